This is an optimization exercise on Yosys and OpenROAD, whose aim is small area, a short achievable clock period and few clock cycles per item, not a production implementation.
Where RTL was checked, it was by simulation tests only, not by an equivalence proof against the original.
Order is by start time. A run may have started before the one above it ended, and the first run may already hold edits.
The series may have gaps, and a smaller design here may also do less where the tests do not look.
Function not checked in run 2: the RTL went through the layout flow alone.

<file path="flow/config.mk">
export PLATFORM = sky130hd
export DESIGN_NAME = nasccl_schedgen
export DESIGN_NICKNAME = nasccl_schedgen
export VERILOG_FILES = /design/flow/design.v
export SDC_FILE = /design/flow/constraint.sdc
export NUM_CORES = 8
export LEC_CHECK = 0
export CAP_MARGIN = 20
export CORE_MARGIN = 2
export CORE_UTILIZATION = 40
export SLEW_MARGIN = 20
</file>
<file path="flow/constraint.sdc">
create_clock -name core_clock -period 10.0 [get_ports {clk}]
set_input_delay 2.0000 -clock core_clock [delete_from_list [all_inputs] [get_ports {clk}]]
set_output_delay 2.0000 -clock core_clock [all_outputs]
set_load 0.01 [all_outputs]
</file>
<file path="flow/design.v">
module sha256_core (
    input  wire         clk,
    input  wire         rst,
    input  wire         start,
    input  wire [255:0] state_in,
    input  wire [511:0] block_in,
    output wire         busy,
    output reg          done,
    output wire [255:0] digest
);
    reg  [255:0] h_in;                  
    reg  [31:0]  a, b, c, d, e, f, g, h;
    reg  [31:0]  w [0:15];              
    reg  [5:0]   round;
    reg          running;
    assign busy = running;
    reg  [31:0]  k_t;
    always @(*) begin
        case (round)
            6'd0:  k_t = 32'h428a2f98; 6'd1:  k_t = 32'h71374491;
            6'd2:  k_t = 32'hb5c0fbcf; 6'd3:  k_t = 32'he9b5dba5;
            6'd4:  k_t = 32'h3956c25b; 6'd5:  k_t = 32'h59f111f1;
            6'd6:  k_t = 32'h923f82a4; 6'd7:  k_t = 32'hab1c5ed5;
            6'd8:  k_t = 32'hd807aa98; 6'd9:  k_t = 32'h12835b01;
            6'd10: k_t = 32'h243185be; 6'd11: k_t = 32'h550c7dc3;
            6'd12: k_t = 32'h72be5d74; 6'd13: k_t = 32'h80deb1fe;
            6'd14: k_t = 32'h9bdc06a7; 6'd15: k_t = 32'hc19bf174;
            6'd16: k_t = 32'he49b69c1; 6'd17: k_t = 32'hefbe4786;
            6'd18: k_t = 32'h0fc19dc6; 6'd19: k_t = 32'h240ca1cc;
            6'd20: k_t = 32'h2de92c6f; 6'd21: k_t = 32'h4a7484aa;
            6'd22: k_t = 32'h5cb0a9dc; 6'd23: k_t = 32'h76f988da;
            6'd24: k_t = 32'h983e5152; 6'd25: k_t = 32'ha831c66d;
            6'd26: k_t = 32'hb00327c8; 6'd27: k_t = 32'hbf597fc7;
            6'd28: k_t = 32'hc6e00bf3; 6'd29: k_t = 32'hd5a79147;
            6'd30: k_t = 32'h06ca6351; 6'd31: k_t = 32'h14292967;
            6'd32: k_t = 32'h27b70a85; 6'd33: k_t = 32'h2e1b2138;
            6'd34: k_t = 32'h4d2c6dfc; 6'd35: k_t = 32'h53380d13;
            6'd36: k_t = 32'h650a7354; 6'd37: k_t = 32'h766a0abb;
            6'd38: k_t = 32'h81c2c92e; 6'd39: k_t = 32'h92722c85;
            6'd40: k_t = 32'ha2bfe8a1; 6'd41: k_t = 32'ha81a664b;
            6'd42: k_t = 32'hc24b8b70; 6'd43: k_t = 32'hc76c51a3;
            6'd44: k_t = 32'hd192e819; 6'd45: k_t = 32'hd6990624;
            6'd46: k_t = 32'hf40e3585; 6'd47: k_t = 32'h106aa070;
            6'd48: k_t = 32'h19a4c116; 6'd49: k_t = 32'h1e376c08;
            6'd50: k_t = 32'h2748774c; 6'd51: k_t = 32'h34b0bcb5;
            6'd52: k_t = 32'h391c0cb3; 6'd53: k_t = 32'h4ed8aa4a;
            6'd54: k_t = 32'h5b9cca4f; 6'd55: k_t = 32'h682e6ff3;
            6'd56: k_t = 32'h748f82ee; 6'd57: k_t = 32'h78a5636f;
            6'd58: k_t = 32'h84c87814; 6'd59: k_t = 32'h8cc70208;
            6'd60: k_t = 32'h90befffa; 6'd61: k_t = 32'ha4506ceb;
            6'd62: k_t = 32'hbef9a3f7; default: k_t = 32'hc67178f2;
        endcase
    end
    wire [31:0] s1   = {e[5:0], e[31:6]} ^ {e[10:0], e[31:11]} ^ {e[24:0], e[31:25]};
    wire [31:0] ch   = (e & f) ^ (~e & g);
    wire [31:0] t1   = h + s1 + ch + k_t + w[0];
    wire [31:0] s0   = {a[1:0], a[31:2]} ^ {a[12:0], a[31:13]} ^ {a[21:0], a[31:22]};
    wire [31:0] maj  = (a & b) ^ (a & c) ^ (b & c);
    wire [31:0] t2   = s0 + maj;
    wire [31:0] ls0  = {w[1][6:0], w[1][31:7]} ^ {w[1][17:0], w[1][31:18]} ^ (w[1] >> 3);
    wire [31:0] ls1  = {w[14][16:0], w[14][31:17]} ^ {w[14][18:0], w[14][31:19]} ^ (w[14] >> 10);
    wire [31:0] wnew = ls1 + w[9] + ls0 + w[0];
    assign digest = {h_in[255:224] + a, h_in[223:192] + b,
                     h_in[191:160] + c, h_in[159:128] + d,
                     h_in[127:96]  + e, h_in[95:64]    + f,
                     h_in[63:32]   + g, h_in[31:0]     + h};
    integer i;
    always @(posedge clk) begin
        if (rst) begin
            running <= 1'b0;
            done    <= 1'b0;
            round   <= 6'd0;
        end else begin
            done <= 1'b0;
            if (start && !running) begin
                running <= 1'b1;
                round   <= 6'd0;
            end else if (running) begin
                round <= round + 6'd1;
                if (round == 6'd63) begin
                    running <= 1'b0;
                    done    <= 1'b1;
                end
            end
        end
    end
    always @(posedge clk) begin
        if (start && !running) begin
            h_in <= state_in;
            {a, b, c, d, e, f, g, h} <= state_in;
            for (i = 0; i < 16; i = i + 1)
                w[i] <= block_in[511 - 32*i -: 32];
        end else if (running) begin
            h <= g;
            g <= f;
            f <= e;
            e <= d + t1;
            d <= c;
            c <= b;
            b <= a;
            a <= t1 + t2;
            for (i = 0; i < 15; i = i + 1)
                w[i] <= w[i+1];
            w[15] <= wnew;
        end
    end
endmodule
module nasccl_schedgen (
    input  wire         clk,
    input  wire         rst,
    input  wire         start,
    input  wire [13:0]  table_count,
    input  wire [10:0]  seed_len,
    output wire         idle,
    input  wire         seed_valid,
    input  wire [7:0]   seed_data,
    output wire         seed_ready,
    output reg          out_valid,
    output reg  [255:0] out_data,
    input  wire         out_ready
);
    localparam [255:0] SHA256_IV = {
        32'h6a09e667, 32'hbb67ae85, 32'h3c6ef372, 32'ha54ff53a,
        32'h510e527f, 32'h9b05688c, 32'h1f83d9ab, 32'h5be0cd19};
    localparam [3:0] S_IDLE = 4'd0,    
                     S_SEED = 4'd1,    
                     S_SBLK = 4'd2,    
                     S_SPAD = 4'd3,    
                     S_SFIN = 4'd4,    
                     S_KEY  = 4'd5,    
                     S_I1   = 4'd6,    
                     S_I2   = 4'd7,    
                     S_O1   = 4'd8,    
                     S_O2   = 4'd9,    
                     S_OUT  = 4'd10;   
    reg [3:0]   state;
    reg [16:0]  total;         
    reg [16:0]  ctr;           
    reg [7:0]   xor_byte;      
    reg [10:0]  slen;          
    reg [10:0]  cnt;           
    reg         pad_final;     
    reg [511:0] blk;           
    reg [511:0] key;           
    reg [255:0] hcur;          
    reg [255:0] inner;         
    reg         core_start;
    wire        core_busy;
    wire        core_done;
    wire [255:0] core_digest;
    reg  [255:0] core_state;
    reg  [511:0] core_block;
    assign idle       = (state == S_IDLE);
    assign seed_ready = (state == S_SEED);
    wire [8:0] tc_fold = {3'b000, table_count[13:8]} + {1'b0, table_count[7:0]};
    wire [7:0] tc_mod  = tc_fold[8]             ? tc_fold[7:0] + 8'd1 :
                         (tc_fold[7:0] == 8'hff) ? 8'd0 : tc_fold[7:0];
    wire [5:0] pad_pos = cnt[5:0];    
    always @(*) begin
        case (state)
            S_I1: begin
                core_state = SHA256_IV;
                core_block = key ^ {64{8'h36}};
            end
            S_I2: begin
                core_state = hcur;
                core_block = {47'd0, ctr, 8'h80, 376'd0, 64'd576};
            end
            S_O1: begin
                core_state = SHA256_IV;
                core_block = key ^ {64{8'h5c}};
            end
            S_O2: begin
                core_state = hcur;
                core_block = {inner, 8'h80, 184'd0, 64'd768};
            end
            default: begin
                core_state = hcur;
                core_block = blk;
            end
        endcase
    end
    sha256_core u_core (
        .clk      (clk),
        .rst      (rst),
        .start    (core_start),
        .state_in (core_state),
        .block_in (core_block),
        .busy     (core_busy),
        .done     (core_done),
        .digest   (core_digest)
    );
    always @(posedge clk) begin
        if (rst) begin
            state      <= S_IDLE;
            core_start <= 1'b0;
            out_valid  <= 1'b0;
        end else begin
            core_start <= 1'b0;
            case (state)
                S_IDLE: begin
                    if (start) begin
                        total     <= {table_count, 3'b000};
                        ctr       <= 17'd0;
                        xor_byte  <= tc_mod;
                        slen      <= seed_len;
                        cnt       <= 11'd0;
                        blk       <= 512'd0;
                        hcur      <= SHA256_IV;
                        pad_final <= 1'b0;
                        state     <= (seed_len == 11'd0) ? S_KEY : S_SEED;
                    end
                end
                S_SEED: begin
                    if (seed_valid) begin
                        blk[511 - 8*pad_pos -: 8] <= seed_data ^ xor_byte;
                        cnt <= cnt + 11'd1;
                        if (slen > 11'd64 && pad_pos == 6'd63) begin
                            core_start <= 1'b1;
                            state      <= S_SBLK;
                        end else if (cnt + 11'd1 == slen) begin
                            state <= (slen > 11'd64) ? S_SPAD : S_KEY;
                        end
                    end
                end
                S_SBLK: begin
                    if (core_done) begin
                        hcur  <= core_digest;
                        blk   <= 512'd0;
                        state <= (cnt == slen) ? S_SPAD : S_SEED;
                    end
                end
                S_SPAD: begin
                    blk[511 - 8*pad_pos -: 8] <= 8'h80;
                    if (pad_pos < 6'd56) begin
                        blk[63:0] <= {50'd0, slen, 3'b000};
                        pad_final <= 1'b1;
                    end
                    core_start <= 1'b1;
                    state      <= S_SFIN;
                end
                S_SFIN: begin
                    if (core_done) begin
                        if (pad_final) begin
                            key        <= {core_digest, 256'd0};
                            core_start <= 1'b1;
                            state      <= S_I1;
                        end else begin
                            hcur       <= core_digest;
                            blk        <= {448'd0, 50'd0, slen, 3'b000};
                            pad_final  <= 1'b1;
                            core_start <= 1'b1;
                        end
                    end
                end
                S_KEY: begin
                    key        <= blk;
                    core_start <= 1'b1;
                    state      <= S_I1;
                end
                S_I1: begin
                    if (core_done) begin
                        hcur       <= core_digest;
                        core_start <= 1'b1;
                        state      <= S_I2;
                    end
                end
                S_I2: begin
                    if (core_done) begin
                        inner      <= core_digest;
                        core_start <= 1'b1;
                        state      <= S_O1;
                    end
                end
                S_O1: begin
                    if (core_done) begin
                        hcur       <= core_digest;
                        core_start <= 1'b1;
                        state      <= S_O2;
                    end
                end
                S_O2: begin
                    if (core_done) begin
                        out_data  <= core_digest;
                        out_valid <= 1'b1;
                        state     <= S_OUT;
                    end
                end
                S_OUT: begin
                    if (out_ready) begin
                        out_valid <= 1'b0;
                        ctr       <= ctr + 17'd1;
                        if (ctr + 17'd1 == total) begin
                            state <= S_IDLE;
                        end else begin
                            core_start <= 1'b1;
                            state      <= S_I1;
                        end
                    end
                end
                default: state <= S_IDLE;
            endcase
        end
    end
endmodule
</file>
<file path="flow/run.sh">
#!/bin/bash
# synth_recipe.tcl (not shown) runs the flow's synth.tcl, then flattens the netlist and writes it again
# the make line also repeats each setting of config.mk as NAME=value (left out here)
make -C /OpenROAD-flow-scripts/flow DESIGN_CONFIG=/design/flow/config.mk WORK_HOME=/design/flow/orfs CLKGATE_MAP_FILE= SYNTH_SCRIPT=/design/flow/synth_recipe.tcl finish
</file>
==> metrics.cfg, run 1 <==
[worst_setup_path]
crit_fanout = 6
rr_startpoint = u_core.e[26]
r2r_cells = 31
cp-startpoint = u_core.e[26]
worstPathRequired_ns = 10.68
crit_top_cell = fa_1
cp_slowest_stage_delay_ns = 0.59
critPathKind = register to register
cp-start-kind = register
critPathCapture = u_core.a[31]
r2r_end = u_core.a[31]
reg2reg_slack_ns = 0.89
worstSetupEndpointType = register
worstPathArrival_ns = 9.79
crit_slowest_cell = edfxtp_1

[yosys]
synth_nets = 13800
yosysMostFrequentCell = edfxtp_1
synth_cell_types = 104
syn-instance-count = 13100
synth_area_um2 = 150000
yosysSeqAreaShare_pct = 58.2
yosysTopAreaCellShare_pct = 57.6
yosys.area.top_type = edfxtp_1
avgSynthCellArea_um2 = 11.4
synthTopCellsByCount = edfxtp_1 (2878), nand2_1 (1397), o21ai_0 (1340)
ys.flop_type = edfxtp_1
synth_edf_count = 2878
yosys-top-cells-area = edfxtp_1 (58%), o21ai_0 (4.5%), nand2_1 (3.5%), ha_1 (3.3%), fa_1 (2.6%)
async_flop_share_pct = 0
ys.warnings.count = 3
synth_seq_cells = 2924

[finish]
final_nets = 13900
final_cell_count_no_fill = 18600
syn2layout_area_growth_pct = 13.6
drive_gt1_share_pct = 8.21

[detailed_routing]
ant_nets = 0
dr.pass1.iters = 9
viasPerCell = 6.26
drtIter0Drc = 18900
routed_wl_um = 656000
routedWlPerCell_um = 35.3
via_count = 116000
drc = 0

[placed_design]
dp_hpwl_um = 468000
globalplace.congestion = 1.00
dp.cells = 17900
port_buffers = 296

[global_routing]
gr-max-usage-layer = met2
grt_pass1_wl_um = 889000
met3_usage_pct = 9.04
grt_pass1_vias = 107000
grt_use_met1_pct = 43.7
grt_overflow = 0
antenna_found_initial = 96
met2_usage_pct = 49.0
grt_use_total_pct = 33.5
grt_start_max_net_pins = 203

[worst_hold_path]
hp-class = register to register

[timing]
fmax_mhz = 110
rsz0062_at_grt = no
finalSetupViolCount = 0
fin_crit_sh_pct = 91.1
hold_viol = 0
drv_slew = 0
finalClockSkew_ns = 0.0630
hold_ws_ns = 0.496
maxSlewHeadroom_pct = 9.24
min_period_ns = 9.11
worst_pin_slew_ns = 1.36

[floorplan]
dieArea_um2 = 380000
die_h_um = 616
die_w_um = 616
start_util_pct = 40.2
rows = 224
io_pins = 297
core-area_um2 = 373000

[cts]
cts_tree = done
cts.sinks = 2924
htree_num_levels = 5
cts_max_path_buffers = 4
cts_made_buffers = 331
cts-root-buf = clkbuf_16
post_cts_buffers = 0
clkLatencyLatePin_ns = 0.98
cts-hold-fix-buffers = 0
clk_pin_slew_worst_paths_ns = 0.07
cts_resized = 0

[run_status]
run_status = timing/DRC/antenna clean

[run]
maxCapViolations = 0

-- routing by layer --
metal	share of wire, %	routed length [um]
met1	38	247000
met2	43	280000
met3	12	78000
met4	7.7	50400
met5	0.067	437
-- cell type report --
| class | instances | area [um2] |
|---|---|---|
| antenna | 64 | 160 |
| clock buffer | 409 | 8650 |
| clock inverter | 194 | 2300 |
| fill | 34400 | 202000 |
| inverter | 696 | 2630 |
| multi-input combinational | 8735 | 57700 |
| sequential | 2924 | 87400 |
| tap | 4972 | 6220 |
| timing repair buffer | 556 | 5320 |
-- stage by stage --
stage          instance area [um2]  setup TNS [ns]  setup slack, ns  utilization, %
2_1_floorplan               150000        -9013.78            -5.59               -
6_report                    170000               0            0.887            45.7
4_1_cts                     170000               0             1.04            45.7
3_3_place_gp                159000               0             1.18            42.7
5_1_grt                     170000               0            0.531            45.7
3_5_place_dp                159000               0             1.12            42.7
-- sequential cells by signal, summed over array words and instances (netlist names), 256 cells and up --
register     flops
out_data       256
key            512
inner          256
u_core.w       512
blk            512
u_core.h_in    256
hcur           256
-- worst min-delay path by stage --
stage / to / depth (start not counted) / startpoint / slack, ns
2_1_floorplan: u_core.done / 2 / u_core.round[5] / 0.45
3_3_place_gp: u_core.h_in[214] / 1 / hcur[214] / 0.50
3_5_place_dp: u_core.h_in[141] / 1 / hcur[141] / 0.51
4_1_cts: u_core.h_in[114] / 1 / hcur[114] / 0.49
5_1_grt: u_core.h_in[192] / 1 / hcur[192] / 0.53
6_report: u_core.h_in[114] / 1 / hcur[114] / 0.50
-- critical path: cells and delay by family (launching register included) --
kind                       cells  cell delay, ns
xor gates and xnor gates       4            1.20
and+or+nand+nor                5            0.84
buffers and inverters          4            0.33
adders and majority gates      7            3.04
AOI/OAI and AO/OA             11            2.78
DFF                            1            0.59
-- kinds of logic (layout without fill, tap and decap cells) --
group | count (synthesis) | after routing | share of synthesized area, %
buf+inv | 1461 | 1855 | 3.72
mux | 294 | 294 | 2.13
flops | 2924 | 2924 | 58.2
xor+xnor | 662 | 662 | 3.87
other cells | 0 | 64 | 0
fa+ha+maj | 609 | 609 | 6.04
compound gates | 3551 | 3551 | 14.9
simple gates | 3619 | 3619 | 11.1
-- placed cells by master, fill, tap and decap left out, types with 296 or more instances in the layout --
master,n
a21oi_1,762
and3_1,370
clkbuf_16,332
clkdlybuf4s50_1,296
edfxtp_1,2878
ha_1,400
inv_1,689
nand2_1,1386
nor2_1,782
o21ai_0,1332
xnor2_1,375
Testbench counts, summed over its fixed seeds: cycles 191,593, items 712.
Power of run 1 is not shown: default switching activity piles up to over one toggle a cycle in this logic, so the estimate is an artifact.
==> run 2, diff against run 1 <==
==> flow/design.v (replaced) <==
module sha256_core (
    input  wire         clk,
    input  wire         st_ld,
    input  wire [255:0] st_val,
    input  wire         w_ld,
    input  wire [511:0] w_val,
    input  wire         w_ins,
    input  wire [31:0]  ins_val,
    input  wire         rnd_en,
    input  wire         ff_en,
    input  wire         ffn,         
    input  wire [31:0]  x_nx,
    input  wire [31:0]  y_nx,
    input  wire [31:0]  k_nx,        
    output wire [255:0] st,
    output wire [31:0]  w0
);
    reg [31:0] a, b, c, d, e, f, g, h;
    reg [31:0] w [0:15];
    reg [31:0] p, q;
    assign st = {a, b, c, d, e, f, g, h};
    assign w0 = w[0];
    wire [31:0] s1  = {e[5:0], e[31:6]} ^ {e[10:0], e[31:11]} ^ {e[24:0], e[31:25]};
    wire [31:0] ch  = (e & f) ^ (~e & g);
    wire [31:0] s0  = {a[1:0], a[31:2]} ^ {a[12:0], a[31:13]} ^ {a[21:0], a[31:22]};
    wire [31:0] mj  = (a & b) | (c & (a | b));
    wire [31:0] x1s = s1 ^ ch ^ s0;
    wire [31:0] x1c = ((s1 & ch) | (s0 & (s1 | ch))) << 1;
    wire [31:0] x2s = x1s ^ x1c ^ p;
    wire [31:0] x2c = ((x1s & x1c) | (p & (x1s | x1c))) << 1;
    wire [31:0] x3s = x2s ^ x2c ^ mj;
    wire [31:0] x3c = ((x2s & x2c) | (mj & (x2s | x2c))) << 1;
    wire [31:0] a_rnd = x3s + x3c;
    wire [31:0] y1s = s1 ^ ch ^ q;
    wire [31:0] y1c = ((s1 & ch) | (q & (s1 | ch))) << 1;
    wire [31:0] e_rnd = y1s + y1c;
    wire [31:0] ls0  = {w[1][6:0], w[1][31:7]} ^ {w[1][17:0], w[1][31:18]} ^ (w[1] >> 3);
    wire [31:0] ls1  = {w[14][16:0], w[14][31:17]} ^ {w[14][18:0], w[14][31:19]} ^ (w[14] >> 10);
    wire [31:0] wnew = ls1 + w[9] + ls0 + w[0];
    wire        shift = rnd_en | ff_en;
    wire [31:0] a_nx = st_ld ? st_val[255:224] : rnd_en ? a_rnd : ff_en ? p : a;
    wire [31:0] b_nx = st_ld ? st_val[223:192] : shift ? a : b;
    wire [31:0] c_nx = st_ld ? st_val[191:160] : shift ? b : c;
    wire [31:0] d_nx = st_ld ? st_val[159:128] : shift ? c : d;
    wire [31:0] e_nx = st_ld ? st_val[127:96]  : rnd_en ? e_rnd : ff_en ? q : e;
    wire [31:0] f_nx = st_ld ? st_val[95:64]   : shift ? e : f;
    wire [31:0] g_nx = st_ld ? st_val[63:32]   : shift ? f : g;
    wire [31:0] h_nx = st_ld ? st_val[31:0]    : shift ? g : h;
    wire        wsh   = rnd_en | w_ins;
    wire [31:0] w0_nx = w_ld ? w_val[511:480] : wsh ? w[1] : w[0];
    wire [31:0] p_nx = (ffn ? d_nx : h_nx) + (ffn ? x_nx : w0_nx) + (ffn ? 32'd0 : k_nx);
    wire [31:0] q_nx = h_nx + (ffn ? y_nx : w0_nx) + (ffn ? 32'd0 : d_nx) + (ffn ? 32'd0 : k_nx);
    integer i;
    always @(posedge clk) begin
        a <= a_nx; b <= b_nx; c <= c_nx; d <= d_nx;
        e <= e_nx; f <= f_nx; g <= g_nx; h <= h_nx;
        p <= p_nx;
        q <= q_nx;
        if (w_ld) begin
            for (i = 0; i < 16; i = i + 1)
                w[i] <= w_val[511 - 32*i -: 32];
        end else if (wsh) begin
            for (i = 0; i < 15; i = i + 1)
                w[i] <= w[i+1];
            w[15] <= w_ins ? ins_val : wnew;
        end
    end
endmodule
module nasccl_schedgen (
    input  wire         clk,
    input  wire         rst,
    input  wire         start,
    input  wire [13:0]  table_count,
    input  wire [10:0]  seed_len,
    output wire         idle,
    input  wire         seed_valid,
    input  wire [7:0]   seed_data,
    output wire         seed_ready,
    output reg          out_valid,
    output wire [255:0] out_data,
    input  wire         out_ready
);
    localparam [255:0] SHA256_IV = {
        32'h6a09e667, 32'hbb67ae85, 32'h3c6ef372, 32'ha54ff53a,
        32'h510e527f, 32'h9b05688c, 32'h1f83d9ab, 32'h5be0cd19};
    localparam [3:0] S_IDLE  = 4'd0,    
                     S_INIT  = 4'd1,    
                     S_COLL  = 4'd2,    
                     S_CMP   = 4'd3,    
                     S_WB    = 4'd4,    
                     S_KDIST = 4'd5,    
                     S_ROT   = 4'd6,    
                     S_L0    = 4'd7,    
                     S_HAND  = 4'd8;    
    localparam [1:0] C_BLK = 2'd0, C_KEY = 2'd1, C_ITEM = 2'd2;
    reg  [3:0]   state;
    reg          idle_r;
    reg  [13:0]  tc_q;
    reg  [10:0]  sl_q;
    reg  [7:0]   xb;           
    reg          lng;          
    reg          sready;
    reg  [10:0]  cnt_in;       
    reg          bv_q, bl_q;   
    reg  [7:0]   bd_q;
    reg  [23:0]  stage;        
    reg  [1:0]   bpos;
    reg  [3:0]   wcnt;         
    reg          pdone;        
    reg          need80;       
    reg          lenblk;       
    reg          lastblk;      
    reg          first_blk;
    reg          run, ffa;
    reg  [5:0]   rnd, kx;
    reg  [1:0]   ffk;
    reg  [1:0]   ctx;
    reg          ffiv;         
    reg  [16:0]  ctr;          
    reg          a_real, b_real;
    reg  [255:0] ist, ost;     
    wire [255:0] a_st, b_st;
    wire [31:0]  a_w0, b_w0;
    assign idle       = idle_r;
    assign seed_ready = sready;
    assign out_data   = b_st;
    wire [8:0] tc_fold = {3'b000, tc_q[13:8]} + {1'b0, tc_q[7:0]};
    wire [7:0] tc_mod  = tc_fold[8]             ? tc_fold[7:0] + 8'd1 :
                         (tc_fold[7:0] == 8'hff) ? 8'd0 : tc_fold[7:0];
    wire        in_coll = (state == S_COLL);
    wire        pad_b   = in_coll && pdone && (bpos != 2'd0);    
    wire        pad_w   = in_coll && pdone && (bpos == 2'd0);    
    wire        in_rot  = (state == S_ROT);
    wire        push    = bv_q | pad_b;                          
    wire [7:0]  sb      = bv_q ? (bd_q ^ xb) : (need80 ? 8'h80 : 8'h00);
    wire        lenword = lenblk && !need80 && (wcnt == 4'd15);
    wire [31:0] pw      = need80 ? 32'h80000000 :
                          (lng && lenword) ? {18'd0, sl_q, 3'b000} : 32'd0;
    wire        ins     = (push && bpos == 2'd3) || pad_w || in_rot;
    wire [31:0] iword   = in_rot ? ((wcnt[3] == 1'b0) ? b_w0 : 32'd0) :
                          pad_w  ? pw : {stage, sb};
    wire        padx    = !lng || in_rot;
    wire [31:0] ins_a   = iword ^ (padx ? 32'h36363636 : 32'd0);
    wire [31:0] ins_b   = iword ^ (padx ? 32'h5c5c5c5c : 32'd0);
    wire        full    = ins && (wcnt == 4'd15);
    wire        marker  = need80 && (pad_b || pad_w);
    wire hand_go = (state == S_HAND) && !out_valid;
    wire ld_iv   = (state == S_INIT) || (state == S_KDIST);
    wire st_ld   = ld_iv || hand_go;
    wire aw_ld   = (state == S_L0) || hand_go;
    wire bw_ld   = (state == S_KDIST) || hand_go;
    wire ffn     = (run && rnd == 6'd63) || (ffa && ffk != 2'd3);
    wire [1:0] xj = run ? 2'd0 : ffk + 2'd1;      
    reg  [31:0] k_nx;
    always @(*) begin
        case (kx)
            6'd0:  k_nx = 32'h428a2f98; 6'd1:  k_nx = 32'h71374491;
            6'd2:  k_nx = 32'hb5c0fbcf; 6'd3:  k_nx = 32'he9b5dba5;
            6'd4:  k_nx = 32'h3956c25b; 6'd5:  k_nx = 32'h59f111f1;
            6'd6:  k_nx = 32'h923f82a4; 6'd7:  k_nx = 32'hab1c5ed5;
            6'd8:  k_nx = 32'hd807aa98; 6'd9:  k_nx = 32'h12835b01;
            6'd10: k_nx = 32'h243185be; 6'd11: k_nx = 32'h550c7dc3;
            6'd12: k_nx = 32'h72be5d74; 6'd13: k_nx = 32'h80deb1fe;
            6'd14: k_nx = 32'h9bdc06a7; 6'd15: k_nx = 32'hc19bf174;
            6'd16: k_nx = 32'he49b69c1; 6'd17: k_nx = 32'hefbe4786;
            6'd18: k_nx = 32'h0fc19dc6; 6'd19: k_nx = 32'h240ca1cc;
            6'd20: k_nx = 32'h2de92c6f; 6'd21: k_nx = 32'h4a7484aa;
            6'd22: k_nx = 32'h5cb0a9dc; 6'd23: k_nx = 32'h76f988da;
            6'd24: k_nx = 32'h983e5152; 6'd25: k_nx = 32'ha831c66d;
            6'd26: k_nx = 32'hb00327c8; 6'd27: k_nx = 32'hbf597fc7;
            6'd28: k_nx = 32'hc6e00bf3; 6'd29: k_nx = 32'hd5a79147;
            6'd30: k_nx = 32'h06ca6351; 6'd31: k_nx = 32'h14292967;
            6'd32: k_nx = 32'h27b70a85; 6'd33: k_nx = 32'h2e1b2138;
            6'd34: k_nx = 32'h4d2c6dfc; 6'd35: k_nx = 32'h53380d13;
            6'd36: k_nx = 32'h650a7354; 6'd37: k_nx = 32'h766a0abb;
            6'd38: k_nx = 32'h81c2c92e; 6'd39: k_nx = 32'h92722c85;
            6'd40: k_nx = 32'ha2bfe8a1; 6'd41: k_nx = 32'ha81a664b;
            6'd42: k_nx = 32'hc24b8b70; 6'd43: k_nx = 32'hc76c51a3;
            6'd44: k_nx = 32'hd192e819; 6'd45: k_nx = 32'hd6990624;
            6'd46: k_nx = 32'hf40e3585; 6'd47: k_nx = 32'h106aa070;
            6'd48: k_nx = 32'h19a4c116; 6'd49: k_nx = 32'h1e376c08;
            6'd50: k_nx = 32'h2748774c; 6'd51: k_nx = 32'h34b0bcb5;
            6'd52: k_nx = 32'h391c0cb3; 6'd53: k_nx = 32'h4ed8aa4a;
            6'd54: k_nx = 32'h5b9cca4f; 6'd55: k_nx = 32'h682e6ff3;
            6'd56: k_nx = 32'h748f82ee; 6'd57: k_nx = 32'h78a5636f;
            6'd58: k_nx = 32'h84c87814; 6'd59: k_nx = 32'h8cc70208;
            6'd60: k_nx = 32'h90befffa; 6'd61: k_nx = 32'ha4506ceb;
            6'd62: k_nx = 32'hbef9a3f7; default: k_nx = 32'hc67178f2;
        endcase
    end
    reg  [31:0] ax, ay, bx, by, ivx, ivy;
    always @(*) begin
        case (xj)
            2'd0: begin ax = ist[159:128]; ay = ist[31:0];
                        bx = ost[159:128]; by = ost[31:0];
                        ivx = SHA256_IV[159:128]; ivy = SHA256_IV[31:0]; end
            2'd1: begin ax = ist[191:160]; ay = ist[63:32];
                        bx = ost[191:160]; by = ost[63:32];
                        ivx = SHA256_IV[191:160]; ivy = SHA256_IV[63:32]; end
            2'd2: begin ax = ist[223:192]; ay = ist[95:64];
                        bx = ost[223:192]; by = ost[95:64];
                        ivx = SHA256_IV[223:192]; ivy = SHA256_IV[95:64]; end
            default: begin ax = ist[255:224]; ay = ist[127:96];
                        bx = ost[255:224]; by = ost[127:96];
                        ivx = SHA256_IV[255:224]; ivy = SHA256_IV[127:96]; end
        endcase
    end
    wire [511:0] a_wval = {32'd0, 15'd0, ctr, 32'h80000000, 384'd0, 32'd576};
    wire [511:0] b_wval = {a_st, 32'h80000000, 192'd0, 32'd768};
    sha256_core u_a (
        .clk     (clk),
        .st_ld   (st_ld),
        .st_val  (ld_iv ? SHA256_IV : ist),
        .w_ld    (aw_ld),
        .w_val   (a_wval),
        .w_ins   (ins),
        .ins_val (ins_a),
        .rnd_en  (run),
        .ff_en   (ffa),
        .ffn     (ffn),
        .x_nx    (ffiv ? ivx : ax),
        .y_nx    (ffiv ? ivy : ay),
        .k_nx    (k_nx),
        .st      (a_st),
        .w0      (a_w0)
    );
    sha256_core u_b (
        .clk     (clk),
        .st_ld   (st_ld),
        .st_val  (ld_iv ? SHA256_IV : ost),
        .w_ld    (bw_ld),
        .w_val   (b_wval),
        .w_ins   (ins),
        .ins_val (ins_b),
        .rnd_en  (run),
        .ff_en   (ffa),
        .ffn     (ffn),
        .x_nx    (ffiv ? ivx : bx),
        .y_nx    (ffiv ? ivy : by),
        .k_nx    (k_nx),
        .st      (b_st),
        .w0      (b_w0)
    );
    wire take   = seed_valid && sready;
    wire cdone  = ffa && (ffk == 2'd3);
    always @(posedge clk) begin
        if (idle_r) begin
            tc_q <= table_count;
            sl_q <= seed_len;
        end
        bd_q <= seed_data;
        bl_q <= (cnt_in + 11'd1 == sl_q);
        if (push)
            stage <= {stage[15:0], sb};
        if (state == S_WB || state == S_L0)
            ist <= a_st;
        if (state == S_L0)
            ost <= b_st;
    end
    always @(posedge clk) begin
        if (rst) begin
            state     <= S_IDLE;
            idle_r    <= 1'b1;
            out_valid <= 1'b0;
            sready    <= 1'b0;
            bv_q      <= 1'b0;
            run       <= 1'b0;
            ffa       <= 1'b0;
            rnd       <= 6'd0;
            kx        <= 6'd0;
            ffk       <= 2'd0;
        end else begin
            bv_q <= take;
            if (take) begin
                cnt_in <= cnt_in + 11'd1;
                if ((cnt_in + 11'd1 == sl_q) || (lng && cnt_in[5:0] == 6'd63))
                    sready <= 1'b0;
            end
            if (run && rnd == 6'd60 && ctx == C_BLK && cnt_in != sl_q)
                sready <= 1'b1;
            if (push) begin
                bpos <= bpos + 2'd1;
                if (bv_q && bl_q)
                    pdone <= 1'b1;
            end
            if (ins)
                wcnt <= wcnt + 4'd1;
            if (full)
                lenblk <= 1'b1;
            else if (marker)
                lenblk <= (wcnt <= 4'd13);
            if (marker)
                need80 <= 1'b0;
            if (run) begin
                rnd <= rnd + 6'd1;
                kx  <= (rnd == 6'd63) ? 6'd0 : kx + 6'd1;
                if (rnd == 6'd63) begin
                    run <= 1'b0;
                    ffa <= 1'b1;
                    ffk <= 2'd0;
                end
            end
            if (ffa) begin
                ffk <= ffk + 2'd1;
                if (ffk == 2'd3)
                    ffa <= 1'b0;
            end
            case (state)
                S_IDLE: begin
                    if (start) begin
                        idle_r <= 1'b0;
                        state  <= S_INIT;
                    end
                end
                S_INIT: begin
                    xb        <= tc_mod;
                    lng       <= (sl_q > 11'd64);
                    need80    <= (sl_q > 11'd64);
                    pdone     <= (sl_q == 11'd0);
                    sready    <= (sl_q != 11'd0);
                    cnt_in    <= 11'd0;
                    bpos      <= 2'd0;
                    wcnt      <= 4'd0;
                    lenblk    <= 1'b0;
                    first_blk <= 1'b1;
                    ctr       <= 17'd0;
                    state     <= S_COLL;
                end
                S_COLL: begin
                    if (full) begin
                        run     <= 1'b1;
                        rnd     <= 6'd0;
                        kx      <= 6'd1;
                        state   <= S_CMP;
                        ctx     <= lng ? C_BLK : C_KEY;
                        ffiv    <= !lng || first_blk;
                        lastblk <= lenword;
                    end
                end
                S_CMP: begin
                    if (cdone) begin
                        case (ctx)
                            C_BLK:  state <= lastblk ? S_KDIST : S_WB;
                            C_KEY:  state <= S_L0;
                            default: begin
                                out_valid <= b_real;
                                state     <= S_HAND;
                            end
                        endcase
                    end
                end
                S_WB: begin
                    first_blk <= 1'b0;
                    state     <= S_COLL;
                end
                S_KDIST: begin
                    wcnt  <= 4'd0;
                    state <= S_ROT;
                end
                S_ROT: begin
                    if (full) begin
                        run   <= 1'b1;
                        rnd   <= 6'd0;
                        kx    <= 6'd1;
                        state <= S_CMP;
                        ctx   <= C_KEY;
                        ffiv  <= 1'b1;
                    end
                end
                S_L0: begin
                    ctr    <= 17'd1;
                    a_real <= 1'b1;
                    b_real <= 1'b0;
                    run    <= 1'b1;
                    rnd    <= 6'd0;
                    kx     <= 6'd1;
                    ctx    <= C_ITEM;
                    ffiv   <= 1'b0;
                    state  <= S_CMP;
                end
                S_HAND: begin
                    if (out_valid) begin
                        if (out_ready) begin
                            out_valid <= 1'b0;
                            if (!a_real) begin
                                idle_r <= 1'b1;
                                state  <= S_IDLE;
                            end
                        end
                    end else begin
                        b_real <= a_real;
                        a_real <= (ctr < {tc_q, 3'b000});
                        ctr    <= ctr + 17'd1;
                        run    <= 1'b1;
                        rnd    <= 6'd0;
                        kx     <= 6'd1;
                        state  <= S_CMP;
                    end
                end
                default: state <= S_IDLE;
            endcase
        end
    end
endmodule
==> metrics.cfg, run 2 <==
[finish]
layout_common_cells = nand2_1 (3166), a21oi_1 (1353), edfxtp_1 (1239), dfxtp_1 (1103), inv_1 (1044)
final.fill_count = 31300  ; -9.2%
drive_gt1_share_pct = 5.49  ; -2.7 points
final_nets = 14800  ; +6.3%
final_cell_count_no_fill = 18400  ; -1.0%
syn2layout_area_growth_pct = 12.3
largestRegisters = u_a.w x512, u_b.w x512
fin_util_pct = 45.1  ; -0.61 points
layout_commonest_cell = nand2_1

[global_routing]
grt_use_total_pct = 30.9  ; -2.6 points
grt_start_max_net_pins = 224  ; +10%
grt_pass1_vias = 97800  ; -8.2%
grt_pass1_wl_um = 739000  ; -17%
grt_overflow = 0  ; unchanged
antenna_found_initial = 45  ; -53%

[yosys]
synth_seq_cells = 2343  ; -20%
synth_area_um2 = 130000  ; -13%
async_flop_share_pct = 0  ; unchanged
synthTopCellsByCount = nand2_1 (3173), a21oi_1 (1358), edfxtp_1 (1239)
avgSynthCellArea_um2 = 9.35  ; -18%
ys.flop_type = edfxtp_1
synth_nets = 14900  ; +8.1%
yosys.area.top_type = edfxtp_1
yosysMostFrequentCell = nand2_1
yosysSeqAreaShare_pct = 45.6  ; -13 points
synth_edf_count = 1239  ; -57%
synth_cell_types = 103  ; -0.96%
yosys-top-cells-area = edfxtp_1 (29%), dfxtp_1 (17%), nand2_1 (9.2%), fa_1 (8.6%), a21oi_1 (5.2%)
syn-instance-count = 13900  ; +6.0%
yosysTopAreaCellShare_pct = 28.6  ; -29 points
ys.warnings.count = 3  ; unchanged

[run_status]
run_status = timing/DRC/antenna clean

[timing]
finalSetupTns_ns = 0  ; unchanged
drv_slew = 0  ; unchanged
hold_viol = 0  ; unchanged
finalSetupViolCount = 0  ; unchanged
rsz0062_at_grt = no
fmax_mhz = 133  ; +22%
finalClockSkew_ns = 0.0672  ; +0.00426 ns
hold_ws_ns = 0.437  ; -0.0582 ns
maxSlewHeadroom_pct = 7.88  ; -1.4 points
worst_pin_slew_ns = 1.38  ; +0.0141 ns
fin_crit_sh_pct = 74.9  ; -16 points
min_period_ns = 7.49  ; -1.62 ns

[worst_setup_path]
r2r_end = u_b.q[30]
cp_slowest_stage_delay_ns = 0.75  ; +0.16 ns
crit_family = simple AND/OR/NAND/NOR gates
crit_fanout = 80  ; +74
worstSetupEndpointType = register
crit_slowest_cell = nor4bb_1
worstPathArrival_ns = 8.28  ; -1.51 ns
cp-start-kind = register
rr_startpoint = state[1]
critPathKind = register to register
crit_buf_inv = 2  ; -2
r2r_cells = 20  ; -35%
reg2reg_slack_ns = 2.51  ; +1.62 ns
worstPathRequired_ns = 10.79  ; +0.11 ns
worstPathCellList = nor3b_2, o21ai_0, nand3_4, buf_12, nand2_1, a31oi_1, and2_1, a21oi_1, fa_1, fa_1, inv_1, ha_1, nand2_1, nor2_1, nor4bb_1, nor2_1, o21ai_0, a211o_1, a21oi_1, xnor2_1

[worst_hold_path]
hold_start = u_b.w[13][8]
whs_path_depth = 2  ; +1
hp-class = register to register
worstHoldEndpoint = u_b.w[12][8]

[run]
maxCapViolations = 0  ; unchanged

[cts]
cts.sinks = 2343  ; -20%
cts_resized = 0  ; unchanged
clk_pin_slew_worst_paths_ns = 0.06  ; about the same
cts_made_buffers = 269  ; -19%
post_cts_buffers = 0  ; unchanged
cts-hold-fix-buffers = 0  ; unchanged
clkLatencyLatePin_ns = 0.94  ; -0.04 ns
cts_tree = done
cts-root-buf = clkbuf_16
htree_num_levels = 5  ; unchanged
cts_max_path_buffers = 4  ; unchanged

[detailed_routing]
via_count = 106000  ; -8.4%
drtIter0Drc = 15500  ; -18%
viasPerCell = 5.79  ; -7.5%
ant_nets = 0  ; unchanged
wl_met3_um = 66400  ; -15%
wl_met1_um = 220000  ; -11%
wl_met2_um = 214000  ; -24%
routedWlPerCell_um = 28.7  ; -19%
routed_wl_um = 526000  ; -20%
drc = 0  ; unchanged
routed.top_layer = met5
dr.pass1.iters = 10  ; +1

[floorplan]
dieArea_um2 = 330000  ; -13%
core-area_um2 = 324000  ; -13%
rows = 209  ; -6.7%
die_w_um = 574  ; -6.9%
die_h_um = 574  ; -6.9%
io_pins = 297  ; unchanged
start_util_pct = 40.2  ; -0.083 points

[placed_design]
dp_hpwl_um = 388000  ; -17%
globalplace.congestion = 1.04  ; +4.1%
port_buffers = 296  ; unchanged
dp.cells = 17900  ; -0.18%

run 2: worst max path at each step:
stage,depth (start not counted),from,to
2_1_floorplan,19,state[3],u_a.q[31]
6_report,20,state[1],u_b.q[30]
4_1_cts,20,state[1],u_b.q[30]
3_5_place_dp,22,run,u_a.q[31]
5_1_grt,22,state[1],u_b.q[31]
3_3_place_gp,21,run,u_a.q[31]
run 2: routing by layer:
metal	track usage, %	vias to the layer above
met5	0	-
met4	12.9	32
met3	8.80	938
met2	43.0	6085
met1	44.6	52500
li1	-	46800
run 2: worst min-delay path: stages, from the launching register on:
cell     delay [ns]
dfxtp_1        0.31
nand2_1        0.05
a21oi_1        0.05
run 2: stage by stage:
step | setup WS, ns | instance area [um2]
floorplan | 0.810 | 130000
global placement | 2.48 | 137000
detailed placement | 2.77 | 137000
CTS | 2.70 | 146000
global route | 2.36 | 146000
finish | 2.51 | 146000
run 2: cell type report:
cell class | count | area (um2) | share of cell area, %
Antenna cell | 14 | 35.0 | 0.0240
Clock buffer | 374 | 7650 | 5.24
Clock inverter | 119 | 1110 | 0.758
Inverter | 1052 | 3970 | 2.72
Multi-Input combinational cell | 9586 | 63400 | 43.4
Sequential cell | 2343 | 59300 | 40.6
Tap cell | 4325 | 5410 | 3.71
Timing Repair Buffer | 544 | 5140 | 3.52
run 2: cell families (layout without fill, tap and decap cells):
group / Yosys count / after routing / share of synthesized area (%)
xor+xnor: 858 / 858 / 5.78
simple gates: 4463 / 4463 / 14.0
mux: 306 / 306 / 2.37
other cells: 0 / 14 / 0
buf+inv: 1976 / 2089 / 5.87
flops: 2343 / 2343 / 45.6
compound gates: 2973 / 2973 / 13.8
fa+ha+maj: 986 / 986 / 12.6
Power of run 2 is left out for the same reason.
==> run 3, diff against run 2 <==
--- a/flow/design.v
+++ b/flow/design.v
@@ -10,6 +10,5 @@
     input  wire         ff_en,
-    input  wire         ffn,         
-    input  wire [31:0]  x_nx,
-    input  wire [31:0]  y_nx,
-    input  wire [31:0]  k_nx,        
+    input  wire [31:0]  k,           
+    input  wire [31:0]  x,
+    input  wire [31:0]  y,
     output wire [255:0] st,
@@ -18,4 +17,4 @@
     reg [31:0] a, b, c, d, e, f, g, h;
-    reg [31:0] w [0:15];
-    reg [31:0] p, q;
+    reg [31:0] w [0:14];
+    reg [31:0] w15s, w15c;
     assign st = {a, b, c, d, e, f, g, h};
@@ -26,41 +25,59 @@
     wire [31:0] mj  = (a & b) | (c & (a | b));
+    wire [31:0] wop = rnd_en ? w[0] : 32'd0;
+    wire [31:0] us  = h ^ k ^ wop;
+    wire [31:0] uc  = ((h & k) | (wop & (h | k))) << 1;
     wire [31:0] x1s = s1 ^ ch ^ s0;
     wire [31:0] x1c = ((s1 & ch) | (s0 & (s1 | ch))) << 1;
-    wire [31:0] x2s = x1s ^ x1c ^ p;
-    wire [31:0] x2c = ((x1s & x1c) | (p & (x1s | x1c))) << 1;
-    wire [31:0] x3s = x2s ^ x2c ^ mj;
-    wire [31:0] x3c = ((x2s & x2c) | (mj & (x2s | x2c))) << 1;
+    wire [31:0] z1s = us ^ uc ^ mj;
+    wire [31:0] z1c = ((us & uc) | (mj & (us | uc))) << 1;
+    wire [31:0] x2s = x1s ^ x1c ^ z1s;
+    wire [31:0] x2c = ((x1s & x1c) | (z1s & (x1s | x1c))) << 1;
+    wire [31:0] x3s = x2s ^ x2c ^ z1c;
+    wire [31:0] x3c = ((x2s & x2c) | (z1c & (x2s | x2c))) << 1;
     wire [31:0] a_rnd = x3s + x3c;
-    wire [31:0] y1s = s1 ^ ch ^ q;
-    wire [31:0] y1c = ((s1 & ch) | (q & (s1 | ch))) << 1;
-    wire [31:0] e_rnd = y1s + y1c;
-    wire [31:0] ls0  = {w[1][6:0], w[1][31:7]} ^ {w[1][17:0], w[1][31:18]} ^ (w[1] >> 3);
-    wire [31:0] ls1  = {w[14][16:0], w[14][31:17]} ^ {w[14][18:0], w[14][31:19]} ^ (w[14] >> 10);
-    wire [31:0] wnew = ls1 + w[9] + ls0 + w[0];
+    wire [31:0] dg  = rnd_en ? d : 32'd0;
+    wire [31:0] s1y = rnd_en ? s1 : y;
+    wire [31:0] chg = rnd_en ? ch : 32'd0;
+    wire [31:0] vs  = dg ^ us ^ uc;
+    wire [31:0] vc  = ((dg & us) | (uc & (dg | us))) << 1;
+    wire [31:0] y1s = s1y ^ chg ^ vs;
+    wire [31:0] y1c = ((s1y & chg) | (vs & (s1y | chg))) << 1;
+    wire [31:0] y2s = y1s ^ y1c ^ vc;
+    wire [31:0] y2c = ((y1s & y1c) | (vc & (y1s | y1c))) << 1;
+    wire [31:0] e_new = y2s + y2c;
+    wire [31:0] ls0 = {w[1][6:0], w[1][31:7]} ^ {w[1][17:0], w[1][31:18]} ^ (w[1] >> 3);
+    wire [31:0] ls1 = {w[14][16:0], w[14][31:17]} ^ {w[14][18:0], w[14][31:19]} ^ (w[14] >> 10);
+    wire [31:0] t1s = ls1 ^ w[9] ^ ls0;
+    wire [31:0] t1c = ((ls1 & w[9]) | (ls0 & (ls1 | w[9]))) << 1;
+    wire [31:0] ns  = t1s ^ t1c ^ w[0];
+    wire [31:0] nc  = ((t1s & t1c) | (w[0] & (t1s | t1c))) << 1;
+    wire [31:0] ca   = ff_en ? d : w15s;
+    wire [31:0] cb   = ff_en ? x : w15c;
+    wire [31:0] csum = ca + cb;
     wire        shift = rnd_en | ff_en;
-    wire [31:0] a_nx = st_ld ? st_val[255:224] : rnd_en ? a_rnd : ff_en ? p : a;
-    wire [31:0] b_nx = st_ld ? st_val[223:192] : shift ? a : b;
-    wire [31:0] c_nx = st_ld ? st_val[191:160] : shift ? b : c;
-    wire [31:0] d_nx = st_ld ? st_val[159:128] : shift ? c : d;
-    wire [31:0] e_nx = st_ld ? st_val[127:96]  : rnd_en ? e_rnd : ff_en ? q : e;
-    wire [31:0] f_nx = st_ld ? st_val[95:64]   : shift ? e : f;
-    wire [31:0] g_nx = st_ld ? st_val[63:32]   : shift ? f : g;
-    wire [31:0] h_nx = st_ld ? st_val[31:0]    : shift ? g : h;
-    wire        wsh   = rnd_en | w_ins;
-    wire [31:0] w0_nx = w_ld ? w_val[511:480] : wsh ? w[1] : w[0];
-    wire [31:0] p_nx = (ffn ? d_nx : h_nx) + (ffn ? x_nx : w0_nx) + (ffn ? 32'd0 : k_nx);
-    wire [31:0] q_nx = h_nx + (ffn ? y_nx : w0_nx) + (ffn ? 32'd0 : d_nx) + (ffn ? 32'd0 : k_nx);
     integer i;
     always @(posedge clk) begin
-        a <= a_nx; b <= b_nx; c <= c_nx; d <= d_nx;
-        e <= e_nx; f <= f_nx; g <= g_nx; h <= h_nx;
-        p <= p_nx;
-        q <= q_nx;
+        if (st_ld) begin
+            {a, b, c, d, e, f, g, h} <= st_val;
+        end else if (shift) begin
+            a <= rnd_en ? a_rnd : csum;
+            b <= a;
+            c <= b;
+            d <= c;
+            e <= e_new;
+            f <= e;
+            g <= f;
+            h <= g;
+        end
         if (w_ld) begin
-            for (i = 0; i < 16; i = i + 1)
-                w[i] <= w_val[511 - 32*i -: 32];
-        end else if (wsh) begin
             for (i = 0; i < 15; i = i + 1)
+                w[i] <= w_val[511 - 32*i -: 32];
+            w15s <= w_val[31:0];
+            w15c <= 32'd0;
+        end else if (rnd_en | w_ins) begin
+            for (i = 0; i < 14; i = i + 1)
                 w[i] <= w[i+1];
-            w[15] <= w_ins ? ins_val : wnew;
+            w[14] <= csum;
+            w15s  <= w_ins ? ins_val : ns;
+            w15c  <= w_ins ? 32'd0 : nc;
         end
@@ -114,3 +131,4 @@
     reg          run, ffa;
-    reg  [5:0]   rnd, kx;
+    reg  [5:0]   rnd;
+    reg  [31:0]  kreg;         
     reg  [1:0]   ffk;
@@ -146,3 +164,3 @@
     wire        marker  = need80 && (pad_b || pad_w);
-    wire hand_go = (state == S_HAND) && !out_valid;
+    wire hand_go = (state == S_HAND) && (!out_valid || out_ready);
     wire ld_iv   = (state == S_INIT) || (state == S_KDIST);
@@ -151,7 +169,6 @@
     wire bw_ld   = (state == S_KDIST) || hand_go;
-    wire ffn     = (run && rnd == 6'd63) || (ffa && ffk != 2'd3);
-    wire [1:0] xj = run ? 2'd0 : ffk + 2'd1;      
-    reg  [31:0] k_nx;
+    wire [1:0] xj = ffk;                           
+    reg  [31:0] k_nx;                              
     always @(*) begin
-        case (kx)
+        case (rnd + 6'd1)
             6'd0:  k_nx = 32'h428a2f98; 6'd1:  k_nx = 32'h71374491;
@@ -219,6 +236,5 @@
         .ff_en   (ffa),
-        .ffn     (ffn),
-        .x_nx    (ffiv ? ivx : ax),
-        .y_nx    (ffiv ? ivy : ay),
-        .k_nx    (k_nx),
+        .k       (kreg),
+        .x       (ffiv ? ivx : ax),
+        .y       (ffiv ? ivy : ay),
         .st      (a_st),
@@ -236,6 +252,5 @@
         .ff_en   (ffa),
-        .ffn     (ffn),
-        .x_nx    (ffiv ? ivx : bx),
-        .y_nx    (ffiv ? ivy : by),
-        .k_nx    (k_nx),
+        .k       (kreg),
+        .x       (ffiv ? ivx : bx),
+        .y       (ffiv ? ivy : by),
         .st      (b_st),
@@ -269,3 +284,3 @@
             rnd       <= 6'd0;
-            kx        <= 6'd0;
+            kreg      <= 32'd0;
             ffk       <= 2'd0;
@@ -295,3 +310,3 @@
                 rnd <= rnd + 6'd1;
-                kx  <= (rnd == 6'd63) ? 6'd0 : kx + 6'd1;
+                kreg <= (rnd == 6'd63) ? 32'd0 : k_nx;
                 if (rnd == 6'd63) begin
@@ -332,3 +347,3 @@
                         rnd     <= 6'd0;
-                        kx      <= 6'd1;
+                        kreg    <= 32'h428a2f98;
                         state   <= S_CMP;
@@ -363,3 +378,3 @@
                         rnd   <= 6'd0;
-                        kx    <= 6'd1;
+                        kreg  <= 32'h428a2f98;
                         state <= S_CMP;
@@ -375,3 +390,3 @@
                     rnd    <= 6'd0;
-                    kx     <= 6'd1;
+                    kreg   <= 32'h428a2f98;
                     ctx    <= C_ITEM;
@@ -381,18 +396,16 @@
                 S_HAND: begin
-                    if (out_valid) begin
-                        if (out_ready) begin
-                            out_valid <= 1'b0;
-                            if (!a_real) begin
-                                idle_r <= 1'b1;
-                                state  <= S_IDLE;
-                            end
+                    if (!out_valid || out_ready) begin
+                        out_valid <= 1'b0;
+                        if (out_valid && !a_real) begin
+                            idle_r <= 1'b1;
+                            state  <= S_IDLE;
+                        end else begin
+                            b_real <= a_real;
+                            a_real <= (ctr < {tc_q, 3'b000});
+                            ctr    <= ctr + 17'd1;
+                            run    <= 1'b1;
+                            rnd    <= 6'd0;
+                            kreg   <= 32'h428a2f98;
+                            state  <= S_CMP;
                         end
-                    end else begin
-                        b_real <= a_real;
-                        a_real <= (ctr < {tc_q, 3'b000});
-                        ctr    <= ctr + 17'd1;
-                        run    <= 1'b1;
-                        rnd    <= 6'd0;
-                        kx     <= 6'd1;
-                        state  <= S_CMP;
                     end
--- a/flow/config.mk
+++ b/flow/config.mk
@@ -7,2 +7,3 @@
 export LEC_CHECK = 0
+export ABC_AREA = 1
 export CAP_MARGIN = 20
@@ -10,2 +11,3 @@
 export CORE_UTILIZATION = 40
+export SETUP_SLACK_MARGIN = 5
 export SLEW_MARGIN = 20
==> metrics.cfg, run 3 <==
[cts]
cts_max_path_buffers = 4  ; unchanged
cts-hold-fix-buffers = 0  ; unchanged
cts_made_buffers = 243  ; -9.7%
cts.sinks = 2271  ; -3.1%
clkLatencyLatePin_ns = 0.95  ; about the same
htree_num_levels = 4  ; -1
cts_tree = done
clk_pin_slew_worst_paths_ns = 0.06  ; about the same
cts-root-buf = clkbuf_16

[finish]
layout_commonest_cell = nand2_1
final.fill_count = 30400  ; -2.6%
syn2layout_area_growth_pct = 17.6
layout_common_cells = nand2_1 (2696), inv_1 (2434), edfxtp_1 (1399), o21ai_0 (986), dfxtp_1 (858)
largestRegisters = u_a.w x480, u_b.w x480
fin_util_pct = 47.3  ; +2.2 points
finalInstanceArea_um2 = 149000  ; +2.3%
drive_gt1_share_pct = 12.0  ; +6.5 points
final_nets = 15300  ; +3.5%

[timing]
fmax_mhz = 192  ; +44%
finalSetupTns_ns = 0  ; unchanged
drv_slew = 0  ; unchanged
rsz0062_at_grt = yes
finalWorstSetupSlack_ns = 4.80  ; +2.29 ns
hold_viol = 0  ; unchanged
worst_pin_slew_ns = 1.26  ; -0.118 ns
finalClockSkew_ns = 0.0643  ; -0.00290 ns
fin_crit_sh_pct = 52.0  ; -23 points
finalSetupViolCount = 0  ; unchanged
maxSlewHeadroom_pct = 15.3  ; +7.4 points
min_period_ns = 5.20  ; -2.29 ns

[global_routing]
grt_use_total_pct = 33.7  ; +2.8 points
grt_overflow = 0  ; unchanged
grt_pass1_vias = 99400  ; +1.6%
grt_pass1_wl_um = 769000  ; +4.2%
antenna_found_initial = 48  ; +6.7%
grt_start_max_net_pins = 203  ; -9.4%

[worst_setup_path]
crit_family = buffers and inverters
rr_startpoint = run
crit_buf_inv = 6  ; +4
r2r_cells = 22  ; +10%
r2r_end = u_a.e[21]
worstPathCellList = clkdlybuf4s50_1, nor2_4, nor2_4, buf_8, clkinv_16, nand2_8, inv_8, nand3_4, buf_6, buf_6
crit_slowest_cell = clkdlybuf4s50_1
cp_slowest_stage_delay_ns = 0.56  ; -0.19 ns
worstSetupEndpointType = register
worstPathRequired_ns = 10.55  ; -0.24 ns
cp-start-kind = primary input
crit_fanout = 80  ; unchanged
critPathKind = primary input to register
worstPathArrival_ns = 5.75  ; -2.53 ns
reg2reg_slack_ns = 4.83  ; +2.32 ns

[yosys]
yosys-top-cells-area = edfxtp_1 (33%), dfxtp_1 (14%), fa_1 (9.7%), nand2_1 (8.5%), inv_1 (7.4%)
synthAdderAreaFrac_pct = 12.1  ; -0.46 points
synthMuxAreaShare_pct = 0  ; -2.4 points
yosysTopAreaCellShare_pct = 33.1  ; +4.5 points
synth_area_um2 = 127000  ; -2.3%
yosysMostFrequentCell = nand2_1
yosys.area.top_type = edfxtp_1
synthTopCellsByCount = nand2_1 (2860), inv_1 (2520), edfxtp_1 (1399)
async_flop_share_pct = 0  ; unchanged
synthXorXnorAreaFrac_pct = 4.06  ; -1.7 points
synth_cell_types = 61  ; -41%
yosysSeqAreaShare_pct = 46.8  ; +1.2 points
synth_nets = 15000  ; +1.2%
avgSynthCellArea_um2 = 8.97  ; -4.0%
synth_compound_area_share_pct = 13.1  ; -0.70 points
ys.warnings.count = 3  ; unchanged
yosys.area_share.simple_pct = 14.0  ; +0.030 points
ys.flop_type = edfxtp_1
synth_edf_count = 1399  ; +13%
synth_seq_cells = 2271  ; -3.1%
synth_comb_area_leader = simple AND/OR/NAND/NOR gates
syn-instance-count = 14200  ; +1.8%

[placed_design]
dp_slack_ns = 2.85  ; +0.0828 ns
post_dp_cell_area_um2 = 134000  ; -2.5%
dp_hpwl_um = 416000  ; +7.3%
globalplace.congestion = 1.03  ; -0.64%
port_buffers = 296  ; unchanged

[detailed_routing]
dr.pass1.iters = 9  ; -1
viasPerCell = 5.76  ; -0.58%
via_count = 108000  ; +1.7%
ant_nets = 0  ; unchanged
drc = 0  ; unchanged
drtIter0Drc = 17100  ; +11%
routed_wl_um = 564000  ; +7.2%
routedWlPerCell_um = 30.1  ; +4.8%

[floorplan]
die_h_um = 567  ; -1.2%
io_pins = 297  ; unchanged
start_util_pct = 40.3  ; +0.095 points
dieArea_um2 = 322000  ; -2.3%
core-area_um2 = 315000  ; -2.5%
rows = 206  ; -1.4%
die_w_um = 567  ; -1.2%

[worst_hold_path]
whs_path_depth = 0  ; -2
hp-class = register to register
hold_start = u_a.c[3]
worstHoldEndpoint = ist[163]

[run_status]
run_status = timing/DRC/antenna clean

[run]
maxCapViolations = 0  ; unchanged

-- run 3: worst max path at each step --
stage	cells past startpoint	endpoint	from
floorplan	9	u_a.a[0]	out_ready
global placement	9	u_b.w[7][29]	out_ready
detailed placement	9	u_b.w[7][29]	out_ready
CTS	19	u_a.e[21]	run
global route	22	u_a.e[19]	run
finish	10	u_b.e[9]	out_ready
-- run 3: logic make-up after synthesis --
| logic type | after synthesis |
|---|---|
| buffers and inverters | 3216 |
| and+or+nand+nor | 4355 |
| DFF | 2271 |
| xor gates and xnor gates | 588 |
| adders and majority gates | 866 |
| AOI/OAI and AO/OA | 2858 |
-- run 3: cell type report --
type                            instances  area (um2)  area share, %
Clock buffer                          318        6700           4.49
Sequential cell                      2271       59500           39.9
Inverter                             2536        9720           6.51
Clock inverter                        131        1470          0.986
Tap cell                             4160        5200           3.49
Timing Repair Buffer                  661        7090           4.75
Antenna cell                           21        52.6         0.0352
Multi-Input combinational cell       8673       59600           39.9
-- run 3: layer usage --
metal / GRT usage [%] / routed length [um] / part of all wire [%]
met2: 46.6 / 225000 / 40
met1: 46.1 / 219000 / 39
met4: 19.0 / 39800 / 7.0
met3: 10.9 / 80100 / 14
met5: 0 / 293 / 0.052
-- run 3: timing repair --
| action | in CTS | in global routing |
|---|---|---|
| pin swaps | 83 | 216 |
| hold endpoints to repair | 0 | 0 |
| resized for setup | 592 | 697 |
| gates cloned | 19 | 9 |
| setup buffers | 96 | 95 |
| endpoints found under the setup margin | 1826 | 615 |
-- run 3: metrics by stage --
step,hold WS [ns],std cells
after floorplan,0.423,14200
after global placement,0.429,18100
after detailed placement,0.432,18100
after CTS,0.437,18600
after global routing,0.449,18800
final,0.436,18800
Testbench counts for the RTL of run 3, summed over its fixed seeds: cycles 56,875, items 712.
Power of run 3 is left out for the same reason.
==> run 4, diff against run 3 <==
==> flow/design.v (replaced) <==
module sha256_core #(
    parameter HOLD = 1
) (
    input  wire         clk,
    input  wire         st_ld,
    input  wire [255:0] st_val,
    input  wire         w_ld,
    input  wire [511:0] w_val,
    input  wire         w_ins,
    input  wire [31:0]  ins_val,
    input  wire         rnd_en,
    input  wire         ff_en,
    input  wire [31:0]  k,           
    input  wire [31:0]  x,
    input  wire [31:0]  y,
    output wire [255:0] st,
    output wire [255:0] fin,
    output wire [31:0]  w0
);
    reg [31:0] a, b, c, d, e, f, g, h;
    reg [31:0] w [0:14];
    reg [31:0] w15s, w15c;
    reg        w15i;             
    assign st = {a, b, c, d, e, f, g, h};
    assign w0 = w[0];
    wire [31:0] s1  = {e[5:0], e[31:6]} ^ {e[10:0], e[31:11]} ^ {e[24:0], e[31:25]};
    wire [31:0] ch  = (e & f) ^ (~e & g);
    wire [31:0] s0  = {a[1:0], a[31:2]} ^ {a[12:0], a[31:13]} ^ {a[21:0], a[31:22]};
    wire [31:0] mj  = (a & b) | (c & (a | b));
    wire [31:0] us  = h ^ k ^ w[0];
    wire [31:0] uc  = ((h & k) | (w[0] & (h | k))) << 1;
    wire [31:0] x1s = s1 ^ ch ^ s0;
    wire [31:0] x1c = ((s1 & ch) | (s0 & (s1 | ch))) << 1;
    wire [31:0] z1s = us ^ uc ^ mj;
    wire [31:0] z1c = ((us & uc) | (mj & (us | uc))) << 1;
    wire [31:0] x2s = x1s ^ x1c ^ z1s;
    wire [31:0] x2c = ((x1s & x1c) | (z1s & (x1s | x1c))) << 1;
    wire [31:0] x3s = x2s ^ x2c ^ z1c;
    wire [31:0] x3c = ((x2s & x2c) | (z1c & (x2s | x2c))) << 1;
    wire [31:0] a_rnd = x3s + x3c;
    wire [31:0] vs  = d ^ us ^ uc;
    wire [31:0] vc  = ((d & us) | (uc & (d | us))) << 1;
    wire [31:0] y1s = s1 ^ ch ^ vs;
    wire [31:0] y1c = ((s1 & ch) | (vs & (s1 | ch))) << 1;
    wire [31:0] y2s = y1s ^ y1c ^ vc;
    wire [31:0] y2c = ((y1s & y1c) | (vc & (y1s | y1c))) << 1;
    wire [31:0] e_new = (ff_en ? h : y2s) + (ff_en ? y : y2c);
    wire [31:0] ls0 = {w[1][6:0], w[1][31:7]} ^ {w[1][17:0], w[1][31:18]} ^ (w[1] >> 3);
    wire [31:0] ls1 = {w[14][16:0], w[14][31:17]} ^ {w[14][18:0], w[14][31:19]} ^ (w[14] >> 10);
    wire [31:0] t1s = ls1 ^ w[9] ^ ls0;
    wire [31:0] t1c = ((ls1 & w[9]) | (ls0 & (ls1 | w[9]))) << 1;
    wire [31:0] ns  = t1s ^ t1c ^ w[0];
    wire [31:0] nc  = ((t1s & t1c) | (w[0] & (t1s | t1c))) << 1;
    wire [31:0] ca   = ff_en ? d : w15s;
    wire [31:0] cb   = ff_en ? x : w15c;
    wire [31:0] csum = ca + cb;
    assign fin = {csum, a, b, c, e_new, e, f, g};
    integer i;
    generate
        if (HOLD) begin : g_hold
            wire shift = rnd_en | ff_en;
            always @(posedge clk) begin
                if (st_ld) begin
                    {a, b, c, d, e, f, g, h} <= st_val;
                end else if (shift) begin
                    a <= rnd_en ? a_rnd : csum;
                    b <= a;
                    c <= b;
                    d <= c;
                    e <= e_new;
                    f <= e;
                    g <= f;
                    h <= g;
                end
                if (w_ld) begin
                    for (i = 0; i < 15; i = i + 1)
                        w[i] <= w_val[511 - 32*i -: 32];
                    w15s <= w_val[31:0];
                    w15c <= 32'd0;
                end else if (rnd_en | w_ins) begin
                    for (i = 0; i < 14; i = i + 1)
                        w[i] <= w[i+1];
                    w[14] <= csum;
                    w15s  <= w_ins ? ins_val : ns;
                    w15c  <= w_ins ? 32'd0 : nc;
                end
            end
        end else begin : g_free
            always @(posedge clk) begin
                if (st_ld) begin
                    {a, b, c, d, e, f, g, h} <= st_val;
                end else begin
                    a <= ff_en ? csum : a_rnd;
                    b <= a;
                    c <= b;
                    d <= c;
                    e <= e_new;
                    f <= e;
                    g <= f;
                    h <= g;
                end
                for (i = 0; i < 14; i = i + 1)
                    w[i] <= w[i+1];
                w[14] <= w15i ? w15s : csum;
                w15s  <= w_ins ? ins_val : ns;
                w15c  <= w_ins ? 32'd0 : nc;
                w15i  <= w_ins;
            end
        end
    endgenerate
endmodule
module nasccl_schedgen (
    input  wire         clk,
    input  wire         rst,
    input  wire         start,
    input  wire [13:0]  table_count,
    input  wire [10:0]  seed_len,
    output wire         idle,
    input  wire         seed_valid,
    input  wire [7:0]   seed_data,
    output wire         seed_ready,
    output reg          out_valid,
    output wire [255:0] out_data,
    input  wire         out_ready
);
    localparam [255:0] SHA256_IV = {
        32'h6a09e667, 32'hbb67ae85, 32'h3c6ef372, 32'ha54ff53a,
        32'h510e527f, 32'h9b05688c, 32'h1f83d9ab, 32'h5be0cd19};
    localparam [31:0]  K0 = 32'h428a2f98;
    localparam [2:0] S_IDLE = 3'd0,    
                     S_INIT = 3'd1,    
                     S_COLL = 3'd2,    
                     S_XFER = 3'd3,    
                     S_ROT  = 3'd4,    
                     S_CMP  = 3'd5,    
                     S_HAND = 3'd6;    
    localparam [1:0] C_BLK = 2'd0, C_KEY = 2'd1, C_ITEM = 2'd2;
    reg  [2:0]   state;
    reg          idle_r;
    reg  [13:0]  tc_q;
    reg  [10:0]  sl_q;
    reg  [7:0]   xb;           
    reg          lng;          
    reg          sready;
    reg  [10:0]  cnt_in;       
    reg          bv_q, bl_q;   
    reg  [7:0]   bd_q;
    reg  [23:0]  stage;        
    reg  [1:0]   bpos;
    reg  [3:0]   wcnt;         
    reg          bfull;        
    reg          pdone;        
    reg          need80;       
    reg          lenblk;       
    reg          lastfull;     
    reg          lastblk;      
    reg          first_blk;
    reg          sdone;        
    reg          run, ffa;
    reg  [5:0]   rnd;
    reg  [1:0]   ffk;
    reg  [1:0]   ctx;
    reg          ffiv;         
    reg  [31:0]  kreg;         
    reg          runb, ffab;   
    reg  [3:0]   xs;           
    reg          mins;         
    reg  [3:0]   mph;          
    reg  [16:0]  ctr;          
    reg          a_real, b_real;
    reg  [255:0] ist, ost;     
    wire [255:0] a_st, b_st, a_fin, b_fin;
    wire [31:0]  a_w0, b_w0;
    assign idle       = idle_r;
    assign seed_ready = sready;
    assign out_data   = b_st;
    wire [8:0] tc_fold = {3'b000, tc_q[13:8]} + {1'b0, tc_q[7:0]};
    wire [7:0] tc_mod  = tc_fold[8]             ? tc_fold[7:0] + 8'd1 :
                         (tc_fold[7:0] == 8'hff) ? 8'd0 : tc_fold[7:0];
    wire        padok   = (state == S_COLL || (state == S_CMP && ctx == C_BLK)) && !bfull && !sdone;
    wire        pad_b   = padok && pdone && (bpos != 2'd0);      
    wire        pad_w   = padok && pdone && (bpos == 2'd0);      
    wire        push    = bv_q | pad_b;                          
    wire [7:0]  sb      = bv_q ? (bd_q ^ xb) : (need80 ? 8'h80 : 8'h00);
    wire        lenword = lenblk && !need80 && (wcnt == 4'd15);
    wire [31:0] pw      = need80 ? 32'h80000000 :
                          (lng && lenword) ? {18'd0, sl_q, 3'b000} : 32'd0;
    wire        sins    = (push && bpos == 2'd3) || pad_w;      
    wire        full    = sins && (wcnt == 4'd15);
    wire        marker  = need80 && (pad_b || pad_w);
    wire        in_rot  = (state == S_ROT);
    wire        in_xfer = (state == S_XFER);
    wire        mv_last = (wcnt == 4'd15);                       
    wire [31:0] rsrc    = (lng && wcnt[3]) ? 32'd0 : b_w0;       
    wire [31:0] mword   = (mph == 4'd1)  ? {15'd0, ctr} :
                          (mph == 4'd2)  ? 32'h80000000 :
                          (mph == 4'd15) ? 32'd576 : 32'd0;
    wire        a_ins   = mins || in_rot || in_xfer;
    wire [31:0] a_insv  = in_xfer ? b_w0 :
                          in_rot  ? (rsrc ^ 32'h36363636) : mword;
    wire        b_ins   = sins || in_rot || in_xfer;
    wire [31:0] b_insv  = in_xfer ? b_w0 :
                          in_rot  ? (rsrc ^ 32'h5c5c5c5c) :
                          pad_w   ? pw : {stage, sb};
    wire cdone   = ffa && (ffk == 2'd3);
    wire hand_go = (state == S_HAND) && (!out_valid || out_ready) && (mph == 4'd15)
                   && !(out_valid && !a_real);
    wire rot_go  = in_rot && mv_last;
    wire xfer_go = in_xfer && mv_last;
    wire a_ld    = hand_go || rot_go || xfer_go;
    wire [255:0] a_ldv = (hand_go || (xfer_go && !first_blk)) ? ist : SHA256_IV;
    wire b_ld    = hand_go || rot_go;
    wire [255:0] b_ldv = hand_go ? ost : SHA256_IV;
    wire bw_ld   = cdone && (ctx == C_ITEM || (ctx == C_BLK && lastblk));
    reg  [31:0] k_nx;                              
    always @(*) begin
        case (rnd + 6'd1)
            6'd0:  k_nx = 32'h428a2f98; 6'd1:  k_nx = 32'h71374491;
            6'd2:  k_nx = 32'hb5c0fbcf; 6'd3:  k_nx = 32'he9b5dba5;
            6'd4:  k_nx = 32'h3956c25b; 6'd5:  k_nx = 32'h59f111f1;
            6'd6:  k_nx = 32'h923f82a4; 6'd7:  k_nx = 32'hab1c5ed5;
            6'd8:  k_nx = 32'hd807aa98; 6'd9:  k_nx = 32'h12835b01;
            6'd10: k_nx = 32'h243185be; 6'd11: k_nx = 32'h550c7dc3;
            6'd12: k_nx = 32'h72be5d74; 6'd13: k_nx = 32'h80deb1fe;
            6'd14: k_nx = 32'h9bdc06a7; 6'd15: k_nx = 32'hc19bf174;
            6'd16: k_nx = 32'he49b69c1; 6'd17: k_nx = 32'hefbe4786;
            6'd18: k_nx = 32'h0fc19dc6; 6'd19: k_nx = 32'h240ca1cc;
            6'd20: k_nx = 32'h2de92c6f; 6'd21: k_nx = 32'h4a7484aa;
            6'd22: k_nx = 32'h5cb0a9dc; 6'd23: k_nx = 32'h76f988da;
            6'd24: k_nx = 32'h983e5152; 6'd25: k_nx = 32'ha831c66d;
            6'd26: k_nx = 32'hb00327c8; 6'd27: k_nx = 32'hbf597fc7;
            6'd28: k_nx = 32'hc6e00bf3; 6'd29: k_nx = 32'hd5a79147;
            6'd30: k_nx = 32'h06ca6351; 6'd31: k_nx = 32'h14292967;
            6'd32: k_nx = 32'h27b70a85; 6'd33: k_nx = 32'h2e1b2138;
            6'd34: k_nx = 32'h4d2c6dfc; 6'd35: k_nx = 32'h53380d13;
            6'd36: k_nx = 32'h650a7354; 6'd37: k_nx = 32'h766a0abb;
            6'd38: k_nx = 32'h81c2c92e; 6'd39: k_nx = 32'h92722c85;
            6'd40: k_nx = 32'ha2bfe8a1; 6'd41: k_nx = 32'ha81a664b;
            6'd42: k_nx = 32'hc24b8b70; 6'd43: k_nx = 32'hc76c51a3;
            6'd44: k_nx = 32'hd192e819; 6'd45: k_nx = 32'hd6990624;
            6'd46: k_nx = 32'hf40e3585; 6'd47: k_nx = 32'h106aa070;
            6'd48: k_nx = 32'h19a4c116; 6'd49: k_nx = 32'h1e376c08;
            6'd50: k_nx = 32'h2748774c; 6'd51: k_nx = 32'h34b0bcb5;
            6'd52: k_nx = 32'h391c0cb3; 6'd53: k_nx = 32'h4ed8aa4a;
            6'd54: k_nx = 32'h5b9cca4f; 6'd55: k_nx = 32'h682e6ff3;
            6'd56: k_nx = 32'h748f82ee; 6'd57: k_nx = 32'h78a5636f;
            6'd58: k_nx = 32'h84c87814; 6'd59: k_nx = 32'h8cc70208;
            6'd60: k_nx = 32'h90befffa; 6'd61: k_nx = 32'ha4506ceb;
            6'd62: k_nx = 32'hbef9a3f7; default: k_nx = 32'hc67178f2;
        endcase
    end
    wire [31:0] ax  = ({32{xs[0]}} & ist[159:128]) | ({32{xs[1]}} & ist[191:160]) |
                      ({32{xs[2]}} & ist[223:192]) | ({32{xs[3]}} & ist[255:224]);
    wire [31:0] ay  = ({32{xs[0]}} & ist[31:0])    | ({32{xs[1]}} & ist[63:32])   |
                      ({32{xs[2]}} & ist[95:64])   | ({32{xs[3]}} & ist[127:96]);
    wire [31:0] bx  = ({32{xs[0]}} & ost[159:128]) | ({32{xs[1]}} & ost[191:160]) |
                      ({32{xs[2]}} & ost[223:192]) | ({32{xs[3]}} & ost[255:224]);
    wire [31:0] by  = ({32{xs[0]}} & ost[31:0])    | ({32{xs[1]}} & ost[63:32])   |
                      ({32{xs[2]}} & ost[95:64])   | ({32{xs[3]}} & ost[127:96]);
    wire [31:0] ivx = ({32{xs[0]}} & SHA256_IV[159:128]) | ({32{xs[1]}} & SHA256_IV[191:160]) |
                      ({32{xs[2]}} & SHA256_IV[223:192]) | ({32{xs[3]}} & SHA256_IV[255:224]);
    wire [31:0] ivy = ({32{xs[0]}} & SHA256_IV[31:0])    | ({32{xs[1]}} & SHA256_IV[63:32])   |
                      ({32{xs[2]}} & SHA256_IV[95:64])   | ({32{xs[3]}} & SHA256_IV[127:96]);
    sha256_core #(.HOLD(0)) u_a (
        .clk     (clk),
        .st_ld   (a_ld),
        .st_val  (a_ldv),
        .w_ld    (1'b0),
        .w_val   (512'd0),
        .w_ins   (a_ins),
        .ins_val (a_insv),
        .rnd_en  (run),
        .ff_en   (ffa),
        .k       (kreg),
        .x       (ffiv ? ivx : ax),
        .y       (ffiv ? ivy : ay),
        .st      (a_st),
        .fin     (a_fin),
        .w0      (a_w0)
    );
    sha256_core #(.HOLD(1)) u_b (
        .clk     (clk),
        .st_ld   (b_ld),
        .st_val  (b_ldv),
        .w_ld    (bw_ld),
        .w_val   ({a_fin, 32'h80000000, 192'd0, 32'd768}),
        .w_ins   (b_ins),
        .ins_val (b_insv),
        .rnd_en  (runb),
        .ff_en   (ffab),
        .k       (kreg),
        .x       (ffiv ? ivx : bx),
        .y       (ffiv ? ivy : by),
        .st      (b_st),
        .fin     (b_fin),
        .w0      (b_w0)
    );
    wire take    = seed_valid && sready;
    wire go      = hand_go || rot_go || xfer_go;      
    always @(posedge clk) begin
        if (idle_r) begin
            tc_q <= table_count;
            sl_q <= seed_len;
        end
        bd_q <= seed_data;
        bl_q <= (cnt_in + 11'd1 == sl_q);
        if (push)
            stage <= {stage[15:0], sb};
        if (cdone && ctx != C_ITEM)
            ist <= a_fin;
        if (cdone && ctx == C_KEY)
            ost <= b_fin;
        kreg <= (run && rnd != 6'd63) ? k_nx : K0;
        xs   <= (run && rnd == 6'd63) ? 4'b0001 : {xs[2:0], 1'b0};
    end
    always @(posedge clk) begin
        if (rst) begin
            state     <= S_IDLE;
            idle_r    <= 1'b1;
            out_valid <= 1'b0;
            sready    <= 1'b0;
            bv_q      <= 1'b0;
            run       <= 1'b0;
            ffa       <= 1'b0;
            runb      <= 1'b0;
            ffab      <= 1'b0;
            rnd       <= 6'd0;
            ffk       <= 2'd0;
            mins      <= 1'b0;
        end else begin
            bv_q <= take;
            if (take) begin
                cnt_in <= cnt_in + 11'd1;
                if ((cnt_in + 11'd1 == sl_q) || (lng && cnt_in[5:0] == 6'd63))
                    sready <= 1'b0;
            end
            if (push) begin
                bpos <= bpos + 2'd1;
                if (bv_q && bl_q)
                    pdone <= 1'b1;
            end
            if (sins)
                wcnt <= wcnt + 4'd1;
            if (full) begin
                bfull    <= 1'b1;
                lastfull <= lenword;
                sdone    <= lenword;
                lenblk   <= 1'b1;
            end else if (marker) begin
                lenblk   <= (wcnt <= 4'd13);
            end
            if (marker)
                need80 <= 1'b0;
            if (go) begin
                run  <= 1'b1;
                runb <= !xfer_go;
                rnd  <= 6'd0;
            end
            if (run) begin
                rnd <= rnd + 6'd1;
                if (rnd == 6'd63) begin
                    run  <= 1'b0;
                    runb <= 1'b0;
                    ffa  <= 1'b1;
                    ffab <= runb;
                    ffk  <= 2'd0;
                end
            end
            if (ffa) begin
                ffk <= ffk + 2'd1;
                if (ffk == 2'd3) begin
                    ffa  <= 1'b0;
                    ffab <= 1'b0;
                end
            end
            if (run && rnd == 6'd52 && ctx != C_BLK) begin
                mins <= 1'b1;
                mph  <= 4'd0;
            end else if (mins) begin
                mph <= mph + 4'd1;
                if (hand_go || state == S_IDLE)
                    mins <= 1'b0;
            end
            case (state)
                S_IDLE: begin
                    if (start) begin
                        idle_r <= 1'b0;
                        state  <= S_INIT;
                    end
                end
                S_INIT: begin
                    xb        <= tc_mod;
                    lng       <= (sl_q > 11'd64);
                    need80    <= (sl_q > 11'd64);
                    pdone     <= (sl_q == 11'd0);
                    sready    <= (sl_q != 11'd0);
                    cnt_in    <= 11'd0;
                    bpos      <= 2'd0;
                    wcnt      <= 4'd0;
                    bfull     <= 1'b0;
                    sdone     <= 1'b0;
                    lenblk    <= 1'b0;
                    first_blk <= 1'b1;
                    ctr       <= 17'd0;
                    a_real    <= 1'b0;
                    state     <= S_COLL;
                end
                S_COLL: begin
                    if (bfull) begin
                        wcnt  <= 4'd0;
                        state <= lng ? S_XFER : S_ROT;
                    end
                end
                S_XFER: begin
                    wcnt <= wcnt + 4'd1;
                    if (mv_last) begin
                        bfull   <= 1'b0;
                        lastblk <= lastfull;
                        ffiv    <= first_blk;
                        ctx     <= C_BLK;
                        sready  <= (cnt_in != sl_q);
                        state   <= S_CMP;
                    end
                end
                S_ROT: begin
                    wcnt <= wcnt + 4'd1;
                    if (mv_last) begin
                        ffiv  <= 1'b1;
                        ctx   <= C_KEY;
                        state <= S_CMP;
                    end
                end
                S_CMP: begin
                    if (cdone) begin
                        case (ctx)
                            C_BLK: begin
                                first_blk <= 1'b0;
                                if (lastblk) begin
                                    wcnt  <= 4'd0;
                                    state <= S_ROT;
                                end else begin
                                    state <= S_COLL;
                                end
                            end
                            C_KEY: begin
                                ffiv  <= 1'b0;
                                ctx   <= C_ITEM;
                                state <= S_HAND;
                            end
                            default: begin
                                out_valid <= b_real;
                                state     <= S_HAND;
                            end
                        endcase
                    end
                end
                S_HAND: begin
                    if (out_valid && out_ready) begin
                        out_valid <= 1'b0;
                        if (!a_real) begin
                            idle_r <= 1'b1;
                            state  <= S_IDLE;
                        end
                    end
                    if (hand_go) begin
                        b_real <= a_real;
                        a_real <= (ctr < {tc_q, 3'b000});
                        ctr    <= ctr + 17'd1;
                        state  <= S_CMP;
                    end
                end
                default: state <= S_IDLE;
            endcase
        end
    end
endmodule
--- a/flow/config.mk
+++ b/flow/config.mk
@@ -11,2 +11,4 @@
 export CORE_UTILIZATION = 40
+export CTS_CLUSTER_DIAMETER = 60
+export CTS_CLUSTER_SIZE = 25
 export SETUP_SLACK_MARGIN = 5
==> metrics.cfg, run 4 <==
[timing]
finalWorstSetupSlack_ns = 5.00  ; +0.200 ns
hold_viol = 0  ; unchanged
maxSlewHeadroom_pct = 10.9  ; -4.3 points
worst_pin_slew_ns = 1.33  ; +0.0740 ns
finalSetupViolCount = 0  ; unchanged
hold_ws_ns = 0.311  ; -0.125 ns
fin_crit_sh_pct = 50.0  ; -2.0 points
min_period_ns = 5.00  ; -0.200 ns
rsz0062_at_grt = yes
drv_slew = 0  ; unchanged
finalClockSkew_ns = 0.0801  ; +0.0158 ns
fmax_mhz = 200  ; +4.0%
finalSetupTns_ns = 0  ; unchanged

[run_status]
run_status = timing/DRC/antenna clean

[yosys]
syn-instance-count = 12700  ; -10%
yosys-top-cells-area = edfxtp_1 (28%), dfxtp_1 (19%), fa_1 (10%), nand2_1 (7.0%), inv_1 (6.4%)
ys.flop_type = dfxtp_1
synth_seq_cells = 2285  ; +0.62%
synth_edf_count = 1133  ; -19%
synth_cell_types = 62  ; +1.6%
async_flop_share_pct = 0  ; unchanged
yosysSeqAreaShare_pct = 47.7  ; +0.85 points
yosysMostFrequentCell = nand2_1
yosysTopAreaCellShare_pct = 28.4  ; -4.7 points
yosys.area.top_type = edfxtp_1
avgSynthCellArea_um2 = 9.44  ; +5.2%
synthTopCellsByCount = nand2_1 (2224), inv_1 (2047), dfxtp_1 (1152)
synth_area_um2 = 120000  ; -5.7%
ys.warnings.count = 5  ; +2
synth_nets = 13600  ; -9.8%

[global_routing]
grt_use_total_pct = 33.4  ; -0.32 points
grt_overflow = 0  ; unchanged
grt_pass1_wl_um = 707000  ; -8.1%
grt_start_max_net_pins = 180  ; -11%
grt_pass1_vias = 90200  ; -9.2%
antenna_found_initial = 53  ; +10%

[run]
maxCapViolations = 0  ; unchanged

[floorplan]
die_w_um = 551  ; -2.9%
io_pins = 297  ; unchanged
dieArea_um2 = 304000  ; -5.7%
rows = 200  ; -2.9%
die_h_um = 551  ; -2.9%
core-area_um2 = 297000  ; -5.8%
start_util_pct = 40.3  ; about the same

[worst_setup_path]
worstPathRequired_ns = 10.77  ; +0.22 ns
crit_fanout = 27  ; -66%
reg2reg_slack_ns = 5.00  ; +0.17 ns
worstPathCellList = buf_4, nor2_1, nand2_1, nand2_1, o21ai_0, ha_1, a21oi_1, inv_1, a21oi_1, o21ai_0, nand3b_1, xor2_2, nand2_1, nand2_1
worstPathArrival_ns = 5.77  ; +0.02 ns
crit_top_cell = nand2_1
worstSetupEndpointType = register
crit_buf_inv = 2  ; -4
cp_slowest_stage_delay_ns = 0.69  ; +0.13 ns
crit_family = simple AND/OR/NAND/NOR gates
critPathKind = register to register
crit_slowest_cell = dfxtp_4
cp-start-kind = register

[placed_design]
dp.cells = 16400  ; -9.4%
dp_hpwl_um = 396000  ; -4.8%
dp_slack_ns = 3.06  ; +0.212 ns
globalplace.congestion = 1.03  ; -0.22%
port_buffers = 296  ; unchanged

[detailed_routing]
routedWlPerCell_um = 30.6  ; +1.7%
dr.pass1.iters = 8  ; -1
ant_nets = 0  ; unchanged
routed_wl_um = 519000  ; -7.9%
via_count = 95000  ; -12%
drc = 0  ; unchanged
viasPerCell = 5.59  ; -2.9%
drtIter0Drc = 12500  ; -27%

[finish]
layout_commonest_cell = nand2_1
syn2layout_area_growth_pct = 13.6
drive_gt1_share_pct = 10.7  ; -1.3 points
largestRegisters = u_a.w x480, u_b.w x480
final_nets = 13800  ; -10%
final_cell_count_no_fill = 17000  ; -9.5%
final.fill_count = 28700  ; -5.7%
layout_common_cells = nand2_1 (2174), inv_1 (2031), edfxtp_1 (1133), dfxtp_1 (1074), o21ai_0 (979)

[cts]
cts_max_path_buffers = 4  ; unchanged
cts_tree = done
htree_num_levels = 4  ; unchanged
cts-root-buf = clkbuf_16
cts.sinks = 2285  ; +0.62%
clk_pin_slew_worst_paths_ns = 0.09  ; +0.03 ns
cts_made_buffers = 187  ; -23%
clkLatencyLatePin_ns = 0.98  ; +0.03 ns

[worst_hold_path]
hp-class = register to register

[run 4: layer usage]
layer / GRT usage [%] / share of wire (%) / vias up
met1: 41.9 / 38 / 46700
met2: 50.8 / 43 / 5397
met4: 21.9 / 7.9 / 32
met5: 0 / 0.036 / -
met3: 8.78 / 11 / 1234
li1: - / - / 41600
[run 4: kinds of logic (layout without fill, tap and decap cells)]
group,Yosys count,after routing,share of synthesized area [%]
compound gates,2550,2550,13.2
xor+xnor,635,635,4.65
fa+ha+maj,850,850,12.7
buf+inv,2739,3070,9.47
flops,2285,2285,47.7
mux,1,1,0.00836
other cells,0,26,0
simple gates,3625,3627,12.3
[run 4: layout make-up]
| cell class | instances | area (um2) | share of cell area, % |
|---|---|---|---|
| inverter | 2068 | 7820 | 5.75 |
| clock inverter | 139 | 1820 | 1.34 |
| timing repair buffer | 663 | 6250 | 4.59 |
| antenna | 26 | 65.1 | 0.0478 |
| sequential | 2285 | 57300 | 42.1 |
| multi-input combinational | 7663 | 53000 | 39.0 |
| clock buffer | 200 | 4870 | 3.58 |
| tap | 3939 | 4930 | 3.62 |
[run 4: timing repair]
| item | 4_1_cts | 5_1_grt |
|---|---|---|
| gates cloned | 2 | 2 |
| gates resized for setup | 246 | 332 |
| pin swaps | 23 | 45 |
| hold buffers | 0 | 0 |
| endpoints found under the setup margin | 704 | 405 |
| setup buffers | 173 | 65 |
[run 4: final timing paths]
kind / depth (start not counted) / to / from
hold / removal: 0 / u_a.w[1][29] / u_a.w[2][29]
setup reg to reg: 14 / u_b.w[0][22] / xs[1]
setup / recovery: 14 / u_b.w[0][22] / xs[1]
hold reg to reg: 0 / u_a.w[1][29] / u_a.w[2][29]
[run 4: metrics by stage]
| step | cell area [um2] | utilization (%) |
|---|---|---|
| 2_1_floorplan | 120000 | - |
| 3_3_place_gp | 125000 | 42.1 |
| 3_5_place_dp | 125000 | 42.1 |
| 4_1_cts | 134000 | 45.2 |
| 5_1_grt | 136000 | 45.7 |
| 6_report | 136000 | 45.8 |
Testbench counts for the RTL of run 4, summed over its fixed seeds: cycles 57,258, items 712.
Power of run 4 is left out for the same reason.
==> run 5, diff against run 4 <==
--- a/flow/design.v
+++ b/flow/design.v
@@ -7,3 +7,3 @@
     input  wire         w_ld,
-    input  wire [511:0] w_val,
+    input  wire [255:0] w_val,
     input  wire         w_ins,
@@ -28,20 +28,20 @@
     wire [31:0] s0  = {a[1:0], a[31:2]} ^ {a[12:0], a[31:13]} ^ {a[21:0], a[31:22]};
-    wire [31:0] mj  = (a & b) | (c & (a | b));
+    wire [31:0] mj  = (a & b) | (a & c) | (b & c);
     wire [31:0] us  = h ^ k ^ w[0];
-    wire [31:0] uc  = ((h & k) | (w[0] & (h | k))) << 1;
+    wire [31:0] uc  = ((h & k) | (h & w[0]) | (k & w[0])) << 1;
     wire [31:0] x1s = s1 ^ ch ^ s0;
-    wire [31:0] x1c = ((s1 & ch) | (s0 & (s1 | ch))) << 1;
+    wire [31:0] x1c = ((s1 & ch) | (s1 & s0) | (ch & s0)) << 1;
     wire [31:0] z1s = us ^ uc ^ mj;
-    wire [31:0] z1c = ((us & uc) | (mj & (us | uc))) << 1;
+    wire [31:0] z1c = ((us & uc) | (us & mj) | (uc & mj)) << 1;
     wire [31:0] x2s = x1s ^ x1c ^ z1s;
-    wire [31:0] x2c = ((x1s & x1c) | (z1s & (x1s | x1c))) << 1;
+    wire [31:0] x2c = ((x1s & x1c) | (x1s & z1s) | (x1c & z1s)) << 1;
     wire [31:0] x3s = x2s ^ x2c ^ z1c;
-    wire [31:0] x3c = ((x2s & x2c) | (z1c & (x2s | x2c))) << 1;
+    wire [31:0] x3c = ((x2s & x2c) | (x2s & z1c) | (x2c & z1c)) << 1;
     wire [31:0] a_rnd = x3s + x3c;
     wire [31:0] vs  = d ^ us ^ uc;
-    wire [31:0] vc  = ((d & us) | (uc & (d | us))) << 1;
+    wire [31:0] vc  = ((d & us) | (d & uc) | (us & uc)) << 1;
     wire [31:0] y1s = s1 ^ ch ^ vs;
-    wire [31:0] y1c = ((s1 & ch) | (vs & (s1 | ch))) << 1;
+    wire [31:0] y1c = ((s1 & ch) | (s1 & vs) | (ch & vs)) << 1;
     wire [31:0] y2s = y1s ^ y1c ^ vc;
-    wire [31:0] y2c = ((y1s & y1c) | (vc & (y1s | y1c))) << 1;
+    wire [31:0] y2c = ((y1s & y1c) | (y1s & vc) | (y1c & vc)) << 1;
     wire [31:0] e_new = (ff_en ? h : y2s) + (ff_en ? y : y2c);
@@ -50,5 +50,5 @@
     wire [31:0] t1s = ls1 ^ w[9] ^ ls0;
-    wire [31:0] t1c = ((ls1 & w[9]) | (ls0 & (ls1 | w[9]))) << 1;
+    wire [31:0] t1c = ((ls1 & w[9]) | (ls1 & ls0) | (w[9] & ls0)) << 1;
     wire [31:0] ns  = t1s ^ t1c ^ w[0];
-    wire [31:0] nc  = ((t1s & t1c) | (w[0] & (t1s | t1c))) << 1;
+    wire [31:0] nc  = ((t1s & t1c) | (t1s & w[0]) | (t1c & w[0])) << 1;
     wire [31:0] ca   = ff_en ? d : w15s;
@@ -75,6 +75,4 @@
                 if (w_ld) begin
-                    for (i = 0; i < 15; i = i + 1)
-                        w[i] <= w_val[511 - 32*i -: 32];
-                    w15s <= w_val[31:0];
-                    w15c <= 32'd0;
+                    for (i = 0; i < 8; i = i + 1)
+                        w[i] <= w_val[255 - 32*i -: 32];
                 end else if (rnd_en | w_ins) begin
@@ -200,5 +198,9 @@
                           in_rot  ? (rsrc ^ 32'h36363636) : mword;
-    wire        b_ins   = sins || in_rot || in_xfer;
+    wire        bconst  = runb && (rnd[5:3] == 3'b111);
+    wire [31:0] cword   = (rnd[2:0] == 3'd0) ? 32'h80000000 :
+                          (rnd[2:0] == 3'd7) ? 32'd768 : 32'd0;
+    wire        b_ins   = sins || in_rot || in_xfer || bconst;
     wire [31:0] b_insv  = in_xfer ? b_w0 :
                           in_rot  ? (rsrc ^ 32'h5c5c5c5c) :
+                          bconst  ? cword :
                           pad_w   ? pw : {stage, sb};
@@ -268,3 +270,3 @@
         .w_ld    (1'b0),
-        .w_val   (512'd0),
+        .w_val   (256'd0),
         .w_ins   (a_ins),
@@ -285,3 +287,3 @@
         .w_ld    (bw_ld),
-        .w_val   ({a_fin, 32'h80000000, 192'd0, 32'd768}),
+        .w_val   (a_fin),
         .w_ins   (b_ins),
==> metrics.cfg, run 5 <==
[timing]
finalSetupTns_ns = 0  ; unchanged
min_period_ns = 5.08  ; +0.0742 ns
finalSetupViolCount = 0  ; unchanged
finalClockSkew_ns = 0.0895  ; +0.00937 ns
drv_slew = 0  ; unchanged
rsz0062_at_grt = yes
maxSlewHeadroom_pct = 15.3  ; +4.3 points
hold_viol = 0  ; unchanged
worst_pin_slew_ns = 1.26  ; -0.0687 ns
fmax_mhz = 197  ; -1.5%
fin_crit_sh_pct = 50.8  ; +0.74 points

[worst_setup_path]
crit_fanout = 30  ; +11%
r2r_end = u_b.a[31]
reg2reg_slack_ns = 4.92  ; -0.07 ns
worstPathRequired_ns = 10.70  ; -0.07 ns
worstPathArrival_ns = 5.77  ; about the same
rr_startpoint = ffiv
cp-start-kind = register
worstSetupEndpointType = register
r2r_cells = 16  ; +2
critPathCapture = u_b.a[31]
cp-startpoint = ffiv
critPathKind = register to register

[placed_design]
port_buffers = 296  ; unchanged
globalplace.congestion = 1.04  ; +1.2%
dp.cells = 15700  ; -4.3%
dp_hpwl_um = 411000  ; +3.8%

[yosys]
synth_edf_count = 1420  ; +25%
yosysTopAreaCellShare_pct = 36.3  ; +7.8 points
yosysMostFrequentCell = nand2_1
syn-instance-count = 11900  ; -6.0%
yosysSeqAreaShare_pct = 51.0  ; +3.3 points
yosys-top-cells-area = edfxtp_1 (36%), dfxtp_1 (15%), fa_1 (10%), nand2_1 (7.3%), inv_1 (5.3%)
avgSynthCellArea_um2 = 9.87  ; +4.5%
synthTopCellsByCount = nand2_1 (2298), inv_1 (1648), edfxtp_1 (1420)
async_flop_share_pct = 0  ; unchanged
synth_cell_types = 69  ; +11%
synth_area_um2 = 118000  ; -1.8%
ys.flop_type = edfxtp_1
yosys.area.top_type = edfxtp_1
synth_seq_cells = 2285  ; unchanged
synth_nets = 12800  ; -5.6%
ys.warnings.count = 5  ; unchanged

[global_routing]
antenna_found_initial = 55  ; +3.8%
grt_overflow = 0  ; unchanged
grt_use_total_pct = 34.7  ; +1.3 points
grt_pass1_vias = 86400  ; -4.2%
grt_pass1_wl_um = 716000  ; +1.3%
grt_start_max_net_pins = 144  ; -20%

[cts]
htree_num_levels = 4  ; unchanged
cts_max_path_buffers = 4  ; unchanged
cts_made_buffers = 195  ; +4.3%
cts.sinks = 2285  ; unchanged
cts-hold-fix-buffers = 0  ; unchanged
cts-root-buf = clkbuf_16
clk_pin_slew_worst_paths_ns = 0.09  ; about the same
cts_tree = done
clkLatencyLatePin_ns = 0.94  ; -0.04 ns

[finish]
final_cell_count_no_fill = 16300  ; -4.2%
layout_commonest_cell = nand2_1
final_nets = 13100  ; -5.1%
layout_common_cells = nand2_1 (2257), inv_1 (1641), edfxtp_1 (1420), o21ai_0 (879)
largestRegisters = u_a.w x480, u_b.w x480
drive_gt1_share_pct = 10.0  ; -0.64 points
syn2layout_area_growth_pct = 14.8

[detailed_routing]
via_count = 93600  ; -1.4%
viasPerCell = 5.75  ; +2.9%
ant_nets = 0  ; unchanged
routed_wl_um = 532000  ; +2.4%
drc = 0  ; unchanged
drtIter0Drc = 15300  ; +22%
routedWlPerCell_um = 32.7  ; +6.9%
dr.pass1.iters = 6  ; -2

[floorplan]
die_w_um = 546  ; -0.89%
die_h_um = 546  ; -0.89%
rows = 199  ; -0.50%
io_pins = 297  ; unchanged
core-area_um2 = 293000  ; -1.4%
dieArea_um2 = 298000  ; -1.8%
start_util_pct = 40.1  ; -0.15 points

[run_status]
run_status = timing/DRC/antenna clean

[run]
maxCapViolations = 0  ; unchanged

[worst_hold_path]
hp-class = register to register

## run 5: final cells by class
| cell class | count | area (um2) |
|---|---|---|
| clock inverter | 147 | 2000 |
| sequential | 2285 | 60200 |
| timing repair buffer | 643 | 6180 |
| fill | 28000 | 158000 |
| multi-input combinational | 7373 | 50200 |
| inverter | 1672 | 6360 |
| antenna | 26 | 65.1 |
| clock buffer | 209 | 5060 |
| tap | 3919 | 4900 |
## run 5: worst min path at each step
| stage | from | cells past startpoint | end |
|---|---|---|---|
| detailed placement | u_a.w[13][19] | 0 | u_a.w[12][19] |
| finish | u_a.w[4][10] | 0 | u_a.w[3][10] |
| global placement | u_a.w[7][1] | 0 | u_a.w[6][1] |
| floorplan | u_a.w[11][0] | 0 | u_a.w[10][0] |
| global route | u_a.w[4][10] | 0 | u_a.w[3][10] |
| CTS | u_a.w[4][10] | 0 | u_a.w[3][10] |
## run 5: cells by family after synthesis
| group | after synthesis | synth area share (%) |
|---|---|---|
| AND/OR/NAND/NOR | 3684 | 12.7 |
| flip-flops | 2285 | 51.0 |
| buffers and inverters | 2264 | 7.95 |
| AO/OA/AOI/OAI | 2205 | 10.7 |
| adder cells (fa/ha/maj) | 854 | 13.0 |
| XOR/XNOR | 626 | 4.66 |
| multiplexers | 1 | 0.00851 |
## run 5: per-stage QoR
stage / area (um2) / hold slack (ns) / util [%] / worst slack [ns]
2_1_floorplan: 118000 / 0.310 / - / 2.17
3_3_place_gp: 124000 / 0.310 / 42.2 / 3.39
3_5_place_dp: 124000 / 0.312 / 42.2 / 3.30
4_1_cts: 133000 / 0.296 / 45.4 / 4.90
5_1_grt: 135000 / 0.307 / 46.0 / 4.84
6_report: 135000 / 0.293 / 46.1 / 4.92
## run 5: timing repair
action | CTS | global route
setup buffers | 136 | 79
gates resized for setup | 312 | 326
cloned | 3 | 0
setup endpoints to repair | 793 | 364
pin swaps | 14 | 47
## run 5: worst max-delay path, stage by stage (launching register included)
cell and delay (ns):
edfxtp_1 0.53, buf_8 0.27, inv_8 0.33, buf_6 0.39, nand2_1 0.53, o21ai_0 0.42
ha_1 0.42, a21oi_1 0.28, o21ai_0 0.18, a21oi_1 0.31, inv_1 0.10, a21oi_2 0.43
nand2_1 0.11, nand2_1 0.10, nand3_1 0.09, nand3_1 0.12, nand2_1 0.06
## run 5: metal layers
metal | vias to the layer above | part of all wire [%] | track usage (%)
met1 | 46600 | 40 | 49.0
met5 | - | 0.041 | 0
met2 | 6326 | 40 | 47.7
met3 | 1105 | 14 | 10.4
met4 | 34 | 6.2 | 17.9
li1 | 39600 | - | -
Testbench counts for the RTL of run 5, summed over its fixed seeds: cycles 57,258, items 712.
Power of run 5 is left out for the same reason.
==> run 6, diff against run 5 <==
--- a/flow/config.mk
+++ b/flow/config.mk
@@ -10,3 +10,3 @@
 export CORE_MARGIN = 2
-export CORE_UTILIZATION = 40
+export CORE_UTILIZATION = 65
 export CTS_CLUSTER_DIAMETER = 60
==> metrics.cfg, run 6 <==
[finish]
final_nets = 13000  ; -0.79%
largestRegisters = u_a.w x480, u_b.w x480
drive_gt1_share_pct = 8.54  ; -1.5 points
final.fill_count = 11900  ; -58%
seq_area_um2 = 60200  ; about the same
multi_input_area_um2 = 50000  ; -0.43%
layout_commonest_cell = nand2_1
syn2layout_area_growth_pct = 11.3
layout_common_cells = nand2_1 (2249), inv_1 (1640), edfxtp_1 (1420), o21ai_0 (890), dfxtp_1 (752)

[worst_setup_path]
worstSetupEndpointType = register
crit_buf_inv = 1  ; -3
crit_fanout = 7  ; -77%
cp_slowest_stage_delay_ns = 0.83  ; +0.30 ns
rr_startpoint = u_b.e[25]
critPathKind = register to register
cp-startpoint = u_b.e[25]
crit_top_cell = nand2_1
crit_slowest_cell = xor2_2
r2r_end = u_b.a[14]
worstPathCellList = inv_1, xor2_2, ha_1, o21bai_1, fa_1, fa_1, ha_2, fa_2, nand2_1, nand2_1, o21a_2, nand2_1, nand2_4, nand2_1, nand2_2, o21ai_0, a31oi_1
reg2reg_slack_ns = 4.55  ; -0.38 ns
crit_family = adder cells
worstPathRequired_ns = 10.63  ; -0.07 ns
r2r_cells = 17  ; +1
worstPathArrival_ns = 6.08  ; +0.31 ns
cp-start-kind = register

[cts]
clk_pin_slew_worst_paths_ns = 0.09  ; about the same
cts-hold-fix-buffers = 0  ; unchanged
cts_made_buffers = 148  ; -24%
clkLatencyLatePin_ns = 0.93  ; about the same
cts.sinks = 2285  ; unchanged
cts-root-buf = clkbuf_16
cts_tree = done
cts_max_path_buffers = 3  ; -1
htree_num_levels = 4  ; unchanged

[timing]
finalSetupViolCount = 0  ; unchanged
fmax_mhz = 183  ; -6.9%
finalSetupTns_ns = 0  ; unchanged
hold_ws_ns = 0.313  ; +0.0205 ns
drv_slew = 0  ; unchanged
rsz0062_at_grt = yes
hold_viol = 0  ; unchanged
finalClockSkew_ns = 0.0961  ; +0.00660 ns
min_period_ns = 5.45  ; +0.379 ns
worst_pin_slew_ns = 1.29  ; +0.0301 ns
fin_crit_sh_pct = 54.5  ; +3.8 points
maxSlewHeadroom_pct = 13.5  ; -1.7 points

[yosys]
synthMuxAreaShare_pct = 0.00851  ; unchanged
synth_nets = 12800  ; unchanged
synthTopCellsByCount = nand2_1 (2298), inv_1 (1648), edfxtp_1 (1420)
yosysTopAreaCellShare_pct = 36.3  ; unchanged
yosysMostFrequentCell = nand2_1
synthAdderAreaFrac_pct = 13.0  ; unchanged
synth_comb_area_leader = adder cells
synth_seq_cells = 2285  ; unchanged
synth_cell_types = 69  ; unchanged
yosys.area.top_type = edfxtp_1
yosysSeqAreaShare_pct = 51.0  ; unchanged
ys.warnings.count = 5  ; unchanged
ys.flop_type = edfxtp_1
yosys-top-cells-area = edfxtp_1 (36%), dfxtp_1 (15%), fa_1 (10%), nand2_1 (7.3%), inv_1 (5.3%)
async_flop_share_pct = 0  ; unchanged
synth_area_um2 = 118000  ; unchanged
yosys.area_share.simple_pct = 12.7  ; unchanged
synthXorXnorAreaFrac_pct = 4.66  ; unchanged
avgSynthCellArea_um2 = 9.87  ; unchanged
synth_compound_area_share_pct = 10.7  ; unchanged
synth_edf_count = 1420  ; unchanged
syn-instance-count = 11900  ; unchanged

[detailed_routing]
drtIter0Drc = 20900  ; +36%
ant_nets = 0  ; unchanged
routed_wl_um = 524000  ; -1.6%
viasPerCell = 6.91  ; +20%
routedWlPerCell_um = 35.8  ; +9.6%
drc = 0  ; unchanged
via_count = 101000  ; +7.9%
dr.pass1.iters = 17  ; +11

[global_routing]
grt_overflow = 0  ; unchanged
grt_start_max_net_pins = 206  ; +43%
grt_pass1_wl_um = 709000  ; -1.1%
grt_use_total_pct = 55.4  ; +21 points
antenna_found_initial = 67  ; +22%
grt_pass1_vias = 95300  ; +10%

[worst_hold_path]
whs_path_depth = 0  ; unchanged
hp-class = register to register
worstHoldEndpoint = u_a.w[2][27]
hold_start = u_a.w[3][27]

[floorplan]
core-area_um2 = 180000  ; -39%
die_h_um = 429  ; -21%
dieArea_um2 = 184000  ; -38%
io_pins = 297  ; unchanged
start_util_pct = 65.3  ; +25 points
rows = 156  ; -22%
die_w_um = 429  ; -21%

[run]
maxCapViolations = 0  ; unchanged

[placed_design]
dp_hpwl_um = 380000  ; -7.8%
port_buffers = 296  ; unchanged
globalplace.congestion = 1.08  ; +3.7%

[run_status]
run_status = timing/DRC/antenna clean

## run 6: timing repair
| item | in CTS | in global routing |
|---|---|---|
| endpoints found under the setup margin | 614 | 439 |
| cloned | 2 | 0 |
| setup buffers | 106 | 75 |
| pin swaps | 7 | 36 |
| gates resized for setup | 190 | 369 |
## run 6: per-stage QoR
stage	setup WS, ns	cell area (um2)	cells	util, %
global route	4.62	131000	14600	72.5
detailed placement	3.49	122000	14100	67.5
floorplan	2.17	118000	11900	-
global placement	3.59	122000	14100	67.5
finish	4.55	131000	14600	72.6
CTS	4.89	129000	14500	71.4
## run 6: cells by family (layout without fill, tap and decap cells)
group / count (synthesis) / count (layout)
flops: 2285 / 2285
compound gates: 2205 / 2206
other cells: 0 / 66
simple gates: 3684 / 3685
buf+inv: 2264 / 2523
fa+ha+maj: 854 / 854
mux: 1 / 1
xor+xnor: 626 / 626
## run 6: worst max-delay path by stage
stage                      to  slack [ns]  cells after the start
global route        u_b.a[30]        4.62                     21
CTS                 u_b.e[24]        4.89                     17
global placement    u_b.f[16]        3.59                      9
floorplan              ctx[0]        2.17                      3
detailed placement  u_b.g[16]        3.49                      9
finish              u_b.a[14]        4.55                     17
## run 6: area by class of cell
class | count | share of cell area, %
timing repair buffer | 588 | 4.47
tap | 2370 | 2.27
clock inverter | 97 | 1.17
multi-input combinational | 7372 | 38.2
antenna | 66 | 0.126
inverter | 1672 | 4.84
sequential | 2285 | 46.0
clock buffer | 166 | 2.93
## run 6: per-layer routing
| layer | wire length (um) | global-route usage, % | vias to the layer above |
|---|---|---|---|
| li1 | - | - | 39300 |
| met1 | 156000 | 62.5 | 47000 |
| met2 | 207000 | 76.2 | 11000 |
| met3 | 89600 | 26.1 | 3655 |
| met4 | 70300 | 53.8 | 44 |
| met5 | 575 | 0.963 | - |
Power of run 6 is left out for the same reason.
==> run 7, diff against run 6 <==
--- a/flow/config.mk
+++ b/flow/config.mk
@@ -10,3 +10,3 @@
 export CORE_MARGIN = 2
-export CORE_UTILIZATION = 65
+export CORE_UTILIZATION = 52
 export CTS_CLUSTER_DIAMETER = 60
==> metrics.cfg, run 7 <==
[yosys]
yosys.area.top_type = edfxtp_1
yosysMostFrequentCell = nand2_1
ys.warnings.count = 5  ; unchanged
synthTopCellsByCount = nand2_1 (2298), inv_1 (1648), edfxtp_1 (1420)
synth_nets = 12800  ; unchanged
synth_seq_cells = 2285  ; unchanged
synth_edf_count = 1420  ; unchanged
synth_area_um2 = 118000  ; unchanged
yosys-top-cells-area = edfxtp_1 (36%), dfxtp_1 (15%), fa_1 (10%), nand2_1 (7.3%), inv_1 (5.3%)
ys.flop_type = edfxtp_1
syn-instance-count = 11900  ; unchanged
yosysSeqAreaShare_pct = 51.0  ; unchanged
synth_cell_types = 69  ; unchanged
yosysTopAreaCellShare_pct = 36.3  ; unchanged
async_flop_share_pct = 0  ; unchanged
avgSynthCellArea_um2 = 9.87  ; unchanged

[timing]
finalSetupViolCount = 0  ; unchanged
worst_pin_slew_ns = 1.38  ; +0.0912 ns
drv_slew = 0  ; unchanged
fin_crit_sh_pct = 51.3  ; -3.3 points
hold_viol = 0  ; unchanged
finalClockSkew_ns = 0.0674  ; -0.0287 ns
finalSetupTns_ns = 0  ; unchanged
fmax_mhz = 195  ; +6.4%
maxSlewHeadroom_pct = 7.74  ; -5.8 points
rsz0062_at_grt = yes
min_period_ns = 5.13  ; -0.328 ns

[finish]
final_nets = 13000  ; +0.37%
layout_common_cells = nand2_1 (2264), inv_1 (1639), edfxtp_1 (1420), o21ai_0 (894), dfxtp_1 (753)
drive_gt1_share_pct = 8.72  ; +0.18 points
largestRegisters = u_a.w x480, u_b.w x480
syn2layout_area_growth_pct = 12.6
finalInstanceArea_um2 = 132000  ; +1.2%
layout_commonest_cell = nand2_1
fin_util_pct = 58.9  ; -14 points

[global_routing]
grt_pass1_vias = 87900  ; -7.7%
grt_pass1_wl_um = 695000  ; -1.9%
antenna_found_initial = 59  ; -12%
grt_overflow = 0  ; unchanged
grt_start_max_net_pins = 171  ; -17%
grt_use_total_pct = 43.9  ; -12 points

[worst_setup_path]
worstSetupEndpointType = register
rr_startpoint = xs[1]
r2r_end = u_b.a[28]
critPathKind = register to register
crit_fanout = 18  ; +11
reg2reg_slack_ns = 4.87  ; +0.33 ns
worstPathRequired_ns = 10.58  ; -0.05 ns
cp-start-kind = register
worstPathArrival_ns = 5.71  ; -0.37 ns
r2r_cells = 16  ; -1

[cts]
clk_pin_slew_worst_paths_ns = 0.10  ; about the same
cts-root-buf = clkbuf_16
htree_num_levels = 4  ; unchanged
cts-hold-fix-buffers = 0  ; unchanged
cts_made_buffers = 168  ; +14%
cts_tree = done
cts.sinks = 2285  ; unchanged
cts_max_path_buffers = 3  ; unchanged
clkLatencyLatePin_ns = 0.88  ; -0.05 ns

[detailed_routing]
drc = 0  ; unchanged
ant_nets = 0  ; unchanged
via_count = 93900  ; -7.1%
routed_wl_um = 515000  ; -1.6%
dr.pass1.iters = 9  ; -8
viasPerCell = 6.14  ; -11%
drtIter0Drc = 14400  ; -31%
routedWlPerCell_um = 33.7  ; -6.0%

[placed_design]
port_buffers = 296  ; unchanged
globalplace.congestion = 1.08  ; -0.76%
post_dp_cell_area_um2 = 122000  ; +0.65%
dp_hpwl_um = 393000  ; +3.7%

[worst_hold_path]
hold_start = u_a.w[10][31]
hp-class = register to register
worstHoldEndpoint = u_a.w[9][31]
whs_path_depth = 0  ; unchanged

[floorplan]
core-area_um2 = 225000  ; +25%
io_pins = 297  ; unchanged
dieArea_um2 = 230000  ; +25%
rows = 174  ; +12%
die_h_um = 480  ; +12%
start_util_pct = 52.3  ; -13 points
die_w_um = 480  ; +12%

[run_status]
run_status = timing/DRC/antenna clean

[run]
maxCapViolations = 0  ; unchanged

run 7: per-layer routing:
| layer | GRT usage [%] | wire, um |
|---|---|---|
| met5 | 0 | 138 |
| met4 | 33.9 | 48100 |
| met3 | 12.1 | 63100 |
| met2 | 63.2 | 217000 |
| met1 | 56.1 | 187000 |
run 7: timing repair:
action / in CTS / in global routing
pin swaps: 7 / 29
setup buffers: 149 / 57
endpoints found under the setup margin: 1054 / 730
resized for setup: 242 / 277
cloned: 3 / 2
run 7: cell families after synthesis:
family / after synthesis / share of synthesized area (%)
buffers and inverters: 2264 / 7.95
DFF: 2285 / 51.0
AOI/OAI and AO/OA: 2205 / 10.7
xor gates and xnor gates: 626 / 4.66
muxes: 1 / 0.00851
adders and majority gates: 854 / 13.0
and+or+nand+nor: 3684 / 12.7
run 7: how the worst max path moves through the flow:
| stage | depth (start not counted) | endpoint | slack [ns] | start |
|---|---|---|---|---|
| floorplan | 3 | ctx[0] | 2.17 | ctx[1] |
| global placement | 11 | u_a.e[26] | 3.20 | out_ready |
| detailed placement | 11 | u_a.e[25] | 3.22 | out_ready |
| CTS | 9 | u_b.e[29] | 4.97 | out_ready |
| global route | 17 | ist[127] | 4.94 | u_a.w[0][3] |
| finish | 16 | u_b.a[28] | 4.87 | xs[1] |
run 7: layout make-up:
class	instances	area [um2]
timing repair buffer	616	6180
inverter	1672	6350
sequential	2285	60200
fill	19300	92500
clock inverter	127	1830
tap	2992	3740
antenna	50	125
multi-input combinational	7372	49800
clock buffer	178	4250
run 7: through the flow:
stage	setup WS [ns]	std cells	hold WS [ns]
finish	4.87	15300	0.327
global placement	3.20	14700	0.310
floorplan	2.17	11900	0.310
detailed placement	3.22	14700	0.312
CTS	4.97	15200	0.322
global route	4.94	15300	0.329
run 7: critical path, cell delays in order (launching register included):
cell and delay [ns]:
dfxtp_4 0.75, inv_4 0.29, buf_6 0.37, nand2_1 0.25
nand2_1 0.50, o21ai_0 0.57, ha_1 0.41, a21oi_1 0.23
nor2_1 0.06, nor2_1 0.18, o21ai_0 0.16, a21oi_1 0.37
nand2_1 0.11, nand2_1 0.11, nand3_1 0.18, nand3_1 0.18
nand2_1 0.06
Power of run 7 is left out for the same reason.
==> run 8, diff against run 7 <==
==> flow/flow/run.sh (new file) <==
#!/bin/bash
# Layout flow: the standard flow (standard.sh) with one change in synthesis:
# the final ABC technology mapping uses flow/abc.script (the ORFS area script
# with a 3000 ps delay target for "map"). Registers, flattening and renaming
# are those of the standard synthesis; every later step is the standard one.
set -euo pipefail
W=$(pwd)

# ORFS synth.tcl, with the ABC arguments pointing at our script
sed "s|^source \$::env(SCRIPTS_DIR)/synth_preamble.tcl\$|&\nset abc_args [list -script $W/flow/abc.script {*}\$lib_args {*}\$lib_dont_use_args -constr \$::env(OBJECTS_DIR)/abc.constr]|" \
    "$FLOW_HOME/scripts/synth.tcl" > "$W/flow_synth.tcl"
grep -q "flow/abc.script" "$W/flow_synth.tcl"

# The standard flow's synthesis wrapper, sourcing the script above
sed "s|source \$::env(SCRIPTS_DIR)/synth.tcl|source $W/flow_synth.tcl|" "$W/synth_recipe.tcl" > "$W/flow_synth_recipe.tcl"
grep -q "flow_synth.tcl" "$W/flow_synth_recipe.tcl"

# standard.sh, using that wrapper
sed "s|SYNTH_SCRIPT=$W/synth_recipe.tcl|SYNTH_SCRIPT=$W/flow_synth_recipe.tcl|" "$W/standard.sh" > "$W/flow_standard.sh"
grep -q "flow_synth_recipe.tcl" "$W/flow_standard.sh"

bash "$W/flow_standard.sh" > "$W/flow_standard.log" 2>&1
test -f "$W/out/final.def"
==> flow/flow/abc.script (new file) <==
strash
dch
map -D 3000 -B 0.9
topo
stime -c
buffer -c
upsize -c
dnsize -c
==> flow/standard.sh (new file) <==
#!/bin/bash
# synth_recipe.tcl (not shown) runs the flow's synth.tcl, then flattens the netlist and writes it again
# the make line also repeats each setting of config.mk as NAME=value (left out here)
make -C /OpenROAD-flow-scripts/flow DESIGN_CONFIG=/design/flow/config.mk WORK_HOME=/design/flow/orfs CLKGATE_MAP_FILE= SYNTH_SCRIPT=/design/flow/synth_recipe.tcl "${@:-finish}"
--- a/flow/config.mk
+++ b/flow/config.mk
@@ -10,3 +10,3 @@
 export CORE_MARGIN = 2
-export CORE_UTILIZATION = 52
+export CORE_UTILIZATION = 40
 export CTS_CLUSTER_DIAMETER = 60
removed: flow/run.sh
==> metrics.cfg, run 8 <==
[run_status]
run_status = timing/DRC/antenna clean

[floorplan]
dieArea_um2 = 293000  ; +28%
die_w_um = 542  ; +13%
io_pins = 297  ; unchanged
die_h_um = 542  ; +13%
core-area_um2 = 288000  ; +28%
rows = 197  ; +13%
start_util_pct = 40.2  ; -12 points

[finish]
largestRegisters = u_a.w x480, u_b.w x480
final_nets = 12500  ; -4.0%
final.fill_count = 26800  ; +39%
layout_common_cells = nand2_1 (1927), inv_1 (1557), edfxtp_1 (1420), o21ai_0 (842), dfxtp_1 (760)
syn2layout_area_growth_pct = 14.9
layout_commonest_cell = nand2_1
drive_gt1_share_pct = 10.3  ; +1.6 points

[detailed_routing]
routedWlPerCell_um = 31.8  ; -5.6%
drc = 0  ; unchanged
via_count = 89300  ; -4.9%
routed_wl_um = 496000  ; -3.8%
viasPerCell = 5.73  ; -6.6%
drtIter0Drc = 11800  ; -18%
ant_nets = 0  ; unchanged
dr.pass1.iters = 7  ; -2

[global_routing]
grt_pass1_vias = 85700  ; -2.5%
grt_pass1_wl_um = 675000  ; -2.8%
grt_start_max_net_pins = 179  ; +4.7%
antenna_found_initial = 61  ; +3.4%
grt_overflow = 0  ; unchanged
grt_use_total_pct = 32.9  ; -11 points

[cts]
cts-hold-fix-buffers = 0  ; unchanged
clk_pin_slew_worst_paths_ns = 0.09  ; about the same
htree_num_levels = 4  ; unchanged
cts_max_path_buffers = 4  ; +1
cts_made_buffers = 184  ; +9.5%
cts.sinks = 2285  ; unchanged
clkLatencyLatePin_ns = 0.93  ; +0.05 ns
cts-root-buf = clkbuf_16
cts_tree = done

[worst_setup_path]
worstPathArrival_ns = 5.85  ; +0.14 ns
crit_top_cell = nand2_1
cp-start-kind = register
rr_startpoint = xs[0]
worstPathCellList = inv_4, buf_6, buf_8, nand2_1, nand2_1, o21ai_0, ha_1, nand2_1, inv_1, nand2_1, nor4_1, nand2_1, nand2_1, xor2_1, nand2_1, nand2_1
worstPathRequired_ns = 10.70  ; +0.12 ns
crit_fanout = 19  ; +1
crit_slowest_cell = xor2_1
reg2reg_slack_ns = 4.85  ; -0.02 ns
cp_slowest_stage_delay_ns = 0.58  ; -0.17 ns
r2r_cells = 16  ; unchanged
critPathKind = register to register
r2r_end = u_b.w[0][30]
worstSetupEndpointType = register

[timing]
rsz0062_at_grt = yes
min_period_ns = 5.15  ; +0.0223 ns
drv_slew = 0  ; unchanged
fin_crit_sh_pct = 51.5  ; +0.22 points
hold_viol = 0  ; unchanged
maxSlewHeadroom_pct = 7.74  ; about the same
finalSetupTns_ns = 0  ; unchanged
finalClockSkew_ns = 0.0906  ; +0.0233 ns
fmax_mhz = 194  ; -0.43%
worst_pin_slew_ns = 1.38  ; +0.0000400 ns
finalSetupViolCount = 0  ; unchanged

[yosys]
yosys-top-cells-area = edfxtp_1 (37%), dfxtp_1 (15%), fa_1 (11%), nand2_1 (6.4%), inv_1 (5.1%)
avgSynthCellArea_um2 = 10.2  ; +3.3%
yosysMostFrequentCell = nand2_1
yosysSeqAreaShare_pct = 51.8  ; +0.85 points
yosysTopAreaCellShare_pct = 36.9  ; +0.61 points
synth_edf_count = 1420  ; unchanged
synth_nets = 12200  ; -4.4%
synthTopCellsByCount = nand2_1 (1970), inv_1 (1571), edfxtp_1 (1420)
synth_seq_cells = 2285  ; unchanged
ys.flop_type = edfxtp_1
async_flop_share_pct = 0  ; unchanged
yosys.area.top_type = edfxtp_1
ys.warnings.count = 5  ; unchanged
synth_area_um2 = 116000  ; -1.6%
syn-instance-count = 11400  ; -4.7%
synth_cell_types = 78  ; +13%

[worst_hold_path]
hp-class = register to register
whs_path_depth = 0  ; unchanged
worstHoldEndpoint = u_a.w[11][17]
hold_start = u_a.w[12][17]

[placed_design]
globalplace.congestion = 1.03  ; -4.1%
dp_hpwl_um = 377000  ; -4.3%
port_buffers = 296  ; unchanged

[run]
maxCapViolations = 0  ; unchanged

run 8: cell types whose count changed after synthesis, moves of 32 or more:
cell and change:
nand2_1 -328, nand3_1 -137, nor2_1 -90, inv_1 -77
o21ai_1 +40, xnor2_1 +32
run 8: logic make-up (layout without fill, tap and decap cells):
| family | Yosys count | after routing | share of synthesized area (%) |
|---|---|---|---|
| buf+inv | 2186 | 2583 | 7.86 |
| other cells | 0 | 53 | 0 |
| simple gates | 3061 | 3061 | 10.6 |
| compound gates | 2290 | 2290 | 11.4 |
| flops | 2285 | 2285 | 51.8 |
| xor+xnor | 676 | 676 | 5.13 |
| fa+ha+maj | 854 | 854 | 13.2 |
| mux | 1 | 1 | 0.00866 |
run 8: final cells by class:
| cell class | instances | area (um2) | area share, % |
|---|---|---|---|
| multi-input combinational | 6882 | 48800 | 36.7 |
| tap | 3781 | 4730 | 3.56 |
| inverter | 1597 | 6040 | 4.55 |
| timing repair buffer | 650 | 6330 | 4.77 |
| timing repair inverter | 1 | 7.51 | 0.00565 |
| sequential | 2285 | 60200 | 45.3 |
| clock buffer | 198 | 4770 | 3.59 |
| antenna | 53 | 133 | 0.0998 |
| clock inverter | 137 | 1920 | 1.45 |
run 8: worst max-delay path by stage:
stage                         endpoint  slack (ns)       from
after floorplan                 ctx[0]        2.25     ctx[1]
after global placement       u_a.a[25]        4.15  out_ready
after detailed placement     u_b.a[22]        4.07      xs[1]
after CTS                 u_b.w[4][19]        4.95    kreg[1]
after global routing      u_b.w[4][26]        4.87    kreg[6]
final                     u_b.w[0][30]        4.85      xs[0]
run 8: metrics by stage:
| step | setup WS, ns | area (um2) | utilization (%) | std cells | hold slack [ns] |
|---|---|---|---|---|---|
| floorplan | 2.25 | 116000 | - | 11400 | 0.310 |
| global placement | 4.15 | 121000 | 42.2 | 15000 | 0.310 |
| detailed placement | 4.07 | 121000 | 42.2 | 15000 | 0.312 |
| CTS | 4.95 | 131000 | 45.4 | 15400 | 0.287 |
| global route | 4.87 | 133000 | 46.2 | 15600 | 0.295 |
| finish | 4.85 | 133000 | 46.2 | 15600 | 0.292 |
run 8: metal layers:
metal | global-route usage (%) | vias up | wire length [um]
met3 | 7.21 | 1240 | 51900
met2 | 49.6 | 5442 | 216000
met4 | 24.3 | 38 | 44800
met5 | 0 | - | 311
li1 | - | 37900 | -
met1 | 41.6 | 44600 | 183000
run 8: worst max-delay path: cells and delay by family, from the launching register on:
kind / cells / cell delay, ns
adders and majority gates: 1 / 0.49
AOI/OAI and AO/OA: 1 / 0.17
and+or+nand+nor: 9 / 1.92
DFF: 1 / 0.53
buffers and inverters: 4 / 1.12
xor gates and xnor gates: 1 / 0.58
run 8: repair_timing:
action / 4_1_cts / 5_1_grt
pin swaps: 20 / 89
cloned: 1 / 1
gates resized for setup: 285 / 374
setup buffers: 150 / 83
endpoints found under the setup margin: 473 / 353
Power of run 8 is left out for the same reason.
==> run 9, diff against run 8 <==
--- a/flow/flow/run.sh
+++ b/flow/flow/run.sh
@@ -1,6 +1,10 @@
 #!/bin/bash
-# Layout flow: the standard flow (standard.sh) with one change in synthesis:
-# the final ABC technology mapping uses flow/abc.script (the ORFS area script
-# with a 3000 ps delay target for "map"). Registers, flattening and renaming
-# are those of the standard synthesis; every later step is the standard one.
+# Layout flow: the standard flow (standard.sh) with two changes:
+#  - synthesis: the final ABC technology mapping uses flow/abc.script (the ORFS
+#    area script with a 3000 ps delay target for "map"). Registers, flattening
+#    and renaming are those of the standard synthesis.
+#  - placement: every input and output port still gets a buffer, but a
+#    sky130_fd_sc_hd__buf_1 (BUFFER_PORTS_ARGS) instead of the default pick.
+# Every other step is the standard one. Tool output goes to flow_standard.log
+# and the ORFS logs under orfs/logs.
 set -euo pipefail
@@ -17,5 +21,8 @@
 
-# standard.sh, using that wrapper
-sed "s|SYNTH_SCRIPT=$W/synth_recipe.tcl|SYNTH_SCRIPT=$W/flow_synth_recipe.tcl|" "$W/standard.sh" > "$W/flow_standard.sh"
+# standard.sh, using that wrapper and the port buffer cell
+sed -e "s|SYNTH_SCRIPT=$W/synth_recipe.tcl|SYNTH_SCRIPT=$W/flow_synth_recipe.tcl|" \
+    -e "s|\"\${@:-finish}\"|\"BUFFER_PORTS_ARGS=-buffer_cell sky130_fd_sc_hd__buf_1\" &|" \
+    "$W/standard.sh" > "$W/flow_standard.sh"
 grep -q "flow_synth_recipe.tcl" "$W/flow_standard.sh"
+grep -q "BUFFER_PORTS_ARGS" "$W/flow_standard.sh"
 
==> metrics.cfg, run 9 <==
[timing]
maxSlewHeadroom_pct = 11.2  ; +3.4 points
min_period_ns = 5.04  ; -0.104 ns
rsz0062_at_grt = yes
drv_slew = 0  ; unchanged
finalSetupViolCount = 0  ; unchanged
fin_crit_sh_pct = 50.4  ; -1.0 points
hold_viol = 0  ; unchanged
finalSetupTns_ns = 0  ; unchanged
worst_pin_slew_ns = 1.33  ; -0.0515 ns
hold_ws_ns = 0.302  ; +0.0104 ns
finalClockSkew_ns = 0.108  ; +0.0170 ns
fmax_mhz = 198  ; +2.1%

[yosys]
yosysSeqAreaShare_pct = 51.8  ; unchanged
syn-instance-count = 11400  ; unchanged
yosysMostFrequentCell = nand2_1
synth_area_um2 = 116000  ; unchanged
ys.flop_type = edfxtp_1
synth_cell_types = 78  ; unchanged
ys.warnings.count = 5  ; unchanged
synthTopCellsByCount = nand2_1 (1970), inv_1 (1571), edfxtp_1 (1420)
synth_nets = 12200  ; unchanged
yosys-top-cells-area = edfxtp_1 (37%), dfxtp_1 (15%), fa_1 (11%), nand2_1 (6.4%), inv_1 (5.1%)
yosys.area.top_type = edfxtp_1
yosysTopAreaCellShare_pct = 36.9  ; unchanged
async_flop_share_pct = 0  ; unchanged
synth_edf_count = 1420  ; unchanged
avgSynthCellArea_um2 = 10.2  ; unchanged
synth_seq_cells = 2285  ; unchanged

[detailed_routing]
ant_nets = 0  ; unchanged
viasPerCell = 5.76  ; +0.52%
routed_wl_um = 503000  ; +1.5%
drtIter0Drc = 12300  ; +4.4%
via_count = 89500  ; +0.26%
dr.pass1.iters = 6  ; -1
drc = 0  ; unchanged
routedWlPerCell_um = 32.4  ; +1.7%

[worst_setup_path]
cp-start-kind = register
r2r_end = ost[126]
worstPathArrival_ns = 5.71  ; -0.14 ns
crit_slowest_cell = fa_1
crit_top_cell = fa_1
r2r_cells = 18  ; +2
rr_startpoint = u_b.h[3]
worstSetupEndpointType = register
reg2reg_slack_ns = 4.96  ; +0.10 ns
critPathKind = register to register
crit_fanout = 3  ; -16
cp_slowest_stage_delay_ns = 0.66  ; +0.08 ns
worstPathRequired_ns = 10.67  ; -0.03 ns
worstPathCellList = fa_1, fa_1, fa_1, inv_1, fa_1, o21ai_0, ha_1, a21oi_2, nand2_2, a21oi_4, inv_1, nand3_1, nand3_2, nand2_1, o211ai_1, a21oi_1, nand2_1, and2_1

[placed_design]
dp.cells = 15000  ; +0.027%
globalplace.congestion = 1.05  ; +1.9%
dp_hpwl_um = 384000  ; +2.0%
port_buffers = 296  ; unchanged

[cts]
cts_tree = done
cts_max_path_buffers = 4  ; unchanged
cts_made_buffers = 183  ; -0.54%
clk_pin_slew_worst_paths_ns = 0.09  ; about the same
clkLatencyLatePin_ns = 0.94  ; about the same
cts.sinks = 2285  ; unchanged
htree_num_levels = 4  ; unchanged
cts-root-buf = clkbuf_16
cts-hold-fix-buffers = 0  ; unchanged

[run_status]
run_status = timing/DRC/antenna clean

[floorplan]
die_w_um = 542  ; unchanged
dieArea_um2 = 293000  ; unchanged
core-area_um2 = 288000  ; unchanged
io_pins = 297  ; unchanged
rows = 197  ; unchanged
start_util_pct = 40.2  ; unchanged
die_h_um = 542  ; unchanged

[global_routing]
grt_start_max_net_pins = 144  ; -20%
grt_pass1_vias = 86000  ; +0.32%
grt_use_total_pct = 33.5  ; +0.58 points
grt_overflow = 0  ; unchanged
grt_pass1_wl_um = 684000  ; +1.3%
antenna_found_initial = 64  ; +4.9%

[finish]
layout_common_cells = nand2_1 (1923), inv_1 (1559), edfxtp_1 (1420), o21ai_0 (841), dfxtp_1 (758)
final_nets = 12500  ; -0.056%
final_cell_count_no_fill = 15500  ; -0.26%
syn2layout_area_growth_pct = 13.3
fin_util_pct = 45.5  ; -0.64 points
layout_commonest_cell = nand2_1
largestRegisters = u_a.w x480, u_b.w x480
drive_gt1_share_pct = 10.5  ; +0.14 points

[worst_hold_path]
worstHoldEndpoint = u_a.w[9][18]
hp-class = register to register
hold_start = u_a.w[10][18]
whs_path_depth = 0  ; unchanged

[run]
maxCapViolations = 0  ; unchanged

## run 9: critical path, delay by kind of cell (launching register included)
family	cells	cell delay [ns]
adders and majority gates	5	2.51
and+or+nand+nor	6	0.65
DFF	1	0.55
AOI/OAI and AO/OA	5	0.90
buffers and inverters	2	0.15
## run 9: repair_timing
| item | CTS | global route |
|---|---|---|
| setup endpoints to repair | 537 | 343 |
| setup buffers | 127 | 95 |
| gates resized for setup | 320 | 358 |
| pin swaps | 41 | 120 |
| gates cloned | 3 | 1 |
## run 9: final cells by class
class / instances / area [um2]
diodes: 23 / 57.6
clock inverters: 136 / 1950
flip-flops and latches: 2285 / 60200
inverters: 1597 / 6040
repair buffers: 644 / 4460
well taps: 3781 / 4730
fillers: 27000 / 157000
multi-input cells: 6883 / 48900
clock buffers: 195 / 4730
## run 9: metal layers
metal	share of wire, %	global-route usage (%)
met4	8.7	24.1
met1	37	42.0
met2	43	49.8
met5	0.057	0
met3	11	9.14
## run 9: per-stage QoR
step / worst slack [ns] / instance area [um2]
final: 4.96 / 131000
after global routing: 4.83 / 131000
after CTS: 4.96 / 129000
after detailed placement: 4.04 / 120000
after global placement: 3.93 / 120000
after floorplan: 2.25 / 116000
## run 9: how the worst max path moves through the flow
| stage | start | to | slack, ns | cells past startpoint |
|---|---|---|---|---|
| 2_1_floorplan | ctx[1] | ctx[0] | 2.25 | 3 |
| 3_3_place_gp | kreg[15] | u_b.w[4][25] | 3.93 | 15 |
| 3_5_place_dp | kreg[15] | u_b.w[4][25] | 4.04 | 15 |
| 4_1_cts | ffa | u_a.w[14][21] | 4.96 | 17 |
| 5_1_grt | u_b.a[7] | u_b.a[31] | 4.83 | 20 |
| 6_report | u_b.h[3] | ost[126] | 4.96 | 18 |
## run 9: cells by family (layout without fill, tap and decap cells)
kind of cell	count (synthesis)	in the layout	share of synthesized area [%]
xor gates and xnor gates	676	676	5.13
muxes	1	1	0.00866
AOI/OAI and AO/OA	2290	2290	11.4
DFF	2285	2285	51.8
adders and majority gates	854	854	13.2
other	0	23	0
and+or+nand+nor	3061	3062	10.6
buffers and inverters	2186	2572	7.86
Power of run 9 is left out for the same reason.
==> run 10, diff against run 9 <==
--- a/flow/flow/run.sh
+++ b/flow/flow/run.sh
@@ -1,10 +1,2 @@
 #!/bin/bash
-# Layout flow: the standard flow (standard.sh) with two changes:
-#  - synthesis: the final ABC technology mapping uses flow/abc.script (the ORFS
-#    area script with a 3000 ps delay target for "map"). Registers, flattening
-#    and renaming are those of the standard synthesis.
-#  - placement: every input and output port still gets a buffer, but a
-#    sky130_fd_sc_hd__buf_1 (BUFFER_PORTS_ARGS) instead of the default pick.
-# Every other step is the standard one. Tool output goes to flow_standard.log
-# and the ORFS logs under orfs/logs.
 set -euo pipefail
@@ -23,3 +15,3 @@
 sed -e "s|SYNTH_SCRIPT=$W/synth_recipe.tcl|SYNTH_SCRIPT=$W/flow_synth_recipe.tcl|" \
-    -e "s|\"\${@:-finish}\"|\"BUFFER_PORTS_ARGS=-buffer_cell sky130_fd_sc_hd__buf_1\" &|" \
+    -e "s|\"\${@:-finish}\"|\"BUFFER_PORTS_ARGS=-buffer_cell sky130_fd_sc_hd__buf_1\" \"CTS_ARGS=-sink_clustering_enable -repair_clock_nets -sink_clustering_size 25 -sink_clustering_max_diameter 60 -dont_use_dummy_load\" &|" \
     "$W/standard.sh" > "$W/flow_standard.sh"
@@ -27,2 +19,3 @@
 grep -q "BUFFER_PORTS_ARGS" "$W/flow_standard.sh"
+grep -q "dont_use_dummy_load" "$W/flow_standard.sh"
 
==> metrics.cfg, run 10 <==
[floorplan]
rows = 197  ; unchanged
die_h_um = 542  ; unchanged
die_w_um = 542  ; unchanged
core-area_um2 = 288000  ; unchanged
start_util_pct = 40.2  ; unchanged
io_pins = 297  ; unchanged
dieArea_um2 = 293000  ; unchanged

[cts]
cts_max_path_buffers = 4  ; unchanged
cts-hold-fix-buffers = 0  ; unchanged
cts_made_buffers = 183  ; unchanged
clk_pin_slew_worst_paths_ns = 0.08  ; about the same
cts-root-buf = clkbuf_16
clkLatencyLatePin_ns = 0.92  ; -0.02 ns
cts.sinks = 2285  ; unchanged
cts_tree = done
htree_num_levels = 4  ; unchanged

[yosys]
syn-instance-count = 11400  ; unchanged
yosysMostFrequentCell = nand2_1
yosys-top-cells-area = edfxtp_1 (37%), dfxtp_1 (15%), fa_1 (11%), nand2_1 (6.4%), inv_1 (5.1%)
yosysTopAreaCellShare_pct = 36.9  ; unchanged
avgSynthCellArea_um2 = 10.2  ; unchanged
yosys.area.top_type = edfxtp_1
synth_seq_cells = 2285  ; unchanged
ys.flop_type = edfxtp_1
synthTopCellsByCount = nand2_1 (1970), inv_1 (1571), edfxtp_1 (1420)
synth_cell_types = 78  ; unchanged
synth_area_um2 = 116000  ; unchanged
synth_nets = 12200  ; unchanged
async_flop_share_pct = 0  ; unchanged
synth_edf_count = 1420  ; unchanged
yosysSeqAreaShare_pct = 51.8  ; unchanged
ys.warnings.count = 5  ; unchanged

[worst_setup_path]
r2r_cells = 16  ; -2
crit_fanout = 5  ; +2
worstPathArrival_ns = 5.76  ; +0.05 ns
worstPathRequired_ns = 10.63  ; -0.04 ns
critPathKind = register to register
cp-start-kind = register
worstSetupEndpointType = register

[detailed_routing]
routedWlPerCell_um = 32.7  ; +0.93%
dr.pass1.iters = 6  ; unchanged
ant_nets = 0  ; unchanged
routed_wl_um = 503000  ; about the same
drc = 0  ; unchanged
via_count = 89500  ; -0.060%
drtIter0Drc = 12700  ; +3.3%
viasPerCell = 5.81  ; +0.90%

[finish]
fin_util_pct = 44.9  ; -0.67 points
final_nets = 12500  ; +0.056%
layout_common_cells = nand2_1 (1919), inv_1 (1555), edfxtp_1 (1420), o21ai_0 (842), dfxtp_1 (757)
syn2layout_area_growth_pct = 11.7
layout_commonest_cell = nand2_1
largestRegisters = u_a.w x480, u_b.w x480
drive_gt1_share_pct = 9.66  ; -0.80 points
finalInstanceArea_um2 = 129000  ; -1.5%

[timing]
min_period_ns = 5.12  ; +0.0791 ns
drv_slew = 0  ; unchanged
hold_viol = 0  ; unchanged
finalSetupTns_ns = 0  ; unchanged
worst_pin_slew_ns = 1.22  ; -0.108 ns
finalClockSkew_ns = 0.147  ; +0.0399 ns
maxSlewHeadroom_pct = 18.1  ; +6.9 points
fmax_mhz = 195  ; -1.5%
finalSetupViolCount = 0  ; unchanged
finalWorstSetupSlack_ns = 4.88  ; -0.0791 ns
rsz0062_at_grt = yes
fin_crit_sh_pct = 51.2  ; +0.79 points

[worst_hold_path]
whs_path_depth = 0  ; unchanged
hp-class = register to register

[global_routing]
grt_overflow = 0  ; unchanged
antenna_found_initial = 64  ; unchanged
grt_start_max_net_pins = 144  ; unchanged
grt_pass1_vias = 85800  ; -0.25%
grt_use_total_pct = 33.5  ; -0.044 points
grt_pass1_wl_um = 683000  ; -0.20%

[placed_design]
dp_slack_ns = 4.04  ; unchanged
post_dp_cell_area_um2 = 120000  ; unchanged
globalplace.congestion = 1.05  ; unchanged
port_buffers = 296  ; unchanged
dp_hpwl_um = 384000  ; unchanged

[run]
maxCapViolations = 0  ; unchanged

[run_status]
run_status = timing/DRC/antenna clean

-- run 10: what timing repair did --
| action | in CTS | in global routing |
|---|---|---|
| setup endpoints to repair | 549 | 366 |
| cloned | 3 | 1 |
| gates resized for setup | 325 | 380 |
| setup buffers | 137 | 91 |
| pin swaps | 43 | 120 |
-- run 10: through the flow --
| step | hold slack, ns | std cells |
|---|---|---|
| 2_1_floorplan | 0.310 | 11400 |
| 3_3_place_gp | 0.310 | 15000 |
| 3_5_place_dp | 0.312 | 15000 |
| 4_1_cts | 0.259 | 15300 |
| 5_1_grt | 0.260 | 15400 |
| 6_report | 0.276 | 15400 |
-- run 10: layout make-up --
type / count / area [um2]
antenna: 16 / 40.0
sequential: 2285 / 60200
fill: 27200 / 159000
timing repair buffer: 651 / 4540
multi-input combinational: 6883 / 49100
inverter: 1597 / 6040
clock buffer: 183 / 4580
tap: 3781 / 4730
-- run 10: cell families after synthesis --
| group | after synthesis | share of synthesized area, % |
|---|---|---|
| and+or+nand+nor | 3061 | 10.6 |
| AOI/OAI and AO/OA | 2290 | 11.4 |
| DFF | 2285 | 51.8 |
| buffers and inverters | 2186 | 7.86 |
| adders and majority gates | 854 | 13.2 |
| xor gates and xnor gates | 676 | 5.13 |
| muxes | 1 | 0.00866 |
-- run 10: per-layer routing --
layer | part of all wire (%) | track usage (%)
met1 | 37 | 42.0
met3 | 12 | 9.10
met2 | 43 | 49.5
met4 | 9.0 | 24.6
met5 | 0.048 | 0
-- run 10: path summary, 6_finish.rpt --
path / startpoint / to / slack [ns]
min: u_a.w[10][18] / u_a.w[9][18] / 0.28
min reg2reg: u_a.w[10][18] / u_a.w[9][18] / 0.28
max: u_b.a[25] / u_b.a[28] / 4.88
max reg2reg: u_b.a[25] / u_b.a[28] / 4.88
-- run 10: critical path, cell delays in order, from the launching register on --
cell,delay (ns)
edfxtp_1,0.44
buf_4,0.19
o21ai_0,0.88
fa_1,0.58
fa_1,0.57
inv_1,0.05
fa_1,0.49
ha_1,0.39
a21oi_1,0.20
o21ai_0,0.17
a21oi_2,0.19
nand3_2,0.12
a21o_1,0.20
a21oi_2,0.17
o21ai_2,0.09
nand3_1,0.07
nand2_1,0.07
Power of run 10 is left out for the same reason.
==> run 11, diff against run 10 <==
--- a/flow/flow/run.sh
+++ b/flow/flow/run.sh
@@ -21,2 +21,7 @@
 
+RV="$W/orfs/results/sky130hd/nasccl_schedgen/base/1_2_yosys.v"
+bash "$W/flow_standard.sh" "$RV" > "$W/flow_synth.log" 2>&1
+cp "$RV" "$RV.synth"
+python3 "$W/flow/pushinv.py" "$RV.synth" "$RV" > "$W/flow_pushinv.log" 2>&1
+touch -r "$RV.synth" "$RV"
 bash "$W/flow_standard.sh" > "$W/flow_standard.log" 2>&1
==> flow/flow/pushinv.py (new file) <==
#!/usr/bin/env python3
"""Push inverters through full-adder cells in a flat Yosys netlist.

A full adder is self-dual: FA(~a, ~b, ~c) = (~sum, ~cout). Synthesis leaves
inverters between chained sky130 fa cells; this pass chooses, for every fa
cell, whether to use it in inverted polarity, so that fewer inverters are
needed, and rewrites the netlist accordingly. Every other cell, every
register and every port keeps its connections' logic values, so the netlist
computes exactly what it did before.

usage: pushinv.py IN.v OUT.v
"""
import re
import sys
from collections import defaultdict

OUTP = {'X', 'Y', 'Q', 'Q_N', 'SUM', 'COUT', 'HI', 'LO'}
INV = 'sky130_fd_sc_hd__inv_1'


def main():
    src, dst = sys.argv[1], sys.argv[2]
    txt = open(src).read()
    m = re.search(r'\n(\s*sky130_fd_sc_hd__\w+\s+\S+\s*\()', txt)
    head = txt[:m.start()]
    tail = txt[txt.rindex('endmodule'):]
    body = txt[m.start():txt.rindex('endmodule')]
    insts = re.findall(r'\s*(sky130_fd_sc_hd__\w+)\s+(\S+)\s*\((.*?)\);', body, re.S)
    if sum(1 for _ in re.finditer(r'\);', body)) != len(insts):
        sys.exit('pushinv: unexpected netlist format')
    cells = []
    for ct, nm, pb in insts:
        pins = [(p, n.strip()) for p, n in re.findall(r'\.(\w+)\(([^()]*)\)', pb)]
        cells.append([ct, nm, pins])

    ports = set()
    for d in re.findall(r'^\s*(?:input|output)\s+(?:\[(\d+):(\d+)\]\s+)?(\S+);', head, re.M):
        hi, lo, name = d
        if hi:
            for b in range(int(lo), int(hi) + 1):
                ports.add('%s[%d]' % (name, b))
        else:
            ports.add(name)

    drv = {}
    for i, (ct, nm, pins) in enumerate(cells):
        for p, n in pins:
            if p in OUTP:
                drv[n] = (i, p)

    def is_inv(i):
        ct = cells[i][0]
        if not (ct.startswith('sky130_fd_sc_hd__inv_') or ct.startswith('sky130_fd_sc_hd__clkinv_')):
            return False
        out = dict(cells[i][2])['Y']
        return out not in ports

    inv = set(i for i in range(len(cells)) if is_inv(i))

    def root(n):
        par = 0
        while n in drv and drv[n][0] in inv:
            n = dict(cells[drv[n][0]][2])['A']
            par ^= 1
        return n, par

    fa = [i for i, c in enumerate(cells) if c[0].startswith('sky130_fd_sc_hd__fa_')]
    faset = set(fa)
    flip = defaultdict(int)
    fa_of_root = {}
    for i in fa:
        for p, n in cells[i][2]:
            if p in ('SUM', 'COUT'):
                fa_of_root[n] = i

    # requirements: root -> [(cell, pin index, parity)]
    req = defaultdict(list)
    for i, (ct, nm, pins) in enumerate(cells):
        if i in inv:
            continue
        for k, (p, n) in enumerate(pins):
            if p in OUTP:
                continue
            r, par = root(n)
            req[r].append((i, k, par))
    # output ports driven through inverters are not possible here (kept above),
    # but a port net may be a root read by nothing: nothing to do for it.

    def src_flip(r):
        i = fa_of_root.get(r)
        return flip[i] if i is not None else 0

    def cost(r):
        s = src_flip(r)
        for (i, k, par) in req[r]:
            if par ^ (flip[i] if i in faset else 0) ^ s:
                return 1
        return 0

    nets_of = defaultdict(set)
    for r in req:
        if r in fa_of_root:
            nets_of[fa_of_root[r]].add(r)
        for (i, k, par) in req[r]:
            if i in faset:
                nets_of[i].add(r)
    for i in fa:
        for p, n in cells[i][2]:
            if p in ('SUM', 'COUT'):
                nets_of[i].add(n)

    before = len(inv)
    fixed = set(i for i in fa if any(p in ('SUM', 'COUT') and n in ports for p, n in cells[i][2]))
    for _ in range(30):
        changed = False
        for i in fa:
            if i in fixed:
                continue
            ns = nets_of[i]
            c0 = sum(cost(r) for r in ns)
            flip[i] ^= 1
            c1 = sum(cost(r) for r in ns)
            if c1 < c0:
                changed = True
            else:
                flip[i] ^= 1
        if not changed:
            break

    # rewrite
    newinv = {}
    extra_wires = []
    out_cells = []
    for i, (ct, nm, pins) in enumerate(cells):
        if i in inv:
            continue
        newpins = []
        for k, (p, n) in enumerate(pins):
            if p in OUTP:
                newpins.append((p, n))
                continue
            r, par = root(n)
            need = par ^ (flip[i] if i in faset else 0) ^ src_flip(r)
            if need:
                if r not in newinv:
                    w = '_pinv%d_' % len(newinv)
                    newinv[r] = w
                    extra_wires.append(w)
                newpins.append((p, newinv[r]))
            else:
                newpins.append((p, r))
        out_cells.append((ct, nm, newpins))
    for r, w in newinv.items():
        out_cells.append((INV, '_pinvc%s' % w[5:], [('A', r), ('Y', w)]))

    lines = [head.rstrip('\n')]
    for w in extra_wires:
        lines.append('  wire %s;' % w)
    for ct, nm, pins in out_cells:
        lines.append('  %s %s (' % (ct, nm))
        lines.append(',\n'.join('    .%s(%s)' % (p, n + ' ' if n.startswith('\\') else n) for p, n in pins))
        lines.append('  );')
    lines.append(tail)
    open(dst, 'w').write('\n'.join(lines))
    print('pushinv: fa cells %d, flipped %d, inverters %d -> %d'
          % (len(fa), sum(flip[i] for i in fa), before, len(newinv)))


if __name__ == '__main__':
    main()
==> metrics.cfg, run 11 <==
[worst_setup_path]
critPathKind = register to register
worstPathRequired_ns = 10.57  ; -0.06 ns
crit_fanout = 4  ; -1
r2r_cells = 22  ; +6
worstSetupEndpointType = register
reg2reg_slack_ns = 4.94  ; +0.07 ns
cp-startpoint = u_b.h[10]
rr_startpoint = u_b.h[10]
worstPathArrival_ns = 5.62  ; -0.14 ns
r2r_end = u_b.e[30]
cp-start-kind = register
critPathCapture = u_b.e[30]

[timing]
drv_slew = 0  ; unchanged
rsz0062_at_grt = yes
hold_viol = 0  ; unchanged
maxSlewHeadroom_pct = 11.7  ; -6.5 points
min_period_ns = 5.06  ; -0.0678 ns
finalSetupTns_ns = 0  ; unchanged
worst_pin_slew_ns = 1.31  ; +0.0872 ns
fmax_mhz = 198  ; +1.3%
fin_crit_sh_pct = 50.6  ; -0.68 points
finalSetupViolCount = 0  ; unchanged
finalClockSkew_ns = 0.113  ; -0.0344 ns

[global_routing]
grt_overflow = 0  ; unchanged
grt_use_total_pct = 33.4  ; -0.064 points
grt_pass1_wl_um = 676000  ; -1.1%
grt_start_max_net_pins = 173  ; +20%
grt_pass1_vias = 84300  ; -1.8%
antenna_found_initial = 53  ; -17%

[placed_design]
globalplace.congestion = 1.04  ; -1.5%
post_dp_cell_area_um2 = 118000  ; -1.2%
dp_hpwl_um = 380000  ; -1.0%
port_buffers = 296  ; unchanged

[detailed_routing]
wl_met2_um = 217000  ; +0.89%
wl_met3_um = 51600  ; -11%
routedWlPerCell_um = 33.1  ; +1.3%
routed_wl_um = 498000  ; -0.93%
dr.pass1.iters = 9  ; +3
ant_nets = 0  ; unchanged
wl_met1_um = 188000  ; +1.9%
drtIter0Drc = 12200  ; -3.9%
drc = 0  ; unchanged
via_count = 87900  ; -1.8%
routed.top_layer = met5
viasPerCell = 5.84  ; +0.43%

[yosys]
ys.warnings.count = 5  ; unchanged
synth_area_um2 = 114000  ; -1.1%
synth_nets = 11900  ; -2.9%
syn-instance-count = 11000  ; -3.1%
avgSynthCellArea_um2 = 10.4  ; +2.0%

[cts]
clkLatencyLatePin_ns = 0.92  ; about the same
cts-root-buf = clkbuf_16
cts-hold-fix-buffers = 0  ; unchanged
cts_tree = done
htree_num_levels = 4  ; unchanged
cts.sinks = 2285  ; unchanged
clk_pin_slew_worst_paths_ns = 0.09  ; about the same
cts_made_buffers = 187  ; +2.2%
cts_max_path_buffers = 4  ; unchanged

[finish]
syn2layout_area_growth_pct = 11.8  ; about the same
seq_area_um2 = 60200  ; about the same
finalInstanceArea_um2 = 128000  ; -1.1%
layout_common_cells = nand2_1 (1922), edfxtp_1 (1420), inv_1 (1217), o21ai_0 (850), dfxtp_1 (763)
multi_input_area_um2 = 48900  ; -0.39%
final.fill_count = 27000  ; -0.72%
fin_util_pct = 44.9  ; about the same
final_nets = 12200  ; -2.7%
drive_gt1_share_pct = 9.77  ; +0.11 points
layout_commonest_cell = nand2_1
largestRegisters = u_a.w x480, u_b.w x480

[run]
maxCapViolations = 0  ; unchanged

[floorplan]
die_h_um = 539  ; -0.57%
die_w_um = 539  ; -0.57%
core-area_um2 = 285000  ; -1.1%
dieArea_um2 = 290000  ; -1.1%
rows = 196  ; -0.51%
io_pins = 297  ; unchanged
start_util_pct = 40.2  ; about the same

[run_status]
run_status = timing/DRC/antenna clean

[worst_hold_path]
hp-class = register to register

run 11: layout make-up:
type	count	area share, %
antenna	29	0.0568
clock buffer	187	3.66
inverter	1245	3.71
multi-input combinational	6883	38.3
sequential	2285	47.1
tap	3762	3.68
timing repair buffer	667	3.56
run 11: critical path, stage by stage (launching register included):
cell and delay (ns):
edfxtp_1 0.42, buf_12 0.17, fa_2 0.62, buf_6 0.13, fa_2 0.48, fa_2 0.57
fa_2 0.44, nand2_2 0.08, nand2_2 0.08, ha_4 0.32, nand2_4 0.07, nor2_4 0.08
inv_2 0.06, nor3_4 0.21, nand3_1 0.12, nand3_2 0.12, nand2_2 0.05, o211ai_1 0.09
buf_4 0.19, a21oi_4 0.07, or2_1 0.23, nand2_1 0.07, a21oi_1 0.07
run 11: through the flow:
step	instances	hold WS, ns	setup slack [ns]
finish	15100	0.258	4.94
global route	15000	0.262	4.84
floorplan	11000	0.310	2.25
detailed placement	14600	0.312	3.72
CTS	14900	0.261	4.82
global placement	14600	0.310	3.74
run 11: routing by layer:
metal / vias to the layer above / GRT usage [%]
met3: 1154 / 6.85
met1: 44200 / 43.3
li1: 37000 / -
met2: 5457 / 50.1
met5: - / 0
met4: 28 / 23.2
run 11: worst min path at each step:
| stage | to | cells past startpoint | slack, ns | from |
|---|---|---|---|---|
| finish | u_a.w[7][0] | 0 | 0.26 | u_a.w[8][0] |
| global route | u_a.w[7][0] | 0 | 0.26 | u_a.w[8][0] |
| CTS | u_a.w[7][0] | 0 | 0.26 | u_a.w[8][0] |
| detailed placement | u_a.w[10][19] | 0 | 0.31 | u_a.w[11][19] |
| global placement | u_a.w[9][24] | 0 | 0.31 | u_a.w[10][24] |
| floorplan | u_a.w[10][0] | 0 | 0.31 | u_a.w[11][0] |
run 11: what timing repair did:
item / CTS / global route
setup buffers: 168 / 97
pin swaps: 34 / 95
gates cloned: 2 / 1
setup endpoints to repair: 896 / 384
gates resized for setup: 321 / 338
Power of run 11 is left out for the same reason.
==> run 12, diff against run 11 <==
--- a/flow/flow/pushinv.py
+++ b/flow/flow/pushinv.py
@@ -3,8 +3,10 @@
 
-A full adder is self-dual: FA(~a, ~b, ~c) = (~sum, ~cout). Synthesis leaves
-inverters between chained sky130 fa cells; this pass chooses, for every fa
-cell, whether to use it in inverted polarity, so that fewer inverters are
-needed, and rewrites the netlist accordingly. Every other cell, every
-register and every port keeps its connections' logic values, so the netlist
-computes exactly what it did before.
+A full adder is self-dual: FA(~a, ~b, ~c) = (~sum, ~cout), and a two-input
+XOR absorbs an inversion of any input or of its output by becoming an XNOR
+(and back). Synthesis leaves inverters between chained sky130 fa cells and
+around xor/xnor cells; this pass chooses, for every fa cell, whether to use it
+in inverted polarity, and for every xor/xnor cell which of the two to use, so
+that fewer inverters are needed, and rewrites the netlist accordingly. Every
+other cell, every register and every port keeps its connections' logic
+values, so the netlist computes exactly what it did before.
 
@@ -68,2 +70,8 @@
     faset = set(fa)
+    XT = {}   # xor/xnor cell type -> (its xor type, is xnor)
+    for d in ('1', '2', '4'):
+        XT['sky130_fd_sc_hd__xor2_' + d] = ('sky130_fd_sc_hd__xor2_' + d, 0)
+        XT['sky130_fd_sc_hd__xnor2_' + d] = ('sky130_fd_sc_hd__xor2_' + d, 1)
+    xo = [i for i, c in enumerate(cells) if c[0] in XT]
+    xoset = set(xo)
     flip = defaultdict(int)
@@ -73,2 +81,6 @@
             if p in ('SUM', 'COUT'):
+                fa_of_root[n] = i
+    for i in xo:
+        for p, n in cells[i][2]:
+            if p in ('X', 'Y'):
                 fa_of_root[n] = i
@@ -95,2 +107,4 @@
         for (i, k, par) in req[r]:
+            if i in xoset:
+                continue
             if par ^ (flip[i] if i in faset else 0) ^ s:
@@ -110,8 +124,12 @@
                 nets_of[i].add(n)
+    for i in xo:
+        for p, n in cells[i][2]:
+            if p in ('X', 'Y'):
+                nets_of[i].add(n)
 
     before = len(inv)
-    fixed = set(i for i in fa if any(p in ('SUM', 'COUT') and n in ports for p, n in cells[i][2]))
+    fixed = set(i for i in fa + xo if any(p in OUTP and n in ports for p, n in cells[i][2]))
     for _ in range(30):
         changed = False
-        for i in fa:
+        for i in fa + xo:
             if i in fixed:
@@ -135,2 +153,18 @@
         if i in inv:
+            continue
+        if i in xoset:
+            base, t = XT[ct]
+            e = 0
+            ins = []
+            out = None
+            for p, n in pins:
+                if p in OUTP:
+                    out = n
+                    continue
+                r, par = root(n)
+                e ^= par ^ src_flip(r)
+                ins.append((p, r))
+            t ^= e ^ flip[i]
+            nct = base if t == 0 else base.replace('xor2', 'xnor2')
+            out_cells.append((nct, nm, ins + [('Y' if t else 'X', out)]))
             continue
@@ -164,4 +198,4 @@
     open(dst, 'w').write('\n'.join(lines))
-    print('pushinv: fa cells %d, flipped %d, inverters %d -> %d'
-          % (len(fa), sum(flip[i] for i in fa), before, len(newinv)))
+    print('pushinv: fa cells %d (%d flipped), xor/xnor cells %d (%d flipped), inverters %d -> %d'
+          % (len(fa), sum(flip[i] for i in fa), len(xo), sum(flip[i] for i in xo), before, len(newinv)))
 
==> metrics.cfg, run 12 <==
[run_status]
run_status = timing/DRC/antenna clean

[timing]
finalSetupViolCount = 0  ; unchanged
hold_viol = 0  ; unchanged
rsz0062_at_grt = yes
min_period_ns = 5.09  ; +0.0342 ns
maxSlewHeadroom_pct = 10.6  ; -1.1 points
fin_crit_sh_pct = 50.9  ; +0.34 points
finalSetupTns_ns = 0  ; unchanged
finalClockSkew_ns = 0.104  ; -0.00877 ns
worst_pin_slew_ns = 1.33  ; +0.0157 ns
drv_slew = 0  ; unchanged
fmax_mhz = 196  ; -0.67%
finalWorstSetupSlack_ns = 4.91  ; -0.0342 ns

[cts]
cts_made_buffers = 181  ; -3.2%
cts_max_path_buffers = 4  ; unchanged
htree_num_levels = 4  ; unchanged
clk_pin_slew_worst_paths_ns = 0.09  ; about the same
cts_tree = done
clkLatencyLatePin_ns = 0.93  ; about the same
cts.sinks = 2285  ; unchanged
cts-root-buf = clkbuf_16

[worst_setup_path]
worstPathRequired_ns = 10.63  ; +0.06 ns
crit_family = adder cells
rr_startpoint = u_b.h[18]
cp-start-kind = register
crit_slowest_cell = fa_2
worstSetupEndpointType = register
crit_fanout = 4  ; unchanged
worstPathArrival_ns = 5.72  ; +0.10 ns
cp_slowest_stage_delay_ns = 0.72  ; +0.10 ns
cp-startpoint = u_b.h[18]
worstPathCellList = buf_12, fa_2, fa_1, fa_2, fa_2, nand2_2, nand2_2, ha_4, nand2_4, nor4_4, nand3_2, nand3_4, nand2_2, o211ai_1, a21oi_1, or2_1, nand2_1, a21oi_1
crit_buf_inv = 1  ; -3
critPathKind = register to register

[run]
maxCapViolations = 0  ; unchanged

[detailed_routing]
routed_wl_um = 502000  ; +0.75%
via_count = 87200  ; -0.81%
dr.pass1.iters = 7  ; -2
drc = 0  ; unchanged
viasPerCell = 5.87  ; +0.51%
routedWlPerCell_um = 33.8  ; +2.1%
drtIter0Drc = 12300  ; +1.1%
ant_nets = 0  ; unchanged

[placed_design]
globalplace.congestion = 1.04  ; +0.80%
dp.cells = 14400  ; -1.3%
dp_hpwl_um = 380000  ; about the same
post_dp_cell_area_um2 = 118000  ; -0.56%
dp_slack_ns = 3.82  ; +0.0987 ns
port_buffers = 296  ; unchanged

[global_routing]
antenna_found_initial = 54  ; +1.9%
grt_start_max_net_pins = 149  ; -14%
grt_pass1_vias = 83000  ; -1.4%
grt_pass1_wl_um = 678000  ; +0.30%
grt_use_total_pct = 34.0  ; +0.64 points
grt_overflow = 0  ; unchanged

[finish]
multi_input_area_um2 = 48900  ; about the same
final_nets = 12000  ; -1.4%
final_cell_count_no_fill = 14900  ; -1.3%
finalInstanceArea_um2 = 127000  ; -0.63%
final.fill_count = 26800  ; -0.52%
syn2layout_area_growth_pct = 11.7  ; about the same
layout_common_cells = nand2_1 (1914), edfxtp_1 (1420), inv_1 (1055), o21ai_0 (839), dfxtp_1 (749)
largestRegisters = u_a.w x480, u_b.w x480
layout_commonest_cell = nand2_1
drive_gt1_share_pct = 10.0  ; +0.27 points
seq_area_um2 = 60200  ; about the same

[floorplan]
rows = 195  ; -0.51%
die_w_um = 537  ; -0.28%
io_pins = 297  ; unchanged
start_util_pct = 40.2  ; +0.086 points
core-area_um2 = 283000  ; -0.77%
die_h_um = 537  ; -0.28%
dieArea_um2 = 288000  ; -0.55%

[yosys]
synth_nets = 11700  ; -1.4%
synth_area_um2 = 114000  ; -0.55%
avgSynthCellArea_um2 = 10.5  ; +1.0%
syn-instance-count = 10800  ; -1.5%
ys.warnings.count = 5  ; unchanged

[worst_hold_path]
hp-class = register to register
hold_start = u_a.w[4][8]

## run 12: repair_timing
| action | CTS | global route |
|---|---|---|
| hold buffers | 0 | 0 |
| gates resized for setup | 382 | 309 |
| gates cloned | 6 | 3 |
| pin swaps | 56 | 118 |
| setup buffers | 171 | 91 |
| setup endpoints to repair | 892 | 238 |
## run 12: area by class of cell
| type | instances | area share, % |
|---|---|---|
| timing repair buffer | 671 | 3.61 |
| sequential | 2285 | 47.4 |
| clock buffer | 181 | 3.57 |
| multi-input combinational | 6885 | 38.5 |
| inverter | 1076 | 3.22 |
| antenna | 18 | 0.0355 |
| tap | 3743 | 3.69 |
| timing repair inverter | 2 | 0.00788 |
## run 12: routing by layer
layer / vias up / global-route usage, % / routed length (um)
li1: 36800 / - / -
met1: 44000 / 44.6 / 191000
met2: 5335 / 51.1 / 219000
met3: 1100 / 6.43 / 50200
met4: 28 / 23.3 / 41000
met5: - / 0 / 410
## run 12: through the flow
step	hold WS, ns	utilization (%)
after floorplan	0.310	-
after global placement	0.310	41.6
after detailed placement	0.312	41.6
after CTS	0.285	44.3
after global routing	0.292	44.9
final	0.295	44.9
## run 12: final timing paths
kind	to	depth (start not counted)	slack, ns
min reg2reg	u_a.w[3][8]	0	0.30
min	u_a.w[3][8]	0	0.30
max reg2reg	u_b.e[28]	18	4.91
max	u_b.e[28]	18	4.91
Power of run 12 is left out for the same reason.
==> run 13, diff against run 12 <==
--- a/flow/flow/run.sh
+++ b/flow/flow/run.sh
@@ -15,2 +15,3 @@
 sed -e "s|SYNTH_SCRIPT=$W/synth_recipe.tcl|SYNTH_SCRIPT=$W/flow_synth_recipe.tcl|" \
+    -e "s| SETUP_SLACK_MARGIN=5 | SETUP_SLACK_MARGIN=5.15 |" \
     -e "s|\"\${@:-finish}\"|\"BUFFER_PORTS_ARGS=-buffer_cell sky130_fd_sc_hd__buf_1\" \"CTS_ARGS=-sink_clustering_enable -repair_clock_nets -sink_clustering_size 25 -sink_clustering_max_diameter 60 -dont_use_dummy_load\" &|" \
@@ -20,2 +21,3 @@
 grep -q "dont_use_dummy_load" "$W/flow_standard.sh"
+grep -q " SETUP_SLACK_MARGIN=5.15 " "$W/flow_standard.sh"
 
==> metrics.cfg, run 13 <==
[global_routing]
grt_start_max_net_pins = 149  ; unchanged
antenna_found_initial = 54  ; unchanged
grt_pass1_vias = 83600  ; +0.70%
grt_overflow = 0  ; unchanged
grt_use_total_pct = 34.2  ; +0.17 points
grt_pass1_wl_um = 681000  ; +0.48%

[timing]
worst_pin_slew_ns = 1.28  ; -0.0516 ns
finalWorstSetupSlack_ns = 4.98  ; +0.0712 ns
rsz0062_at_grt = yes
finalClockSkew_ns = 0.0969  ; -0.00733 ns
maxSlewHeadroom_pct = 14.1  ; +3.5 points
finalSetupViolCount = 0  ; unchanged
finalSetupTns_ns = 0  ; unchanged
min_period_ns = 5.02  ; -0.0712 ns
fin_crit_sh_pct = 50.2  ; -0.71 points
drv_slew = 0  ; unchanged
fmax_mhz = 199  ; +1.4%
hold_viol = 0  ; unchanged

[yosys]
ys.warnings.count = 5  ; unchanged
synth_nets = 11700  ; unchanged
avgSynthCellArea_um2 = 10.5  ; unchanged
synth_area_um2 = 114000  ; unchanged
syn-instance-count = 10800  ; unchanged

[cts]
clk_pin_slew_worst_paths_ns = 0.09  ; about the same
htree_num_levels = 4  ; unchanged
cts-root-buf = clkbuf_16
clkLatencyLatePin_ns = 0.96  ; +0.03 ns
cts_tree = done
cts_made_buffers = 181  ; unchanged
cts-hold-fix-buffers = 0  ; unchanged
cts_max_path_buffers = 4  ; unchanged
cts.sinks = 2285  ; unchanged

[detailed_routing]
viasPerCell = 5.87  ; about the same
drc = 0  ; unchanged
dr.pass1.iters = 6  ; -1
via_count = 87600  ; +0.52%
drtIter0Drc = 12300  ; -0.57%
routedWlPerCell_um = 33.8  ; about the same
ant_nets = 0  ; unchanged
routed_wl_um = 505000  ; +0.64%

[finish]
fin_util_pct = 45.7  ; +0.74 points
largestRegisters = u_a.w x480, u_b.w x480
layout_common_cells = nand2_1 (1886), edfxtp_1 (1420), inv_1 (1047), o21ai_0 (814), dfxtp_1 (727)
layout_commonest_cell = nand2_1
drive_gt1_share_pct = 12.5  ; +2.4 points
final.fill_count = 26600  ; -0.72%
syn2layout_area_growth_pct = 13.5
final_nets = 12100  ; +0.72%

[worst_hold_path]
hp-class = register to register

[floorplan]
die_w_um = 537  ; unchanged
die_h_um = 537  ; unchanged
io_pins = 297  ; unchanged
start_util_pct = 40.2  ; unchanged
core-area_um2 = 283000  ; unchanged
dieArea_um2 = 288000  ; unchanged
rows = 195  ; unchanged

[placed_design]
dp_hpwl_um = 380000  ; unchanged
dp_slack_ns = 3.82  ; unchanged
port_buffers = 296  ; unchanged
globalplace.congestion = 1.04  ; unchanged

[worst_setup_path]
cp-start-kind = register
critPathKind = register to register
crit_fanout = 3  ; -1
worstSetupEndpointType = register
worstPathRequired_ns = 10.63  ; about the same
worstPathArrival_ns = 5.65  ; -0.07 ns

[run_status]
run_status = timing/DRC/antenna clean

[run]
maxCapViolations = 0  ; unchanged

==> run 13: metrics by stage <==
stage                     hold slack (ns)  std cells  cell area, um2
after floorplan                     0.310      10800          114000
after global placement              0.310      14400          118000
after detailed placement            0.312      14400          118000
after CTS                           0.285      14800          126000
after global routing                0.292      14900          129000
final                               0.298      14900          129000
==> run 13: worst max-delay path, cell delays in order, from the launching register on <==
cell and delay [ns]:
edfxtp_1 0.56, fa_2 0.75, fa_1 0.50, fa_2 0.59, fa_2 0.45, nand2_2 0.08, nand2_2 0.08, ha_4 0.29
buf_6 0.11, nand2_4 0.06, nor4_4 0.23, nand3_2 0.15, nand3_4 0.13, nand2_2 0.06, o211ai_1 0.19, a21oi_1 0.14
or2_1 0.23, nand2_1 0.08, a21oi_2 0.05
==> run 13: repair_timing <==
action                                   CTS  global route
gates resized for setup                  585           442
endpoints found under the setup margin  1044           624
gates cloned                               7             3
pin swaps                                138           127
setup buffers                            238           109
==> run 13: metal layers <==
layer,vias up,GRT usage (%),part of all wire (%)
li1,36900,-,-
met1,44100,44.4,38
met2,5429,51.4,43
met3,1135,7.06,10
met4,34,23.6,8.4
met5,-,0,0.046
==> run 13: cell type report <==
type | count | area [um2] | share of cell area, %
inverter | 1076 | 4100 | 3.17
timing repair buffer | 757 | 5420 | 4.20
sequential | 2285 | 60200 | 46.7
tap | 3743 | 4680 | 3.63
antenna | 12 | 30.0 | 0.0233
clock buffer | 181 | 4530 | 3.51
multi-input combinational | 6885 | 50000 | 38.8
timing repair inverter | 2 | 10.0 | 0.00776
==> run 13: final timing paths <==
check / start / to / slack (ns) / cells after the start
max: u_b.w[0][18] / u_b.e[30] / 4.98 / 18
min: u_a.w[4][8] / u_a.w[3][8] / 0.30 / 0
max reg2reg: u_b.w[0][18] / u_b.e[30] / 4.98 / 18
min reg2reg: u_a.w[4][8] / u_a.w[3][8] / 0.30 / 0
Power of run 13 is left out for the same reason.
==> run 14, diff against run 13 <==
--- a/flow/flow/run.sh
+++ b/flow/flow/run.sh
@@ -1,2 +1,16 @@
 #!/bin/bash
+# Layout flow: the standard flow (standard.sh) with two changes:
+#  - synthesis: the final ABC technology mapping uses flow/abc.script (the ORFS
+#    area script with a 3000 ps delay target for "map"). Registers, flattening
+#    and renaming are those of the standard synthesis.
+#  - placement: every input and output port still gets a buffer, but a
+#    sky130_fd_sc_hd__buf_1 (BUFFER_PORTS_ARGS) instead of the default pick.
+#  - clock tree: the standard CTS arguments (clock net repair, sink
+#    clustering of at most 28 sinks within 70 um) plus -dont_use_dummy_load.
+#  - after synthesis, flow/pushinv.py chooses the polarity of each full-adder
+#    cell (a full adder is self-dual) and whether each xor/xnor cell is an xor
+#    or an xnor, so that fewer inverters are needed around them; the netlist
+#    computes the same function, with the same registers, ports and names.
+# Every other step is the standard one. Tool output goes to flow_standard.log
+# and the ORFS logs under orfs/logs.
 set -euo pipefail
@@ -15,4 +29,3 @@
 sed -e "s|SYNTH_SCRIPT=$W/synth_recipe.tcl|SYNTH_SCRIPT=$W/flow_synth_recipe.tcl|" \
-    -e "s| SETUP_SLACK_MARGIN=5 | SETUP_SLACK_MARGIN=5.15 |" \
-    -e "s|\"\${@:-finish}\"|\"BUFFER_PORTS_ARGS=-buffer_cell sky130_fd_sc_hd__buf_1\" \"CTS_ARGS=-sink_clustering_enable -repair_clock_nets -sink_clustering_size 25 -sink_clustering_max_diameter 60 -dont_use_dummy_load\" &|" \
+    -e "s|\"\${@:-finish}\"|\"BUFFER_PORTS_ARGS=-buffer_cell sky130_fd_sc_hd__buf_1\" \"CTS_ARGS=-sink_clustering_enable -repair_clock_nets -sink_clustering_size 28 -sink_clustering_max_diameter 70 -dont_use_dummy_load\" &|" \
     "$W/standard.sh" > "$W/flow_standard.sh"
@@ -21,3 +34,2 @@
 grep -q "dont_use_dummy_load" "$W/flow_standard.sh"
-grep -q " SETUP_SLACK_MARGIN=5.15 " "$W/flow_standard.sh"
 
==> metrics.cfg, run 14 <==
[run_status]
run_status = timing/DRC/antenna clean

[timing]
maxSlewHeadroom_pct = 10.3  ; -3.8 points
fin_crit_sh_pct = 50.8  ; +0.62 points
finalClockSkew_ns = 0.122  ; +0.0247 ns
fmax_mhz = 197  ; -1.2%
drv_slew = 0  ; unchanged
min_period_ns = 5.08  ; +0.0622 ns
finalSetupTns_ns = 0  ; unchanged
rsz0062_at_grt = yes
worst_pin_slew_ns = 1.33  ; +0.0567 ns
hold_viol = 0  ; unchanged
finalSetupViolCount = 0  ; unchanged

[finish]
drive_gt1_share_pct = 10.2  ; -2.3 points
final_nets = 12000  ; -0.89%
largestRegisters = u_a.w x480, u_b.w x480
seq_area_um2 = 60200  ; -0.10%
layout_commonest_cell = nand2_1
syn2layout_area_growth_pct = 11.3
final.fill_count = 26800  ; +0.76%
layout_common_cells = nand2_1 (1913), edfxtp_1 (1420), inv_1 (1054), o21ai_0 (839), dfxtp_1 (745)
multi_input_area_um2 = 49000  ; -2.0%

[yosys]
ys.warnings.count = 5  ; unchanged
synth_nets = 11700  ; unchanged
avgSynthCellArea_um2 = 10.5  ; unchanged
syn-instance-count = 10800  ; unchanged
synth_area_um2 = 114000  ; unchanged

[worst_setup_path]
crit_top_cell = fa_2
critPathKind = register to register
cp-start-kind = register
worstPathRequired_ns = 10.55  ; -0.08 ns
worstPathCellList = buf_12, fa_2, fa_1, fa_2, fa_2, nand2_2, o21ai_1, ha_2, buf_4, nand2_8, nor4_4, nand2_1, nand3_4, nand2_2, o211ai_1, a21oi_1, or2_1, nand2_1, a21oi_1
worstSetupEndpointType = register
crit_slowest_cell = fa_2
cp_slowest_stage_delay_ns = 0.70  ; -0.05 ns
worstPathArrival_ns = 5.63  ; -0.02 ns
cp-startpoint = u_b.h[18]
rr_startpoint = u_b.h[18]
reg2reg_slack_ns = 4.92  ; -0.06 ns
crit_fanout = 4  ; +1

[detailed_routing]
drtIter0Drc = 12700  ; +3.8%
drc = 0  ; unchanged
routed_wl_um = 502000  ; -0.59%
viasPerCell = 5.87  ; about the same
routedWlPerCell_um = 33.8  ; about the same
dr.pass1.iters = 6  ; unchanged
via_count = 87100  ; -0.60%
ant_nets = 0  ; unchanged

[global_routing]
grt_overflow = 0  ; unchanged
grt_pass1_wl_um = 679000  ; -0.28%
grt_use_total_pct = 34.1  ; -0.092 points
grt_start_max_net_pins = 149  ; unchanged
grt_pass1_vias = 83000  ; -0.78%
antenna_found_initial = 65  ; +20%

[floorplan]
dieArea_um2 = 288000  ; unchanged
start_util_pct = 40.2  ; unchanged
core-area_um2 = 283000  ; unchanged
die_h_um = 537  ; unchanged
die_w_um = 537  ; unchanged
rows = 195  ; unchanged
io_pins = 297  ; unchanged

[cts]
cts_tree = done
cts-hold-fix-buffers = 0  ; unchanged
cts_made_buffers = 153  ; -15%
cts-root-buf = clkbuf_16
htree_num_levels = 4  ; unchanged
cts.sinks = 2285  ; unchanged
clkLatencyLatePin_ns = 0.90  ; -0.06 ns
cts_max_path_buffers = 4  ; unchanged
clk_pin_slew_worst_paths_ns = 0.11  ; +0.02 ns

[worst_hold_path]
hold_start = u_a.w[7][22]
hp-class = register to register

[placed_design]
dp_hpwl_um = 380000  ; unchanged
globalplace.congestion = 1.04  ; unchanged
port_buffers = 296  ; unchanged

[run]
maxCapViolations = 0  ; unchanged

==> run 14: what timing repair did <==
| item | CTS | global route |
|---|---|---|
| setup endpoints to repair | 900 | 310 |
| resized for setup | 412 | 321 |
| setup buffers | 192 | 76 |
| pin swaps | 68 | 93 |
| cloned | 7 | 2 |
==> run 14: stage by stage <==
step | util, % | std cells | instance area, um2 | setup slack, ns | hold slack (ns)
2_1_floorplan | - | 10800 | 114000 | 2.25 | 0.310
3_3_place_gp | 41.6 | 14400 | 118000 | 3.81 | 0.310
3_5_place_dp | 41.6 | 14400 | 118000 | 3.82 | 0.312
4_1_cts | 44.1 | 14700 | 125000 | 4.88 | 0.269
5_1_grt | 44.8 | 14800 | 126000 | 4.80 | 0.270
6_report | 44.8 | 14800 | 127000 | 4.92 | 0.266
==> run 14: worst max-delay path, delay by kind of cell, from the launching register on <==
| family | cells | cell delay, ns |
|---|---|---|
| buffers and inverters | 2 | 0.34 |
| adder cells (fa/ha/maj) | 5 | 2.49 |
| AND/OR/NAND/NOR | 8 | 0.99 |
| flip-flops | 1 | 0.45 |
| AO/OA/AOI/OAI | 4 | 0.47 |
==> run 14: path summary, 6_finish.rpt <==
check | to | depth (start not counted)
worst max-delay path | u_b.e[28] | 19
worst min-delay path | u_a.w[6][22] | 0
worst max register to register | u_b.e[28] | 19
worst min register to register | u_a.w[6][22] | 0
==> run 14: area by class of cell <==
type                    instances  area share, %
multi-input cells            6884           38.7
diodes                         23         0.0455
inverters                    1076           3.23
flip-flops and latches       2285           47.6
clock buffers                 153           3.03
well taps                    3743           3.70
repair inverters                2        0.00791
repair buffers                678           3.69
==> run 14: per-layer routing <==
| layer | GRT usage [%] | vias up | routed length (um) |
|---|---|---|---|
| met5 | 0 | - | 223 |
| met4 | 23.4 | 36 | 42300 |
| met3 | 6.34 | 1155 | 50500 |
| met2 | 51.3 | 5266 | 218000 |
| met1 | 44.8 | 44000 | 191000 |
| li1 | - | 36700 | - |
Power of run 14 is left out for the same reason.
==> run 15, diff against run 14 <==
--- a/flow/flow/run.sh
+++ b/flow/flow/run.sh
@@ -1,16 +1,2 @@
 #!/bin/bash
-# Layout flow: the standard flow (standard.sh) with two changes:
-#  - synthesis: the final ABC technology mapping uses flow/abc.script (the ORFS
-#    area script with a 3000 ps delay target for "map"). Registers, flattening
-#    and renaming are those of the standard synthesis.
-#  - placement: every input and output port still gets a buffer, but a
-#    sky130_fd_sc_hd__buf_1 (BUFFER_PORTS_ARGS) instead of the default pick.
-#  - clock tree: the standard CTS arguments (clock net repair, sink
-#    clustering of at most 28 sinks within 70 um) plus -dont_use_dummy_load.
-#  - after synthesis, flow/pushinv.py chooses the polarity of each full-adder
-#    cell (a full adder is self-dual) and whether each xor/xnor cell is an xor
-#    or an xnor, so that fewer inverters are needed around them; the netlist
-#    computes the same function, with the same registers, ports and names.
-# Every other step is the standard one. Tool output goes to flow_standard.log
-# and the ORFS logs under orfs/logs.
 set -euo pipefail
@@ -29,2 +15,3 @@
 sed -e "s|SYNTH_SCRIPT=$W/synth_recipe.tcl|SYNTH_SCRIPT=$W/flow_synth_recipe.tcl|" \
+    -e "s| SETUP_SLACK_MARGIN=5 | SETUP_SLACK_MARGIN=5.15 |" \
     -e "s|\"\${@:-finish}\"|\"BUFFER_PORTS_ARGS=-buffer_cell sky130_fd_sc_hd__buf_1\" \"CTS_ARGS=-sink_clustering_enable -repair_clock_nets -sink_clustering_size 28 -sink_clustering_max_diameter 70 -dont_use_dummy_load\" &|" \
@@ -34,2 +21,3 @@
 grep -q "dont_use_dummy_load" "$W/flow_standard.sh"
+grep -q " SETUP_SLACK_MARGIN=5.15 " "$W/flow_standard.sh"
 
==> metrics.cfg, run 15 <==
[finish]
multi_input_area_um2 = 49900  ; +1.7%
syn2layout_area_growth_pct = 12.7
finalInstanceArea_um2 = 128000  ; +1.3%
drive_gt1_share_pct = 12.1  ; +2.0 points
largestRegisters = u_a.w x480, u_b.w x480
final_nets = 12100  ; +0.66%
layout_commonest_cell = nand2_1
layout_common_cells = nand2_1 (1896), edfxtp_1 (1420), inv_1 (1048), o21ai_0 (815), dfxtp_1 (729)
final.fill_count = 26700  ; -0.46%
seq_area_um2 = 60300  ; +0.15%

[cts]
cts.sinks = 2285  ; unchanged
htree_num_levels = 4  ; unchanged
cts_tree = done
clkLatencyLatePin_ns = 0.90  ; about the same
cts_made_buffers = 153  ; unchanged
clk_pin_slew_worst_paths_ns = 0.11  ; about the same
cts-hold-fix-buffers = 0  ; unchanged
cts-root-buf = clkbuf_16
cts_max_path_buffers = 4  ; unchanged

[timing]
hold_viol = 0  ; unchanged
drv_slew = 0  ; unchanged
finalSetupViolCount = 0  ; unchanged
fin_crit_sh_pct = 50.5  ; -0.34 points
finalClockSkew_ns = 0.120  ; -0.00188 ns
rsz0062_at_grt = yes
maxSlewHeadroom_pct = 12.9  ; +2.7 points
min_period_ns = 5.05  ; -0.0339 ns
fmax_mhz = 198  ; +0.67%
worst_pin_slew_ns = 1.30  ; -0.0307 ns
finalSetupTns_ns = 0  ; unchanged
finalWorstSetupSlack_ns = 4.95  ; +0.0339 ns

[worst_setup_path]
worstPathRequired_ns = 10.56  ; about the same
crit_buf_inv = 1  ; -1
worstPathArrival_ns = 5.60  ; -0.03 ns
reg2reg_slack_ns = 4.95  ; +0.03 ns
cp_num_cells = 18  ; -1
cp_slowest_stage_delay_ns = 0.73  ; +0.03 ns
rr_startpoint = u_b.h[18]
crit_slowest_cell = fa_2
worstSetupEndpointType = register
crit_fanout = 4  ; unchanged
r2r_cells = 18  ; -1
worstPathCellList = buf_12, fa_2, fa_1, fa_2, fa_2, nand2_2, nand2_2, ha_4, nand2_4, nor4_4, nand2_1, nand3_4, nand2_2, o211ai_1, a21oi_1, or2_1, nand2_1, a21oi_1
cp-start-kind = register
r2r_end = u_b.e[28]
crit_family = adder cells
critPathKind = register to register

[detailed_routing]
routed_wl_um = 505000  ; +0.48%
drtIter0Drc = 13100  ; +2.6%
routedWlPerCell_um = 33.8  ; about the same
ant_nets = 0  ; unchanged
via_count = 87600  ; +0.61%
viasPerCell = 5.87  ; about the same
drc = 0  ; unchanged
dr.pass1.iters = 8  ; +2

[floorplan]
rows = 195  ; unchanged
core-area_um2 = 283000  ; unchanged
die_h_um = 537  ; unchanged
die_w_um = 537  ; unchanged
start_util_pct = 40.2  ; unchanged
dieArea_um2 = 288000  ; unchanged
io_pins = 297  ; unchanged

[worst_hold_path]
hold_start = u_a.w[7][22]
whs_path_depth = 0  ; unchanged
worstHoldEndpoint = u_a.w[6][22]
hp-class = register to register

[global_routing]
grt_pass1_vias = 83300  ; +0.37%
grt_use_total_pct = 34.3  ; +0.17 points
grt_start_max_net_pins = 149  ; unchanged
grt_pass1_wl_um = 682000  ; +0.48%
antenna_found_initial = 60  ; -7.7%
grt_overflow = 0  ; unchanged

[placed_design]
globalplace.congestion = 1.04  ; unchanged
dp_hpwl_um = 380000  ; unchanged
dp_slack_ns = 3.82  ; unchanged
port_buffers = 296  ; unchanged
post_dp_cell_area_um2 = 118000  ; unchanged

[yosys]
syn-instance-count = 10800  ; unchanged
ys.warnings.count = 5  ; unchanged
synth_area_um2 = 114000  ; unchanged
synth_nets = 11700  ; unchanged
avgSynthCellArea_um2 = 10.5  ; unchanged

[run]
maxCapViolations = 0  ; unchanged

[run_status]
run_status = timing/DRC/antenna clean

run 15: cell types whose count changed in the layout (fill, tap and decap cells not counted), sizes merged:
cell | before | now
nand3 | 224 | 225
diode | 23 | 21
bufbuf | 4 | 6
clkbuf | 155 | 154
buf | 672 | 749
run 15: through the flow:
stage / hold slack (ns) / instances / util [%]
floorplan: 0.310 / 10800 / -
global placement: 0.310 / 14400 / 41.6
detailed placement: 0.312 / 14400 / 41.6
CTS: 0.269 / 14800 / 44.5
global route: 0.270 / 14900 / 45.3
finish: 0.265 / 14900 / 45.4
run 15: per-layer routing:
| metal | global-route usage [%] | part of all wire (%) | wire [um] | up-vias |
|---|---|---|---|---|
| met5 | 0 | 0.034 | 172 | - |
| met4 | 24.2 | 8.5 | 43000 | 28 |
| met3 | 6.68 | 10 | 50900 | 1144 |
| met2 | 51.2 | 43 | 219000 | 5474 |
| met1 | 44.8 | 38 | 192000 | 44100 |
| li1 | - | - | - | 36900 |
run 15: final cells by class:
type                    instances  share of cell area [%]
well taps                    3743                    3.65
inverters                    1076                    3.19
repair inverters                2                 0.00781
clock buffers                 153                    2.99
repair buffers                756                    4.17
diodes                         21                  0.0410
multi-input cells            6885                    38.9
flip-flops and latches       2285                    47.0
run 15: worst max-delay path by stage:
| stage | end | start |
|---|---|---|
| after floorplan | ctx[0] | ctx[1] |
| after detailed placement | u_a.e[28] | out_ready |
| final | u_b.e[28] | u_b.h[18] |
| after CTS | u_b.e[28] | u_b.h[18] |
| after global routing | u_b.e[31] | u_b.h[18] |
| after global placement | u_b.b[20] | out_ready |
run 15: what timing repair did:
action	4_1_cts	5_1_grt
gates resized for setup	623	369
pin swaps	140	105
gates cloned	10	1
setup buffers	230	115
endpoints found under the setup margin	1046	536
Power of run 15 is left out for the same reason.
==> run 16, diff against run 15 <==
--- a/flow/flow/run.sh
+++ b/flow/flow/run.sh
@@ -15,4 +15,4 @@
 sed -e "s|SYNTH_SCRIPT=$W/synth_recipe.tcl|SYNTH_SCRIPT=$W/flow_synth_recipe.tcl|" \
-    -e "s| SETUP_SLACK_MARGIN=5 | SETUP_SLACK_MARGIN=5.15 |" \
-    -e "s|\"\${@:-finish}\"|\"BUFFER_PORTS_ARGS=-buffer_cell sky130_fd_sc_hd__buf_1\" \"CTS_ARGS=-sink_clustering_enable -repair_clock_nets -sink_clustering_size 28 -sink_clustering_max_diameter 70 -dont_use_dummy_load\" &|" \
+    -e "s| SETUP_SLACK_MARGIN=5 | SETUP_SLACK_MARGIN=5.3 |" \
+    -e "s|\"\${@:-finish}\"|\"BUFFER_PORTS_ARGS=-buffer_cell sky130_fd_sc_hd__buf_1\" \"CTS_ARGS=-sink_clustering_enable -repair_clock_nets -sink_clustering_size 25 -sink_clustering_max_diameter 60 -dont_use_dummy_load\" &|" \
     "$W/standard.sh" > "$W/flow_standard.sh"
@@ -21,3 +21,3 @@
 grep -q "dont_use_dummy_load" "$W/flow_standard.sh"
-grep -q " SETUP_SLACK_MARGIN=5.15 " "$W/flow_standard.sh"
+grep -q " SETUP_SLACK_MARGIN=5.3 " "$W/flow_standard.sh"
 
==> metrics.cfg, run 16 <==
[global_routing]
grt_use_total_pct = 34.3  ; +0.044 points
grt_pass1_vias = 84100  ; +0.94%
grt_overflow = 0  ; unchanged
grt_pass1_wl_um = 684000  ; +0.20%
antenna_found_initial = 66  ; +10%
grt_start_max_net_pins = 149  ; unchanged

[cts]
cts.sinks = 2285  ; unchanged
cts_made_buffers = 181  ; +18%
cts_max_path_buffers = 4  ; unchanged
cts_tree = done
clk_pin_slew_worst_paths_ns = 0.09  ; -0.02 ns
cts-root-buf = clkbuf_16
clkLatencyLatePin_ns = 0.94  ; +0.04 ns
cts-hold-fix-buffers = 0  ; unchanged
htree_num_levels = 4  ; unchanged

[detailed_routing]
ant_nets = 0  ; unchanged
via_count = 88300  ; +0.70%
drc = 0  ; unchanged
dr.pass1.iters = 6  ; -2
drtIter0Drc = 12000  ; -7.7%
viasPerCell = 5.87  ; about the same
routedWlPerCell_um = 33.7  ; -0.22%
routed_wl_um = 507000  ; +0.49%

[floorplan]
dieArea_um2 = 288000  ; unchanged
die_w_um = 537  ; unchanged
core-area_um2 = 283000  ; unchanged
die_h_um = 537  ; unchanged
rows = 195  ; unchanged
start_util_pct = 40.2  ; unchanged
io_pins = 297  ; unchanged

[timing]
hold_viol = 0  ; unchanged
drv_slew = 0  ; unchanged
finalSetupTns_ns = 0  ; unchanged
worst_pin_slew_ns = 1.28  ; -0.0230 ns
fin_crit_sh_pct = 49.9  ; -0.58 points
hold_ws_ns = 0.295  ; +0.0298 ns
min_period_ns = 4.99  ; -0.0581 ns
fmax_mhz = 200  ; +1.2%
finalSetupViolCount = 0  ; unchanged
maxSlewHeadroom_pct = 13.9  ; +0.93 points
rsz0062_at_grt = yes
finalClockSkew_ns = 0.0985  ; -0.0212 ns

[finish]
final_nets = 12100  ; +0.80%
final.fill_count = 26500  ; -0.85%
layout_common_cells = nand2_1 (1856), edfxtp_1 (1420), inv_1 (1035), o21ai_0 (785), dfxtp_1 (722)
largestRegisters = u_a.w x480, u_b.w x480
syn2layout_area_growth_pct = 15.2
layout_commonest_cell = nand2_1
drive_gt1_share_pct = 14.7  ; +2.5 points

[worst_setup_path]
cp_slowest_stage_delay_ns = 0.71  ; -0.02 ns
crit_family = adder cells
worstSetupEndpointType = register
worstPathArrival_ns = 5.66  ; +0.06 ns
cp-start-kind = register
worstPathRequired_ns = 10.67  ; +0.11 ns
crit_buf_inv = 2  ; +1
crit_slowest_cell = fa_2
crit_fanout = 4  ; unchanged
critPathKind = register to register
worstPathCellList = buf_12, fa_2, fa_1, fa_2, fa_2, nand2_2, nand2_2, ha_4, buf_4, a21oi_4, o21ai_2, a21oi_2, nand3_4, nand2_2, o211ai_1, a21oi_1, nand2_1, and2_1

[yosys]
syn-instance-count = 10800  ; unchanged
ys.warnings.count = 5  ; unchanged
synth_area_um2 = 114000  ; unchanged
avgSynthCellArea_um2 = 10.5  ; unchanged
synth_nets = 11700  ; unchanged

[placed_design]
port_buffers = 296  ; unchanged
dp_hpwl_um = 380000  ; unchanged
globalplace.congestion = 1.04  ; unchanged

[run]
maxCapViolations = 0  ; unchanged

[worst_hold_path]
hp-class = register to register

[run_status]
run_status = timing/DRC/antenna clean

## run 16: layout make-up
class	instances	area (um2)	area share, %
sequential	2285	60300	46.0
multi-input combinational	6886	51200	39.1
timing repair buffer	824	6140	4.68
tap	3743	4680	3.57
clock buffer	181	4530	3.46
inverter	1076	4110	3.13
antenna	31	77.6	0.0592
timing repair inverter	2	10.0	0.00764
## run 16: worst paths after layout
kind | slack (ns) | to | startpoint | cells after the start
worst max register to register | 5.01 | ost[125] | u_b.h[18] | 18
worst min-delay path | 0.29 | u_a.w[3][8] | u_a.w[4][8] | 0
worst max-delay path | 5.01 | ost[125] | u_b.h[18] | 18
worst min register to register | 0.29 | u_a.w[3][8] | u_a.w[4][8] | 0
## run 16: metrics by stage
step	std cells	setup WS (ns)	utilization (%)	cell area, um2
final	15000	5.01	46.4	131000
after global routing	15000	4.92	46.4	131000
after CTS	14900	5.12	45.2	128000
after detailed placement	14400	3.82	41.6	118000
after global placement	14400	3.81	41.6	118000
after floorplan	10800	2.25	-	114000
## run 16: what timing repair did
| item | in CTS | in global routing |
|---|---|---|
| gates resized for setup | 808 | 517 |
| endpoints found under the setup margin | 1221 | 531 |
| setup buffers | 288 | 125 |
| cloned | 10 | 2 |
| endpoints found under the hold margin | 0 | 0 |
| pin swaps | 180 | 208 |
## run 16: metal layers
layer / up-vias / global-route usage (%) / wire, um
met1: 44500 / 44.5 / 192000
li1: 37100 / - / -
met3: 1157 / 7.16 / 51800
met4: 34 / 24.1 / 43400
met5: - / 0 / 234
met2: 5450 / 51.4 / 220000
## run 16: worst register-to-register path: stages (launching register included)
cell      delay [ns]
edfxtp_1        0.43
buf_12          0.18
fa_2            0.72
fa_1            0.50
fa_2            0.60
fa_2            0.45
nand2_2         0.08
nand2_2         0.08
ha_4            0.25
buf_4           0.15
a21oi_4         0.19
o21ai_2         0.08
a21oi_2         0.19
nand3_4         0.14
nand2_2         0.09
o211ai_1        0.12
a21oi_1         0.25
nand2_1         0.11
and2_1          0.17
Power of run 16 is left out for the same reason.
==> run 17, diff against run 16 <==
--- a/flow/flow/run.sh
+++ b/flow/flow/run.sh
@@ -15,3 +15,3 @@
 sed -e "s|SYNTH_SCRIPT=$W/synth_recipe.tcl|SYNTH_SCRIPT=$W/flow_synth_recipe.tcl|" \
-    -e "s| SETUP_SLACK_MARGIN=5 | SETUP_SLACK_MARGIN=5.3 |" \
+    -e "s| SETUP_SLACK_MARGIN=5 | SETUP_SLACK_MARGIN=5.15 |" \
     -e "s|\"\${@:-finish}\"|\"BUFFER_PORTS_ARGS=-buffer_cell sky130_fd_sc_hd__buf_1\" \"CTS_ARGS=-sink_clustering_enable -repair_clock_nets -sink_clustering_size 25 -sink_clustering_max_diameter 60 -dont_use_dummy_load\" &|" \
@@ -21,3 +21,3 @@
 grep -q "dont_use_dummy_load" "$W/flow_standard.sh"
-grep -q " SETUP_SLACK_MARGIN=5.3 " "$W/flow_standard.sh"
+grep -q " SETUP_SLACK_MARGIN=5.15 " "$W/flow_standard.sh"
 
--- a/flow/config.mk
+++ b/flow/config.mk
@@ -13,2 +13,3 @@
 export CTS_CLUSTER_SIZE = 25
+export PLACE_DENSITY = 0.75
 export SETUP_SLACK_MARGIN = 5
==> metrics.cfg, run 17 <==
[detailed_routing]
dr.pass1.iters = 7  ; +1
routed_wl_um = 457000  ; -9.8%
drtIter0Drc = 13900  ; +15%
ant_nets = 0  ; unchanged
routedWlPerCell_um = 30.8  ; -8.9%
via_count = 87400  ; -0.93%
drc = 0  ; unchanged
viasPerCell = 5.88  ; +0.13%

[timing]
hold_viol = 0  ; unchanged
drv_slew = 0  ; unchanged
min_period_ns = 5.05  ; +0.0647 ns
finalSetupViolCount = 0  ; unchanged
fin_crit_sh_pct = 50.5  ; +0.65 points
rsz0062_at_grt = yes
fmax_mhz = 198  ; -1.3%
hold_ws_ns = 0.274  ; -0.0207 ns
worst_pin_slew_ns = 1.30  ; +0.0248 ns
finalWorstSetupSlack_ns = 4.95  ; -0.0647 ns
finalClockSkew_ns = 0.107  ; +0.00890 ns
maxSlewHeadroom_pct = 12.2  ; -1.7 points
finalSetupTns_ns = 0  ; unchanged

[worst_setup_path]
cp_slowest_stage_delay_ns = 0.70  ; about the same
r2r_cells = 16  ; -2
rr_startpoint = u_b.h[30]
crit_fanout = 3  ; -1
crit_slowest_cell = fa_1
worstSetupEndpointType = register
cp-start-kind = register
crit_top_cell = fa_1
worstPathCellList = fa_1, inv_1, fa_1, fa_1, inv_1, fa_1, ha_1, inv_1, nor3_1, nand2_1, nor4_1, a221oi_2, nand3_1, nand3_1, nand3_1, nand2_1
worstPathRequired_ns = 10.58  ; -0.09 ns
worstPathArrival_ns = 5.63  ; -0.03 ns
reg2reg_slack_ns = 4.95  ; -0.06 ns
r2r_end = u_b.a[31]
critPathKind = register to register

[cts]
htree_num_levels = 4  ; unchanged
cts_tree = done
cts_made_buffers = 156  ; -14%
clkLatencyLatePin_ns = 0.91  ; -0.03 ns
clk_pin_slew_worst_paths_ns = 0.09  ; about the same
cts-root-buf = clkbuf_16
cts-hold-fix-buffers = 0  ; unchanged
cts.sinks = 2285  ; unchanged
cts_max_path_buffers = 4  ; unchanged

[run_status]
run_status = timing/DRC/antenna clean

[placed_design]
port_buffers = 296  ; unchanged
globalplace.congestion = 1.09  ; +4.3%
post_dp_cell_area_um2 = 118000  ; about the same
dp_slack_ns = 3.85  ; +0.0236 ns
dp_hpwl_um = 346000  ; -9.0%

[finish]
finalInstanceArea_um2 = 127000  ; -3.4%
layout_commonest_cell = nand2_1
seq_area_um2 = 60200  ; -0.12%
drive_gt1_share_pct = 10.8  ; -3.9 points
final.fill_count = 26300  ; -0.74%
final_nets = 12000  ; -1.2%
syn2layout_area_growth_pct = 11.3
multi_input_area_um2 = 49100  ; -4.0%
layout_common_cells = nand2_1 (1906), edfxtp_1 (1420), inv_1 (1049), o21ai_0 (842), dfxtp_1 (731)
largestRegisters = u_a.w x480, u_b.w x480

[floorplan]
die_h_um = 537  ; unchanged
die_w_um = 537  ; unchanged
start_util_pct = 40.2  ; unchanged
io_pins = 297  ; unchanged
rows = 195  ; unchanged
core-area_um2 = 283000  ; unchanged
dieArea_um2 = 288000  ; unchanged

[global_routing]
grt_start_max_net_pins = 145  ; -2.7%
antenna_found_initial = 31  ; -53%
grt_overflow = 0  ; unchanged
grt_use_total_pct = 30.8  ; -3.5 points
grt_pass1_vias = 81100  ; -3.5%
grt_pass1_wl_um = 623000  ; -8.9%

[yosys]
ys.warnings.count = 5  ; unchanged
synth_nets = 11700  ; unchanged
syn-instance-count = 10800  ; unchanged
avgSynthCellArea_um2 = 10.5  ; unchanged
synth_area_um2 = 114000  ; unchanged

[worst_hold_path]
hold_start = u_a.w[3][8]
worstHoldEndpoint = u_a.w[2][8]
whs_path_depth = 0  ; unchanged
hp-class = register to register

[run]
maxCapViolations = 0  ; unchanged

-- run 17: cell types whose count changed in the layout (fill, tap and decap cells not counted), moves of 26 or more --
| cell | before | now |
|---|---|---|
| buf_4 | 421 | 367 |
| buf_6 | 42 | 14 |
| ha_1 | 162 | 193 |
| buf_12 | 49 | 19 |
| a21oi_1 | 562 | 597 |
| xnor2_1 | 432 | 477 |
| xnor2_2 | 92 | 47 |
| o21ai_0 | 785 | 842 |
| nand2_2 | 98 | 60 |
| clkbuf_16 | 182 | 156 |
| nand2_1 | 1856 | 1906 |
-- run 17: metrics by stage --
stage	std cells	utilization (%)
3_5_place_dp	14400	41.6
2_1_floorplan	10800	-
4_1_cts	14700	43.9
6_report	14900	44.8
3_3_place_gp	14400	41.6
5_1_grt	14900	44.8
-- run 17: metal layers --
metal,vias up,global-route usage (%),share of wire (%)
li1,36700,-,-
met1,42500,41.0,37
met2,6831,42.3,40
met3,1328,10.6,15
met4,26,20.0,8.2
met5,-,0,0.036
-- run 17: area by class of cell --
cell class              instances  share of cell area (%)
clock buffers                 156                    3.08
flip-flops and latches       2285                    47.6
inverters                    1076                    3.23
multi-input cells            6885                    38.8
repair buffers                702                    3.56
well taps                    3743                    3.70
diodes                         20                  0.0395
repair inverters                1                 0.00395
-- run 17: worst max-delay path by stage --
| stage | startpoint | to | slack, ns | cells past startpoint |
|---|---|---|---|---|
| after floorplan | ctx[1] | ctx[0] | 2.25 | 3 |
| final | u_b.h[30] | u_b.a[31] | 4.95 | 16 |
| after global placement | out_ready | u_a.a[25] | 3.86 | 13 |
| after detailed placement | out_ready | u_a.a[25] | 3.85 | 13 |
| after CTS | u_b.e[5] | u_b.a[31] | 4.87 | 16 |
| after global routing | u_b.e[3] | u_b.a[31] | 4.85 | 17 |
-- run 17: critical path: cells and delay by family (launching register included) --
kind            cells  cell delay, ns
simple gates        7            1.04
fa+ha+maj           5            2.66
compound gates      1            0.17
buf+inv             3            0.20
flops               1            0.67
-- run 17: repair_timing --
item	4_1_cts	5_1_grt
resized for setup	387	394
setup endpoints to repair	360	555
setup buffers	150	136
pin swaps	88	110
cloned	1	3
Power of run 17 is left out for the same reason.
==> run 18, diff against run 17 <==
--- a/flow/design.v
+++ b/flow/design.v
@@ -160,3 +160,2 @@
     reg  [1:0]   ctx;
-    reg          ffiv;         
     reg  [31:0]  kreg;         
@@ -212,5 +211,5 @@
     wire a_ld    = hand_go || rot_go || xfer_go;
-    wire [255:0] a_ldv = (hand_go || (xfer_go && !first_blk)) ? ist : SHA256_IV;
+    wire [255:0] a_ldv = ist;
     wire b_ld    = hand_go || rot_go;
-    wire [255:0] b_ldv = hand_go ? ost : SHA256_IV;
+    wire [255:0] b_ldv = ost;
     wire bw_ld   = cdone && (ctx == C_ITEM || (ctx == C_BLK && lastblk));
@@ -261,6 +260,2 @@
                       ({32{xs[2]}} & ost[95:64])   | ({32{xs[3]}} & ost[127:96]);
-    wire [31:0] ivx = ({32{xs[0]}} & SHA256_IV[159:128]) | ({32{xs[1]}} & SHA256_IV[191:160]) |
-                      ({32{xs[2]}} & SHA256_IV[223:192]) | ({32{xs[3]}} & SHA256_IV[255:224]);
-    wire [31:0] ivy = ({32{xs[0]}} & SHA256_IV[31:0])    | ({32{xs[1]}} & SHA256_IV[63:32])   |
-                      ({32{xs[2]}} & SHA256_IV[95:64])   | ({32{xs[3]}} & SHA256_IV[127:96]);
     sha256_core #(.HOLD(0)) u_a (
@@ -276,4 +271,4 @@
         .k       (kreg),
-        .x       (ffiv ? ivx : ax),
-        .y       (ffiv ? ivy : ay),
+        .x       (ax),
+        .y       (ay),
         .st      (a_st),
@@ -293,4 +288,4 @@
         .k       (kreg),
-        .x       (ffiv ? ivx : bx),
-        .y       (ffiv ? ivy : by),
+        .x       (bx),
+        .y       (by),
         .st      (b_st),
@@ -310,5 +305,9 @@
             stage <= {stage[15:0], sb};
-        if (cdone && ctx != C_ITEM)
+        if (state == S_INIT || (cdone && ctx == C_BLK && lastblk))
+            ist <= SHA256_IV;
+        else if (cdone && ctx != C_ITEM)
             ist <= a_fin;
-        if (cdone && ctx == C_KEY)
+        if (state == S_INIT)
+            ost <= SHA256_IV;
+        else if (cdone && ctx == C_KEY)
             ost <= b_fin;
@@ -420,3 +419,2 @@
                         lastblk <= lastfull;
-                        ffiv    <= first_blk;
                         ctx     <= C_BLK;
@@ -429,3 +427,2 @@
                     if (mv_last) begin
-                        ffiv  <= 1'b1;
                         ctx   <= C_KEY;
@@ -447,3 +444,2 @@
                             C_KEY: begin
-                                ffiv  <= 1'b0;
                                 ctx   <= C_ITEM;
--- a/flow/config.mk
+++ b/flow/config.mk
@@ -13,3 +13,2 @@
 export CTS_CLUSTER_SIZE = 25
-export PLACE_DENSITY = 0.75
 export SETUP_SLACK_MARGIN = 5
==> metrics.cfg, run 18 <==
[run_status]
run_status = timing/DRC/antenna clean

[floorplan]
dieArea_um2 = 291000  ; +0.97%
die_h_um = 540  ; +0.48%
core-area_um2 = 285000  ; +0.95%
start_util_pct = 40.3  ; about the same
io_pins = 297  ; unchanged
rows = 196  ; +0.51%
die_w_um = 540  ; +0.48%

[cts]
htree_num_levels = 4  ; unchanged
cts_max_path_buffers = 4  ; unchanged
clkLatencyLatePin_ns = 0.92  ; about the same
cts-root-buf = clkbuf_16
cts_made_buffers = 172  ; +10%
cts.sinks = 2283  ; -0.088%
cts-hold-fix-buffers = 0  ; unchanged
cts_tree = done
clk_pin_slew_worst_paths_ns = 0.08  ; about the same

[global_routing]
grt_use_total_pct = 30.5  ; -0.25 points
grt_pass1_vias = 83800  ; +3.3%
grt_overflow = 0  ; unchanged
antenna_found_initial = 32  ; +3.2%
grt_start_max_net_pins = 206  ; +42%
grt_pass1_wl_um = 637000  ; +2.3%

[detailed_routing]
ant_nets = 0  ; unchanged
routedWlPerCell_um = 28.5  ; -7.4%
viasPerCell = 5.68  ; -3.4%
via_count = 92100  ; +5.3%
drtIter0Drc = 13700  ; -1.2%
dr.pass1.iters = 6  ; -1
drc = 0  ; unchanged
routed_wl_um = 462000  ; +0.99%

[yosys]
synth_area_um2 = 115000  ; +0.98%
ys.warnings.count = 5  ; unchanged
syn-instance-count = 12300  ; +14%
synth_nets = 13200  ; +13%
avgSynthCellArea_um2 = 9.32  ; -11%

[finish]
final_nets = 13300  ; +11%
layout_commonest_cell = nand2_1
final.fill_count = 27400  ; +4.2%
layout_common_cells = nand2_1 (2863), dfxtp_1 (1251), o21ai_0 (1108), inv_1 (990), edfxtp_1 (906)
largestRegisters = u_a.w x480, u_b.w x480
drive_gt1_share_pct = 10.1  ; -0.64 points
syn2layout_area_growth_pct = 11.4  ; about the same

[timing]
finalClockSkew_ns = 0.131  ; +0.0234 ns
maxSlewHeadroom_pct = 19.6  ; +7.4 points
hold_viol = 0  ; unchanged
finalSetupViolCount = 0  ; unchanged
worst_pin_slew_ns = 1.19  ; -0.110 ns
fin_crit_sh_pct = 49.4  ; -1.2 points
fmax_mhz = 203  ; +2.4%
finalSetupTns_ns = 0  ; unchanged
min_period_ns = 4.94  ; -0.117 ns
rsz0062_at_grt = yes
drv_slew = 0  ; unchanged

[worst_setup_path]
worstPathArrival_ns = 5.60  ; -0.03 ns
cp-start-kind = register
rr_startpoint = u_b.h[11]
worstPathRequired_ns = 10.67  ; +0.09 ns
worstSetupEndpointType = register
cp-startpoint = u_b.h[11]
crit_fanout = 4  ; +1
critPathKind = register to register

[worst_hold_path]
hold_start = u_a.w[13][27]
hp-class = register to register

[run]
maxCapViolations = 0  ; unchanged

[placed_design]
port_buffers = 296  ; unchanged
globalplace.congestion = 1.02  ; -6.0%
dp_hpwl_um = 347000  ; +0.19%

run 18: metrics by stage:
step | hold WS (ns) | instance area (um2) | cells | util, % | setup slack, ns
2_1_floorplan | 0.310 | 115000 | 12300 | - | 3.91
3_3_place_gp | 0.309 | 118000 | 15700 | 41.3 | 3.99
3_5_place_dp | 0.312 | 118000 | 15700 | 41.3 | 3.87
4_1_cts | 0.276 | 125000 | 16100 | 43.9 | 5.03
5_1_grt | 0.280 | 128000 | 16200 | 44.8 | 4.93
6_report | 0.281 | 128000 | 16200 | 44.8 | 5.06
run 18: routing by layer:
metal / vias up / track usage (%) / wire length (um)
met5: - / 0 / 117
met4: 18 / 14.1 / 25500
met3: 885 / 8.36 / 60800
met2: 5500 / 42.0 / 185000
met1: 44900 / 44.1 / 190000
li1: 40800 / - / -
run 18: cell type report:
class | instances | area (um2) | share of cell area [%]
antenna | 15 | 37.5 | 0.0294
clock buffer | 172 | 4300 | 3.37
tap | 3762 | 4710 | 3.68
inverter | 1027 | 3910 | 3.05
sequential | 2283 | 55100 | 43.1
multi-input combinational | 8243 | 55000 | 43.0
timing repair buffer | 706 | 4820 | 3.77
run 18: path summary, 6_finish.rpt:
kind	to	slack [ns]	depth (start not counted)
max	u_b.e[30]	5.06	20
min	u_a.w[12][27]	0.28	0
max reg2reg	u_b.e[30]	5.06	20
min reg2reg	u_a.w[12][27]	0.28	0
run 18: repair_timing:
| action | CTS | global route |
|---|---|---|
| cloned | 1 | 5 |
| setup buffers | 200 | 105 |
| pin swaps | 107 | 210 |
| endpoints found under the hold margin | 0 | 0 |
| endpoints found under the setup margin | 669 | 691 |
| gates resized for setup | 404 | 452 |
run 18: worst max-delay path, cell delays in order, from the launching register on:
cell and delay [ns]:
edfxtp_1 0.42, buf_12 0.17, fa_2 0.67, fa_1 0.47, fa_2 0.60, fa_2 0.50
nand2_2 0.11, nand2_2 0.07, ha_4 0.31, nand2_4 0.06, nor2_4 0.08, inv_2 0.06
nor3_4 0.15, nand3_2 0.12, nand3_4 0.12, nand2_2 0.05, o211ai_1 0.19, a21oi_2 0.11
or2_4 0.25, nand3_1 0.09, nand2_1 0.06
Testbench counts for the RTL of run 18, summed over its fixed seeds: cycles 57,258, items 712.
Power of run 18 is left out for the same reason.

port drivers added, routing unchanged:
Ports are ideal in the flow. The routed layouts listed here were re-timed in OpenROAD. Step 1 (the two cells are an assumption about what drives the block):
set clk [get_ports {clk}]
set_driving_cell -lib_cell sky130_fd_sc_hd__clkbuf_16 $clk
set_driving_cell -lib_cell sky130_fd_sc_hd__buf_2 [delete_from_list [all_inputs] $clk]
Step 2 adds t to the input delays and takes it off the output delays; t is the mean of the earliest and latest rising clock arrival at the registers after step 1. Input paths then give back, and output paths get back, about the clock's delay inside the block. a / b / c = ideal / step 1 / step 2; a / b = the first two.
| run | t, ns | setup slack, ns | clock arrival spread, ns | worst register clock-pin slew, ns | worst data-port slew with drivers (ns) |
|---|---|---|---|---|---|
| run 1 | 1.071 | 0.887 / 0.887 / 0.887 | 0.068 / 0.068 | 0.07 / 0.07 | 0.08 |
| run 2 | 1.019 | 2.509 / 2.509 / 2.509 | 0.076 / 0.076 | 0.07 / 0.07 | 0.03 |
| run 3 | 1.027 | 4.798 / 4.825 / 3.850 | 0.064 / 0.064 | 0.08 / 0.08 | 0.06 |
| run 4 | 1.025 | 4.998 / 4.998 / 4.096 | 0.093 / 0.092 | 0.10 / 0.10 | 0.06 |
| run 5 | 0.999 | 4.924 / 4.924 / 4.450 | 0.096 / 0.096 | 0.10 / 0.10 | 0.04 |
| run 6 | 0.982 | 4.545 / 4.545 / 4.031 | 0.096 / 0.096 | 0.12 / 0.12 | 0.10 |
| run 7 | 0.958 | 4.873 / 4.873 / 4.096 | 0.070 / 0.070 | 0.10 / 0.10 | 0.22 |
| run 8 | 1.000 | 4.851 / 4.851 / 4.195 | 0.095 / 0.095 | 0.10 / 0.10 | 0.04 |
| run 9 | 0.986 | 4.955 / 4.955 / 4.179 | 0.108 / 0.109 | 0.10 / 0.10 | 0.03 |
| run 10 | 0.953 | 4.876 / 4.876 / 4.173 | 0.150 / 0.150 | 0.10 / 0.10 | 0.03 |
| run 11 | 0.955 | 4.944 / 4.944 / 4.197 | 0.132 / 0.132 | 0.10 / 0.10 | 0.04 |
| run 12 | 0.982 | 4.910 / 4.910 / 4.286 | 0.112 / 0.113 | 0.10 / 0.10 | 0.04 |
| run 13 | 0.992 | 4.981 / 4.981 / 4.373 | 0.111 / 0.111 | 0.10 / 0.10 | 0.04 |
| run 14 | 0.939 | 4.919 / 4.919 / 4.295 | 0.122 / 0.122 | 0.11 / 0.11 | 0.04 |
| run 15 | 0.944 | 4.953 / 4.953 / 4.316 | 0.120 / 0.121 | 0.11 / 0.11 | 0.04 |
| run 16 | 0.986 | 5.011 / 5.011 / 4.408 | 0.113 / 0.112 | 0.10 / 0.10 | 0.04 |
| run 17 | 0.955 | 4.946 / 4.946 / 4.433 | 0.113 / 0.112 | 0.10 / 0.10 | 0.04 |
| run 18 | 0.967 | 5.063 / 5.063 / 4.536 | 0.144 / 0.144 | 0.11 / 0.11 | 0.08 |
After both steps setup and hold are still met in every run listed. The setup slack of run 3, which loses most, moves by +0.027 ns with the drivers and by -0.948 ns with both steps.
